What follows belongs to an exercise in optimizing a design on an open flow for small area, a short achievable clock period and few clock cycles; a production flow would make more cautious choices.
Only simulation tests tie the RTL to the original design; equivalence was not proved.
Runs are listed by start time; runs that overlapped did not see each other's results, and the first one shown may already differ from the original design.
Not every run is shown, and edits may drop behaviour that the tests do not exercise.

[design/flow/config.mk]
export PLATFORM = sky130hd
export DESIGN_NAME = l1ado_core
export DESIGN_NICKNAME = l1ado_core
export VERILOG_FILES = /design/flow/design.v
export SDC_FILE = /design/flow/constraint.sdc
export NUM_CORES = 4
export LEC_CHECK = 0
export CAP_MARGIN = 20
export CORE_MARGIN = 2
export CORE_UTILIZATION = 40
export SLEW_MARGIN = 20
[design/flow/constraint.sdc]
create_clock -name core_clock -period 10.0 [get_ports {clk}]
set_input_delay 2.0000 -clock core_clock [delete_from_list [all_inputs] [get_ports {clk}]]
set_output_delay 2.0000 -clock core_clock [all_outputs]
set_load 0.01 [all_outputs]
[design/flow/run.sh]
#!/bin/bash
# synth_recipe.tcl (not shown) runs the flow's synth.tcl, then flattens the netlist and writes it again
# the make line also repeats each setting of config.mk as NAME=value (left out here)
make -C /OpenROAD-flow-scripts/flow DESIGN_CONFIG=/design/flow/config.mk WORK_HOME=/design/flow/orfs CLKGATE_MAP_FILE= SYNTH_SCRIPT=/design/flow/synth_recipe.tcl finish
[design/flow/design.v]
module l1ado_core (
    input  wire        clk,
    input  wire        rst,         
    input  wire        ld_we,
    input  wire [7:0]  ld_addr,
    input  wire [7:0]  ld_data,
    input  wire [7:0]  mem_raddr,
    output wire [7:0]  mem_rdata,
    input  wire        start,
    input  wire [7:0]  start_pc,
    input  wire        cap_en,
    input  wire [15:0] cap,
    output reg         busy,
    output reg         done,
    output reg  [1:0]  reason,      
    output wire [7:0]  pc,
    output wire [7:0]  acc,
    output wire [15:0] icount,
    output wire        in_req,
    input  wire        in_valid,
    input  wire [7:0]  in_data,
    output wire        out_valid,
    output wire [7:0]  out_data
);
    localparam [1:0] R_HALTED = 2'd1, R_CAPPED = 2'd2, R_FAULT = 2'd3;
    localparam [1:0] P_FETCH = 2'd0, P_EXEC = 2'd1, P_POST = 2'd2;
    localparam [1:0] M_ADD = 2'd0, M_SUB = 2'd1, M_NAND = 2'd2;
    reg [7:0]  mem [0:255];
    reg [7:0]  pc_r, a_r, op_r, ad_r, rs_r, rm_r, en_r;
    reg [1:0]  mode_r;
    reg [1:0]  phase;
    reg [3:0]  idx;
    reg        skip_post;
    reg [15:0] cycles;
    reg [15:0] cap_r;
    reg        cap_en_r;
    function [4:0] uop_of;
        input [7:0] op;
        input [3:0] i;
        reg [4:0] s0, s1, s2, s3, s4, s5, s6, s7, s8, s9;
        begin
            {s0, s1, s2, s3, s4, s5, s6, s7, s8, s9} = {10{5'd0}};
            case (op)
                8'h00: {s0, s1, s2} = {5'd1, 5'd13, 5'd3};
                8'h10: {s0, s1, s2} = {5'd1, 5'd13, 5'd2};
                8'h11: {s0, s1, s2, s3} = {5'd18, 5'd1, 5'd13, 5'd2};
                8'h12: {s0, s1, s2, s3} = {5'd19, 5'd1, 5'd13, 5'd2};
                8'h20: {s0, s1, s2, s3} = {5'd10, 5'd1, 5'd13, 5'd12};
                8'h21: {s0, s1, s2, s3} = {5'd11, 5'd1, 5'd13, 5'd12};
                8'h22: {s0, s1, s2, s3} = {5'd17, 5'd1, 5'd13, 5'd12};
                8'h40: {s0, s1, s2, s3, s4, s5} = {5'd1, 5'd13, 5'd6, 5'd7, 5'd13, 5'd3};
                8'h41: {s0, s1, s2, s3, s4, s5} = {5'd1, 5'd13, 5'd6, 5'd7, 5'd13, 5'd9};
                8'h48: {s0, s1, s2, s3, s4, s5} = {5'd1, 5'd13, 5'd6, 5'd7, 5'd4, 5'd14};
                8'h49: {s0, s1, s2, s3, s4, s5, s6} = {5'd1, 5'd13, 5'd6, 5'd7, 5'd16, 5'd8, 5'd14};
                8'h60: {s0, s1, s2, s3, s4, s5, s6} = {5'd10, 5'd1, 5'd13, 5'd6, 5'd7, 5'd13, 5'd12};
                8'h61: {s0, s1, s2, s3, s4, s5, s6} = {5'd11, 5'd1, 5'd13, 5'd6, 5'd7, 5'd13, 5'd12};
                8'h62: {s0, s1, s2, s3, s4, s5, s6} = {5'd17, 5'd1, 5'd13, 5'd6, 5'd7, 5'd13, 5'd12};
                8'hC0: {s0, s1, s2, s3, s4, s5, s6, s7, s8} =
                       {5'd1, 5'd13, 5'd6, 5'd7, 5'd13, 5'd6, 5'd7, 5'd13, 5'd3};
                8'hC1: {s0, s1, s2, s3, s4, s5, s6, s7, s8} =
                       {5'd1, 5'd13, 5'd6, 5'd7, 5'd13, 5'd6, 5'd7, 5'd13, 5'd9};
                8'hC8: {s0, s1, s2, s3, s4, s5, s6, s7, s8} =
                       {5'd1, 5'd13, 5'd6, 5'd7, 5'd13, 5'd6, 5'd7, 5'd4, 5'd14};
                8'hC9: {s0, s1, s2, s3, s4, s5, s6, s7, s8, s9} =
                       {5'd1, 5'd13, 5'd6, 5'd7, 5'd13, 5'd6, 5'd7, 5'd16, 5'd8, 5'd14};
                8'hE0: {s0, s1, s2, s3, s4, s5, s6, s7, s8, s9} =
                       {5'd10, 5'd1, 5'd13, 5'd6, 5'd7, 5'd13, 5'd6, 5'd7, 5'd13, 5'd12};
                8'hE1: {s0, s1, s2, s3, s4, s5, s6, s7, s8, s9} =
                       {5'd11, 5'd1, 5'd13, 5'd6, 5'd7, 5'd13, 5'd6, 5'd7, 5'd13, 5'd12};
                8'hE2: {s0, s1, s2, s3, s4, s5, s6, s7, s8, s9} =
                       {5'd17, 5'd1, 5'd13, 5'd6, 5'd7, 5'd13, 5'd6, 5'd7, 5'd13, 5'd12};
                default: ;
            endcase
            case (i)
                4'd0: uop_of = s0;
                4'd1: uop_of = s1;
                4'd2: uop_of = s2;
                4'd3: uop_of = s3;
                4'd4: uop_of = s4;
                4'd5: uop_of = s5;
                4'd6: uop_of = s6;
                4'd7: uop_of = s7;
                4'd8: uop_of = s8;
                4'd9: uop_of = s9;
                default: uop_of = 5'd0;
            endcase
        end
    endfunction
    function [4:0] fetch_uop;
        input [3:0] i;
        case (i[1:0])
            2'd0: fetch_uop = 5'd1;
            2'd1: fetch_uop = 5'd13;
            2'd2: fetch_uop = 5'd5;
            default: fetch_uop = 5'd15;
        endcase
    endfunction
    reg [4:0] uop;
    always @(*) begin
        uop = 5'd0;
        if (busy) begin
            if (phase == P_FETCH)
                uop = fetch_uop(idx);
            else if (phase == P_EXEC)
                uop = uop_of(op_r, idx);
        end
    end
    wire known_op = (uop_of(op_r, 4'd0) != 5'd0);
    wire last_step = (uop_of(op_r, idx + 4'd1) == 5'd0);
    reg [7:0] alu_y;
    always @(*) begin
        case (mode_r)
            M_ADD:   alu_y = a_r + rm_r;
            M_SUB:   alu_y = a_r - rm_r;
            default: alu_y = ~(a_r & rm_r);
        endcase
    end
    wire [7:0] mem_at_rs = mem[rs_r];
    wire       in_wait   = (uop == 5'd16) && !in_valid;
    wire       abort     = ((uop == 5'd18) && !a_r[7]) || ((uop == 5'd19) && (a_r != 8'd0));
    wire [7:0]  pc_post     = skip_post ? pc_r : pc_r + 8'd1;
    wire [15:0] cycles_next = cycles + 16'd1;
    always @(posedge clk) begin
        if (!busy && ld_we)
            mem[ld_addr] <= ld_data;
        else if (uop == 5'd14)
            mem[rs_r] <= rm_r;
    end
    always @(posedge clk) begin
        if (rst) begin
            busy      <= 1'b0;
            done      <= 1'b0;
            reason    <= 2'd0;
            phase     <= P_FETCH;
            idx       <= 4'd0;
            skip_post <= 1'b0;
            cycles    <= 16'd0;
            cap_r     <= 16'd0;
            cap_en_r  <= 1'b0;
            pc_r      <= 8'd0;
            a_r       <= 8'd0;
            op_r      <= 8'd0;
            ad_r      <= 8'd0;
            rs_r      <= 8'd0;
            rm_r      <= 8'd0;
            en_r      <= 8'd0;
            mode_r    <= M_ADD;
        end else if (!busy) begin
            if (start) begin
                busy     <= 1'b1;
                done     <= 1'b0;
                reason   <= 2'd0;
                phase    <= P_FETCH;
                idx      <= 4'd0;
                cycles   <= 16'd0;
                cap_r    <= cap;
                cap_en_r <= cap_en;
                pc_r     <= start_pc;
                a_r      <= 8'd0;
            end
        end else begin
            case (uop)
                5'd1:  rs_r   <= pc_r;
                5'd2:  pc_r   <= rm_r;
                5'd3:  a_r    <= rm_r;
                5'd4:  rm_r   <= a_r;
                5'd5:  op_r   <= rm_r;
                5'd6:  ad_r   <= rm_r;
                5'd7:  rs_r   <= ad_r;
                5'd8:  rm_r   <= en_r;
                5'd10: mode_r <= M_ADD;
                5'd11: mode_r <= M_SUB;
                5'd12: a_r    <= alu_y;
                5'd13: rm_r   <= mem_at_rs;
                5'd15: pc_r   <= pc_r + 8'd1;
                5'd16: if (in_valid) en_r <= in_data;
                5'd17: mode_r <= M_NAND;
                default: ;
            endcase
            case (phase)
                P_FETCH: begin
                    if (idx == 4'd0 && cap_en_r && cycles >= cap_r) begin
                        busy   <= 1'b0;
                        done   <= 1'b1;
                        reason <= R_CAPPED;
                    end else if (idx == 4'd3) begin
                        if (!known_op) begin
                            busy   <= 1'b0;
                            done   <= 1'b1;
                            reason <= R_FAULT;
                        end else begin
                            phase     <= P_EXEC;
                            idx       <= 4'd0;
                            skip_post <= 1'b0;
                        end
                    end else begin
                        idx <= idx + 4'd1;
                    end
                end
                P_EXEC: begin
                    if (!in_wait) begin
                        if (uop == 5'd2)
                            skip_post <= 1'b1;
                        if (abort || last_step)
                            phase <= P_POST;
                        else
                            idx <= idx + 4'd1;
                    end
                end
                default: begin  
                    pc_r   <= pc_post;
                    cycles <= cycles_next;
                    phase  <= P_FETCH;
                    idx    <= 4'd0;
                    if (pc_post == 8'd0) begin
                        busy   <= 1'b0;
                        done   <= 1'b1;
                        reason <= R_HALTED;
                    end
                end
            endcase
        end
    end
    assign mem_rdata = mem[mem_raddr];
    assign pc        = pc_r;
    assign acc       = a_r;
    assign icount    = cycles;
    assign in_req    = (uop == 5'd16);
    assign out_valid = (uop == 5'd9);
    assign out_data  = rm_r;
endmodule
==> results of run 1 <==
through the flow:
stage | util | instances | hold slack, ps | area (um2) | setup WS (ps)
after floorplan | - | 5377 | 436 | 104000 | -371
after global placement | 0.424 | 8633 | 448 | 109000 | 1890
after detailed placement | 0.424 | 8637 | 452 | 109000 | 1870
after CTS | 0.451 | 9036 | 461 | 116000 | 1860
after global routing | 0.452 | 9047 | 484 | 116000 | 1800
final | 0.452 | 9059 | 458 | 116000 | 1840
registers in the layout, indices dropped and copies added, names as in the netlist, 2 cells and up, named ones only:
name and flops:
mem 2048, rs_r 8, cycles 16, pc_r 8, rm_r 8, mode_r 2
cap_r 16, idx 4, en_r 8, reason 2, op_r 8, phase 2
ad_r 8, a_r 8
kinds of logic (layout without fill, tap and decap cells):
group	Yosys count	count (layout)	share of synthesized area
flip-flops	2158	2158	0.615
multiplexers	1395	1395	0.288
AND/OR/NAND/NOR	852	852	0.0384
buffers and inverters	478	761	0.0202
AO/OA/AOI/OAI	424	424	0.0304
XOR/XNOR	36	36	0.00305
adder cells (fa/ha/maj)	34	34	0.00418
other	0	15	0
worst max-delay path by stage:
stage / start / endpoint / slack [ps] / cells past startpoint
6_report: mem_raddr[0] / mem_rdata[5] / 1840 / 7
5_1_grt: mem_raddr[0] / mem_rdata[5] / 1800 / 7
4_1_cts: mem_raddr[0] / mem_rdata[5] / 1860 / 7
3_5_place_dp: mem_raddr[0] / mem_rdata[5] / 1870 / 7
3_3_place_gp: mem_raddr[0] / mem_rdata[2] / 1890 / 7
2_1_floorplan: idx[0] / mem[0][0] / -370 / 14
synth_stat cells, types with 9 or more instances:
cell,instances,area share
nor2_1,402,0.015
nand4_1,19,0.0011
a21oi_1,69,0.0033
nor3_1,67,0.0032
nor2b_1,22,0.0013
buf_6,11,0.0012
ha_1,33,0.0040
a31oi_1,20,0.0012
o21ai_0,35,0.0017
mux4_2,1263,0.27
a21o_1,9,0.00065
nor4_1,18,0.0011
xnor2_1,25,0.0021
o22ai_1,31,0.0019
nand2b_1,29,0.0018
dfxtp_1,110,0.021
a221oi_1,36,0.0030
xor2_1,11,0.00093
inv_1,53,0.0019
buf_4,32,0.0023
buf_2,73,0.0035
o211ai_1,9,0.00065
a22oi_1,56,0.0041
a211oi_1,30,0.0022
buf_1,77,0.0028
mux2i_1,122,0.012
and2_1,11,0.00066
nand2_1,170,0.0062
edfxtp_1,2048,0.59
nand3_1,42,0.0020
a32oi_1,22,0.0019
o32ai_1,12,0.0010
clkbuf_1,230,0.0083
per-layer routing:
layer / share of wire / wire [um] / track usage
met2: 0.46 / 149000 / 0.371
met3: 0.11 / 35200 / 0.0629
met1: 0.39 / 127000 / 0.343
met4: 0.035 / 11400 / 0.0786
met5: 0.00050 / 161 / 0
cell type report:
class	count	area [um2]
diodes	15	37.5
well taps	3384	4230
fillers	21463	141000
multi-input cells	2741	38000
clock inverters	129	1140
inverters	55	214
flip-flops and latches	2158	63700
repair buffers	307	3140
clock buffers	270	5790
worst reg2reg max path, stage by stage, from the launching register on:
cell and delay, ps:
dfxtp_1 800, inv_2 270, nor2_1 420, nand2_1 140, a221oi_1 720, nand2_1 380
o211a_1 450, nand3_2 550, buf_16 250, nand2_1 110, o21ai_4 60, buf_4 630
buf_4 830
==> impl_metrics.yaml, run 1 <==
sta:
  slew_headroom: 0.126
  skew_ps: 32.1
  clock.fmax_ghz: 0.123
  finalMaxSlewViolations: 0
  rsz0062_at_grt: "no"
  setup_tns_ps: 0
  worst_slew_pin_slew_ps: 1280
  period_share: 0.816
  period_needed_ps: 8160
  setup_viol: 0
  hold_viol_final: 0
critical_path:
  setup.worst_path.end_class: "output port"
  crit_slowest_cell: "mux4_2"
  start_kind: "input pin"
  worstSetupPathType: "in -> out"
  cp.arrival_ps: 6160
  path_cells: "buf_8 -> buf_12 -> mux4_2 -> mux4_2 -> mux4_2 -> mux4_2 -> clkdlybuf4s50_1"
  cp_max_fo: 46
  r2r_cells: 12
  r2r_end: "mem[86][0]"
  worstPathRequired_ps: 8000
  critPathMaxStageDelay_ps: 660
  crit_family: "multiplexers"
  cp_common_cell: "mux4_2"
  crit_buf_inv: 3
  r2r-start: "busy"
  r2r_setup_slack_ps: 3900
routing:
  via_per_inst: 6.56
  drc_errors: 0
  finalWirelength_um: 323000
  ant_nets: 0
  dr_total_vias: 59420
  drtIter0Drc: 8424
  routedWlPerCell_um: 35.6
  firstDrtPassIters: 6
floorplanning:
  die_x_um: 513
  rows: 186
  coreArea_mm2: 0.257
  io_pins: 116
  start_util: 0.403
  die_area_mm2: 0.263
  die_h_um: 513
hold_path:
  hp-start: "cap_en_r"
  hold_path_class: "reg -> reg"
  holdPathStages: 2
  worstHoldEndpoint: "cap_en_r"
cts:
  clock_latency_ps: 890
  cts_tree: "built"
  cts_buffer_depth: 3
  cts_resized: 0
  htree_levels: 4
  clk_pin_slew_ps: 60
  clockRootBuffer: "clkbuf_16"
  numCtsBuffers: 221
  post_cts_buffers: 0
  cts_hold_buffers: 0
  clock_sinks: 2158
place:
  hpwl_um: 212000
  port_buffers: 115
  gp_congestion: 0.904
global_route:
  grt.overflow.total: 0
  first_global_vias: 58371
  grtUsageTotal: 0.244
  antenna_found_initial: 22
  grt_max_degree: 250
  grt_pass1_wl_um: 454000
finish:
  layout_common_cells: "2048 x edfxtp_1, 1263 x mux4_2, 381 x nor2_1"
  syn2layout_area_growth_pct: 12.3
  final_common_cell: "edfxtp_1"
  nNetsFinal: 5580
  drive_above_1_share: 0.331
synthesis:
  seq_area_frac_synth: 0.615
  synth_area_mm2: 0.104
  synthFlopType: "edfxtp_1"
  yosysWarnings: 1
  synth_seq_cells: 2158
  yosysUniqueCellTypes: 102
  synth_edf_count: 2048
  postSynthCellCount: 5377
  synthesis.nets: 5473
  synth.avg_cell_area_um2: 19.3
  synth_async_sr_flop_share: 0
flow_run:
  cap_violations: 0
outcome:
  status: "timing/DRC/antenna clean"
Testbench counts, summed over its fixed seeds: cycles 294,612.
Power of run 1 is not shown: the default activity estimate is doubtful for this run.
==> inputs of run 2 (changes only) <==
==> design/flow/design.v (replaced) <==
module l1ado_core (
    input  wire        clk,
    input  wire        rst,         
    input  wire        ld_we,
    input  wire [7:0]  ld_addr,
    input  wire [7:0]  ld_data,
    input  wire [7:0]  mem_raddr,
    output wire [7:0]  mem_rdata,
    input  wire        start,
    input  wire [7:0]  start_pc,
    input  wire        cap_en,
    input  wire [15:0] cap,
    output reg         busy,
    output reg         done,
    output reg  [1:0]  reason,      
    output wire [7:0]  pc,
    output wire [7:0]  acc,
    output wire [15:0] icount,
    output wire        in_req,
    input  wire        in_valid,
    input  wire [7:0]  in_data,
    output wire        out_valid,
    output wire [7:0]  out_data
);
    localparam [1:0] R_HALTED = 2'd1, R_CAPPED = 2'd2, R_FAULT = 2'd3;
    reg [2047:0] mem;
    function [7:0] alu;
        input [1:0] m;
        input [7:0] x, y;
        case (m)
            2'd0: alu = x + y;
            2'd1: alu = x - y;
            default: alu = ~(x & y);
        endcase
    endfunction
    function is_op;
        input [7:0] o;
        case (o)
            8'h00, 8'h10, 8'h11, 8'h12, 8'h20, 8'h21, 8'h22,
            8'h40, 8'h41, 8'h48, 8'h49, 8'h60, 8'h61, 8'h62,
            8'hC0, 8'hC1, 8'hC8, 8'hC9, 8'hE0, 8'hE1, 8'hE2: is_op = 1'b1;
            default: is_op = 1'b0;
        endcase
    endfunction
    reg [7:0]  a_r, pc_r;
    reg [15:0] icnt, capm1;
    reg        cap_en_r, cap0_r;
    reg        ov_r, end_r;
    reg [7:0]  od_r;
    reg [7:0]  fa_r;           
    reg [6:0]  fe_r;           
    reg        iv_r;           
    reg [7:0]  op_r, k_r, ip_r;
    reg        ind2_r;         
    reg        fres_r;         
    reg        ws_r;           
    reg [7:0]  wa_r;           
    reg  [1023:0] mem_e, mem_o;
    integer bi;
    always @(*)
        for (bi = 0; bi < 128; bi = bi + 1) begin
            mem_e[bi*8 +: 8] = mem[(2*bi)*8 +: 8];
            mem_o[bi*8 +: 8] = mem[(2*bi+1)*8 +: 8];
        end
    wire [7:0] b_e, b_o;
    l1ado_rd128 u_rde (.d(mem_e), .a(fe_r),      .y(b_e));
    l1ado_rd128 u_rdo (.d(mem_o), .a(fa_r[7:1]), .y(b_o));
    wire [7:0] op_f = fa_r[0] ? b_o : b_e;
    wire [7:0] k_f  = fa_r[0] ? b_e : b_o;
    wire [7:0] pa   = busy ? k_r : mem_raddr;
    wire [7:0] mc;
    l1ado_rd256 u_rdc (.d(mem), .a(pa), .y(mc));
    wire e_imm  = ~op_r[6] & ~op_r[4];                   
    wire e_jmp  = op_r[4];                               
    wire e_ind  = op_r[7];
    wire e_st   = op_r[3];                               
    wire e_in   = op_r[3] & op_r[0];                     
    wire e_out  = op_r[6] & ~op_r[5] & ~op_r[3] & op_r[0];   
    wire e_wa   = ~op_r[4] & ~op_r[3] & ~(op_r[6] & ~op_r[5] & op_r[0]);  
    wire e_ok   = is_op(op_r);
    wire e_cond = (op_r[1:0] == 2'd0) | (op_r[0] & a_r[7]) | (op_r[1] & (a_r == 8'd0));
    wire e_tk   = e_jmp & e_cond;
    wire stale   = ws_r & ((wa_r == ip_r) | (wa_r == ip_r + 8'd1));
    wire e_first = e_ind & ~e_st & ~ind2_r;              
    wire e_wait  = e_in & ~in_valid;
    wire e_act   = busy & iv_r & ~cap0_r & e_ok & ~stale;
    wire e_fin   = e_act & ~e_first & ~e_wait;           
    wire [7:0] src   = e_imm ? k_r : mc;
    wire [7:0] a_new = op_r[5] ? alu(op_r[1:0], a_r, src) : src;
    wire [7:0] npc   = e_tk ? k_r : ip_r + 8'd2;
    wire       cap_last = cap_en_r & (icnt == capm1);
    wire       stop_h = e_fin & (npc == 8'd0);
    wire       stop_c = e_fin & ~stop_h & cap_last;
    wire       stop_f = busy & iv_r & ~cap0_r & ~e_ok & ~stale;
    wire       stop   = stop_h | stop_c | stop_f | (busy & cap0_r);
    wire [7:0] w_addr = ~busy ? ld_addr : (e_ind ? mc : k_r);
    wire [7:0] w_data = ~busy ? ld_data : (e_in ? in_data : a_r);
    wire       w_ex   = e_act & e_st & ~e_wait;
    wire       w_en   = (~busy & ld_we) | w_ex;
    wire       mispr  = e_fin & e_tk & ~fres_r & ~e_jmp_uncond;
    wire       e_jmp_uncond = (op_r[1:0] == 2'd0);
    wire       flush  = mispr;
    wire       adv    = busy & ~end_r & ~stop & ~stale & (~iv_r | e_fin);
    wire       f_jmp  = (op_f == 8'h10);
    wire       f_br   = (op_f == 8'h11) | (op_f == 8'h12);
    wire       f_res  = f_br & ~(iv_r & e_wa);           
    wire       f_cond = (op_f[0] & a_r[7]) | (op_f[1] & (a_r == 8'd0));
    wire       f_tk   = f_jmp | (f_res & f_cond);
    integer wi;
    always @(posedge clk) begin
        for (wi = 0; wi < 256; wi = wi + 1)
            if (w_en && w_addr == wi) mem[wi*8 +: 8] <= w_data;
    end
    always @(posedge clk) begin
        ov_r <= 1'b0;
        ws_r <= w_ex;
        wa_r <= w_addr;
        if (rst) begin
            busy  <= 1'b0;
            done  <= 1'b0;
            end_r <= 1'b0;
        end else if (!busy) begin
            if (start) begin
                busy     <= 1'b1;
                done     <= 1'b0;
                end_r    <= 1'b0;
                pc_r     <= start_pc;
                fa_r     <= start_pc;
                fe_r     <= start_pc[7:1] + {6'd0, start_pc[0]};
                iv_r     <= 1'b0;
                ind2_r   <= 1'b0;
                a_r      <= 8'd0;
                icnt     <= 16'd0;
                capm1    <= cap - 16'd1;
                cap_en_r <= cap_en;
                cap0_r   <= cap_en & (cap == 16'd0);
            end
        end else if (end_r) begin
            busy <= 1'b0;
            done <= 1'b1;
        end else begin
            if (e_act) begin
                if (e_wa & ~e_first) a_r <= a_new;
                if (e_out & ~e_first) begin
                    ov_r <= 1'b1;
                    od_r <= mc;
                end
                if (e_first) begin
                    ind2_r <= 1'b1;
                    k_r    <= mc;
                end
            end
            if (e_fin) begin
                pc_r   <= npc;
                icnt   <= icnt + 16'd1;
                ind2_r <= 1'b0;
                iv_r   <= 1'b0;
            end
            if (stop) begin
                if (stop_h) reason <= R_HALTED;
                else if (stop_f) reason <= R_FAULT;
                else reason <= R_CAPPED;
                if (stop_f) pc_r <= ip_r + 8'd1;
                if (e_out & ~e_first & e_fin) begin
                    end_r <= 1'b1;
                end else begin
                    busy <= 1'b0;
                    done <= 1'b1;
                end
            end
            if (stale) begin
                iv_r <= 1'b0;
                fa_r <= ip_r;
                fe_r <= ip_r[7:1] + {6'd0, ip_r[0]};
            end else if (flush) begin
                if (mispr) begin
                    fa_r <= k_r;
                    fe_r <= k_r[7:1] + {6'd0, k_r[0]};
                end
            end else if (adv) begin
                iv_r   <= 1'b1;
                op_r   <= op_f;
                k_r    <= k_f;
                ip_r   <= fa_r;
                fres_r <= f_res;
                if (f_tk) begin
                    fa_r <= k_f;
                    fe_r <= k_f[7:1] + {6'd0, k_f[0]};
                end else begin
                    fa_r <= fa_r + 8'd2;
                    fe_r <= fe_r + 7'd1;
                end
            end
        end
    end
    assign mem_rdata = mc;
    assign pc        = pc_r;
    assign acc       = a_r;
    assign icount    = icnt;
    assign in_req    = ~end_r & e_act & e_in;
    assign out_valid = ov_r;
    assign out_data  = od_r;
endmodule
module l1ado_rd128 (
    input  wire [1023:0] d,
    input  wire [6:0]    a,
    output wire [7:0]    y
);
    wire [511:0] l1;
    wire [127:0] l2;
    wire [31:0]  l3;
    genvar i;
    generate
        for (i = 0; i < 64; i = i + 1) begin : g1
            assign l1[i*8 +: 8] = a[0] ? d[(2*i+1)*8 +: 8] : d[(2*i)*8 +: 8];
        end
        for (i = 0; i < 16; i = i + 1) begin : g2
            assign l2[i*8 +: 8] = l1[(4*i + a[2:1])*8 +: 8];
        end
        for (i = 0; i < 4; i = i + 1) begin : g3
            assign l3[i*8 +: 8] = l2[(4*i + a[4:3])*8 +: 8];
        end
    endgenerate
    assign y = l3[a[6:5]*8 +: 8];
endmodule
module l1ado_rd256 (
    input  wire [2047:0] d,
    input  wire [7:0]    a,
    output wire [7:0]    y
);
    wire [511:0] l1;
    wire [127:0] l2;
    wire [31:0]  l3;
    genvar i;
    generate
        for (i = 0; i < 64; i = i + 1) begin : g1
            assign l1[i*8 +: 8] = d[(4*i + a[1:0])*8 +: 8];
        end
        for (i = 0; i < 16; i = i + 1) begin : g2
            assign l2[i*8 +: 8] = l1[(4*i + a[3:2])*8 +: 8];
        end
        for (i = 0; i < 4; i = i + 1) begin : g3
            assign l3[i*8 +: 8] = l2[(4*i + a[5:4])*8 +: 8];
        end
    endgenerate
    assign y = l3[a[7:6]*8 +: 8];
endmodule
--- a/design/flow/config.mk
+++ b/design/flow/config.mk
@@ -10,2 +10,4 @@
 export CORE_UTILIZATION = 40
+export SETUP_SLACK_MARGIN = 3
 export SLEW_MARGIN = 20
+export SYNTH_HIERARCHICAL = 1
==> run 2 against run 1 <==
Net effect: clock skew increased by 34 ps; worst setup slack improved by 970 ps; first-iteration DRC count increased by 35%; non-clock buffer count increased by 371; count of clock-buffer cells in the layout decreased by 10; via count increased by 8.0%; synthesized area increased by 0.28%; sequential cell count increased by 5; final area increased by 3.9%; final cell count increased by 5.7%; critical endpoint is now mem_rdata[4]; largest cell class unchanged; highest routed layer unchanged.
==> impl_metrics.yaml, run 2 <==
outcome:
  status: "timing/DRC/antenna clean"
finish:
  final_area_mm2: 0.121
  drive_above_1_share: 0.362
  syn2layout_area_growth_pct: 16.3
  nNetsFinal: 6076
  final_common_cell: "edfxtp_1"
  top_register: "mem"
  largest_reg_flops: 2048
  layout_common_cells: "2150 x edfxtp_1, 1091 x mux4_2, 456 x buf_4"
  fillers: 21505
  reg_top3: "mem (2048), capm1 (16), icnt (16)"
critical_path:
  critPathMaxStageDelay_ps: 430
  crit_slowest_cell: "nor3_2"
  worstPathRequired_ps: 8000
  setup.worst_path.end_class: "output port"
  cp_max_fo: 19
  cp.arrival_ps: 5190
  start_kind: "input pin"
  worstSetupPathType: "in -> out"
  path_cells: "clkbuf_4 -> mux2_8 -> buf_4 -> buf_8 -> or2_2 -> o22ai_1 -> or3_1 -> nand4_1 -> o32ai_2 -> nor3_2 -> buf_4 -> buf_2"
  cp_common_cell: "buf_4"
synthesis:
  seq_area_frac_synth: 0.624
  synth_edf_count: 2150
  ys_top_cells_by_area: "edfxtp_1 62%, mux4_2 24%, mux2i_1 2.3%"
  synthesis.nets: 5594
  yosysWarnings: 7
  postSynthCellCount: 5509
  synth_area_mm2: 0.104
  yosysUniqueCellTypes: 88
  synth.avg_cell_area_um2: 18.8
  yosys.area.top_type: "edfxtp_1"
  synth_async_sr_flop_share: 0
  synthFlopType: "edfxtp_1"
  yosysMostFrequentCell: "edfxtp_1"
  synth_top_area_share: 0.622
  synth_common_cells: "2150 x edfxtp_1, 1091 x mux4_2, 375 x nor2_1, 243 x mux2i_1, 186 x nand2_1"
  synth_seq_cells: 2163
floorplanning:
  rows: 187
  coreArea_mm2: 0.259
  io_pins: 116
  die_area_mm2: 0.264
  die_h_um: 513
  die_x_um: 513
  start_util: 0.401
sta:
  setup_viol: 0
  period_share: 0.719
  slew_headroom: 0.129
  worst_slew_pin_slew_ps: 1310
  clock.fmax_ghz: 0.139
  skew_ps: 66.3
  rsz0062_at_grt: "yes"
  period_needed_ps: 7190
  setup_tns_ps: 0
  hold_viol_final: 0
  finalMaxSlewViolations: 0
routing:
  via_per_inst: 6.71
  routedWlPerCell_um: 39.2
  drtIter0Drc: 11402
  firstDrtPassIters: 15
  finalWirelength_um: 376000
  ant_nets: 0
  dr_total_vias: 64200
  drc_errors: 0
cts:
  numCtsBuffers: 224
  htree_levels: 4
  cts_tree: "built"
  clockRootBuffer: "clkbuf_16"
  clk_pin_slew_ps: 60
  cts_buffer_depth: 4
  clock_sinks: 2163
  clock_latency_ps: 920
global_route:
  grt_pass1_wl_um: 514000
  antenna_found_initial: 15
  grtUsageTotal: 0.280
  first_global_vias: 61970
  grt.overflow.total: 0
  grt_max_degree: 212
place:
  hpwl_um: 243000
  dpl-instance-area_mm2: 0.111
  gp_congestion: 1.00
  port_buffers: 115
hold_path:
  hold_path_class: "reg -> reg"
flow_run:
  cap_violations: 0
==> run 2: stage by stage <==
step	setup slack, ps	cells	hold slack (ps)	util
global route	2920	9560	468	0.467
CTS	2950	9525	466	0.464
finish	2810	9574	484	0.467
detailed placement	810	9030	448	0.428
floorplan	-510	5509	421	-
global placement	936	9030	439	0.428
==> run 2: final cells by class <==
class	instances	area [um2]	area share
Timing Repair Buffer	678	6830	0.0565
Clock inverter	131	1380	0.0114
Multi-Input combinational cell	2898	37600	0.311
Tap cell	3402	4260	0.0352
Antenna cell	16	40.0	0.000332
Inverter	26	101	0.000839
Sequential cell	2163	64800	0.537
Clock buffer	260	5740	0.0475
==> run 2: cell families after synthesis <==
| group | count (synthesis) | synth area share |
|---|---|---|
| XOR/XNOR | 109 | 0.00920 |
| multiplexers | 1377 | 0.265 |
| flip-flops | 2163 | 0.624 |
| buffers and inverters | 458 | 0.0253 |
| AO/OA/AOI/OAI | 571 | 0.0386 |
| AND/OR/NAND/NOR | 808 | 0.0349 |
| adder cells (fa/ha/maj) | 23 | 0.00284 |
==> run 2: final timing paths <==
kind / startpoint / endpoint / slack (ps) / cells past startpoint
max: mem_raddr[3] / mem_rdata[4] / 2810 / 12
min: fa_r[5] / ip_r[5] / 480 / 0
max reg2reg: busy / mem[121] / 3210 / 19
min reg2reg: fa_r[5] / ip_r[5] / 480 / 0
==> run 2: routing by layer <==
metal | vias up | share of wire | GRT usage
li1 | 24448 | - | -
met1 | 34009 | 0.37 | 0.382
met2 | 4940 | 0.44 | 0.415
met3 | 793 | 0.14 | 0.0854
met4 | 10 | 0.053 | 0.125
met5 | - | 0.00022 | 0
==> run 2: per-module statistics from Yosys, one instance, submodules excluded <==
| module | times used | cells inside |
|---|---|---|
| l1ado_core | 1 | 3252 |
| l1ado_rd128 | 2 | 420 |
| l1ado_rd256 | 1 | 1417 |
==> run 2: timing repair <==
| item | 4_1_cts | 5_1_grt |
|---|---|---|
| gates cloned | 27 | 2 |
| gates resized for setup | 249 | 57 |
| pin swaps | 33 | 17 |
| hold buffers | 0 | 0 |
| endpoints found under the setup margin | 2063 | 65 |
| setup buffers | 77 | 28 |
==> run 2: critical path: cells and delay by family <==
family	cells	cell delay (ps)
multiplexers	1	280
buffers and inverters	5	950
AO/OA/AOI/OAI	2	330
AND/OR/NAND/NOR	4	1580
Testbench counts for the RTL of run 2, summed over its fixed seeds: cycles 32,500.
Power of run 2 is not shown: the default activity estimate is doubtful for this run.
==> inputs of run 3 (changes only) <==
--- a/design/flow/design.v
+++ b/design/flow/design.v
@@ -230,18 +230,21 @@
 );
-    wire [511:0] l1;
-    wire [127:0] l2;
-    wire [31:0]  l3;
-    genvar i;
+    wire [3:0] p0 = 4'b0001 << a[1:0];
+    wire [3:0] p1 = 4'b0001 << a[3:2];
+    wire [3:0] p2 = 4'b0001 << a[5:4];
+    wire [3:0] p3 = 4'b0001 << a[7:6];
+    wire [255:0] sel;
+    genvar g;
     generate
-        for (i = 0; i < 64; i = i + 1) begin : g1
-            assign l1[i*8 +: 8] = d[(4*i + a[1:0])*8 +: 8];
-        end
-        for (i = 0; i < 16; i = i + 1) begin : g2
-            assign l2[i*8 +: 8] = l1[(4*i + a[3:2])*8 +: 8];
-        end
-        for (i = 0; i < 4; i = i + 1) begin : g3
-            assign l3[i*8 +: 8] = l2[(4*i + a[5:4])*8 +: 8];
+        for (g = 0; g < 256; g = g + 1) begin : s
+            assign sel[g] = p0[g % 4] & p1[(g / 4) % 4] & p2[(g / 16) % 4] & p3[g / 64];
         end
     endgenerate
-    assign y = l3[a[7:6]*8 +: 8];
+    reg [7:0] r;
+    integer i;
+    always @(*) begin
+        r = 8'd0;
+        for (i = 0; i < 256; i = i + 1)
+            r = r | ({8{sel[i]}} & d[i*8 +: 8]);
+    end
+    assign y = r;
 endmodule
==> run 3 against run 2 <==
Net effect: synthesized area shrank 1.2%; the flow now stops in global routing; synthesized cell count grew 16%.
==> impl_metrics.yaml, run 3 <==
cts:
  numCtsBuffers: 227
  htree_levels: 4
  cts_buffer_depth: 3
  clock_sinks: 2163
  clockRootBuffer: "clkbuf_16"
floorplanning:
  start_util: 0.403
  rows: 185
  io_pins: 116
  die_x_um: 510
  die_h_um: 510
place:
  hpwl_um: 707000
  gp_congestion: 1.37
  placed_cells: 10348
  port_buffers: 115
synthesis:
  synthFlopType: "edfxtp_1"
  synth_edf_count: 2150
  yosysWarnings: 8
  synth_seq_cells: 2163
  synth_top_area_share: 0.629
  synthesis.nets: 6458
  synth_async_sr_flop_share: 0
  ys_top_cells_by_area: "edfxtp_1 63%, mux4_2 15%, a22oi_1 2.3%"
  yosysMostFrequentCell: "edfxtp_1"
  yosysUniqueCellTypes: 101
  postSynthCellCount: 6373
  synth_common_cells: "2150 x edfxtp_1, 672 x mux4_2, 421 x nor2_1, 417 x nand3_1, 313 x a22oi_1"
  synth_area_mm2: 0.103
  yosys.area.top_type: "edfxtp_1"
  seq_area_frac_synth: 0.632
  synth.avg_cell_area_um2: 16.1
global_route:
  grt_pass1_wl_um: 1190000
  grt_max_degree: 150
  first_global_vias: 94917
  grtUsageTotal: 0.724
  grt.overflow.total: 187
outcome:
  status: "did not finish"
  stop_error: "[ERROR GRT-0116] Global routing finished with congestion. Check the congestion regions in the DRC Viewer."
  haltStage: "global routing"
## run 3: changes by cell type after synthesis, moves of 34 or more
cell      delta
a32o_1      +34
nand3_1    +368
a22oi_1    +172
a222oi_1    +40
and3_1      +78
clkbuf_1    +81
mux2i_1    -103
or4_1       +34
a21oi_1     -68
buf_2       +41
nand4_1    +143
mux4_2     -419
a32oi_1    +202
nor2_1      +46
## run 3: worst min path at each step
stage                     startpoint       to  slack (ps)  depth (start not counted)
after global placement          done     done         530                          2
after floorplan              fa_r[0]  ip_r[0]         420                          0
after detailed placement        done     done         530                          2
after CTS                       done     done         540                          2
## run 3: Yosys stat by module (local to each module, per instance)
module / times used / cells
l1ado_rd128: 2 / 420
l1ado_core: 1 / 3208
l1ado_rd256: 1 / 2325
## run 3: logic make-up after synthesis
logic type      count (synthesis)  share of synthesized area
flops                        2163                      0.632
simple gates                 1588                     0.0820
compound gates               1086                     0.0823
mux                           859                      0.166
buf+inv                       551                     0.0259
xor+xnor                      103                    0.00879
fa+ha+maj                      23                    0.00288
## run 3: repair_timing
item / in CTS
setup endpoints to repair: 2064
pin swaps: 126
resized for setup: 638
setup buffers: 228
hold buffers: 0
cloned: 30
## run 3: per-layer routing
layer,GRT usage,GRT overflow
met5,0.349,0
met2,0.838,115
met4,0.664,72
met3,0.622,0
met1,0.749,0
## run 3: metrics by stage
stage / utilization / cell area [um2] / setup WS (ps)
CTS: 0.504 / 128000 / 2080
detailed placement: 0.452 / 115000 / 34.1
global placement: 0.452 / 115000 / -721
floorplan: - / 103000 / 2950
Testbench counts for the RTL of run 3, summed over its fixed seeds: cycles 32,500.
==> inputs of run 4 (changes only) <==
--- a/design/flow/design.v
+++ b/design/flow/design.v
@@ -54,3 +54,2 @@
     reg        ind2_r;         
-    reg        fres_r;         
     reg        ws_r;           
@@ -65,6 +64,10 @@
     wire [7:0] b_e, b_o;
-    l1ado_rd128 u_rde (.d(mem_e), .a(fe_r),      .y(b_e));
-    l1ado_rd128 u_rdo (.d(mem_o), .a(fa_r[7:1]), .y(b_o));
-    wire [7:0] op_f = fa_r[0] ? b_o : b_e;
-    wire [7:0] k_f  = fa_r[0] ? b_e : b_o;
+    wire       f_rd = iv_r & e_tk;                  
+    wire [7:0] fa_c = ~busy ? start_pc : f_rd ? k_r : fa_r;
+    wire [6:0] fe_c = ~busy ? start_pc[7:1] + {6'd0, start_pc[0]} :
+                      f_rd  ? k_r[7:1] + {6'd0, k_r[0]} : fe_r;
+    l1ado_rd128 u_rde (.d(mem_e), .a(fe_c),      .y(b_e));
+    l1ado_rd128 u_rdo (.d(mem_o), .a(fa_c[7:1]), .y(b_o));
+    wire [7:0] op_f = fa_c[0] ? b_o : b_e;
+    wire [7:0] k_f  = fa_c[0] ? b_e : b_o;
     wire [7:0] pa   = busy ? k_r : mem_raddr;
@@ -99,11 +102,3 @@
     wire       w_en   = (~busy & ld_we) | w_ex;
-    wire       mispr  = e_fin & e_tk & ~fres_r & ~e_jmp_uncond;
-    wire       e_jmp_uncond = (op_r[1:0] == 2'd0);
-    wire       flush  = mispr;
     wire       adv    = busy & ~end_r & ~stop & ~stale & (~iv_r | e_fin);
-    wire       f_jmp  = (op_f == 8'h10);
-    wire       f_br   = (op_f == 8'h11) | (op_f == 8'h12);
-    wire       f_res  = f_br & ~(iv_r & e_wa);           
-    wire       f_cond = (op_f[0] & a_r[7]) | (op_f[1] & (a_r == 8'd0));
-    wire       f_tk   = f_jmp | (f_res & f_cond);
     integer wi;
@@ -127,5 +122,8 @@
                 pc_r     <= start_pc;
-                fa_r     <= start_pc;
-                fe_r     <= start_pc[7:1] + {6'd0, start_pc[0]};
-                iv_r     <= 1'b0;
+                iv_r     <= 1'b1;
+                op_r     <= op_f;
+                k_r      <= k_f;
+                ip_r     <= start_pc;
+                fa_r     <= fa_c + 8'd2;
+                fe_r     <= fe_c + 7'd1;
                 ind2_r   <= 1'b0;
@@ -174,7 +172,2 @@
                 fe_r <= ip_r[7:1] + {6'd0, ip_r[0]};
-            end else if (flush) begin
-                if (mispr) begin
-                    fa_r <= k_r;
-                    fe_r <= k_r[7:1] + {6'd0, k_r[0]};
-                end
             end else if (adv) begin
@@ -183,11 +176,5 @@
                 k_r    <= k_f;
-                ip_r   <= fa_r;
-                fres_r <= f_res;
-                if (f_tk) begin
-                    fa_r <= k_f;
-                    fe_r <= k_f[7:1] + {6'd0, k_f[0]};
-                end else begin
-                    fa_r <= fa_r + 8'd2;
-                    fe_r <= fe_r + 7'd1;
-                end
+                ip_r   <= fa_c;
+                fa_r   <= fa_c + 8'd2;
+                fe_r   <= fe_c + 7'd1;
             end
@@ -230,21 +217,18 @@
 );
-    wire [3:0] p0 = 4'b0001 << a[1:0];
-    wire [3:0] p1 = 4'b0001 << a[3:2];
-    wire [3:0] p2 = 4'b0001 << a[5:4];
-    wire [3:0] p3 = 4'b0001 << a[7:6];
-    wire [255:0] sel;
-    genvar g;
+    wire [511:0] l1;
+    wire [127:0] l2;
+    wire [31:0]  l3;
+    genvar i;
     generate
-        for (g = 0; g < 256; g = g + 1) begin : s
-            assign sel[g] = p0[g % 4] & p1[(g / 4) % 4] & p2[(g / 16) % 4] & p3[g / 64];
+        for (i = 0; i < 64; i = i + 1) begin : g1
+            assign l1[i*8 +: 8] = d[(4*i + a[1:0])*8 +: 8];
+        end
+        for (i = 0; i < 16; i = i + 1) begin : g2
+            assign l2[i*8 +: 8] = l1[(4*i + a[3:2])*8 +: 8];
+        end
+        for (i = 0; i < 4; i = i + 1) begin : g3
+            assign l3[i*8 +: 8] = l2[(4*i + a[5:4])*8 +: 8];
         end
     endgenerate
-    reg [7:0] r;
-    integer i;
-    always @(*) begin
-        r = 8'd0;
-        for (i = 0; i < 256; i = i + 1)
-            r = r | ({8{sel[i]}} & d[i*8 +: 8]);
-    end
-    assign y = r;
+    assign y = l3[a[7:6]*8 +: 8];
 endmodule
==> run 4 against run 3 <==
Net effect: the run now finishes clean; synthesized area rose by 0.97%; synthesized cell count is 14% lower.
==> impl_metrics.yaml, run 4 <==
outcome:
  status: "timing/DRC/antenna clean"
finish:
  nNetsFinal: 6106
  syn2layout_area_growth_pct: 17.6
  layout_common_cells: "2149 x edfxtp_1, 1091 x mux4_2, 489 x buf_4"
  drive_above_1_share: 0.379
  largest_reg_flops: 2048
  top_register: "mem"
  multi_input_area_mm2: 0.0379
  reg_top3: "mem (2048), capm1 (16), icnt (16)"
  fillers: 21103
  final_common_cell: "edfxtp_1"
  ff_latch_area_mm2: 0.0648
synthesis:
  synth_edf_count: 2149
  synth_async_sr_flop_share: 0
  yosys.area.top_type: "edfxtp_1"
  synth_area_mm2: 0.104
  synth.avg_cell_area_um2: 18.9
  yosysUniqueCellTypes: 88
  synthesis.nets: 5564
  synth_common_cells: "2149 x edfxtp_1, 1091 x mux4_2, 390 x nor2_1, 247 x mux2i_1, 181 x nand2_1"
  postSynthCellCount: 5480
  synthFlopType: "edfxtp_1"
  ys_top_cells_by_area: "edfxtp_1 62%, mux4_2 24%, mux2i_1 2.4%"
  synth_top_area_share: 0.623
  synth_seq_cells: 2162
  yosysWarnings: 7
  yosysMostFrequentCell: "edfxtp_1"
  seq_area_frac_synth: 0.625
critical_path:
  setup.worst_path.end_class: "output port"
  cp.arrival_ps: 5150
  r2r_setup_slack_ps: 3280
  start_kind: "input pin"
  r2r_end: "a_r[7]"
  worstSetupPathType: "in -> out"
  cp_max_fo: 12
  r2r-start: "busy"
  r2r_cells: 25
  worstPathRequired_ps: 8000
sta:
  hold_viol_final: 0
  period_share: 0.715
  setup_viol: 0
  clock.fmax_ghz: 0.140
  worst_slew_pin_slew_ps: 1240
  rsz0062_at_grt: "yes"
  setup_slack_ps: 2850
  skew_ps: 40.7
  finalMaxSlewViolations: 0
  period_needed_ps: 7150
  setup_tns_ps: 0
  slew_headroom: 0.174
place:
  dp_slack_ps: 919
  hpwl_um: 248000
  gp_congestion: 0.968
  port_buffers: 115
cts:
  clock_latency_ps: 900
  cts_tree: "built"
  cts_buffer_depth: 3
  clock_sinks: 2162
  cts_hold_buffers: 0
  clk_pin_slew_ps: 60
  clockRootBuffer: "clkbuf_16"
  htree_levels: 4
  numCtsBuffers: 215
floorplanning:
  die_x_um: 513
  die_h_um: 513
  die_area_mm2: 0.263
  start_util: 0.403
  coreArea_mm2: 0.257
  rows: 186
  io_pins: 116
hold_path:
  hp-start: "done"
  hold_path_class: "reg -> reg"
  worstHoldEndpoint: "done"
  holdPathStages: 2
global_route:
  grt_pass1_wl_um: 526000
  grt_max_degree: 216
  grt.overflow.total: 0
  first_global_vias: 62430
  antenna_found_initial: 26
  grtUsageTotal: 0.288
routing:
  drtIter0Drc: 11682
  ant_nets: 0
  routedWlPerCell_um: 40.0
  drc_errors: 0
  finalWirelength_um: 383000
  firstDrtPassIters: 8
  via_per_inst: 6.75
  dr_total_vias: 64713
flow_run:
  cap_violations: 0
==> run 4: cell types whose count changed after synthesis, sizes merged, moves of 85 or more <==
cell / previous run / this run
nand3: 418 / 51
nand4: 153 / 15
a22oi: 313 / 141
and3: 94 / 9
mux2i: 140 / 247
mux4: 672 / 1091
a32oi: 208 / 6
==> run 4: Yosys stat by module, one instance, submodules excluded <==
| module | flops+latches | times used | area [um2] | cells inside |
|---|---|---|---|---|
| l1ado_core | 2162 | 1 | 70900 | 3223 |
| l1ado_rd256 | 0 | 1 | 16700 | 1417 |
| l1ado_rd128 | 0 | 2 | 8010 | 420 |
==> run 4: layout make-up <==
| cell class | count | share of cell area |
|---|---|---|
| clock inverter | 132 | 0.0113 |
| sequential | 2162 | 0.532 |
| tap | 3384 | 0.0348 |
| timing repair buffer | 741 | 0.0636 |
| clock buffer | 263 | 0.0465 |
| inverter | 31 | 0.00109 |
| multi-input combinational | 2871 | 0.311 |
| antenna | 9 | 0.000185 |
==> run 4: metal layers <==
metal / track usage / part of all wire / wire, um
met5: 0 / 0.00042 / 162
met4: 0.122 / 0.054 / 20700
met3: 0.0829 / 0.14 / 53700
met2: 0.429 / 0.44 / 169000
met1: 0.396 / 0.36 / 140000
==> run 4: through the flow <==
step | instance area (um2) | std cells | hold slack [ps] | utilization
6_report | 122000 | 9593 | 551 | 0.474
5_1_grt | 122000 | 9587 | 598 | 0.474
4_1_cts | 121000 | 9549 | 551 | 0.471
3_5_place_dp | 111000 | 9005 | 542 | 0.431
3_3_place_gp | 111000 | 9004 | 531 | 0.431
2_1_floorplan | 104000 | 5480 | 550 | -
==> run 4: cell families after synthesis <==
| logic type | share of synthesized area |
|---|---|
| compound gates | 0.0382 |
| xor+xnor | 0.00862 |
| fa+ha+maj | 0.00273 |
| buf+inv | 0.0253 |
| flops | 0.625 |
| mux | 0.266 |
| simple gates | 0.0340 |
==> run 4: how the worst max path moves through the flow <==
stage,startpoint,to,slack (ps)
floorplan,in_data[0],mem[0],3120
detailed placement,mem_raddr[2],mem_rdata[5],920
global route,mem_raddr[6],mem_rdata[7],2850
CTS,mem_raddr[0],mem_rdata[5],2920
global placement,mem_raddr[0],a_r[7],600
finish,mem_raddr[0],mem_rdata[3],2850
==> run 4: what timing repair did <==
action	4_1_cts	5_1_grt
setup endpoints to repair	2058	8
setup buffers	117	31
resized for setup	313	61
gates cloned	32	2
pin swaps	57	27
==> run 4: critical path: stages <==
cell and delay (ps):
buf_12 100, mux2_8 340, buf_12 170, buf_16 130, buf_6 130, buf_12 150
mux4_2 550, mux4_2 520, nand2_2 100, o41ai_2 80, nor3_2 330, nor4_4 80
buf_4 170, buf_6 130, buf_2 140
Testbench counts for the RTL of run 4, summed over its fixed seeds: cycles 31,929.
Power of run 4 is not shown: the default activity estimate is doubtful for this run.
==> inputs of run 5 (changes only) <==
--- a/design/flow/design.v
+++ b/design/flow/design.v
@@ -54,2 +54,5 @@
     reg        ind2_r;         
+    reg        hit_r;          
+    reg        pt_v;
+    reg [7:0]  pt_tag, pt_val;
     reg        ws_r;           
@@ -72,3 +75,3 @@
     wire [7:0] k_f  = fa_c[0] ? b_e : b_o;
-    wire [7:0] pa   = busy ? k_r : mem_raddr;
+    wire [7:0] pa   = ~busy ? mem_raddr : hit_r ? pt_val : k_r;
     wire [7:0] mc;
@@ -86,3 +89,3 @@
     wire stale   = ws_r & ((wa_r == ip_r) | (wa_r == ip_r + 8'd1));
-    wire e_first = e_ind & ~e_st & ~ind2_r;              
+    wire e_first = e_ind & ~e_st & ~ind2_r & ~hit_r;              
     wire e_wait  = e_in & ~in_valid;
@@ -125,2 +128,4 @@
                 k_r      <= k_f;
+                hit_r    <= 1'b0;
+                pt_v     <= 1'b0;
                 ip_r     <= start_pc;
@@ -148,2 +153,5 @@
                     k_r    <= mc;
+                    pt_v   <= 1'b1;
+                    pt_tag <= k_r;
+                    pt_val <= mc;
                 end
@@ -168,2 +176,3 @@
             end
+            if (w_ex && w_addr == pt_tag) pt_val <= w_data;
             if (stale) begin
@@ -176,2 +185,3 @@
                 k_r    <= k_f;
+                hit_r  <= pt_v & (k_f == pt_tag) & op_f[7] & ~op_f[3];
                 ip_r   <= fa_c;
--- a/design/flow/config.mk
+++ b/design/flow/config.mk
@@ -9,3 +9,4 @@
 export CORE_MARGIN = 2
-export CORE_UTILIZATION = 40
+export CORE_UTILIZATION = 55
+export CTS_BUF_LIST = sky130_fd_sc_hd__clkbuf_4 sky130_fd_sc_hd__clkbuf_8
 export SETUP_SLACK_MARGIN = 3
==> run 5 against run 4 <==
Net effect: register-to-register slack got worse by 140 ps; final cell count decreased by 6.6%; maximum frequency decreased by 2.0%; critical path depth decreased by 1; sequential cell count increased by 18; utilization increased by 18 points; synthesized area increased by 0.73%; non-clock buffer count decreased by 25; first-iteration DRC count decreased by 9.2%; sequential share of layout area increased by 0.18 points; critical path type unchanged; largest cell class unchanged.
==> impl_metrics.yaml, run 5 <==
synthesis:
  ys_top_cells_by_area: "edfxtp_1 62%, mux4_2 24%, mux2i_1 2.5%"
  synth_area_mm2: 0.104
  synthFlopType: "edfxtp_1"
  synthesis.nets: 5579
  synth_common_cells: "2167 x edfxtp_1, 1091 x mux4_2, 395 x nor2_1, 256 x mux2i_1, 160 x clkbuf_1"
  synth_async_sr_flop_share: 0
  synth_edf_count: 2167
  synth.avg_cell_area_um2: 19.0
  seq_area_frac_synth: 0.626
  postSynthCellCount: 5496
  yosysUniqueCellTypes: 92
  yosys.area.top_type: "edfxtp_1"
  yosysMostFrequentCell: "edfxtp_1"
  yosysWarnings: 7
  synth_seq_cells: 2180
  synth_top_area_share: 0.624
hold_path:
  hp-start: "end_r"
  holdPathStages: 2
  hold_path_class: "reg -> reg"
  worstHoldEndpoint: "end_r"
finish:
  syn2layout_area_growth_pct: 17.3
  largest_reg_flops: 2048
  fillers: 13018
  drive_above_1_share: 0.417
  instances_no_fill: 8957
  reg_top3: "mem (2048), capm1 (16), icnt (16)"
  nNetsFinal: 6252
  layout_common_cells: "2167 x edfxtp_1, 1091 x mux4_2, 408 x buf_4"
  postLayoutCoreUtil: 0.651
  top_register: "mem"
  final_common_cell: "edfxtp_1"
  final_area_mm2: 0.122
floorplanning:
  rows: 159
  io_pins: 116
  coreArea_mm2: 0.188
  die_area_mm2: 0.193
  die_x_um: 440
  die_h_um: 440
  start_util: 0.555
routing:
  drtIter0Drc: 10609
  finalWirelength_um: 393000
  via_per_inst: 7.37
  firstDrtPassIters: 6
  drc_errors: 0
  routedWlPerCell_um: 43.9
  ant_nets: 0
  dr_total_vias: 65992
place:
  port_buffers: 115
  placed_cells: 8092
  dpl-instance-area_mm2: 0.110
  gp_congestion: 0.974
  hpwl_um: 252000
critical_path:
  crit_slowest_cell: "mux4_2"
  start_kind: "input pin"
  critPathMaxStageDelay_ps: 570
  cp_common_cell: "buf_12"
  path_cells: "buf_8 -> nor2_4 -> a21oi_4 -> buf_12 -> buf_16 -> buf_16 -> buf_12 -> mux4_2 -> mux4_2 -> a211oi_4 -> nor4_4 -> buf_12 -> buf_4 -> buf_6"
  r2r_end: "mem[340]"
  setup.worst_path.end_class: "output port"
  worstPathRequired_ps: 8000
  r2r_setup_slack_ps: 3140
  cp.arrival_ps: 5290
  worstSetupPathType: "in -> out"
  cp_max_fo: 7
  r2r-start: "busy"
  r2r_cells: 21
sta:
  rsz0062_at_grt: "yes"
  period_needed_ps: 7290
  skew_ps: 85.3
  clock.fmax_ghz: 0.137
  worst_slew_pin_slew_ps: 1210
  slew_headroom: 0.189
  period_share: 0.729
  finalMaxSlewViolations: 0
  hold_viol_final: 0
  setup_viol: 0
  hold_slack_ps: 563
cts:
  clock_sinks: 2180
  cts_hold_buffers: 0
  cts_tree: "built"
  clockRootBuffer: "clkbuf_8"
  numCtsBuffers: 376
  clock_latency_ps: 1160
  htree_levels: 5
  cts_buffer_depth: 4
  clk_pin_slew_ps: 60
global_route:
  met2_usage: 0.586
  grt.busiest_layer: "met2"
  grt.overflow.total: 0
  first_global_vias: 63888
  grt_pass1_wl_um: 534000
  antenna_found_initial: 30
  gr-usage-met3: 0.136
  grt_max_degree: 168
  grt_util_met1: 0.567
  grtUsageTotal: 0.409
flow_run:
  cap_violations: 0
outcome:
  status: "timing/DRC/antenna clean"
## run 5: cell types whose count changed after synthesis, moves of 9 or more
cell / change
edfxtp_1: +18
mux2i_1: +9
nand2_1: -39
nand3_1: +11
nand3_4: +10
xor2_1: +18
## run 5: worst max-delay path, delay by kind of cell
family | cells | cell delay [ps]
compound gates | 2 | 680
mux | 2 | 1140
simple gates | 2 | 160
buf+inv | 8 | 1240
## run 5: final cells by class
type | instances | area (um2) | area share
antenna | 20 | 50.0 | 0.000409
clock buffer | 507 | 6190 | 0.0505
clock inverter | 144 | 928 | 0.00758
inverter | 29 | 120 | 0.000981
multi-input combinational | 2866 | 38500 | 0.314
sequential | 2180 | 65300 | 0.534
tap | 2495 | 3120 | 0.0255
timing repair buffer | 716 | 8230 | 0.0672
## run 5: logic make-up (layout without fill, tap and decap cells)
kind of cell | Yosys count | count (layout) | share of synthesized area
DFF | 2180 | 2180 | 0.626
adders and majority gates | 21 | 21 | 0.00259
buffers and inverters | 452 | 1396 | 0.0244
xor gates and xnor gates | 118 | 118 | 0.00990
other | 0 | 20 | 0
muxes | 1388 | 1388 | 0.264
and+or+nand+nor | 773 | 775 | 0.0342
AOI/OAI and AO/OA | 564 | 564 | 0.0385
## run 5: timing repair
action / CTS / global route
cloned: 32 / 3
endpoints found under the setup margin: 2079 / 631
setup buffers: 135 / 24
pin swaps: 64 / 30
gates resized for setup: 428 / 110
## run 5: modules after synthesis (local to each module, per instance)
module	times used	cell area [um2]	flip-flops and latches	cells inside
l1ado_core	1	71600	2180	3239
l1ado_rd128	2	8010	0	420
l1ado_rd256	1	16700	0	1417
## run 5: per-stage QoR
step	setup WS, ps	setup TNS [ps]
after floorplan	-542	-416290
after global placement	165	0
after detailed placement	291	0
after CTS	2890	0
after global routing	2780	0
final	2710	0
## run 5: worst max path at each step
stage	endpoint	startpoint	depth (start not counted)
2_1_floorplan	mem[1003]	in_data[3]	2
5_1_grt	mem_rdata[1]	mem_raddr[0]	17
3_5_place_dp	mem[199]	mem_raddr[0]	18
3_3_place_gp	mem[215]	mem_raddr[0]	18
4_1_cts	mem_rdata[1]	mem_raddr[0]	13
6_report	mem_rdata[1]	mem_raddr[0]	14
## run 5: per-layer routing
| metal | up-vias | wire length [um] |
|---|---|---|
| met1 | 34642 | 140000 |
| met4 | 36 | 22600 |
| li1 | 24874 | - |
| met3 | 950 | 57600 |
| met5 | - | 249 |
| met2 | 5490 | 172000 |
Testbench counts for the RTL of run 5, summed over its fixed seeds: cycles 29,239.
Power of run 5 is not shown: the default activity estimate is doubtful for this run.
==> inputs of run 6 (changes only) <==
--- a/design/flow/design.v
+++ b/design/flow/design.v
@@ -75,3 +75,4 @@
     wire [7:0] k_f  = fa_c[0] ? b_e : b_o;
-    wire [7:0] pa   = ~busy ? mem_raddr : hit_r ? pt_val : k_r;
+    wire [7:0] ea   = hit_r ? pt_val : k_r;          
+    wire [7:0] pa   = ~busy ? mem_raddr : ea;
     wire [7:0] mc;
@@ -89,4 +90,4 @@
     wire stale   = ws_r & ((wa_r == ip_r) | (wa_r == ip_r + 8'd1));
-    wire e_first = e_ind & ~e_st & ~ind2_r & ~hit_r;              
-    wire e_wait  = e_in & ~in_valid;
+    wire e_first = e_ind & ~ind2_r & ~hit_r;             
+    wire e_wait  = e_in & ~in_valid & ~e_first;
     wire e_act   = busy & iv_r & ~cap0_r & e_ok & ~stale;
@@ -101,5 +102,5 @@
     wire       stop   = stop_h | stop_c | stop_f | (busy & cap0_r);
-    wire [7:0] w_addr = ~busy ? ld_addr : (e_ind ? mc : k_r);
+    wire [7:0] w_addr = ~busy ? ld_addr : ea;
     wire [7:0] w_data = ~busy ? ld_data : (e_in ? in_data : a_r);
-    wire       w_ex   = e_act & e_st & ~e_wait;
+    wire       w_ex   = e_act & e_st & ~e_first & ~e_wait;
     wire       w_en   = (~busy & ld_we) | w_ex;
@@ -185,3 +186,3 @@
                 k_r    <= k_f;
-                hit_r  <= pt_v & (k_f == pt_tag) & op_f[7] & ~op_f[3];
+                hit_r  <= pt_v & (k_f == pt_tag) & op_f[7];
                 ip_r   <= fa_c;
@@ -196,3 +197,3 @@
     assign icount    = icnt;
-    assign in_req    = ~end_r & e_act & e_in;
+    assign in_req    = ~end_r & e_act & e_in & ~e_first;
     assign out_valid = ov_r;
--- a/design/flow/config.mk
+++ b/design/flow/config.mk
@@ -9,4 +9,5 @@
 export CORE_MARGIN = 2
-export CORE_UTILIZATION = 55
-export CTS_BUF_LIST = sky130_fd_sc_hd__clkbuf_4 sky130_fd_sc_hd__clkbuf_8
+export CORE_UTILIZATION = 40
+export CTS_CLUSTER_DIAMETER = 60
+export CTS_CLUSTER_SIZE = 40
 export SETUP_SLACK_MARGIN = 3
==> run 6 against run 5 <==
Net effect: still clean on timing, DRC and antenna; maximum frequency up 2.1%; die area grew 38%; global-route usage decreased by 12 points; worst setup slack better by 150 ps; non-clock buffer count is 188 lower; via count decreased by 3.4%; synthesized area up 0.35%; routed wire length fell by 1.1%; clock skew is 52 ps lower; final cell count is 4.7% higher; worst hold slack worse by 0.56 ps; synthesized cell count hardly changed; critical path type unchanged; highest routed layer unchanged.
==> impl_metrics.yaml, run 6 <==
critical_path:
  r2r_end: "mem[1575]"
  start_kind: "input pin"
  r2r_setup_slack_ps: 3040
  r2r-start: "busy"
  worstSetupPathType: "in -> out"
  r2r_cells: 9
  setup.worst_path.end_class: "output port"
  cp_max_fo: 17
  cp.arrival_ps: 5150
  worstPathRequired_ps: 8000
synthesis:
  synth.avg_cell_area_um2: 19.0
  yosysMostFrequentCell: "edfxtp_1"
  ys_top_cells_by_area: "edfxtp_1 62%, mux4_2 23%, mux2i_1 2.4%"
  synth_top_area_share: 0.621
  synth_area_mm2: 0.105
  yosysUniqueCellTypes: 99
  seq_area_frac_synth: 0.624
  synth_seq_cells: 2180
  synthesis.nets: 5583
  synthFlopType: "edfxtp_1"
  postSynthCellCount: 5500
  yosysWarnings: 7
  synth_async_sr_flop_share: 0
  synth_edf_count: 2167
  synth_common_cells: "2167 x edfxtp_1, 1091 x mux4_2, 365 x nor2_1, 248 x mux2i_1, 152 x clkbuf_1"
  yosys.area.top_type: "edfxtp_1"
place:
  hpwl_um: 246000
  gp_congestion: 0.971
  port_buffers: 115
finish:
  layout_common_cells: "2167 x edfxtp_1, 1091 x mux4_2, 341 x nor2_1"
  reg_top3: "mem (2048), capm1 (16), icnt (16)"
  top_register: "mem"
  nNetsFinal: 5830
  ff_latch_area_mm2: 0.0653
  fillers: 21579
  final_common_cell: "edfxtp_1"
  multi_input_area_mm2: 0.0383
  largest_reg_flops: 2048
  postLayoutCoreUtil: 0.461
  syn2layout_area_growth_pct: 14.5
  drive_above_1_share: 0.357
global_route:
  grt_max_degree: 193
  grt.overflow.total: 0
  grt_pass1_wl_um: 527000
  grtUsageTotal: 0.289
  first_global_vias: 61351
  antenna_found_initial: 24
cts:
  clk_pin_slew_ps: 90
  cts_buffer_depth: 3
  cts_hold_buffers: 0
  numCtsBuffers: 145
  clockRootBuffer: "clkbuf_16"
  clock_sinks: 2180
  clock_latency_ps: 870
  cts_tree: "built"
  htree_levels: 4
sta:
  setup_viol: 0
  rsz0062_at_grt: "yes"
  slew_headroom: 0.108
  hold_viol_final: 0
  finalMaxSlewViolations: 0
  period_share: 0.715
  clock.fmax_ghz: 0.140
  skew_ps: 32.9
  worst_slew_pin_slew_ps: 1340
  period_needed_ps: 7150
routing:
  dr_total_vias: 63771
  firstDrtPassIters: 8
  finalWirelength_um: 389000
  routedWlPerCell_um: 41.5
  via_per_inst: 6.80
  ant_nets: 0
  drtIter0Drc: 10936
  drc_errors: 0
hold_path:
  hp-start: "end_r"
  hold_path_class: "reg -> reg"
  holdPathStages: 2
  worstHoldEndpoint: "end_r"
floorplanning:
  start_util: 0.403
  die_area_mm2: 0.266
  io_pins: 116
  die_h_um: 516
  die_x_um: 516
  coreArea_mm2: 0.260
  rows: 187
flow_run:
  cap_violations: 0
outcome:
  status: "timing/DRC/antenna clean"
[run 6: changes by cell type in the layout (fill, tap and decap cells not counted), sizes merged, moves of 13 or more]
cell	delta
nor2	-27
nand4	+19
clkbuf	-349
buf	-186
o21ai	+13
inv	+57
nand3	-17
clkinv	-80
[run 6: how the worst max path moves through the flow]
| stage | start | to | cells past startpoint |
|---|---|---|---|
| 2_1_floorplan | in_data[3] | mem[1003] | 2 |
| 3_3_place_gp | mem_raddr[1] | a_r[7] | 21 |
| 3_5_place_dp | mem_raddr[1] | mem_rdata[7] | 10 |
| 4_1_cts | mem_raddr[3] | mem_rdata[0] | 11 |
| 5_1_grt | mem_raddr[0] | mem_rdata[0] | 12 |
| 6_report | mem_raddr[1] | mem_rdata[4] | 11 |
[run 6: cell families (layout without fill, tap and decap cells)]
family	count (synthesis)	after routing	share of synthesized area
and+or+nand+nor	757	759	0.0357
adders and majority gates	21	21	0.00258
AOI/OAI and AO/OA	576	577	0.0392
xor gates and xnor gates	115	115	0.00962
buffers and inverters	468	835	0.0259
other	0	10	0
DFF	2180	2180	0.624
muxes	1383	1383	0.263
[run 6: timing repair]
action	in CTS	in global routing
resized for setup	362	69
setup buffers	130	42
gates cloned	30	4
setup endpoints to repair	1180	824
pin swaps	68	34
[run 6: final cells by class]
type                       count  share of cell area
clock inverter               113              0.0113
sequential                  2180               0.545
inverter                      37             0.00125
antenna                       10            0.000209
timing repair buffer         528              0.0555
clock buffer                 157              0.0316
tap                         3496              0.0365
multi-input combinational   2855               0.319
[run 6: routing by layer]
metal,routed length (um),GRT usage,up-vias
met5,126,0.00548,-
met4,20000,0.132,16
met3,54900,0.0896,799
met2,172000,0.424,5209
met1,141000,0.393,33766
li1,-,-,23981
[run 6: worst max-delay path, stage by stage]
cell	delay, ps
buf_2	230
o21a_4	210
buf_12	190
buf_6	210
bufbuf_16	360
mux4_2	300
o21ai_0	160
nor3_2	400
nor3_2	140
nor4_4	640
buf_2	250
[run 6: through the flow]
stage               hold WS [ps]  area [um2]  std cells  worst slack [ps]  setup TNS, ps
floorplan                    424      105000       5500              -539        -276170
detailed placement           533      110000       8881               974              0
CTS                          548      119000       9311              2820              0
global placement             531      110000       8878               433              0
global route                 573      120000       9367              2960              0
finish                       562      120000       9376              2850              0
[run 6: Yosys stat by module, one instance, submodules excluded]
module / cells / area, um2 / flip-flops and latches
l1ado_rd256: 1417 / 16700 / 0
l1ado_rd128: 420 / 8010 / 0
l1ado_core: 3243 / 72000 / 2180
Testbench counts for the RTL of run 6, summed over its fixed seeds: cycles 29,384.
Power of run 6 is not shown: the default activity estimate is doubtful for this run.
==> inputs of run 7 (changes only) <==
--- a/design/flow/config.mk
+++ b/design/flow/config.mk
@@ -12,3 +12,3 @@
 export CTS_CLUSTER_SIZE = 40
-export SETUP_SLACK_MARGIN = 3
+export SETUP_SLACK_MARGIN = 4
 export SLEW_MARGIN = 20
==> run 7 against run 6 <==
Net effect: critical path type unchanged; utilization is 1.2 points higher; sequential share of layout area is 1.4 points lower; via count is 2.5% higher.
==> impl_metrics.yaml, run 7 <==
critical_path:
  path_cells: "clkdlybuf4s50_1 -> o21a_4 -> buf_12 -> nor2_4 -> buf_12 -> buf_16 -> a22oi_2 -> nand2_1 -> a22o_1 -> nor3_4 -> nor3_4 -> buf_12 -> buf_8 -> buf_6"
  worstPathRequired_ps: 8000
  cp_max_fo: 20
  setup.worst_path.end_class: "output port"
  crit_slowest_cell: "nor3_4"
  start_kind: "input pin"
  cp_common_cell: "buf_12"
  r2r-start: "hit_r"
  cp.arrival_ps: 5080
  worstSetupPathType: "in -> out"
  r2r_setup_slack_ps: 3750
  r2r_end: "a_r[5]"
  r2r_cells: 28
  critPathMaxStageDelay_ps: 530
floorplanning:
  die_x_um: 516
  coreArea_mm2: 0.260
  rows: 187
  io_pins: 116
  die_area_mm2: 0.266
  die_h_um: 516
  start_util: 0.403
finish:
  layout_common_cells: "2167 x edfxtp_1, 1091 x mux4_2, 330 x nor2_1"
  reg_top3: "mem (2048), capm1 (16), icnt (16)"
  largest_reg_flops: 2048
  postLayoutCoreUtil: 0.474
  nNetsFinal: 5958
  top_register: "mem"
  drive_above_1_share: 0.388
  final_common_cell: "edfxtp_1"
  syn2layout_area_growth_pct: 17.6
routing:
  routedWlPerCell_um: 42.3
  drtIter0Drc: 11832
  firstDrtPassIters: 7
  ant_nets: 0
  finalWirelength_um: 403000
  drc_errors: 0
  dr_total_vias: 65375
  via_per_inst: 6.87
synthesis:
  yosysUniqueCellTypes: 99
  yosys.area.top_type: "edfxtp_1"
  synthFlopType: "edfxtp_1"
  synthesis.nets: 5583
  yosysMostFrequentCell: "edfxtp_1"
  ys_top_cells_by_area: "edfxtp_1 62%, mux4_2 23%, mux2i_1 2.4%"
  synth_async_sr_flop_share: 0
  postSynthCellCount: 5500
  yosysWarnings: 7
  synth_area_mm2: 0.105
  synth_edf_count: 2167
  synth_top_area_share: 0.621
  seq_area_frac_synth: 0.624
  synth.avg_cell_area_um2: 19.0
  synth_common_cells: "2167 x edfxtp_1, 1091 x mux4_2, 365 x nor2_1, 248 x mux2i_1, 152 x clkbuf_1"
  synth_seq_cells: 2180
sta:
  worst_slew_pin_slew_ps: 1440
  rsz0062_at_grt: "yes"
  clock.fmax_ghz: 0.141
  setup_tns_ps: 0
  slew_headroom: 0.0430
  period_share: 0.708
  skew_ps: 47.5
  setup_viol: 0
  hold_viol_final: 0
  period_needed_ps: 7080
  finalMaxSlewViolations: 0
  hold_slack_ps: 561
cts:
  cts_buffer_depth: 3
  clockRootBuffer: "clkbuf_16"
  cts_tree: "built"
  cts_hold_buffers: 0
  numCtsBuffers: 146
  clock_sinks: 2180
  clk_pin_slew_ps: 70
  clock_latency_ps: 880
  htree_levels: 4
global_route:
  grtUsageTotal: 0.296
  grt_pass1_wl_um: 537000
  grt.overflow.total: 0
  antenna_found_initial: 24
  grt_max_degree: 201
  first_global_vias: 61965
outcome:
  status: "timing/DRC/antenna clean"
hold_path:
  worstHoldEndpoint: "end_r"
  holdPathStages: 2
  hp-start: "end_r"
  hold_path_class: "reg -> reg"
place:
  gp_congestion: 0.954
  port_buffers: 115
  hpwl_um: 243000
flow_run:
  cap_violations: 0
-- run 7: layer usage --
metal	share of wire	track usage	up-vias
li1	-	-	24276
met3	0.14	0.0952	906
met1	0.36	0.401	34527
met4	0.058	0.137	16
met5	0.00029	0	-
met2	0.44	0.434	5650
-- run 7: worst max path at each step --
| stage | startpoint | end | cells past startpoint |
|---|---|---|---|
| finish | mem_raddr[4] | mem_rdata[0] | 14 |
| detailed placement | mem_raddr[0] | a_r[7] | 22 |
| global route | mem_raddr[0] | mem_rdata[0] | 16 |
| CTS | mem_raddr[1] | mem_rdata[0] | 15 |
| global placement | mem_raddr[0] | a_r[7] | 21 |
| floorplan | in_data[0] | mem[0] | 2 |
-- run 7: kinds of logic (layout without fill, tap and decap cells) --
group / count (synthesis) / count (layout) / synth area share
buf+inv: 468 / 959 / 0.0259
simple gates: 757 / 762 / 0.0357
compound gates: 576 / 578 / 0.0392
other cells: 0 / 21 / 0
mux: 1383 / 1383 / 0.263
fa+ha+maj: 21 / 21 / 0.00258
xor+xnor: 115 / 115 / 0.00962
flops: 2180 / 2180 / 0.624
-- run 7: Yosys stat by module, one instance, submodules excluded --
module | copies in the design | flip-flops and latches | cells | area, um2
l1ado_rd256 | 1 | 0 | 1417 | 16700
l1ado_core | 1 | 2180 | 3243 | 72000
l1ado_rd128 | 2 | 0 | 420 | 8010
-- run 7: metrics by stage --
step	setup WS [ps]	instance area [um2]	instances
after floorplan	3100	105000	5500
after global placement	635	110000	8865
after detailed placement	731	110000	8869
after CTS	3090	122000	9416
after global routing	3010	123000	9497
final	2920	123000	9515
-- run 7: layout make-up --
type | count | area (um2)
tap | 3496 | 4370
inverter | 37 | 173
antenna | 21 | 52.6
fill | 21279 | 137000
clock inverter | 118 | 1680
clock buffer | 153 | 3760
sequential | 2180 | 65300
multi-input combinational | 2859 | 39100
timing repair buffer | 651 | 8680
-- run 7: timing repair --
action / 4_1_cts / 5_1_grt
gates cloned: 58 / 12
setup buffers: 218 / 66
pin swaps: 110 / 61
endpoints found under the setup margin: 1975 / 76
gates resized for setup: 553 / 114
-- run 7: critical path: cells and delay by family --
family	cells	cell delay (ps)
compound gates	3	820
buf+inv	7	1430
simple gates	4	780
Power of run 7 is not shown: the default activity estimate is doubtful for this run.
==> inputs of run 8 (changes only) <==
--- a/design/flow/design.v
+++ b/design/flow/design.v
@@ -44,3 +44,3 @@
     endfunction
-    reg [7:0]  a_r, pc_r;
+    reg [7:0]  a_r;
     reg [15:0] icnt, capm1;
@@ -49,6 +49,5 @@
     reg [7:0]  od_r;
-    reg [7:0]  fa_r;           
-    reg [6:0]  fe_r;           
+    reg [7:0]  fa_r;
     reg        iv_r;           
-    reg [7:0]  op_r, k_r, ip_r;
+    reg [7:0]  op_r, k_r;
     reg        ind2_r;         
@@ -57,24 +56,2 @@
     reg [7:0]  pt_tag, pt_val;
-    reg        ws_r;           
-    reg [7:0]  wa_r;           
-    reg  [1023:0] mem_e, mem_o;
-    integer bi;
-    always @(*)
-        for (bi = 0; bi < 128; bi = bi + 1) begin
-            mem_e[bi*8 +: 8] = mem[(2*bi)*8 +: 8];
-            mem_o[bi*8 +: 8] = mem[(2*bi+1)*8 +: 8];
-        end
-    wire [7:0] b_e, b_o;
-    wire       f_rd = iv_r & e_tk;                  
-    wire [7:0] fa_c = ~busy ? start_pc : f_rd ? k_r : fa_r;
-    wire [6:0] fe_c = ~busy ? start_pc[7:1] + {6'd0, start_pc[0]} :
-                      f_rd  ? k_r[7:1] + {6'd0, k_r[0]} : fe_r;
-    l1ado_rd128 u_rde (.d(mem_e), .a(fe_c),      .y(b_e));
-    l1ado_rd128 u_rdo (.d(mem_o), .a(fa_c[7:1]), .y(b_o));
-    wire [7:0] op_f = fa_c[0] ? b_o : b_e;
-    wire [7:0] k_f  = fa_c[0] ? b_e : b_o;
-    wire [7:0] ea   = hit_r ? pt_val : k_r;          
-    wire [7:0] pa   = ~busy ? mem_raddr : ea;
-    wire [7:0] mc;
-    l1ado_rd256 u_rdc (.d(mem), .a(pa), .y(mc));
     wire e_imm  = ~op_r[6] & ~op_r[4];                   
@@ -89,10 +66,28 @@
     wire e_tk   = e_jmp & e_cond;
-    wire stale   = ws_r & ((wa_r == ip_r) | (wa_r == ip_r + 8'd1));
     wire e_first = e_ind & ~ind2_r & ~hit_r;             
     wire e_wait  = e_in & ~in_valid & ~e_first;
-    wire e_act   = busy & iv_r & ~cap0_r & e_ok & ~stale;
+    wire e_act   = busy & iv_r & ~cap0_r & e_ok;
     wire e_fin   = e_act & ~e_first & ~e_wait;           
+    reg  [1023:0] mem_e, mem_o;
+    integer bi;
+    always @(*)
+        for (bi = 0; bi < 128; bi = bi + 1) begin
+            mem_e[bi*8 +: 8] = mem[(2*bi)*8 +: 8];
+            mem_o[bi*8 +: 8] = mem[(2*bi+1)*8 +: 8];
+        end
+    wire       f_rd = iv_r & e_tk;                  
+    wire [7:0] fa_c = ~busy ? start_pc : f_rd ? k_r : fa_r;
+    wire [6:0] fe_c = fa_c[7:1] + {6'd0, fa_c[0]};  
+    wire [7:0] b_e, b_o;
+    l1ado_rd128 u_rde (.d(mem_e), .a(fe_c),      .y(b_e));
+    l1ado_rd128 u_rdo (.d(mem_o), .a(fa_c[7:1]), .y(b_o));
+    wire [7:0] op_f = fa_c[0] ? b_o : b_e;
+    wire [7:0] k_f  = fa_c[0] ? b_e : b_o;
+    wire [7:0] ea   = hit_r ? pt_val : k_r;          
+    wire [7:0] pa   = ~busy ? mem_raddr : ea;
+    wire [7:0] mc;
+    l1ado_rd256 u_rdc (.d(mem), .a(pa), .y(mc));
     wire [7:0] src   = e_imm ? k_r : mc;
     wire [7:0] a_new = op_r[5] ? alu(op_r[1:0], a_r, src) : src;
-    wire [7:0] npc   = e_tk ? k_r : ip_r + 8'd2;
+    wire [7:0] npc   = e_tk ? k_r : fa_r;
     wire       cap_last = cap_en_r & (icnt == capm1);
@@ -100,3 +95,3 @@
     wire       stop_c = e_fin & ~stop_h & cap_last;
-    wire       stop_f = busy & iv_r & ~cap0_r & ~e_ok & ~stale;
+    wire       stop_f = busy & iv_r & ~cap0_r & ~e_ok;
     wire       stop   = stop_h | stop_c | stop_f | (busy & cap0_r);
@@ -106,3 +101,4 @@
     wire       w_en   = (~busy & ld_we) | w_ex;
-    wire       adv    = busy & ~end_r & ~stop & ~stale & (~iv_r | e_fin);
+    wire       f_hit  = w_ex & ((ea == fa_r) | (ea == fa_r + 8'd1));
+    wire       adv    = busy & ~end_r & ~stop & ~f_hit & (~iv_r | e_fin);
     integer wi;
@@ -114,4 +110,2 @@
         ov_r <= 1'b0;
-        ws_r <= w_ex;
-        wa_r <= w_addr;
         if (rst) begin
@@ -125,3 +119,2 @@
                 end_r    <= 1'b0;
-                pc_r     <= start_pc;
                 iv_r     <= 1'b1;
@@ -131,5 +124,3 @@
                 pt_v     <= 1'b0;
-                ip_r     <= start_pc;
                 fa_r     <= fa_c + 8'd2;
-                fe_r     <= fe_c + 7'd1;
                 ind2_r   <= 1'b0;
@@ -160,3 +151,2 @@
             if (e_fin) begin
-                pc_r   <= npc;
                 icnt   <= icnt + 16'd1;
@@ -164,2 +154,10 @@
                 iv_r   <= 1'b0;
+            end
+            if (w_ex && w_addr == pt_tag) pt_val <= w_data;
+            if (adv) begin
+                iv_r   <= 1'b1;
+                op_r   <= op_f;
+                k_r    <= k_f;
+                hit_r  <= pt_v & (k_f == pt_tag) & op_f[7];
+                fa_r   <= fa_c + 8'd2;
             end
@@ -169,3 +167,5 @@
                 else reason <= R_CAPPED;
-                if (stop_f) pc_r <= ip_r + 8'd1;
+                if (stop_f) fa_r <= fa_r - 8'd1;
+                else if (cap0_r) fa_r <= fa_r - 8'd2;
+                else fa_r <= npc;
                 if (e_out & ~e_first & e_fin) begin
@@ -177,16 +177,2 @@
             end
-            if (w_ex && w_addr == pt_tag) pt_val <= w_data;
-            if (stale) begin
-                iv_r <= 1'b0;
-                fa_r <= ip_r;
-                fe_r <= ip_r[7:1] + {6'd0, ip_r[0]};
-            end else if (adv) begin
-                iv_r   <= 1'b1;
-                op_r   <= op_f;
-                k_r    <= k_f;
-                hit_r  <= pt_v & (k_f == pt_tag) & op_f[7];
-                ip_r   <= fa_c;
-                fa_r   <= fa_c + 8'd2;
-                fe_r   <= fe_c + 7'd1;
-            end
         end
@@ -194,3 +180,3 @@
     assign mem_rdata = mc;
-    assign pc        = pc_r;
+    assign pc        = fa_r;
     assign acc       = a_r;
--- a/design/flow/config.mk
+++ b/design/flow/config.mk
@@ -12,3 +12,3 @@
 export CTS_CLUSTER_SIZE = 40
-export SETUP_SLACK_MARGIN = 4
+export SETUP_SLACK_MARGIN = 3
 export SLEW_MARGIN = 20
==> run 8 against run 7 <==
Net effect: worst hold slack gained 3.6 ps; critical endpoint is now mem_rdata[6]; highest routed layer unchanged; sequential share of layout area increased by 1.5 points; sequential cell count fell by 32; via count down 3.5%; synthesized area down 1.6%.
==> impl_metrics.yaml, run 8 <==
outcome:
  status: "timing/DRC/antenna clean"
critical_path:
  start_kind: "input pin"
  worstPathRequired_ps: 8000
  worstSetupPathType: "in -> out"
  cp.arrival_ps: 5150
  cp_max_fo: 15
  r2r_setup_slack_ps: 3200
  setup.worst_path.end_class: "output port"
global_route:
  antenna_found_initial: 26
  grt.overflow.total: 0
  met2_usage: 0.418
  grt_util_met1: 0.387
  grt_pass1_wl_um: 516000
  first_global_vias: 60330
  gr-usage-met3: 0.0977
  grtUsageTotal: 0.285
  grt.busiest_layer: "met2"
  grt_max_degree: 226
routing:
  drtIter0Drc: 10877
  drc_errors: 0
  finalWirelength_um: 379000
  ant_nets: 0
  via_per_inst: 6.87
  routedWlPerCell_um: 41.3
  dr_total_vias: 63061
  firstDrtPassIters: 7
synthesis:
  yosysUniqueCellTypes: 98
  yosysMostFrequentCell: "edfxtp_1"
  seq_area_frac_synth: 0.626
  synth_seq_cells: 2148
  synth.avg_cell_area_um2: 19.1
  postSynthCellCount: 5384
  synthFlopType: "edfxtp_1"
  ys_top_cells_by_area: "edfxtp_1 63%, mux4_2 24%, mux2i_1 2.1%"
  synth_common_cells: "2144 x edfxtp_1, 1091 x mux4_2, 347 x nor2_1, 216 x mux2i_1, 173 x clkbuf_1"
  synth_top_area_share: 0.625
  yosys.area.top_type: "edfxtp_1"
  yosysWarnings: 7
  synth_async_sr_flop_share: 0
  synth_area_mm2: 0.103
  synthesis.nets: 5466
  synth_edf_count: 2144
sta:
  period_needed_ps: 7150
  worst_slew_pin_slew_ps: 1180
  slew_headroom: 0.212
  setup_viol: 0
  period_share: 0.715
  clock.fmax_ghz: 0.140
  skew_ps: 47.3
  hold_viol_final: 0
  hold_slack_ps: 565
  finalMaxSlewViolations: 0
  rsz0062_at_grt: "yes"
finish:
  syn2layout_area_growth_pct: 14.7
  largest_reg_flops: 2048
  reg_top3: "mem (2048), capm1 (16), icnt (16)"
  layout_common_cells: "2144 x edfxtp_1, 1091 x mux4_2, 336 x nor2_1"
  drive_above_1_share: 0.365
  top_register: "mem"
  final_common_cell: "edfxtp_1"
  instances_no_fill: 9176
  nNetsFinal: 5735
  final_area_mm2: 0.118
  postLayoutCoreUtil: 0.461
floorplanning:
  io_pins: 116
  die_area_mm2: 0.262
  rows: 186
  coreArea_mm2: 0.256
  start_util: 0.402
  die_x_um: 511
  die_h_um: 511
place:
  hpwl_um: 242000
  gp_congestion: 0.968
  placed_cells: 8687
  dpl-instance-area_mm2: 0.109
  port_buffers: 115
cts:
  cts_buffer_depth: 3
  htree_levels: 4
  clock_sinks: 2148
  numCtsBuffers: 151
  clock_latency_ps: 870
  clk_pin_slew_ps: 80
  clockRootBuffer: "clkbuf_16"
  cts_hold_buffers: 0
  cts_tree: "built"
hold_path:
  hold_path_class: "reg -> reg"
flow_run:
  cap_violations: 0
[run 8: worst paths after layout]
path,from,endpoint,cells past startpoint
worst min register to register,pt_v,hit_r,1
worst max-delay path,mem_raddr[1],mem_rdata[6],14
worst min-delay path,pt_v,hit_r,1
worst max register to register,a_r[1],hit_r,17
[run 8: cells by family (layout without fill, tap and decap cells)]
| group | after synthesis | after routing | share of synthesized area |
|---|---|---|---|
| flops | 2148 | 2148 | 0.626 |
| mux | 1371 | 1371 | 0.267 |
| simple gates | 730 | 734 | 0.0323 |
| compound gates | 555 | 561 | 0.0382 |
| buf+inv | 449 | 838 | 0.0244 |
| xor+xnor | 111 | 111 | 0.00957 |
| fa+ha+maj | 20 | 20 | 0.00250 |
| other cells | 0 | 9 | 0 |
[run 8: worst max-delay path: stages]
cell	delay, ps
buf_4	170
o21a_4	270
buf_12	150
buf_8	170
buf_16	200
buf_8	220
mux4_2	380
a22oi_2	230
nand2_1	80
a22o_1	240
nor3_4	500
nor3_4	170
buf_6	180
buf_6	120
[run 8: layout make-up]
type	instances	area (um2)
Multi-Input combinational cell	2797	37600
Clock buffer	160	3940
Inverter	29	121
Tap cell	3384	4230
Clock inverter	123	1550
Antenna cell	9	22.5
Sequential cell	2148	64500
Fill cell	21341	138000
Timing Repair Buffer	526	6280
[run 8: through the flow]
stage | setup TNS (ps) | setup slack (ps)
after floorplan | -284090 | -555
after global placement | -411 | -298
after detailed placement | 0 | 732
after CTS | 0 | 2930
after global routing | 0 | 2910
final | 0 | 2850
[run 8: per-module statistics from Yosys (local to each module, per instance)]
module,cells,area (um2)
l1ado_rd128,420,8010
l1ado_rd256,1417,16700
l1ado_core,3127,70200
[run 8: metal layers]
metal  part of all wire  vias up
met1               0.37    33569
met3               0.14      814
met4              0.051       14
met5            0.00022        -
met2               0.44     5063
li1                   -    23601
[run 8: repair_timing]
item	in CTS	in global routing
cloned	30	4
hold endpoints to repair	0	0
setup buffers	131	29
resized for setup	312	53
setup endpoints to repair	32	11
pin swaps	44	27
Testbench counts for the RTL of run 8, summed over its fixed seeds: cycles 29,382.
Power of run 8 is not shown: the default activity estimate is doubtful for this run.
==> inputs of run 9 (changes only) <==
--- a/design/flow/config.mk
+++ b/design/flow/config.mk
@@ -12,3 +12,3 @@
 export CTS_CLUSTER_SIZE = 40
-export SETUP_SLACK_MARGIN = 3
+export SETUP_SLACK_MARGIN = 2.5
 export SLEW_MARGIN = 20
==> run 9 against run 8 <==
Net effect: via count shrank 1.0%; still clean on timing, DRC and antenna; largest cell class unchanged; utilization shrank 0.65 points; sequential share of layout area grew 0.78 points; routed wire length shrank 1.4%; critical path type unchanged.
==> impl_metrics.yaml, run 9 <==
outcome:
  status: "timing/DRC/antenna clean"
critical_path:
  setup.worst_path.end_class: "output port"
  worstPathRequired_ps: 8000
  crit_slowest_cell: "clkdlybuf4s50_1"
  crit_family: "buffers and inverters"
  cp.arrival_ps: 5730
  start_kind: "input pin"
  cp_max_fo: 13
  worstSetupPathType: "in -> out"
  critPathMaxStageDelay_ps: 560
  path_cells: "buf_2 -> o21a_4 -> buf_8 -> buf_16 -> mux2i_1 -> a221o_1 -> o221a_2 -> nor4_4 -> buf_6 -> o32ai_2 -> nor3_4 -> buf_4 -> clkdlybuf4s50_1"
  crit_buf_inv: 6
routing:
  dr_total_vias: 62404
  ant_nets: 0
  finalWirelength_um: 374000
  via_per_inst: 6.86
  firstDrtPassIters: 5
  drtIter0Drc: 10841
  routedWlPerCell_um: 41.1
  drc_errors: 0
synthesis:
  synth.avg_cell_area_um2: 19.1
  synth_area_mm2: 0.103
  synth_top_area_share: 0.625
  synth_common_cells: "2144 x edfxtp_1, 1091 x mux4_2, 347 x nor2_1, 216 x mux2i_1, 173 x clkbuf_1"
  yosysWarnings: 7
  yosysMostFrequentCell: "edfxtp_1"
  seq_area_frac_synth: 0.626
  ys_top_cells_by_area: "edfxtp_1 63%, mux4_2 24%, mux2i_1 2.1%"
  synthFlopType: "edfxtp_1"
  yosysUniqueCellTypes: 98
  synth_edf_count: 2144
  yosys.area.top_type: "edfxtp_1"
  synth_seq_cells: 2148
  synth_async_sr_flop_share: 0
  synthesis.nets: 5466
  postSynthCellCount: 5384
global_route:
  grt_pass1_wl_um: 510000
  grt_max_degree: 226
  grt.overflow.total: 0
  antenna_found_initial: 28
  grtUsageTotal: 0.281
  first_global_vias: 59905
place:
  port_buffers: 115
  dp_slack_ps: 732
  hpwl_um: 242000
  gp_congestion: 0.968
  placed_cells: 8687
finish:
  final_common_cell: "edfxtp_1"
  layout_common_cells: "2144 x edfxtp_1, 1091 x mux4_2, 336 x nor2_1"
  top_register: "mem"
  reg_top3: "mem (2048), capm1 (16), icnt (16)"
  drive_above_1_share: 0.343
  instances_no_fill: 9096
  syn2layout_area_growth_pct: 13.1
  largest_reg_flops: 2048
  nNetsFinal: 5654
sta:
  worst_slew_pin_slew_ps: 1250
  setup_viol: 0
  skew_ps: 42.1
  setup_tns_ps: 0
  setup_slack_ps: 2270
  period_needed_ps: 7730
  finalMaxSlewViolations: 0
  hold_viol_final: 0
  slew_headroom: 0.165
  period_share: 0.773
  rsz0062_at_grt: "yes"
  clock.fmax_ghz: 0.129
cts:
  clock_sinks: 2148
  cts_buffer_depth: 3
  clk_pin_slew_ps: 80
  numCtsBuffers: 151
  htree_levels: 4
  cts_tree: "built"
  clockRootBuffer: "clkbuf_16"
  clock_latency_ps: 860
  cts_hold_buffers: 0
floorplanning:
  die_h_um: 511
  die_area_mm2: 0.262
  die_x_um: 511
  start_util: 0.402
  rows: 186
  coreArea_mm2: 0.256
  io_pins: 116
hold_path:
  hold_path_class: "reg -> reg"
flow_run:
  cap_violations: 0
run 9: cell counts after synthesis:
No cell type changed its count.
run 9: area by class of cell:
type	instances	area, um2
fillers	21511	140000
flip-flops and latches	2148	64500
multi-input cells	2796	37100
repair buffers	446	5020
well taps	3384	4230
clock buffers	160	3940
clock inverters	123	1550
inverters	29	120
diodes	10	25.0
run 9: cells by family after synthesis:
| group | synth area share |
|---|---|
| AO/OA/AOI/OAI | 0.0382 |
| XOR/XNOR | 0.00957 |
| adder cells (fa/ha/maj) | 0.00250 |
| buffers and inverters | 0.0244 |
| flip-flops | 0.626 |
| multiplexers | 0.267 |
| AND/OR/NAND/NOR | 0.0323 |
run 9: final timing paths:
check	to	startpoint	slack [ps]	cells after the start
worst max-delay path	mem_rdata[6]	mem_raddr[1]	2270	13
worst max register to register	a_r[7]	k_r[0]	2920	25
worst min register to register	hit_r	pt_v	570	1
worst min-delay path	hit_r	pt_v	570	1
run 9: worst register-to-register path, stage by stage (launching register included):
cell,delay (ps)
edfxtp_1,580
mux2i_2,430
nand2_2,300
o21a_4,240
buf_4,150
buf_12,170
buf_16,240
mux4_2,450
a22oi_1,360
nand2_1,180
a22o_1,220
nor3_2,530
nor4_4,180
buf_4,210
mux2i_1,290
ha_1,290
o21ai_0,360
ha_1,310
nor2b_1,130
o21ai_0,220
a21boi_0,160
o21ai_0,230
a21oi_1,130
xnor2_1,140
o211a_1,210
a211oi_1,200
run 9: per-layer routing:
metal  track usage  up-vias  wire [um]
li1              -    23437          -
met4         0.118       18      19200
met1         0.384    33120     136000
met5             0        -        172
met3        0.0944      806      54300
met2         0.412     5023     164000
run 9: per-stage QoR:
| stage | instance area [um2] | hold WS, ps | utilization |
|---|---|---|---|
| 3_5_place_dp | 109000 | 544 | 0.424 |
| 4_1_cts | 116000 | 562 | 0.453 |
| 5_1_grt | 116000 | 617 | 0.454 |
| 6_report | 117000 | 574 | 0.454 |
| 3_3_place_gp | 109000 | 542 | 0.423 |
| 2_1_floorplan | 103000 | 509 | - |
run 9: per-module statistics from Yosys, one instance, submodules excluded:
module       cells inside  cell area (um2)  copies in the design
l1ado_rd128           420             8010                     2
l1ado_rd256          1417            16700                     1
l1ado_core           3127            70200                     1
run 9: repair_timing:
item / CTS / global route
endpoints found under the setup margin: 14 / 8
gates resized for setup: 163 / 26
cloned: 19 / 2
setup buffers: 78 / 15
pin swaps: 19 / 3
Power of run 9 is not shown: the default activity estimate is doubtful for this run.
==> inputs of run 10 (changes only) <==
==> design/flow/flow/run.sh (new file) <==
#!/bin/bash
# The standard layout, with clock tree synthesis told not to add dummy
# loads to balance the tree. Everything else is the standard flow.
set -euo pipefail
export CTS_ARGS="-sink_clustering_enable -repair_clock_nets -sink_clustering_size 40 -sink_clustering_max_diameter 60 -dont_use_dummy_load"
bash standard.sh > standard.log 2>&1
==> design/flow/standard.sh (new file) <==
#!/bin/bash
# synth_recipe.tcl (not shown) runs the flow's synth.tcl, then flattens the netlist and writes it again
# the make line also repeats each setting of config.mk as NAME=value (left out here)
make -C /OpenROAD-flow-scripts/flow DESIGN_CONFIG=/design/flow/config.mk WORK_HOME=/design/flow/orfs CLKGATE_MAP_FILE= SYNTH_SCRIPT=/design/flow/synth_recipe.tcl "${@:-finish}"
--- a/design/flow/config.mk
+++ b/design/flow/config.mk
@@ -12,3 +12,3 @@
 export CTS_CLUSTER_SIZE = 40
-export SETUP_SLACK_MARGIN = 2.5
+export SETUP_SLACK_MARGIN = 3
 export SLEW_MARGIN = 20
removed: design/flow/run.sh
==> run 10 against run 9 <==
Net effect: die area is the same; non-clock buffer count grew 103; sequential cell count is the same; critical path type unchanged; highest routed layer unchanged.
==> impl_metrics.yaml, run 10 <==
cts:
  clock_latency_ps: 840
  htree_levels: 4
  clock_sinks: 2148
  cts_tree: "built"
  clk_pin_slew_ps: 60
  cts_buffer_depth: 3
  numCtsBuffers: 151
  cts_hold_buffers: 0
  clockRootBuffer: "clkbuf_16"
global_route:
  met2_usage: 0.419
  gr-usage-met3: 0.0955
  grt.overflow.total: 0
  antenna_found_initial: 30
  grtUsageTotal: 0.285
  first_global_vias: 60143
  grt.busiest_layer: "met2"
  grt_max_degree: 226
  grt_util_met1: 0.389
  grt_pass1_wl_um: 515000
routing:
  routedWlPerCell_um: 42.0
  finalWirelength_um: 381000
  drc_errors: 0
  via_per_inst: 6.94
  drtIter0Drc: 10700
  ant_nets: 0
  firstDrtPassIters: 8
  dr_total_vias: 62999
synthesis:
  yosysUniqueCellTypes: 98
  synth_async_sr_flop_share: 0
  postSynthCellCount: 5384
  yosysWarnings: 7
  synth_seq_cells: 2148
  synth_common_cells: "2144 x edfxtp_1, 1091 x mux4_2, 347 x nor2_1, 216 x mux2i_1, 173 x clkbuf_1"
  synth_area_mm2: 0.103
  yosysMostFrequentCell: "edfxtp_1"
  synthFlopType: "edfxtp_1"
  ys_top_cells_by_area: "edfxtp_1 63%, mux4_2 24%, mux2i_1 2.1%"
  yosys.area.top_type: "edfxtp_1"
  synth_edf_count: 2144
  synthesis.nets: 5466
  synth_top_area_share: 0.625
  synth.avg_cell_area_um2: 19.1
  seq_area_frac_synth: 0.626
finish:
  layout_common_cells: "2144 x edfxtp_1, 1091 x mux4_2, 336 x nor2_1"
  top_register: "mem"
  syn2layout_area_growth_pct: 13.4
  ff_latch_area_mm2: 0.0645
  nNetsFinal: 5758
  largest_reg_flops: 2048
  fillers: 21495
  postLayoutCoreUtil: 0.455
  multi_input_area_mm2: 0.0376
  reg_top3: "mem (2048), capm1 (16), icnt (16)"
  final_common_cell: "edfxtp_1"
  drive_above_1_share: 0.354
  instances_no_fill: 9072
critical_path:
  cp_max_fo: 7
  path_cells: "buf_12 -> o21a_4 -> buf_12 -> buf_16 -> buf_12 -> buf_16 -> mux4_2 -> a22oi_2 -> nand2_1 -> a22o_1 -> nor3_4 -> nor3_4 -> buf_6 -> buf_6"
  r2r_cells: 22
  startpoint: "mem_raddr[0]"
  cp_common_cell: "buf_12"
  crit_slowest_cell: "mux4_2"
  r2r_setup_slack_ps: 3050
  worstPathRequired_ps: 8000
  worstSetupPathType: "in -> out"
  setup.worst_path.end_class: "output port"
  r2r_end: "hit_r"
  cp.arrival_ps: 5070
  start_kind: "input pin"
  critPathMaxStageDelay_ps: 560
  r2r-start: "a_r[1]"
  endpoint: "mem_rdata[6]"
outcome:
  status: "timing/DRC/antenna clean"
sta:
  worst_slew_pin_slew_ps: 1230
  period_share: 0.707
  clock.fmax_ghz: 0.141
  setup_viol: 0
  period_needed_ps: 7070
  setup_tns_ps: 0
  hold_viol_final: 0
  slew_headroom: 0.174
  finalMaxSlewViolations: 0
  setup_slack_ps: 2930
  skew_ps: 82.5
  rsz0062_at_grt: "yes"
place:
  gp_congestion: 0.968
  port_buffers: 115
  placed_cells: 8687
  hpwl_um: 242000
  dp_slack_ps: 732
floorplanning:
  start_util: 0.402
  io_pins: 116
  die_h_um: 511
  rows: 186
  die_x_um: 511
  die_area_mm2: 0.262
  coreArea_mm2: 0.256
hold_path:
  hold_path_class: "reg -> reg"
flow_run:
  cap_violations: 0
[run 10: logic make-up after synthesis]
group,synth area share
DFF,0.626
muxes,0.267
and+or+nand+nor,0.0323
AOI/OAI and AO/OA,0.0382
buffers and inverters,0.0244
xor gates and xnor gates,0.00957
adders and majority gates,0.00250
[run 10: area by class of cell]
class | instances | share of cell area
multi-input combinational | 2797 | 0.322
antenna | 14 | 0.000300
sequential | 2148 | 0.552
clock buffer | 151 | 0.0324
timing repair buffer | 549 | 0.0562
inverter | 29 | 0.00106
tap | 3384 | 0.0363
[run 10: critical path, delay by kind of cell]
kind            cells  cell delay, ps
mux                 1             560
compound gates      3             650
simple gates        3             810
buf+inv             7            1010
[run 10: how the worst min path moves through the flow]
stage / start / endpoint / slack, ps / depth (start not counted)
5_1_grt: done / done / 610 / 2
2_1_floorplan: k_r[3] / pt_tag[3] / 510 / 0
3_3_place_gp: pt_v / hit_r / 540 / 1
3_5_place_dp: pt_v / hit_r / 540 / 1
6_report: pt_v / hit_r / 560 / 1
4_1_cts: pt_v / hit_r / 560 / 1
[run 10: routing by layer]
layer | routed length, um | share of wire | vias up
li1 | - | - | 23485
met4 | 18400 | 0.048 | 12
met1 | 139000 | 0.36 | 33523
met2 | 168000 | 0.44 | 5223
met3 | 55600 | 0.15 | 756
met5 | 81 | 0.00021 | -
[run 10: modules after synthesis (local to each module, per instance)]
module	cells	flip-flops and latches	cell area (um2)	times used
l1ado_rd128	420	0	8010	2
l1ado_rd256	1417	0	16700	1
l1ado_core	3127	2148	70200	1
[run 10: per-stage QoR]
step           cell area, um2  hold WS [ps]
2_1_floorplan          103000           509
3_3_place_gp           109000           542
3_5_place_dp           109000           544
4_1_cts                116000           557
5_1_grt                117000           612
6_report               117000           561
[run 10: what timing repair did]
action | in CTS | in global routing
gates cloned | 32 | 5
gates resized for setup | 343 | 47
endpoints found under the setup margin | 32 | 11
setup buffers | 146 | 35
endpoints found under the hold margin | 0 | 0
pin swaps | 42 | 27
Power of run 10 is not shown: the default activity estimate is doubtful for this run.
==> inputs of run 11 (changes only) <==
--- a/design/flow/design.v
+++ b/design/flow/design.v
@@ -47,4 +47,2 @@
     reg        cap_en_r, cap0_r;
-    reg        ov_r, end_r;
-    reg [7:0]  od_r;
     reg [7:0]  fa_r;
@@ -102,3 +100,3 @@
     wire       f_hit  = w_ex & ((ea == fa_r) | (ea == fa_r + 8'd1));
-    wire       adv    = busy & ~end_r & ~stop & ~f_hit & (~iv_r | e_fin);
+    wire       adv    = busy & ~stop & ~f_hit & (~iv_r | e_fin);
     integer wi;
@@ -109,3 +107,2 @@
     always @(posedge clk) begin
-        ov_r <= 1'b0;
         if (rst) begin
@@ -113,3 +110,2 @@
             done  <= 1'b0;
-            end_r <= 1'b0;
         end else if (!busy) begin
@@ -118,3 +114,2 @@
                 done     <= 1'b0;
-                end_r    <= 1'b0;
                 iv_r     <= 1'b1;
@@ -132,5 +127,2 @@
             end
-        end else if (end_r) begin
-            busy <= 1'b0;
-            done <= 1'b1;
         end else begin
@@ -138,6 +130,2 @@
                 if (e_wa & ~e_first) a_r <= a_new;
-                if (e_out & ~e_first) begin
-                    ov_r <= 1'b1;
-                    od_r <= mc;
-                end
                 if (e_first) begin
@@ -170,8 +158,4 @@
                 else fa_r <= npc;
-                if (e_out & ~e_first & e_fin) begin
-                    end_r <= 1'b1;
-                end else begin
-                    busy <= 1'b0;
-                    done <= 1'b1;
-                end
+                busy <= 1'b0;
+                done <= 1'b1;
             end
@@ -183,5 +167,5 @@
     assign icount    = icnt;
-    assign in_req    = ~end_r & e_act & e_in & ~e_first;
-    assign out_valid = ov_r;
-    assign out_data  = od_r;
+    assign in_req    = e_act & e_in & ~e_first;
+    assign out_valid = e_act & e_out & ~e_first;
+    assign out_data  = mc;
 endmodule
==> design/flow/run.sh (new file) <==
#!/bin/bash
# synth_recipe.tcl (not shown) runs the flow's synth.tcl, then flattens the netlist and writes it again
# the make line also repeats each setting of config.mk as NAME=value (left out here)
make -C /OpenROAD-flow-scripts/flow DESIGN_CONFIG=/design/flow/config.mk WORK_HOME=/design/flow/orfs CLKGATE_MAP_FILE= SYNTH_SCRIPT=/design/flow/synth_recipe.tcl finish
removed: design/flow/flow/run.sh
removed: design/flow/standard.sh
==> run 11 against run 10 <==
Net effect: critical path type unchanged; sequential share of layout area down 0.76 points; critical endpoint is now out_data[6]; utilization up 0.81 points; sequential cell count down 10; synthesized area down 0.48%.
==> impl_metrics.yaml, run 11 <==
sta:
  setup_viol: 0
  clock.fmax_ghz: 0.141
  finalMaxSlewViolations: 0
  period_share: 0.710
  hold_viol_final: 0
  worst_slew_pin_slew_ps: 1350
  setup_tns_ps: 0
  hold_slack_ps: 474
  period_needed_ps: 7100
  skew_ps: 38.2
  rsz0062_at_grt: "yes"
  slew_headroom: 0.101
finish:
  syn2layout_area_growth_pct: 15.0
  final_area_mm2: 0.118
  nNetsFinal: 5691
  top_register: "mem"
  fillers: 21106
  layout_common_cells: "2136 x edfxtp_1, 1091 x mux4_2, 324 x nor2_1"
  instances_no_fill: 9112
  drive_above_1_share: 0.379
  reg_top3: "mem (2048), capm1 (16), icnt (16)"
  largest_reg_flops: 2048
  ff_latch_area_mm2: 0.0642
  final_common_cell: "edfxtp_1"
  multi_input_area_mm2: 0.0378
routing:
  drtIter0Drc: 10539
  drc_errors: 0
  firstDrtPassIters: 6
  finalWirelength_um: 379000
  via_per_inst: 6.87
  ant_nets: 0
  routedWlPerCell_um: 41.6
  dr_total_vias: 62558
floorplanning:
  start_util: 0.403
  die_area_mm2: 0.260
  die_x_um: 510
  die_h_um: 510
  rows: 185
  coreArea_mm2: 0.254
  io_pins: 116
synthesis:
  yosysUniqueCellTypes: 91
  synthFlopType: "edfxtp_1"
  synth_seq_cells: 2138
  synth.avg_cell_area_um2: 19.2
  seq_area_frac_synth: 0.626
  yosysWarnings: 7
  synthesis.nets: 5420
  synth_common_cells: "2136 x edfxtp_1, 1091 x mux4_2, 344 x nor2_1, 221 x mux2i_1, 154 x clkbuf_1"
  synth_area_mm2: 0.102
  synth_edf_count: 2136
  postSynthCellCount: 5338
  yosys.area.top_type: "edfxtp_1"
  synth_top_area_share: 0.626
  yosysMostFrequentCell: "edfxtp_1"
  synth_async_sr_flop_share: 0
  ys_top_cells_by_area: "edfxtp_1 63%, mux4_2 24%, mux2i_1 2.2%"
cts:
  cts_hold_buffers: 0
  cts_tree: "built"
  numCtsBuffers: 150
  cts_buffer_depth: 3
  clockRootBuffer: "clkbuf_16"
  clock_latency_ps: 890
  clock_sinks: 2138
  htree_levels: 4
  clk_pin_slew_ps: 80
critical_path:
  cp.arrival_ps: 5100
  startpoint: "mem_raddr[0]"
  cp_max_fo: 5
  worstPathRequired_ps: 8000
  start_kind: "input pin"
  worstSetupPathType: "in -> out"
  r2r-start: "a_r[5]"
  setup.worst_path.end_class: "output port"
place:
  port_buffers: 115
  gp_congestion: 0.991
  hpwl_um: 241000
  placed_cells: 8606
  dpl-instance-area_mm2: 0.108
global_route:
  grtUsageTotal: 0.289
  first_global_vias: 59936
  grt.overflow.total: 0
  grt_max_degree: 195
  antenna_found_initial: 20
  grt_pass1_wl_um: 515000
hold_path:
  hold_path_class: "reg -> reg"
  hp-start: "done"
flow_run:
  cap_violations: 0
outcome:
  status: "timing/DRC/antenna clean"
-- run 11: changes by cell type in the layout (fill, tap and decap cells not counted), moves of 12 or more --
cell | previous run | this run
mux2_2 | 31 | 57
mux2_1 | 15 | 0
clkinv_8 | 0 | 20
nor2_1 | 336 | 324
inv_8 | 1 | 14
inv_6 | 0 | 24
a22oi_1 | 112 | 100
mux2_4 | 16 | 0
-- run 11: Yosys stat by module (local to each module, per instance) --
module	copies in the design	cells inside
l1ado_core	1	3081
l1ado_rd128	2	420
l1ado_rd256	1	1417
-- run 11: kinds of logic (layout without fill, tap and decap cells) --
logic type      Yosys count  after routing  share of synthesized area
compound gates          548            553                     0.0381
xor+xnor                102            102                    0.00872
fa+ha+maj                20             20                    0.00251
buf+inv                 446            831                     0.0246
flops                  2138           2138                      0.626
mux                    1369           1369                      0.268
other cells               0             14                          0
simple gates            715            719                     0.0323
-- run 11: layer usage --
layer  global-route usage  routed length (um)  up-vias
met4                0.123               19700       16
met1                0.396              139000    33380
met2                0.429              168000     4919
li1                     -                   -    23427
met5                    0                 121        -
met3               0.0892               52400      816
-- run 11: layout make-up --
cell class	instances	area share
flip-flops and latches	2138	0.544
multi-input cells	2763	0.321
repair buffers	533	0.0537
well taps	3366	0.0357
clock buffers	162	0.0326
clock inverters	113	0.0118
inverters	23	0.000753
diodes	14	0.000297
-- run 11: what timing repair did --
| action | in CTS | in global routing |
|---|---|---|
| resized for setup | 422 | 66 |
| setup endpoints to repair | 24 | 18 |
| setup buffers | 147 | 31 |
| pin swaps | 66 | 36 |
| cloned | 37 | 0 |
-- run 11: worst max-delay path: stages --
cell,delay (ps)
buf_12,120
o21a_4,220
buf_12,140
buf_12,150
buf_12,160
buf_16,140
buf_12,130
mux4_2,480
o21a_1,240
a21oi_4,210
o22ai_2,130
a211oi_4,560
nor4_4,80
buf_12,180
clkbuf_2,130
-- run 11: stage by stage --
| stage | utilization | setup WS [ps] |
|---|---|---|
| after global placement | 0.424 | 375 |
| after floorplan | - | 3100 |
| after CTS | 0.461 | 2950 |
| final | 0.463 | 2900 |
| after global routing | 0.463 | 2910 |
| after detailed placement | 0.424 | 990 |
-- run 11: worst paths after layout --
kind | endpoint | slack (ps) | cells past startpoint
setup / recovery | out_data[6] | 2900 | 15
hold / removal | done | 470 | 2
setup reg to reg | hit_r | 3120 | 15
hold reg to reg | done | 470 | 2
Testbench counts for the RTL of run 11, summed over its fixed seeds: cycles 29,377.
Power of run 11 is not shown: the default activity estimate is doubtful for this run.
==> inputs of run 12 (changes only) <==
--- a/design/flow/design.v
+++ b/design/flow/design.v
@@ -12,5 +12,5 @@
     input  wire [15:0] cap,
-    output reg         busy,
-    output reg         done,
-    output reg  [1:0]  reason,      
+    output wire        busy,
+    output wire        done,
+    output wire [1:0]  reason,      
     output wire [7:0]  pc,
@@ -44,2 +44,4 @@
     endfunction
+    reg        busy_r, done_r;
+    reg [1:0]  reason_r;
     reg [7:0]  a_r;
@@ -66,4 +68,6 @@
     wire e_wait  = e_in & ~in_valid & ~e_first;
-    wire e_act   = busy & iv_r & ~cap0_r & e_ok;
+    wire e_act   = busy_r & iv_r & ~cap0_r & e_ok;
     wire e_fin   = e_act & ~e_first & ~e_wait;           
+    wire early   = e_act & e_tk & (k_r == 8'd0);
+    wire run     = busy_r & ~early;                      
     reg  [1023:0] mem_e, mem_o;
@@ -76,3 +80,3 @@
     wire       f_rd = iv_r & e_tk;                  
-    wire [7:0] fa_c = ~busy ? start_pc : f_rd ? k_r : fa_r;
+    wire [7:0] fa_c = ~run ? start_pc : f_rd ? k_r : fa_r;
     wire [6:0] fe_c = fa_c[7:1] + {6'd0, fa_c[0]};  
@@ -84,3 +88,3 @@
     wire [7:0] ea   = hit_r ? pt_val : k_r;          
-    wire [7:0] pa   = ~busy ? mem_raddr : ea;
+    wire [7:0] pa   = ~run ? mem_raddr : ea;
     wire [7:0] mc;
@@ -93,10 +97,10 @@
     wire       stop_c = e_fin & ~stop_h & cap_last;
-    wire       stop_f = busy & iv_r & ~cap0_r & ~e_ok;
-    wire       stop   = stop_h | stop_c | stop_f | (busy & cap0_r);
-    wire [7:0] w_addr = ~busy ? ld_addr : ea;
-    wire [7:0] w_data = ~busy ? ld_data : (e_in ? in_data : a_r);
+    wire       stop_f = busy_r & iv_r & ~cap0_r & ~e_ok;
+    wire       stop   = stop_h | stop_c | stop_f | (busy_r & cap0_r);
+    wire [7:0] w_addr = ~run ? ld_addr : ea;
+    wire [7:0] w_data = ~run ? ld_data : (e_in ? in_data : a_r);
     wire       w_ex   = e_act & e_st & ~e_first & ~e_wait;
-    wire       w_en   = (~busy & ld_we) | w_ex;
+    wire       w_en   = (~run & ld_we) | w_ex;
     wire       f_hit  = w_ex & ((ea == fa_r) | (ea == fa_r + 8'd1));
-    wire       adv    = busy & ~stop & ~f_hit & (~iv_r | e_fin);
+    wire       adv    = busy_r & ~stop & ~f_hit & (~iv_r | e_fin);
     integer wi;
@@ -108,8 +112,8 @@
         if (rst) begin
-            busy  <= 1'b0;
-            done  <= 1'b0;
-        end else if (!busy) begin
+            busy_r  <= 1'b0;
+            done_r  <= 1'b0;
+        end else if (!busy_r || (early && start)) begin
             if (start) begin
-                busy     <= 1'b1;
-                done     <= 1'b0;
+                busy_r     <= 1'b1;
+                done_r     <= 1'b0;
                 iv_r     <= 1'b1;
@@ -152,5 +156,5 @@
             if (stop) begin
-                if (stop_h) reason <= R_HALTED;
-                else if (stop_f) reason <= R_FAULT;
-                else reason <= R_CAPPED;
+                if (stop_h) reason_r <= R_HALTED;
+                else if (stop_f) reason_r <= R_FAULT;
+                else reason_r <= R_CAPPED;
                 if (stop_f) fa_r <= fa_r - 8'd1;
@@ -158,4 +162,4 @@
                 else fa_r <= npc;
-                busy <= 1'b0;
-                done <= 1'b1;
+                busy_r <= 1'b0;
+                done_r <= 1'b1;
             end
@@ -164,5 +168,8 @@
     assign mem_rdata = mc;
-    assign pc        = fa_r;
+    assign busy      = run;
+    assign done      = done_r | early;
+    assign reason    = early ? R_HALTED : reason_r;
+    assign pc        = early ? 8'd0 : fa_r;
     assign acc       = a_r;
-    assign icount    = icnt;
+    assign icount    = early ? icnt + 16'd1 : icnt;
     assign in_req    = e_act & e_in & ~e_first;
==> design/flow/flow/run.sh (new file) <==
#!/bin/bash
# The standard layout, with clock tree synthesis told not to add dummy
# loads to balance the tree. Everything else is the standard flow.
set -euo pipefail
export CTS_ARGS="-sink_clustering_enable -repair_clock_nets -sink_clustering_size 40 -sink_clustering_max_diameter 60 -dont_use_dummy_load"
bash standard.sh > standard.log 2>&1
==> design/flow/standard.sh (new file) <==
#!/bin/bash
# synth_recipe.tcl (not shown) runs the flow's synth.tcl, then flattens the netlist and writes it again
# the make line also repeats each setting of config.mk as NAME=value (left out here)
make -C /OpenROAD-flow-scripts/flow DESIGN_CONFIG=/design/flow/config.mk WORK_HOME=/design/flow/orfs CLKGATE_MAP_FILE= SYNTH_SCRIPT=/design/flow/synth_recipe.tcl "${@:-finish}"
removed: design/flow/run.sh
==> run 12 against run 11 <==
Net effect: worst setup slack got worse by 760 ps; maximum frequency is 9.6% lower; routed wire length grew 0.24%; final area down 0.50%.
==> impl_metrics.yaml, run 12 <==
outcome:
  status: "timing/DRC/antenna clean"
critical_path:
  start_kind: "flip-flop"
  crit_slowest_cell: "nand4_1"
  setup.worst_path.end_class: "output port"
  r2r_setup_slack_ps: 2430
  worstSetupPathType: "reg -> out"
  path_cells: "or4_4 -> o21ai_4 -> nand4_1 -> a21o_4 -> nand2_8 -> buf_12 -> o21ai_2 -> clkbuf_4 -> nor2_1 -> nand4_1 -> o32ai_4 -> nor3_4 -> buf_6 -> buf_6 -> buf_6"
  cp_max_fo: 37
  cp.arrival_ps: 5860
  cp_common_cell: "buf_6"
  critPathMaxStageDelay_ps: 810
  worstPathRequired_ps: 8000
finish:
  reg_top3: "mem (2048), capm1 (16), icnt (16)"
  drive_above_1_share: 0.361
  ff_latch_area_mm2: 0.0642
  final_common_cell: "edfxtp_1"
  top_register: "mem"
  syn2layout_area_growth_pct: 13.7
  nNetsFinal: 5853
  fillers: 21487
  largest_reg_flops: 2048
  layout_common_cells: "2136 x edfxtp_1, 1091 x mux4_2, 342 x nor2_1"
  multi_input_area_mm2: 0.0383
cts:
  cts_tree: "built"
  clock_sinks: 2138
  cts_hold_buffers: 0
  clockRootBuffer: "clkbuf_16"
  clk_pin_slew_ps: 60
  clock_latency_ps: 870
  numCtsBuffers: 144
  htree_levels: 4
  cts_buffer_depth: 3
synthesis:
  yosysUniqueCellTypes: 89
  synthesis.nets: 5567
  synth_async_sr_flop_share: 0
  postSynthCellCount: 5485
  synth_seq_cells: 2138
  ys_top_cells_by_area: "edfxtp_1 62%, mux4_2 24%, mux2i_1 2.1%"
  yosysWarnings: 7
  synth_top_area_share: 0.622
  yosys.area.top_type: "edfxtp_1"
  synthFlopType: "edfxtp_1"
  synth.avg_cell_area_um2: 18.8
  synth_area_mm2: 0.103
  synth_common_cells: "2136 x edfxtp_1, 1091 x mux4_2, 359 x nor2_1, 220 x mux2i_1, 177 x nand2_1"
  seq_area_frac_synth: 0.622
  yosysMostFrequentCell: "edfxtp_1"
  synth_edf_count: 2136
sta:
  finalMaxSlewViolations: 0
  worst_slew_pin_slew_ps: 1320
  rsz0062_at_grt: "yes"
  clock.fmax_ghz: 0.127
  period_share: 0.786
  skew_ps: 80.5
  setup_viol: 0
  hold_viol_final: 0
  period_needed_ps: 7860
  setup_tns_ps: 0
  slew_headroom: 0.119
place:
  hpwl_um: 243000
  gp_congestion: 0.953
  port_buffers: 115
hold_path:
  hold_path_class: "reg -> reg"
floorplanning:
  die_x_um: 512
  start_util: 0.402
  die_area_mm2: 0.262
  io_pins: 116
  coreArea_mm2: 0.257
  die_h_um: 512
  rows: 186
routing:
  dr_total_vias: 63499
  ant_nets: 0
  routedWlPerCell_um: 41.4
  drc_errors: 0
  finalWirelength_um: 380000
  firstDrtPassIters: 6
  via_per_inst: 6.93
  drtIter0Drc: 11214
global_route:
  grt.overflow.total: 0
  first_global_vias: 61039
  grtUsageTotal: 0.285
  antenna_found_initial: 35
  grt_max_degree: 225
  grt_pass1_wl_um: 516000
flow_run:
  cap_violations: 0
==> run 12: cell count changes after synthesis, moves of 13 or more <==
cell      before  now
and3_1         7   22
mux2_2        57   39
xnor2_1       51   78
xor2_1        51   28
nor2_1       344  359
clkbuf_1     154  172
buf_2        128  115
o21ai_0       45   75
nand2_1      136  177
==> run 12: layer usage <==
metal / GRT usage / vias up / part of all wire
met5: 0.00201 / - / 0.00099
met4: 0.134 / 38 / 0.057
met3: 0.0841 / 956 / 0.13
met2: 0.420 / 5157 / 0.44
met1: 0.388 / 33514 / 0.37
li1: - / 23834 / -
==> run 12: per-module statistics from Yosys, one instance, submodules excluded <==
module       cells  copies in the design  flip-flops and latches  area (um2)
l1ado_core    3228                     1                    2138       70400
l1ado_rd128    420                     2                       0        8010
l1ado_rd256   1417                     1                       0       16700
==> run 12: critical path: cells and delay by family (launching register included) <==
kind	cells	cell delay, ps
AOI/OAI and AO/OA	4	1090
buffers and inverters	5	1010
DFF	1	400
and+or+nand+nor	6	2500
==> run 12: stage by stage <==
step / setup WS (ps) / hold slack [ps] / cells / instance area [um2] / util
after floorplan: 2590 / 425 / 5485 / 103000 / -
after global placement: 359 / 442 / 8785 / 109000 / 0.424
after detailed placement: 541 / 454 / 8789 / 109000 / 0.424
after CTS: 2410 / 460 / 9120 / 117000 / 0.454
after global routing: 2230 / 500 / 9158 / 117000 / 0.457
final: 2140 / 454 / 9169 / 117000 / 0.457
==> run 12: worst paths after layout <==
check / to / cells after the start / startpoint
hold reg to reg: done_r / 2 / done_r
setup / recovery: mem_rdata[2] / 15 / a_r[4]
setup reg to reg: a_r[7] / 24 / a_r[4]
hold / removal: done_r / 2 / done_r
==> run 12: area by class of cell <==
type,instances,area share
inverters,36,0.00130
multi-input cells,2883,0.327
flip-flops and latches,2138,0.547
clock buffers,144,0.0307
well taps,3384,0.0361
diodes,16,0.000341
repair buffers,568,0.0579
==> run 12: timing repair <==
action / CTS / global route
gates resized for setup: 450 / 73
pin swaps: 86 / 43
setup endpoints to repair: 41 / 22
gates cloned: 27 / 5
setup buffers: 160 / 27
==> run 12: kinds of logic (layout without fill, tap and decap cells) <==
group | Yosys count | after routing | synth area share
flops | 2138 | 2138 | 0.622
mux | 1358 | 1358 | 0.265
simple gates | 804 | 804 | 0.0360
compound gates | 594 | 595 | 0.0403
buf+inv | 465 | 748 | 0.0251
xor+xnor | 106 | 106 | 0.00900
fa+ha+maj | 20 | 20 | 0.00250
other cells | 0 | 16 | 0
Testbench counts for the RTL of run 12, summed over its fixed seeds: cycles 29,221.
Power of run 12 is not shown: the default activity estimate is doubtful for this run.
==> inputs of run 13 (changes only) <==
--- a/design/flow/design.v
+++ b/design/flow/design.v
@@ -54,2 +54,3 @@
     reg        hit_r;          
+    reg        jz_r;           
     reg        pt_v;
@@ -70,3 +71,3 @@
     wire e_fin   = e_act & ~e_first & ~e_wait;           
-    wire early   = e_act & e_tk & (k_r == 8'd0);
+    wire early   = busy_r & iv_r & ~cap0_r & jz_r;
     wire run     = busy_r & ~early;                      
@@ -122,2 +123,3 @@
                 hit_r    <= 1'b0;
+                jz_r     <= (op_f == 8'h10) & (k_f == 8'h00);
                 pt_v     <= 1'b0;
@@ -153,2 +155,3 @@
                 hit_r  <= pt_v & (k_f == pt_tag) & op_f[7];
+                jz_r   <= (op_f == 8'h10) & (k_f == 8'h00);
                 fa_r   <= fa_c + 8'd2;
==> run 13 against run 12 <==
Net effect: non-clock buffer count shrank 25; synthesized cell count shrank 0.95%; routed wire length grew 0.52%; still clean; first-iteration DRC count shrank 5.7%; critical path type is now in -> out; final area shrank 0.25%; global-route usage grew 0.098 points; clock skew shrank 4.3 ps.
==> impl_metrics.yaml, run 13 <==
outcome:
  status: "timing/DRC/antenna clean"
finish:
  layout_common_cells: "2137 x edfxtp_1, 1091 x mux4_2, 344 x nor2_1"
  nNetsFinal: 5780
  reg_top3: "mem (2048), capm1 (16), icnt (16)"
  fillers: 21425
  final_common_cell: "edfxtp_1"
  drive_above_1_share: 0.355
  largest_reg_flops: 2048
  top_register: "mem"
  syn2layout_area_growth_pct: 13.6
sta:
  rsz0062_at_grt: "yes"
  period_needed_ps: 7130
  period_share: 0.713
  worst_slew_pin_slew_ps: 1250
  setup_viol: 0
  hold_slack_ps: 454
  skew_ps: 76.2
  finalMaxSlewViolations: 0
  slew_headroom: 0.165
  clock.fmax_ghz: 0.140
  hold_viol_final: 0
  setup_tns_ps: 0
critical_path:
  r2r_setup_slack_ps: 3000
  crit_slowest_cell: "clkdlybuf4s50_1"
  path_cells: "clkdlybuf4s50_1 -> o21a_4 -> and3b_1 -> o221ai_2 -> a21oi_1 -> o31ai_4 -> a211oi_4 -> nor4_4 -> buf_12 -> buf_6"
  setup.worst_path.end_class: "output port"
  cp_max_fo: 11
  crit_family: "compound AO/OA/AOI/OAI gates"
  cp.arrival_ps: 5130
  critPathMaxStageDelay_ps: 620
  crit_buf_inv: 3
  r2r_cells: 16
  worstSetupPathType: "in -> out"
  worstPathRequired_ps: 8000
  path_depth: 10
  start_kind: "input pin"
synthesis:
  seq_area_frac_synth: 0.624
  yosys.area.top_type: "edfxtp_1"
  synth-xor-area-share: 0.0103
  synthAdderAreaFrac: 0.00250
  synth_common_cells: "2137 x edfxtp_1, 1091 x mux4_2, 356 x nor2_1, 230 x mux2i_1, 183 x clkbuf_1"
  synthMuxAreaShare: 0.267
  synth_async_sr_flop_share: 0
  yosysUniqueCellTypes: 90
  synth_top_area_share: 0.623
  yosys.area_share.simple: 0.0326
  yosysWarnings: 7
  yosysMostFrequentCell: "edfxtp_1"
  synth_edf_count: 2137
  synth_comb_area_leader: "multiplexers"
  postSynthCellCount: 5433
  synthesis.nets: 5515
  synthFlopType: "edfxtp_1"
  synth_area_mm2: 0.103
  synth.avg_cell_area_um2: 19.0
  ys_top_cells_by_area: "edfxtp_1 62%, mux4_2 24%, mux2i_1 2.2%"
  synth_compound_area_frac: 0.0390
  synth_seq_cells: 2139
routing:
  finalWirelength_um: 382000
  drtIter0Drc: 10580
  dr_total_vias: 62801
  via_per_inst: 6.91
  routedWlPerCell_um: 42.0
  drc_errors: 0
  firstDrtPassIters: 8
  ant_nets: 0
floorplanning:
  rows: 186
  die_area_mm2: 0.261
  die_x_um: 511
  die_h_um: 511
  io_pins: 116
  coreArea_mm2: 0.256
  start_util: 0.401
place:
  gp_congestion: 0.979
  port_buffers: 115
  hpwl_um: 243000
cts:
  cts_buffer_depth: 3
  cts_tree: "built"
  clk_pin_slew_ps: 50
  clock_sinks: 2139
  clockRootBuffer: "clkbuf_16"
  htree_levels: 4
  clock_latency_ps: 880
  numCtsBuffers: 147
global_route:
  grt_pass1_wl_um: 516000
  grt_max_degree: 257
  first_global_vias: 60406
  grtUsageTotal: 0.286
  grt.overflow.total: 0
  antenna_found_initial: 18
hold_path:
  hold_path_class: "reg -> reg"
  holdPathStages: 2
flow_run:
  cap_violations: 0
## run 13: changes by cell type in the layout (fill, tap and decap cells not counted), sizes merged, moves of 7 or more
cell	delta
o21ai	-24
buf	-20
xor2	+19
and3	-12
nand3b	-12
o21a	+11
a21oi	-10
mux2i	+10
mux2	+7
or4	-7
## run 13: cell families after synthesis
kind of cell	after synthesis
AO/OA/AOI/OAI	559
XOR/XNOR	121
adder cells (fa/ha/maj)	20
buffers and inverters	467
flip-flops	2139
multiplexers	1375
AND/OR/NAND/NOR	752
## run 13: path summary, 6_finish.rpt
path,start,to
setup / recovery,mem_raddr[6],out_data[5]
hold / removal,done_r,done_r
setup reg to reg,a_r[3],hit_r
hold reg to reg,done_r,done_r
## run 13: area by class of cell
cell class	instances	area (um2)	area share
Timing Repair Buffer	543	6820	0.0583
Multi-Input combinational cell	2834	37900	0.324
Tap cell	3384	4230	0.0362
Inverter	33	140	0.00120
Antenna cell	10	25.0	0.000214
Sequential cell	2139	64200	0.549
Clock buffer	147	3680	0.0314
## run 13: timing repair
action / 4_1_cts / 5_1_grt
cloned: 39 / 6
gates resized for setup: 387 / 81
hold buffers: 0 / 0
pin swaps: 53 / 39
setup endpoints to repair: 31 / 21
setup buffers: 134 / 47
## run 13: per-module statistics from Yosys (local to each module, per instance)
| module | copies in the design | cell area (um2) | cells | flip-flops and latches |
|---|---|---|---|---|
| l1ado_rd256 | 1 | 16700 | 1417 | 0 |
| l1ado_core | 1 | 70200 | 3176 | 2139 |
| l1ado_rd128 | 2 | 8010 | 420 | 0 |
## run 13: worst reg2reg max path: stages (launching register included)
cell and delay (ps):
edfxtp_1 480, or4_4 640, o311ai_2 420, nand4_1 220, a31oi_4 360, buf_4 650, buf_12 450, mux4_2 750
mux4_2 620, mux4_2 590, mux2_2 360, mux2i_1 150, nor2_1 50, a221o_1 310, xor2_1 180, nor4_2 360
nor4b_2 240
## run 13: metrics by stage
step                std cells  cell area (um2)  worst slack (ps)   util
floorplan                5433           103000              3050      -
global placement         8701           108000               585  0.423
detailed placement       8704           108000               698  0.423
CTS                      9024           116000              2980  0.452
global route             9082           117000              2970  0.456
finish                   9090           117000              2870  0.456
## run 13: routing by layer
layer,vias to the layer above,part of all wire,GRT usage
met3,798,0.13,0.0772
met4,12,0.057,0.136
li1,23574,-,-
met5,-,0.00020,0
met1,33438,0.37,0.393
met2,4979,0.44,0.423
Testbench counts for the RTL of run 13, summed over its fixed seeds: cycles 29,223.
Power of run 13 is not shown: the default activity estimate is doubtful for this run.
==> inputs of run 14 (changes only) <==
==> design/flow/design.v: back to that of run 11 <==
--- a/design/flow/config.mk
+++ b/design/flow/config.mk
@@ -15 +15,2 @@
 export SYNTH_HIERARCHICAL = 1
+export TNS_END_PERCENT = 5
==> run 14 against run 13 <==
Net effect: still clean on timing, DRC and antenna; first-iteration DRC count grew 1.5%; register-to-register slack gained 110 ps; final area shrank 1.3%; worst setup slack lost 61 ps; synthesized area shrank 0.45%; clock skew shrank 2.9 ps; worst hold slack gained 39 ps; sequential cell count shrank 1; non-clock buffer count shrank 97; global-route usage grew 0.35 points; critical path type unchanged.
==> impl_metrics.yaml, run 14 <==
outcome:
  status: "timing/DRC/antenna clean"
synthesis:
  postSynthCellCount: 5338
  synthesis.nets: 5420
  seq_area_frac_synth: 0.626
  yosysUniqueCellTypes: 91
  yosys.area.top_type: "edfxtp_1"
  synthFlopType: "edfxtp_1"
  synth_edf_count: 2136
  synth_area_mm2: 0.102
  synth_async_sr_flop_share: 0
  synth.avg_cell_area_um2: 19.2
  synth_top_area_share: 0.626
  ys_top_cells_by_area: "edfxtp_1 63%, mux4_2 24%, mux2i_1 2.2%"
  synth_common_cells: "2136 x edfxtp_1, 1091 x mux4_2, 344 x nor2_1, 221 x mux2i_1, 154 x clkbuf_1"
  synth_seq_cells: 2138
  yosysMostFrequentCell: "edfxtp_1"
  yosysWarnings: 7
cts:
  clockRootBuffer: "clkbuf_16"
  htree_levels: 4
  cts_buffer_depth: 3
  cts_tree: "built"
  numCtsBuffers: 150
  clk_pin_slew_ps: 50
  clock_sinks: 2138
  clock_latency_ps: 860
global_route:
  grt_max_degree: 209
  first_global_vias: 59621
  grt.overflow.total: 0
  antenna_found_initial: 27
  grtUsageTotal: 0.289
  grt_pass1_wl_um: 515000
routing:
  drtIter0Drc: 10743
  firstDrtPassIters: 7
  dr_total_vias: 62142
  finalWirelength_um: 380000
  via_per_inst: 6.99
  routedWlPerCell_um: 42.7
  drc_errors: 0
  ant_nets: 0
finish:
  drive_above_1_share: 0.351
  fillers: 21148
  top_register: "mem"
  largest_reg_flops: 2048
  syn2layout_area_growth_pct: 12.7
  nNetsFinal: 5601
  ff_latch_area_mm2: 0.0642
  multi_input_area_mm2: 0.0376
  reg_top3: "mem (2048), capm1 (16), icnt (16)"
  layout_common_cells: "2136 x edfxtp_1, 1091 x mux4_2, 337 x nor2_1"
  final_common_cell: "edfxtp_1"
floorplanning:
  rows: 185
  start_util: 0.403
  die_h_um: 510
  die_area_mm2: 0.260
  io_pins: 116
  coreArea_mm2: 0.254
  die_x_um: 510
critical_path:
  setup.worst_path.end_class: "output port"
  r2r_end: "hit_r"
  startpoint: "mem_raddr[2]"
  worstPathRequired_ps: 8000
  cp.arrival_ps: 5190
  r2r_cells: 14
  cp_common_cell: "nor3_4"
  r2r-start: "op_r[1]"
  endpoint: "mem_rdata[2]"
  worstSetupPathType: "in -> out"
  path_cells: "clkdlybuf4s50_1 -> o21a_4 -> buf_12 -> buf_8 -> buf_4 -> and2_2 -> a22oi_1 -> a21oi_1 -> nor3_4 -> nor3_4 -> buf_6 -> clkdlybuf4s15_2"
  start_kind: "input pin"
  r2r_setup_slack_ps: 3110
  cp_max_fo: 13
  critPathMaxStageDelay_ps: 520
  crit_slowest_cell: "and2_2"
sta:
  rsz0062_at_grt: "yes"
  period_needed_ps: 7190
  skew_ps: 73.3
  setup_slack_ps: 2810
  hold_viol_final: 0
  period_share: 0.719
  clock.fmax_ghz: 0.139
  finalMaxSlewViolations: 0
  worst_slew_pin_slew_ps: 1250
  setup_tns_ps: 0
  slew_headroom: 0.169
  hold_slack_ps: 493
  setup_viol: 0
hold_path:
  hold_path_class: "reg -> reg"
  hp-start: "done"
place:
  dp_slack_ps: 704
  gp_congestion: 0.986
  port_buffers: 115
  hpwl_um: 240000
flow_run:
  cap_violations: 0
==> run 14: repair_timing <==
| action | in CTS | in global routing |
|---|---|---|
| cloned | 34 | 1 |
| setup buffers | 105 | 15 |
| gates resized for setup | 378 | 61 |
| pin swaps | 57 | 23 |
| endpoints found under the setup margin | 24 | 26 |
| hold buffers | 0 | 0 |
==> run 14: final cells by class <==
| type | instances | area share |
|---|---|---|
| diodes | 10 | 0.000217 |
| inverters | 23 | 0.000910 |
| clock buffers | 150 | 0.0325 |
| repair buffers | 446 | 0.0486 |
| multi-input cells | 2759 | 0.326 |
| well taps | 3366 | 0.0365 |
| flip-flops and latches | 2138 | 0.556 |
| repair inverters | 1 | 0.0000975 |
==> run 14: cell families (layout without fill, tap and decap cells) <==
logic type / after synthesis / in the layout / synth area share
and+or+nand+nor: 715 / 717 / 0.0323
AOI/OAI and AO/OA: 548 / 551 / 0.0381
xor gates and xnor gates: 102 / 102 / 0.00872
DFF: 2138 / 2138 / 0.626
other: 0 / 10 / 0
buffers and inverters: 446 / 620 / 0.0246
muxes: 1369 / 1369 / 0.268
adders and majority gates: 20 / 20 / 0.00251
==> run 14: per-module statistics from Yosys, one instance, submodules excluded <==
module	copies in the design	flip-flops and latches	area (um2)
l1ado_rd128	2	0	8010
l1ado_rd256	1	0	16700
l1ado_core	1	2138	69700
==> run 14: how the worst min path moves through the flow <==
| stage | to | slack [ps] | depth (start not counted) |
|---|---|---|---|
| after CTS | done | 480 | 2 |
| after global placement | done | 470 | 2 |
| after detailed placement | done | 470 | 2 |
| after global routing | done | 520 | 2 |
| after floorplan | done | 480 | 2 |
| final | done | 490 | 2 |
==> run 14: per-layer routing <==
layer  wire length [um]  global-route usage  up-vias
met5                164                   0        -
met4              20900               0.132       22
met3              51500              0.0868      901
met2             168000               0.430     4887
met1             139000               0.393    33208
li1                   -                   -    23124
==> run 14: critical path: cells and delay by family <==
kind | cells | cell delay [ps]
buffers and inverters | 6 | 1270
and+or+nand+nor | 3 | 1000
AOI/OAI and AO/OA | 3 | 900
==> run 14: metrics by stage <==
stage	util	instance area, um2	cells
detailed placement	0.423	108000	8577
finish	0.454	116000	8893
global route	0.454	116000	8884
global placement	0.423	108000	8577
floorplan	-	103000	5338
CTS	0.452	115000	8866
Testbench counts for the RTL of run 14, summed over its fixed seeds: cycles 29,377.
Power of run 14 is not shown: the default activity estimate is doubtful for this run.
==> inputs of run 15 (changes only) <==
==> design/flow/design.v: back to that of run 13 <==
==> design/flow/flow/run.sh (replaced) <==
#!/bin/bash
# The standard layout with two changes: clock tree synthesis adds no dummy
# loads to balance the tree, and the port buffers are plain buf_2 cells
# (which repair can resize) rather than the resizer's default pick.
# Everything else is the standard flow (standard.sh).
set -euo pipefail
export CTS_ARGS="-sink_clustering_enable -repair_clock_nets -sink_clustering_size 40 -sink_clustering_max_diameter 60 -dont_use_dummy_load"
export BUFFER_PORTS_ARGS="-buffer_cell sky130_fd_sc_hd__buf_2"
bash standard.sh > standard.log 2>&1
==> run 15 against run 14 <==
Net effect: now fails the layout checks on slew limit; maximum frequency fell by 0.45%; worst setup slack got worse by 32 ps; non-clock buffer count fell by 8; highest routed layer unchanged; utilization fell by 0.45 points; critical path depth fell by 1.
==> impl_metrics.yaml, run 15 <==
finish:
  fillers: 21610
  final_common_cell: "edfxtp_1"
  nNetsFinal: 5676
  drive_above_1_share: 0.355
  largest_reg_flops: 2048
  top_register: "mem"
  layout_common_cells: "2137 x edfxtp_1, 1091 x mux4_2, 340 x nor2_1"
  reg_top3: "mem (2048), capm1 (16), icnt (16)"
  syn2layout_area_growth_pct: 12.0
critical_path:
  r2r-start: "a_r[3]"
  crit_family: "buffers and inverters"
  start_kind: "input pin"
  cp.arrival_ps: 5230
  startpoint: "mem_raddr[2]"
  critPathMaxStageDelay_ps: 510
  crit_buf_inv: 5
  r2r_end: "hit_r"
  r2r_cells: 18
  path_cells: "buf_2 -> o21a_4 -> buf_12 -> buf_6 -> nor2_4 -> buf_6 -> a22oi_1 -> a21oi_1 -> a211oi_2 -> nor4_4 -> buf_2"
  crit_slowest_cell: "nor4_4"
  path_depth: 11
  worstPathRequired_ps: 8000
  cp_max_fo: 25
  endpoint: "out_data[5]"
  setup.worst_path.end_class: "output port"
  worstSetupPathType: "in -> out"
  r2r_setup_slack_ps: 3020
cts:
  clock_latency_ps: 850
  clock_sinks: 2139
  clk_pin_slew_ps: 50
  cts_hold_buffers: 0
  cts_tree: "built"
  clockRootBuffer: "clkbuf_16"
  htree_levels: 4
  cts_buffer_depth: 3
  numCtsBuffers: 148
synthesis:
  synth_common_cells: "2137 x edfxtp_1, 1091 x mux4_2, 356 x nor2_1, 230 x mux2i_1, 183 x clkbuf_1"
  synthFlopType: "edfxtp_1"
  ys_top_cells_by_area: "edfxtp_1 62%, mux4_2 24%, mux2i_1 2.2%"
  synth_area_mm2: 0.103
  yosysMostFrequentCell: "edfxtp_1"
  synthesis.nets: 5515
  seq_area_frac_synth: 0.624
  synth_top_area_share: 0.623
  synth_async_sr_flop_share: 0
  yosysWarnings: 7
  synth_seq_cells: 2139
  yosysUniqueCellTypes: 90
  synth_edf_count: 2137
  postSynthCellCount: 5433
  synth.avg_cell_area_um2: 19.0
  yosys.area.top_type: "edfxtp_1"
routing:
  firstDrtPassIters: 6
  ant_nets: 0
  dr_total_vias: 63400
  finalWirelength_um: 388000
  drtIter0Drc: 11192
  drc_errors: 0
  routedWlPerCell_um: 43.1
  via_per_inst: 7.05
sta:
  worst_slew_pin_slew_ps: 1520
  finalMaxSlewViolations: 48
  rsz0062_at_grt: "yes"
  period_share: 0.723
  period_needed_ps: 7230
  skew_ps: 67.4
  slew_headroom: -0.0153
  setup_viol: 0
  clock.fmax_ghz: 0.138
  hold_viol_final: 0
  setup_tns_ps: 0
global_route:
  gr-usage-met3: 0.0991
  grtUsageTotal: 0.288
  antenna_found_initial: 27
  grt_pass1_wl_um: 520000
  grt_max_degree: 235
  grt.overflow.total: 0
  met2_usage: 0.418
  grt_util_met1: 0.392
  first_global_vias: 60007
  grt.busiest_layer: "met2"
floorplanning:
  die_x_um: 511
  coreArea_mm2: 0.256
  rows: 186
  die_area_mm2: 0.261
  io_pins: 116
  start_util: 0.401
  die_h_um: 511
flow_run:
  cap_violations: 0
hold_path:
  hold_path_class: "reg -> reg"
outcome:
  status: "finished with violations"
  so_faults: "slew limit"
place:
  hpwl_um: 241000
  port_buffers: 115
  gp_congestion: 0.983
## run 15: stage by stage
step	hold slack, ps	instances	utilization	worst slack, ps	instance area [um2]
floorplan	432	5433	-	3050	103000
CTS	454	8927	0.446	2960	114000
detailed placement	447	8659	0.419	1640	107000
global route	506	8977	0.449	2940	115000
global placement	440	8655	0.418	1460	107000
finish	450	8999	0.450	2770	115000
## run 15: cells by family (layout without fill, tap and decap cells)
kind of cell / count (synthesis) / after routing / share of synthesized area
AND/OR/NAND/NOR: 752 / 755 / 0.0326
multiplexers: 1375 / 1375 / 0.267
AO/OA/AOI/OAI: 559 / 562 / 0.0390
XOR/XNOR: 121 / 121 / 0.0103
adder cells (fa/ha/maj): 20 / 20 / 0.00250
flip-flops: 2139 / 2139 / 0.624
other: 0 / 23 / 0
buffers and inverters: 467 / 620 / 0.0250
## run 15: layout make-up
| class | instances | area [um2] | area share |
|---|---|---|---|
| clock buffers | 148 | 3700 | 0.0321 |
| multi-input cells | 2833 | 37600 | 0.326 |
| diodes | 23 | 57.6 | 0.000499 |
| well taps | 3384 | 4230 | 0.0367 |
| inverters | 33 | 135 | 0.00117 |
| flip-flops and latches | 2139 | 64200 | 0.557 |
| repair buffers | 438 | 5370 | 0.0465 |
| repair inverters | 1 | 7.51 | 0.0000651 |
## run 15: worst min path at each step
| stage | to | slack, ps | cells after the start | from |
|---|---|---|---|---|
| 2_1_floorplan | done_r | 430 | 2 | done_r |
| 3_3_place_gp | done_r | 440 | 2 | done_r |
| 3_5_place_dp | done_r | 450 | 2 | done_r |
| 4_1_cts | done_r | 450 | 2 | done_r |
| 5_1_grt | done_r | 510 | 2 | done_r |
| 6_report | done_r | 450 | 2 | done_r |
## run 15: worst min-delay path: stages (launching register included)
cell     delay [ps]
dfxtp_1         300
nand2_1          50
a21oi_1          50
## run 15: what timing repair did
| action | in CTS | in global routing |
|---|---|---|
| setup buffers | 79 | 33 |
| resized for setup | 224 | 75 |
| endpoints found under the setup margin | 29 | 22 |
| cloned | 41 | 13 |
| pin swaps | 34 | 25 |
## run 15: per-module statistics from Yosys, one instance, submodules excluded
module       cell area, um2  flip-flops and latches  cells inside  times used
l1ado_core            70200                    2139          3176           1
l1ado_rd128            8010                       0           420           2
l1ado_rd256           16700                       0          1417           1
## run 15: metal layers
metal  share of wire  vias to the layer above
met2            0.43                     5370
met3            0.14                      992
met4           0.057                       32
met5         0.00052                        -
met1            0.36                    33648
li1                -                    23358
Testbench counts for the RTL of run 15, summed over its fixed seeds: cycles 29,223.
Power of run 15 is not shown: the default activity estimate is doubtful for this run.
==> inputs of run 16 (changes only) <==
--- a/design/flow/design.v
+++ b/design/flow/design.v
@@ -12,5 +12,5 @@
     input  wire [15:0] cap,
-    output wire        busy,
-    output wire        done,
-    output wire [1:0]  reason,      
+    output reg         busy,
+    output reg         done,
+    output reg  [1:0]  reason,      
     output wire [7:0]  pc,
@@ -44,8 +44,10 @@
     endfunction
-    reg        busy_r, done_r;
-    reg [1:0]  reason_r;
     reg [7:0]  a_r;
+    reg        az_r;           
     reg [15:0] icnt, capm1;
     reg        cap_en_r, cap0_r;
+    reg        ov_r, end_r;
+    reg [7:0]  od_r;
     reg [7:0]  fa_r;
+    reg [6:0]  fe_r;           
     reg        iv_r;           
@@ -54,3 +56,2 @@
     reg        hit_r;          
-    reg        jz_r;           
     reg        pt_v;
@@ -65,3 +66,3 @@
     wire e_ok   = is_op(op_r);
-    wire e_cond = (op_r[1:0] == 2'd0) | (op_r[0] & a_r[7]) | (op_r[1] & (a_r == 8'd0));
+    wire e_cond = (op_r[1:0] == 2'd0) | (op_r[0] & a_r[7]) | (op_r[1] & az_r);
     wire e_tk   = e_jmp & e_cond;
@@ -69,6 +70,4 @@
     wire e_wait  = e_in & ~in_valid & ~e_first;
-    wire e_act   = busy_r & iv_r & ~cap0_r & e_ok;
+    wire e_act   = busy & iv_r & ~cap0_r & e_ok;
     wire e_fin   = e_act & ~e_first & ~e_wait;           
-    wire early   = busy_r & iv_r & ~cap0_r & jz_r;
-    wire run     = busy_r & ~early;                      
     reg  [1023:0] mem_e, mem_o;
@@ -81,4 +80,5 @@
     wire       f_rd = iv_r & e_tk;                  
-    wire [7:0] fa_c = ~run ? start_pc : f_rd ? k_r : fa_r;
-    wire [6:0] fe_c = fa_c[7:1] + {6'd0, fa_c[0]};  
+    wire [7:0] fa_c = ~busy ? start_pc : f_rd ? k_r : fa_r;
+    wire [6:0] fe_c = ~busy ? start_pc[7:1] + {6'd0, start_pc[0]} :   
+                      f_rd  ? k_r[7:1] + {6'd0, k_r[0]} : fe_r;
     wire [7:0] b_e, b_o;
@@ -89,3 +89,3 @@
     wire [7:0] ea   = hit_r ? pt_val : k_r;          
-    wire [7:0] pa   = ~run ? mem_raddr : ea;
+    wire [7:0] pa   = ~busy ? mem_raddr : ea;
     wire [7:0] mc;
@@ -94,2 +94,9 @@
     wire [7:0] a_new = op_r[5] ? alu(op_r[1:0], a_r, src) : src;
+    wire [7:0] axs   = a_r ^ src;
+    wire [7:0] aos   = a_r | src;
+    wire       z_add = (axs == {aos[6:0], 1'b0});
+    wire       z_new = ~op_r[5]           ? (src == 8'd0) :
+                       (op_r[1:0] == 2'd0) ? z_add :
+                       (op_r[1:0] == 2'd1) ? (a_r == src) :
+                                             ((a_r & src) == 8'hFF);
     wire [7:0] npc   = e_tk ? k_r : fa_r;
@@ -98,10 +105,10 @@
     wire       stop_c = e_fin & ~stop_h & cap_last;
-    wire       stop_f = busy_r & iv_r & ~cap0_r & ~e_ok;
-    wire       stop   = stop_h | stop_c | stop_f | (busy_r & cap0_r);
-    wire [7:0] w_addr = ~run ? ld_addr : ea;
-    wire [7:0] w_data = ~run ? ld_data : (e_in ? in_data : a_r);
+    wire       stop_f = busy & iv_r & ~cap0_r & ~e_ok;
+    wire       stop   = stop_h | stop_c | stop_f | (busy & cap0_r);
+    wire [7:0] w_addr = ~busy ? ld_addr : ea;
+    wire [7:0] w_data = ~busy ? ld_data : (e_in ? in_data : a_r);
     wire       w_ex   = e_act & e_st & ~e_first & ~e_wait;
-    wire       w_en   = (~run & ld_we) | w_ex;
+    wire       w_en   = (~busy & ld_we) | w_ex;
     wire       f_hit  = w_ex & ((ea == fa_r) | (ea == fa_r + 8'd1));
-    wire       adv    = busy_r & ~stop & ~f_hit & (~iv_r | e_fin);
+    wire       adv    = busy & ~end_r & ~stop & ~f_hit & (~iv_r | e_fin);
     integer wi;
@@ -112,9 +119,12 @@
     always @(posedge clk) begin
+        ov_r <= 1'b0;
         if (rst) begin
-            busy_r  <= 1'b0;
-            done_r  <= 1'b0;
-        end else if (!busy_r || (early && start)) begin
+            busy  <= 1'b0;
+            done  <= 1'b0;
+            end_r <= 1'b0;
+        end else if (!busy) begin
             if (start) begin
-                busy_r     <= 1'b1;
-                done_r     <= 1'b0;
+                busy     <= 1'b1;
+                done     <= 1'b0;
+                end_r    <= 1'b0;
                 iv_r     <= 1'b1;
@@ -123,7 +133,8 @@
                 hit_r    <= 1'b0;
-                jz_r     <= (op_f == 8'h10) & (k_f == 8'h00);
                 pt_v     <= 1'b0;
                 fa_r     <= fa_c + 8'd2;
+                fe_r     <= fe_c + 7'd1;
                 ind2_r   <= 1'b0;
                 a_r      <= 8'd0;
+                az_r     <= 1'b1;
                 icnt     <= 16'd0;
@@ -133,5 +144,15 @@
             end
+        end else if (end_r) begin
+            busy <= 1'b0;
+            done <= 1'b1;
         end else begin
             if (e_act) begin
-                if (e_wa & ~e_first) a_r <= a_new;
+                if (e_wa & ~e_first) begin
+                    a_r  <= a_new;
+                    az_r <= z_new;
+                end
+                if (e_out & ~e_first) begin
+                    ov_r <= 1'b1;
+                    od_r <= mc;
+                end
                 if (e_first) begin
@@ -155,9 +176,9 @@
                 hit_r  <= pt_v & (k_f == pt_tag) & op_f[7];
-                jz_r   <= (op_f == 8'h10) & (k_f == 8'h00);
                 fa_r   <= fa_c + 8'd2;
+                fe_r   <= fe_c + 7'd1;
             end
             if (stop) begin
-                if (stop_h) reason_r <= R_HALTED;
-                else if (stop_f) reason_r <= R_FAULT;
-                else reason_r <= R_CAPPED;
+                if (stop_h) reason <= R_HALTED;
+                else if (stop_f) reason <= R_FAULT;
+                else reason <= R_CAPPED;
                 if (stop_f) fa_r <= fa_r - 8'd1;
@@ -165,4 +186,8 @@
                 else fa_r <= npc;
-                busy_r <= 1'b0;
-                done_r <= 1'b1;
+                if (e_out & ~e_first & e_fin) begin
+                    end_r <= 1'b1;
+                end else begin
+                    busy <= 1'b0;
+                    done <= 1'b1;
+                end
             end
@@ -171,11 +196,8 @@
     assign mem_rdata = mc;
-    assign busy      = run;
-    assign done      = done_r | early;
-    assign reason    = early ? R_HALTED : reason_r;
-    assign pc        = early ? 8'd0 : fa_r;
+    assign pc        = fa_r;
     assign acc       = a_r;
-    assign icount    = early ? icnt + 16'd1 : icnt;
-    assign in_req    = e_act & e_in & ~e_first;
-    assign out_valid = e_act & e_out & ~e_first;
-    assign out_data  = mc;
+    assign icount    = icnt;
+    assign in_req    = ~end_r & e_act & e_in & ~e_first;
+    assign out_valid = ov_r;
+    assign out_data  = od_r;
 endmodule
==> design/flow/flow/run.sh (replaced) <==
#!/bin/bash
# The standard layout, with clock tree synthesis told not to add dummy
# loads to balance the tree. Everything else is the standard flow.
set -euo pipefail
export CTS_ARGS="-sink_clustering_enable -repair_clock_nets -sink_clustering_size 40 -sink_clustering_max_diameter 60 -dont_use_dummy_load"
bash standard.sh > standard.log 2>&1
--- a/design/flow/config.mk
+++ b/design/flow/config.mk
@@ -15,2 +15 @@
 export SYNTH_HIERARCHICAL = 1
-export TNS_END_PERCENT = 5
==> run 16 against run 15 <==
Net effect: the run now finishes clean; sequential cell count up 17; non-clock buffer count up 36; worst hold slack better by 37 ps; count of clock-buffer cells in the layout up 2; synthesized cell count up 1.4%; largest cell class unchanged.
==> impl_metrics.yaml, run 16 <==
outcome:
  status: "timing/DRC/antenna clean"
floorplanning:
  coreArea_mm2: 0.259
  io_pins: 116
  die_x_um: 514
  start_util: 0.401
  die_area_mm2: 0.264
  rows: 187
  die_h_um: 514
routing:
  via_per_inst: 6.90
  ant_nets: 0
  firstDrtPassIters: 9
  finalWirelength_um: 379000
  drtIter0Drc: 10857
  routedWlPerCell_um: 41.5
  drc_errors: 0
  dr_total_vias: 63016
finish:
  top_register: "mem"
  final_common_cell: "edfxtp_1"
  nNetsFinal: 5810
  multi_input_area_mm2: 0.0382
  reg_top3: "mem (2048), capm1 (16), icnt (16)"
  layout_common_cells: "2152 x edfxtp_1, 1091 x mux4_2, 327 x nor2_1"
  fillers: 21751
  syn2layout_area_growth_pct: 12.5
  ff_latch_area_mm2: 0.0647
  largest_reg_flops: 2048
  drive_above_1_share: 0.340
global_route:
  grt.busiest_layer: "met2"
  first_global_vias: 60624
  grt_util_met1: 0.378
  grt_max_degree: 202
  grt_pass1_wl_um: 515000
  gr-usage-met3: 0.0961
  grtUsageTotal: 0.284
  antenna_found_initial: 37
  met2_usage: 0.422
  grt.overflow.total: 0
flow_run:
  cap_violations: 0
critical_path:
  cp_max_fo: 13
  setup.worst_path.end_class: "output port"
  r2r_end: "hit_r"
  r2r_cells: 15
  r2r-start: "op_r[1]"
  crit_buf_inv: 8
  path_cells: "buf_6 -> o21a_4 -> buf_12 -> buf_12 -> buf_6 -> buf_16 -> mux4_2 -> o21ai_0 -> a32oi_2 -> nor4_4 -> buf_4 -> nor4_2 -> buf_4 -> buf_2"
  r2r_setup_slack_ps: 3200
  start_kind: "input pin"
  critPathMaxStageDelay_ps: 460
  crit_slowest_cell: "o21ai_0"
  crit_family: "buffers and inverters"
  worstSetupPathType: "in -> out"
  worstPathRequired_ps: 8000
  cp.arrival_ps: 5070
place:
  gp_congestion: 1.02
  hpwl_um: 244000
  dp_slack_ps: 631
  port_buffers: 115
synthesis:
  synthFlopType: "edfxtp_1"
  ys_top_cells_by_area: "edfxtp_1 62%, mux4_2 24%, mux2i_1 2.2%"
  synth.avg_cell_area_um2: 18.8
  synthesis.nets: 5610
  synth_async_sr_flop_share: 0
  synth_edf_count: 2152
  synth_area_mm2: 0.104
  synth_top_area_share: 0.622
  postSynthCellCount: 5511
  yosys.area.top_type: "edfxtp_1"
  yosysWarnings: 7
  synth_seq_cells: 2156
  yosysMostFrequentCell: "edfxtp_1"
  seq_area_frac_synth: 0.623
  synth_common_cells: "2152 x edfxtp_1, 1091 x mux4_2, 349 x nor2_1, 225 x mux2i_1, 168 x nand2_1"
  yosysUniqueCellTypes: 95
sta:
  setup_tns_ps: 0
  skew_ps: 73.4
  slew_headroom: 0.122
  rsz0062_at_grt: "yes"
  hold_viol_final: 0
  setup_viol: 0
  worst_slew_pin_slew_ps: 1320
  clock.fmax_ghz: 0.142
  finalMaxSlewViolations: 0
  setup_slack_ps: 2930
  period_needed_ps: 7070
  period_share: 0.707
cts:
  numCtsBuffers: 150
  clock_latency_ps: 880
  cts_tree: "built"
  clockRootBuffer: "clkbuf_16"
  clk_pin_slew_ps: 60
  clock_sinks: 2156
  cts_buffer_depth: 3
  htree_levels: 4
hold_path:
  worstHoldEndpoint: "done"
  hold_path_class: "reg -> reg"
  holdPathStages: 2
  hp-start: "done"
-- run 16: cell types whose count changed after synthesis, sizes merged, moves of 9 or more --
cell	previous run	this run
clkbuf	183	159
nor3	40	49
a21oi	99	131
nand3	40	50
xnor2	74	56
mux2	54	45
nand3b	4	13
inv	31	40
buf	251	271
edfxtp	2137	2152
ha	19	35
-- run 16: logic make-up after synthesis --
group           synth area share
simple gates              0.0350
buf+inv                   0.0254
compound gates            0.0399
flops                      0.623
mux                        0.263
fa+ha+maj                0.00471
xor+xnor                 0.00869
-- run 16: layout make-up --
| type | count | share of cell area |
|---|---|---|
| Sequential cell | 2156 | 0.554 |
| Multi-Input combinational cell | 2886 | 0.327 |
| Timing Repair Buffer | 474 | 0.0488 |
| Tap cell | 3402 | 0.0364 |
| Clock buffer | 150 | 0.0321 |
| Inverter | 43 | 0.00147 |
| Antenna cell | 18 | 0.000386 |
-- run 16: modules after synthesis, one instance, submodules excluded --
module       cell area, um2  cells inside
l1ado_core            71100          3254
l1ado_rd256           16700          1417
l1ado_rd128            8010           420
-- run 16: through the flow --
stage / area, um2 / cells / utilization / hold slack [ps]
2_1_floorplan: 104000 / 5511 / - / 424
3_3_place_gp: 109000 / 8812 / 0.422 / 486
3_5_place_dp: 109000 / 8813 / 0.423 / 477
4_1_cts: 116000 / 9084 / 0.449 / 488
5_1_grt: 117000 / 9112 / 0.451 / 556
6_report: 117000 / 9129 / 0.451 / 486
-- run 16: how the worst max path moves through the flow --
stage | to | slack (ps) | startpoint | cells after the start
2_1_floorplan | mem[1001] | 3090 | in_data[1] | 2
3_3_place_gp | mem_rdata[7] | 700 | mem_raddr[1] | 11
3_5_place_dp | mem_rdata[7] | 630 | mem_raddr[0] | 10
4_1_cts | mem_rdata[1] | 2960 | mem_raddr[1] | 15
5_1_grt | mem_rdata[2] | 2980 | mem_raddr[0] | 14
6_report | mem_rdata[4] | 2930 | mem_raddr[1] | 14
-- run 16: per-layer routing --
| metal | wire [um] | vias up |
|---|---|---|
| met5 | 166 | - |
| li1 | - | 23707 |
| met1 | 137000 | 33311 |
| met4 | 21300 | 30 |
| met3 | 53300 | 931 |
| met2 | 168000 | 5037 |
-- run 16: tightest hold or removal path, stage by stage, from the launching register on --
cell and delay, ps:
dfxtp_1 310, nand3b_1 70, o31ai_1 60
-- run 16: timing repair --
action                                  in CTS  in global routing
hold buffers                                 0                  0
gates resized for setup                    322                 70
setup buffers                               92                 23
pin swaps                                   51                 34
gates cloned                                29                  1
endpoints found under the setup margin      17                  8
Testbench counts for the RTL of run 16, summed over its fixed seeds: cycles 29,382.
Power of run 16 is not shown: the default activity estimate is doubtful for this run.
==> inputs of run 17 (changes only) <==
==> design/flow/flow/run.sh (replaced) <==
#!/bin/bash
# The standard layout with two changes: clock tree synthesis adds no dummy
# loads to balance the tree, and the port buffers are plain buf_4 cells
# (which repair can resize) rather than the resizer's default pick.
# Everything else is the standard flow (standard.sh).
set -euo pipefail
export CTS_ARGS="-sink_clustering_enable -repair_clock_nets -sink_clustering_size 40 -sink_clustering_max_diameter 60 -dont_use_dummy_load"
export BUFFER_PORTS_ARGS="-buffer_cell sky130_fd_sc_hd__buf_4"
bash standard.sh > standard.log 2>&1
--- a/design/flow/config.mk
+++ b/design/flow/config.mk
@@ -12,3 +12,3 @@
 export CTS_CLUSTER_SIZE = 40
-export SETUP_SLACK_MARGIN = 3
+export SETUP_SLACK_MARGIN = 3.3
 export SLEW_MARGIN = 20
==> run 17 against run 16 <==
Net effect: clock skew is 11 ps lower; global-route usage is 0.12 points higher; final area is 0.63% lower; maximum frequency is 1.3% lower; worst hold slack better by 15 ps; routed wire length is 0.57% higher; utilization is 0.28 points lower; worst setup slack worse by 92 ps; critical path depth is 2 lower; synthesized area stayed put; count of clock-buffer cells in the layout stayed put; first-iteration DRC count is 4.7% lower; critical endpoint unchanged; largest cell class unchanged.
==> impl_metrics.yaml, run 17 <==
hold_path:
  hp-start: "done"
  holdPathStages: 2
  hold_path_class: "reg -> reg"
  worstHoldEndpoint: "done"
finish:
  multi_input_area_mm2: 0.0382
  nNetsFinal: 5761
  ff_latch_area_mm2: 0.0647
  layout_common_cells: "2152 x edfxtp_1, 1091 x mux4_2, 333 x nor2_1"
  drive_above_1_share: 0.353
  top_register: "mem"
  syn2layout_area_growth_pct: 11.8
  final_common_cell: "edfxtp_1"
  reg_top3: "mem (2048), capm1 (16), icnt (16)"
  fillers: 21758
  largest_reg_flops: 2048
sta:
  skew_ps: 62.2
  rsz0062_at_grt: "yes"
  setup_tns_ps: 0
  finalMaxSlewViolations: 0
  setup_viol: 0
  period_needed_ps: 7160
  slew_headroom: 0.124
  period_share: 0.716
  hold_viol_final: 0
  worst_slew_pin_slew_ps: 1310
  clock.fmax_ghz: 0.140
cts:
  cts_buffer_depth: 3
  numCtsBuffers: 150
  clockRootBuffer: "clkbuf_16"
  clock_sinks: 2156
  cts_tree: "built"
  htree_levels: 4
  clk_pin_slew_ps: 70
  clock_latency_ps: 880
critical_path:
  cp_max_fo: 23
  cp.arrival_ps: 5160
  worstSetupPathType: "reg -> out"
  r2r_end: "hit_r"
  r2r_cells: 15
  setup.worst_path.end_class: "output port"
  start_kind: "flip-flop"
  startpoint: "k_r[2]"
  r2r_setup_slack_ps: 3250
  worstPathRequired_ps: 8000
  r2r-start: "op_r[1]"
floorplanning:
  die_area_mm2: 0.264
  io_pins: 116
  die_x_um: 514
  rows: 187
  start_util: 0.401
  die_h_um: 514
  coreArea_mm2: 0.259
synthesis:
  yosysUniqueCellTypes: 95
  synthFlopType: "edfxtp_1"
  yosysMostFrequentCell: "edfxtp_1"
  synth_seq_cells: 2156
  synth_common_cells: "2152 x edfxtp_1, 1091 x mux4_2, 349 x nor2_1, 225 x mux2i_1, 168 x nand2_1"
  synth_top_area_share: 0.622
  synth_area_mm2: 0.104
  postSynthCellCount: 5511
  synth_async_sr_flop_share: 0
  seq_area_frac_synth: 0.623
  synth_edf_count: 2152
  synthesis.nets: 5610
  yosysWarnings: 7
  ys_top_cells_by_area: "edfxtp_1 62%, mux4_2 24%, mux2i_1 2.2%"
  synth.avg_cell_area_um2: 18.8
  yosys.area.top_type: "edfxtp_1"
global_route:
  grt_max_degree: 202
  grtUsageTotal: 0.285
  grt_pass1_wl_um: 517000
  antenna_found_initial: 33
  grt.overflow.total: 0
  first_global_vias: 60523
routing:
  finalWirelength_um: 381000
  drtIter0Drc: 10342
  via_per_inst: 6.90
  ant_nets: 0
  firstDrtPassIters: 6
  dr_total_vias: 62656
  routedWlPerCell_um: 42.0
  drc_errors: 0
place:
  port_buffers: 115
  hpwl_um: 243000
  gp_congestion: 0.966
flow_run:
  cap_violations: 0
outcome:
  status: "timing/DRC/antenna clean"
==> run 17: cell type report <==
type	count	share of cell area
multi-input cells	2886	0.329
flip-flops and latches	2156	0.557
well taps	3402	0.0367
inverters	43	0.00141
clock buffers	150	0.0323
diodes	15	0.000323
repair buffers	425	0.0426
==> run 17: Yosys stat by module (local to each module, per instance) <==
module	copies in the design	cells inside	cell area, um2
l1ado_core	1	3254	71100
l1ado_rd128	2	420	8010
l1ado_rd256	1	1417	16700
==> run 17: worst max-delay path by stage <==
stage,end
2_1_floorplan,mem[1001]
3_3_place_gp,mem_rdata[6]
3_5_place_dp,mem_rdata[7]
4_1_cts,mem_rdata[4]
5_1_grt,mem_rdata[4]
6_report,mem_rdata[4]
==> run 17: logic make-up (layout without fill, tap and decap cells) <==
| family | Yosys count | in the layout | share of synthesized area |
|---|---|---|---|
| buffers and inverters | 473 | 618 | 0.0254 |
| adders and majority gates | 38 | 38 | 0.00471 |
| xor gates and xnor gates | 103 | 103 | 0.00869 |
| other | 0 | 15 | 0 |
| and+or+nand+nor | 787 | 787 | 0.0350 |
| muxes | 1361 | 1361 | 0.263 |
| AOI/OAI and AO/OA | 593 | 597 | 0.0399 |
| DFF | 2156 | 2156 | 0.623 |
==> run 17: repair_timing <==
item,CTS,global route
pin swaps,43,22
gates cloned,27,5
hold buffers,0,0
gates resized for setup,276,50
setup buffers,83,18
setup endpoints to repair,18,12
==> run 17: layer usage <==
metal  vias up  part of all wire  GRT usage
li1      23619                 -          -
met1     33191              0.36      0.381
met2      4920              0.44      0.420
met3       906              0.14     0.0947
met4        20             0.059      0.134
met5         -           0.00036          0
==> run 17: per-stage QoR <==
step / setup slack, ps / hold WS [ps] / cell area [um2] / std cells / utilization
final: 2840 / 501 / 116000 / 9077 / 0.449
after global routing: 2930 / 537 / 116000 / 9063 / 0.448
after CTS: 3040 / 504 / 115000 / 9036 / 0.446
after detailed placement: 1610 / 495 / 109000 / 8776 / 0.420
after global placement: 527 / 481 / 109000 / 8772 / 0.420
after floorplan: 3090 / 424 / 104000 / 5511 / -
==> run 17: critical path, stage by stage, from the launching register on <==
cell and delay (ps):
edfxtp_1 730, mux2i_1 310, nand2_1 180, o21a_4 280, buf_12 180, buf_4 200
and2_4 340, buf_4 380, a221oi_1 170, o21ai_2 340, nor3_2 160, nor4_4 730
buf_4 240
Power of run 17 is not shown: the default activity estimate is doubtful for this run.

[static timing again, ports no longer ideal]
No port has a modelled driver above. Below, the same layouts with a new extraction and two added sets of constraints.
Step 1 (the two cells are an assumption about what drives the block):
set clk [get_ports {clk}]
set_driving_cell -lib_cell sky130_fd_sc_hd__clkbuf_16 $clk
set_driving_cell -lib_cell sky130_fd_sc_hd__buf_2 [delete_from_list [all_inputs] $clk]
Step 2 also shifts input and output timing later by t, the mid clock arrival at the registers, as if the neighbouring blocks saw the same clock.
a / b / c = no drivers / after step 1 / after step 2; a / b = the first two.
| run | t (ns) | setup WS [ns] | latest minus earliest clock arrival (ns) | worst data-port slew with drivers (ns) | cell pins on the clock port's net |
|---|---|---|---|---|---|
| run 1 | 0.991 | 1.837 / 1.789 / 1.789 | 0.047 / 0.048 | 0.12 | 1 |
| run 2 | 0.979 | 2.812 / 2.780 / 2.136 | 0.066 / 0.066 | 0.06 | 1 |
| run 4 | 0.976 | 2.853 / 2.801 / 2.164 | 0.041 / 0.041 | 0.07 | 1 |
| run 5 | 1.191 | 2.706 / 2.651 / 1.773 | 0.085 / 0.085 | 0.06 | 1 |
| run 6 | 0.948 | 2.853 / 2.830 / 2.389 | 0.041 / 0.041 | 0.05 | 1 |
| run 7 | 0.954 | 2.923 / 2.879 / 2.641 | 0.053 / 0.052 | 0.07 | 1 |
| run 8 | 0.941 | 2.850 / 2.823 / 2.290 | 0.063 / 0.064 | 0.07 | 1 |
| run 9 | 0.940 | 2.274 / 2.250 / 1.850 | 0.061 / 0.062 | 0.04 | 1 |
| run 10 | 0.907 | 2.928 / 2.859 / 2.304 | 0.113 / 0.112 | 0.07 | 1 |
| run 11 | 0.958 | 2.898 / 2.844 / 2.186 | 0.056 / 0.056 | 0.06 | 1 |
| run 12 | 0.920 | 2.141 / 2.049 / 1.763 | 0.087 / 0.086 | 0.04 | 1 |
| run 13 | 0.927 | 2.869 / 2.836 / 2.241 | 0.105 / 0.104 | 0.05 | 1 |
| run 14 | 0.931 | 2.807 / 2.778 / 2.346 | 0.103 / 0.103 | 0.04 | 1 |
| run 15 | 0.927 | 2.775 / 2.745 / 2.228 | 0.103 / 0.103 | 0.05 | 1 |
| run 16 | 0.927 | 2.933 / 2.888 / 2.401 | 0.085 / 0.085 | 0.05 | 1 |
| run 17 | 0.921 | 2.841 / 2.752 / 2.441 | 0.086 / 0.087 | 0.08 | 1 |
For run 5, which loses most, drivers alone change the setup slack by -0.055 ns; drivers and shift together by -0.933 ns.
